What follows belongs to an exercise in optimizing a design on an open flow for small area, a short achievable clock period and few clock cycles; a production flow would make more cautious choices.
RTL that was checked went through simulation tests only; none was proved equivalent to the original.
Order is by start time. A run may have started before the one above it ended, and the first run may already hold edits.
Some runs may be left out. An edit can pass the tests and still lose a function that they never use.
The RTL of runs 3 and 4 was laid out without a check of its function.
No activity file was given, so power comes from the tool's default toggle rates.

<file path="config.mk">
export PLATFORM = sky130hd
export DESIGN_NAME = nandio_core
export DESIGN_NICKNAME = nandio_core
export VERILOG_FILES = /design/flow/design.v
export SDC_FILE = /design/flow/constraint.sdc
export NUM_CORES = 4
export LEC_CHECK = 0
export CAP_MARGIN = 20
export CORE_MARGIN = 2
export CORE_UTILIZATION = 40
export SLEW_MARGIN = 20
</file>
<file path="constraint.sdc">
create_clock -name core_clock -period 10.0 [get_ports {clk}]
set_input_delay 2.0000 -clock core_clock [delete_from_list [all_inputs] [get_ports {clk}]]
set_output_delay 2.0000 -clock core_clock [all_outputs]
set_load 0.01 [all_outputs]
</file>
<file path="design.v">
module crc16_byte (
    input  wire [15:0] crc_in,
    input  wire [7:0]  data,
    output reg  [15:0] crc_out
);
    integer i;
    always @(*) begin
        crc_out = crc_in ^ {data, 8'h00};
        for (i = 0; i < 8; i = i + 1) begin
            if (crc_out[15])
                crc_out = {crc_out[14:0], 1'b0} ^ 16'h1021;
            else
                crc_out = {crc_out[14:0], 1'b0};
        end
    end
endmodule
module crc32_byte (
    input  wire [31:0] crc_in,
    input  wire [7:0]  data,
    output reg  [31:0] crc_out
);
    integer i;
    always @(*) begin
        crc_out = crc_in ^ {24'h000000, data};
        for (i = 0; i < 8; i = i + 1) begin
            if (crc_out[0])
                crc_out = {1'b0, crc_out[31:1]} ^ 32'hEDB88320;
            else
                crc_out = {1'b0, crc_out[31:1]};
        end
    end
endmodule
module nandio_core (
    input  wire        clk,
    input  wire        rst,
    input  wire        rx_valid,
    input  wire [7:0]  rx_data,
    output wire        rx_ready,
    output wire        tx_valid,
    output reg  [7:0]  tx_data,
    output wire        tx_last,
    input  wire        tx_ready,
    output wire        op_valid,
    output reg  [3:0]  op_code,
    output reg  [31:0] op_arg,
    input  wire        op_ready,
    input  wire [7:0]  op_rdata,
    input  wire [7:0]  dev_id,
    input  wire [31:0] baud,
    input  wire [31:0] free_mem
);
    localparam [31:0] MAGIC        = 32'hDEADC0DE;
    localparam [15:0] CRC16_SEED   = 16'hA281;
    localparam [31:0] CRC32_SEED   = 32'hFFFFFFFF;
    localparam [31:0] CRC32_XOROUT = 32'h00000000;
    localparam [15:0] PROTO_VER    = 16'h0001;
    localparam [31:0] RB_TIMEOUT   = 32'd3000;
    localparam integer CHUNK_SIZE  = 64;
    localparam [6:0]   CHUNK7      = 7'd64;
    localparam [15:0] CMD_PING       = 16'h0000;
    localparam [15:0] CMD_BOOTLOADER = 16'h0001;
    localparam [15:0] CMD_RESTART    = 16'h0002;
    localparam [15:0] CMD_READ_ID    = 16'h0100;
    localparam [15:0] CMD_ID_CONFIG  = 16'h0101;
    localparam [15:0] CMD_READ_PAGE  = 16'h0102;
    localparam [15:0] CMD_ERROR      = 16'hFFFF;
    localparam [7:0] RC_UNKNOWN        = 8'h01;
    localparam [7:0] RC_NOT_SUPPORTED  = 8'h02;
    localparam [7:0] RC_TRANSFER_ERROR = 8'h03;
    localparam [7:0] NAND_RESET   = 8'hFF;
    localparam [7:0] NAND_READ_ID = 8'h90;
    localparam [7:0] NAND_READ1   = 8'h00;
    localparam [7:0] NAND_READ2   = 8'h30;
    localparam [3:0] OP_ENABLE  = 4'd1;
    localparam [3:0] OP_DISABLE = 4'd2;
    localparam [3:0] OP_CMD     = 4'd3;
    localparam [3:0] OP_ALE     = 4'd4;
    localparam [3:0] OP_WRITE   = 4'd5;
    localparam [3:0] OP_DIR_IN  = 4'd6;
    localparam [3:0] OP_READ    = 4'd7;
    localparam [3:0] OP_WAIT    = 4'd8;
    localparam [3:0] OP_SLEEP   = 4'd9;
    localparam [2:0] S_RXHDR  = 3'd0;    
    localparam [2:0] S_EVAL   = 3'd1;    
    localparam [2:0] S_RXPAY  = 3'd2;    
    localparam [2:0] S_OPS    = 3'd3;    
    localparam [2:0] S_TX     = 3'd4;    
    localparam [2:0] S_PG_RD  = 3'd5;    
    localparam [2:0] S_PG_WR  = 3'd6;    
    localparam [2:0] S_PG_DIS = 3'd7;    
    localparam [1:0] P_HDR = 2'd0;
    localparam [1:0] P_PAY = 2'd1;
    localparam [1:0] P_TRL = 2'd2;
    localparam [1:0] POST_POLL  = 2'd0;
    localparam [1:0] POST_ERR   = 2'd1;    
    localparam [1:0] POST_CFG   = 2'd2;    
    localparam [1:0] POST_PAGE  = 2'd3;    
    localparam SEQ_READ_ID = 1'b0;
    localparam SEQ_PAGE    = 1'b1;
    reg [2:0]  state;
    reg        cfg_wait;
    reg [3:0]  hdr_cnt;
    reg [95:0] hdr_sh;
    reg [15:0] rx_c16;
    reg [3:0]  pay_cnt;
    reg        pay_is_cfg;
    reg [71:0] pl_buf;
    reg [31:0] trl_sh;
    reg [31:0] rx_c32;
    reg [31:0] cfg_size;
    reg [31:0] cfg_delay;
    reg        cfg_pull;
    reg [39:0] addr;
    reg [2:0]  alen;
    reg [31:0] remaining;
    reg [6:0]  chunk_n;
    reg [6:0]  rd_cnt;
    reg [7:0]  buf_mem [0:CHUNK_SIZE-1];
    reg        seq;
    reg [3:0]  step;
    reg [2:0]  acnt;
    reg [39:0] id_buf;
    reg [1:0]  tx_phase;
    reg [6:0]  tx_idx;
    reg [15:0] tx_cmd;
    reg [31:0] tx_len;
    reg [87:0] tx_pay;
    reg [3:0]  tx_npay;
    reg [1:0]  tx_post;
    reg [7:0]  err_code;
    reg [15:0] tx_c16;
    reg [31:0] tx_c32;
    wire [15:0] rx_c16_next;
    wire [31:0] rx_c32_next;
    wire [15:0] tx_c16_next;
    wire [31:0] tx_c32_next;
    crc16_byte u_rx_c16 (.crc_in(rx_c16), .data(rx_data), .crc_out(rx_c16_next));
    crc32_byte u_rx_c32 (.crc_in(rx_c32), .data(rx_data), .crc_out(rx_c32_next));
    crc16_byte u_tx_c16 (.crc_in(tx_c16), .data(tx_data), .crc_out(tx_c16_next));
    crc32_byte u_tx_c32 (.crc_in(tx_c32), .data(tx_data), .crc_out(tx_c32_next));
    assign rx_ready = (state == S_RXHDR) || (state == S_RXPAY);
    assign tx_valid = (state == S_TX) || (state == S_PG_WR);
    assign op_valid = (state == S_OPS) || (state == S_PG_RD) || (state == S_PG_DIS);
    wire rx_fire = rx_valid && rx_ready;
    wire tx_fire = tx_valid && tx_ready;
    wire op_fire = op_valid && op_ready;
    wire [31:0] h_magic = hdr_sh[31:0];
    wire [15:0] h_cmd   = hdr_sh[47:32];
    wire [15:0] h_crc   = hdr_sh[95:80];
    wire        h_ok    = (h_magic == MAGIC) && (h_crc == rx_c16);
    wire [3:0]  pay_len  = pay_is_cfg ? 4'd9 : 4'd6;
    wire [31:0] trl_full = {rx_data, trl_sh[31:8]};
    wire [79:0] tx_hdr10 = {tx_len, tx_cmd, MAGIC};    
    wire [31:0] tx_trl   = tx_c32 ^ CRC32_XOROUT;
    always @(*) begin
        tx_data = 8'h00;
        if (state == S_PG_WR) begin
            tx_data = buf_mem[tx_idx[5:0]];
        end else begin
            case (tx_phase)
                P_HDR: begin
                    if (tx_idx == 7'd10)
                        tx_data = tx_c16[7:0];
                    else if (tx_idx == 7'd11)
                        tx_data = tx_c16[15:8];
                    else
                        tx_data = tx_hdr10[tx_idx*8 +: 8];
                end
                P_PAY:   tx_data = tx_pay[tx_idx*8 +: 8];
                default: tx_data = tx_trl[tx_idx[1:0]*8 +: 8];
            endcase
        end
    end
    assign tx_last = (state == S_TX) &&
                     (((tx_phase == P_HDR) && (tx_idx == 7'd11) &&
                       (tx_npay == 4'd0) && (tx_post != POST_PAGE)) ||
                      ((tx_phase == P_TRL) && (tx_idx == 7'd3)));
    always @(*) begin
        op_code = 4'd0;
        op_arg  = 32'd0;
        case (state)
            S_PG_RD:  op_code = OP_READ;
            S_PG_DIS: op_code = OP_DISABLE;
            S_OPS: begin
                if (seq == SEQ_READ_ID) begin
                    case (step)
                        4'd0:  op_code = OP_ENABLE;
                        4'd1:  begin op_code = OP_CMD; op_arg = {24'd0, NAND_RESET}; end
                        4'd2:  begin op_code = OP_WAIT; op_arg = RB_TIMEOUT; end
                        4'd3:  op_code = OP_ENABLE;
                        4'd4:  begin op_code = OP_CMD; op_arg = {24'd0, NAND_READ_ID}; end
                        4'd5:  begin op_code = OP_ALE; op_arg = 32'd1; end
                        4'd6:  begin op_code = OP_WRITE; op_arg = 32'd0; end
                        4'd7:  begin op_code = OP_ALE; op_arg = 32'd0; end
                        4'd8:  begin op_code = OP_DIR_IN; op_arg = {31'd0, cfg_pull}; end
                        4'd14: op_code = OP_DISABLE;
                        default: op_code = OP_READ;    
                    endcase
                end else begin
                    case (step)
                        4'd0: op_code = OP_ENABLE;
                        4'd1: begin op_code = OP_CMD; op_arg = {24'd0, NAND_READ1}; end
                        4'd2: begin op_code = OP_ALE; op_arg = 32'd1; end
                        4'd3: begin op_code = OP_WRITE; op_arg = {24'd0, addr[acnt*8 +: 8]}; end
                        4'd4: begin op_code = OP_ALE; op_arg = 32'd0; end
                        4'd5: begin
                            if (cfg_delay != 32'd0) begin
                                op_code = OP_SLEEP; op_arg = cfg_delay;
                            end else begin
                                op_code = OP_CMD; op_arg = {24'd0, NAND_READ2};
                            end
                        end
                        4'd6: begin op_code = OP_DIR_IN; op_arg = {31'd0, cfg_pull}; end
                        default: begin op_code = OP_WAIT; op_arg = RB_TIMEOUT; end
                    endcase
                end
            end
            default: ;
        endcase
    end
    wire [6:0] next_chunk = (remaining > CHUNK_SIZE) ? CHUNK7 : remaining[6:0];
    wire [31:0] rem_after = remaining - {25'd0, chunk_n};
    wire [6:0] chunk_after = (rem_after > CHUNK_SIZE) ? CHUNK7 : rem_after[6:0];
    task start_send(input [15:0] cmd, input [31:0] len, input [87:0] pay,
                    input [3:0] npay, input [1:0] post);
        begin
            state    <= S_TX;
            tx_phase <= P_HDR;
            tx_idx   <= 7'd0;
            tx_cmd   <= cmd;
            tx_len   <= len;
            tx_pay   <= pay;
            tx_npay  <= npay;
            tx_post  <= post;
            tx_c16   <= CRC16_SEED;
            tx_c32   <= CRC32_SEED;
        end
    endtask
    task start_rx_header;
        begin
            state   <= S_RXHDR;
            hdr_cnt <= 4'd0;
            rx_c16  <= CRC16_SEED;
        end
    endtask
    always @(posedge clk) begin
        if (rst) begin
            state     <= S_RXHDR;
            cfg_wait  <= 1'b0;
            hdr_cnt   <= 4'd0;
            rx_c16    <= CRC16_SEED;
            cfg_size  <= 32'd0;
            cfg_delay <= 32'd0;
            cfg_pull  <= 1'b0;
        end else begin
            case (state)
                S_RXHDR: begin
                    if (rx_fire) begin
                        hdr_sh  <= {rx_data, hdr_sh[95:8]};
                        hdr_cnt <= hdr_cnt + 4'd1;
                        if (hdr_cnt < 4'd10)
                            rx_c16 <= rx_c16_next;
                        if (hdr_cnt == 4'd11)
                            state <= S_EVAL;
                    end
                end
                S_EVAL: begin
                    if (cfg_wait) begin
                        if (h_ok && (h_cmd == CMD_ID_CONFIG)) begin
                            state      <= S_RXPAY;
                            pay_cnt    <= 4'd0;
                            pay_is_cfg <= 1'b1;
                            rx_c32     <= CRC32_SEED;
                        end else begin
                            start_rx_header;            
                        end
                    end else if (!h_ok) begin
                        start_send(CMD_ERROR, 32'd1, {80'd0, RC_TRANSFER_ERROR}, 4'd1, POST_POLL);
                    end else begin
                        case (h_cmd)
                            CMD_PING:
                                start_send(CMD_PING, 32'd11,
                                           {free_mem, baud, PROTO_VER, dev_id}, 4'd11, POST_POLL);
                            CMD_BOOTLOADER, CMD_RESTART: begin
                                start_send(h_cmd, 32'd1, 88'd0, 4'd1, POST_ERR);
                                err_code <= RC_NOT_SUPPORTED;
                            end
                            CMD_READ_ID: begin
                                state <= S_OPS;
                                seq   <= SEQ_READ_ID;
                                step  <= 4'd0;
                            end
                            CMD_READ_PAGE: begin
                                state      <= S_RXPAY;
                                pay_cnt    <= 4'd0;
                                pay_is_cfg <= 1'b0;
                                rx_c32     <= CRC32_SEED;
                            end
                            default:
                                start_send(CMD_ERROR, 32'd1, {80'd0, RC_UNKNOWN}, 4'd1, POST_POLL);
                        endcase
                    end
                end
                S_RXPAY: begin
                    if (rx_fire) begin
                        pay_cnt <= pay_cnt + 4'd1;
                        if (pay_cnt < pay_len) begin
                            pl_buf[pay_cnt*8 +: 8] <= rx_data;
                            rx_c32 <= rx_c32_next;
                        end else begin
                            trl_sh <= trl_full;
                        end
                        if (pay_cnt == pay_len + 4'd3) begin
                            if (trl_full != (rx_c32 ^ CRC32_XOROUT)) begin
                                cfg_wait <= 1'b0;
                                start_send(CMD_ERROR, 32'd1, {80'd0, RC_TRANSFER_ERROR}, 4'd1, POST_POLL);
                            end else if (pay_is_cfg) begin
                                cfg_size  <= pl_buf[31:0];
                                cfg_delay <= pl_buf[63:32];
                                cfg_pull  <= (pl_buf[71:64] != 8'd0);
                                cfg_wait  <= 1'b0;
                                start_rx_header;
                            end else begin
                                addr      <= pl_buf[39:0];
                                alen      <= (pl_buf[47:40] > 8'd5) ? 3'd5 : pl_buf[42:40];
                                remaining <= cfg_size;
                                start_send(CMD_READ_PAGE, cfg_size, 88'd0, 4'd0, POST_PAGE);
                            end
                        end
                    end
                end
                S_OPS: begin
                    if (op_fire) begin
                        if (seq == SEQ_READ_ID) begin
                            if (step >= 4'd9 && step <= 4'd13)
                                id_buf[(step - 4'd9)*8 +: 8] <= op_rdata;
                            if (step == 4'd14)
                                start_send(CMD_READ_ID, 32'd5, {48'd0, id_buf}, 4'd5, POST_CFG);
                            else
                                step <= step + 4'd1;
                        end else begin
                            case (step)
                                4'd2: begin
                                    acnt <= 3'd0;
                                    step <= (alen == 3'd0) ? 4'd4 : 4'd3;
                                end
                                4'd3: begin
                                    acnt <= acnt + 3'd1;
                                    if (acnt + 3'd1 == alen)
                                        step <= 4'd4;
                                end
                                4'd7: begin
                                    state   <= S_PG_RD;
                                    chunk_n <= next_chunk;
                                    rd_cnt  <= 7'd0;
                                end
                                default: step <= step + 4'd1;
                            endcase
                        end
                    end
                end
                S_TX: begin
                    if (tx_fire) begin
                        tx_idx <= tx_idx + 7'd1;
                        case (tx_phase)
                            P_HDR: begin
                                if (tx_idx < 7'd10)
                                    tx_c16 <= tx_c16_next;
                                if (tx_idx == 7'd11) begin
                                    tx_idx <= 7'd0;
                                    if (tx_post == POST_PAGE) begin
                                        if (remaining == 32'd0) begin
                                            tx_phase <= P_TRL;
                                        end else begin
                                            state <= S_OPS;
                                            seq   <= SEQ_PAGE;
                                            step  <= 4'd0;
                                        end
                                    end else if (tx_npay == 4'd0) begin
                                        start_rx_header;
                                    end else begin
                                        tx_phase <= P_PAY;
                                    end
                                end
                            end
                            P_PAY: begin
                                tx_c32 <= tx_c32_next;
                                if (tx_idx == {3'd0, tx_npay} - 7'd1) begin
                                    tx_idx   <= 7'd0;
                                    tx_phase <= P_TRL;
                                end
                            end
                            default: begin
                                if (tx_idx == 7'd3) begin
                                    case (tx_post)
                                        POST_ERR:
                                            start_send(CMD_ERROR, 32'd1, {80'd0, err_code}, 4'd1, POST_POLL);
                                        POST_CFG: begin
                                            cfg_wait <= 1'b1;
                                            start_rx_header;
                                        end
                                        default:
                                            start_rx_header;
                                    endcase
                                end
                            end
                        endcase
                    end
                end
                S_PG_RD: begin
                    if (op_fire) begin
                        buf_mem[rd_cnt[5:0]] <= op_rdata;
                        rd_cnt <= rd_cnt + 7'd1;
                        if (rd_cnt == chunk_n - 7'd1) begin
                            state  <= S_PG_WR;
                            tx_idx <= 7'd0;
                        end
                    end
                end
                S_PG_WR: begin
                    if (tx_fire) begin
                        tx_c32 <= tx_c32_next;
                        tx_idx <= tx_idx + 7'd1;
                        if (tx_idx == chunk_n - 7'd1) begin
                            remaining <= rem_after;
                            if (rem_after == 32'd0) begin
                                state <= S_PG_DIS;
                            end else begin
                                state   <= S_PG_RD;
                                chunk_n <= chunk_after;
                                rd_cnt  <= 7'd0;
                            end
                        end
                    end
                end
                default: begin    
                    if (op_fire) begin
                        state    <= S_TX;
                        tx_phase <= P_TRL;
                        tx_idx   <= 7'd0;
                    end
                end
            endcase
        end
    end
endmodule
</file>
<file path="run.sh">
#!/bin/bash
# synth_recipe.tcl (not shown) runs the flow's synth.tcl, then flattens the netlist and writes it again
# the make line also repeats each setting of config.mk as NAME=value (left out here)
make -C /OpenROAD-flow-scripts/flow DESIGN_CONFIG=/design/flow/config.mk WORK_HOME=/design/flow/orfs CLKGATE_MAP_FILE= SYNTH_SCRIPT=/design/flow/synth_recipe.tcl finish
</file>
==> flow_metrics.py, run 1 <==
metrics = {
    "sta": {
        "setup-violations-final": 0,
        "timing_max_transition_violations_final": 0,
        "finalCriticalPeriod_ps": 7360,
        "hold_violations": 0,
        "final_hold_slack_ps": 418,
        "setup_repair_after_global_routing_missed_its_margin": "false",
        "tns_ps": 0,
        "maxSlewHeadroom_pct": 25.4,
        "worst_clock_skew_ps": 45.6,
        "achievable-frequency_mhz": 136,
        "timing.final.ws_setup_ps": 2640,
        "worst_pin_slew_ps": 1110,
        "fin_crit_sh_pct": 73.6,
    },
    "floorplan": {
        "io_pins": 141,
        "chipHeight_um": 367,
        "die_width_um": 367,
        "overall_die_area_um2": 134000,
        "placement_rows": 133,
        "initial_utilization_pct": 40.2,
        "core-area_um2": 131000,
    },
    "synthesis": {
        "ys_ff_latch": 1171,
        "synth.yosys.seq_area_share_pct": 65.0,
        "yosysWarningCount": 3,
        "synth_cell_type_count": 96,
        "synth_nets": 3762,
        "synth-async-reset-ratio_pct": 0,
        "synth_area_leaders": "edfxtp_1 61%, mux4_2 6.3%, dfxtp_1 3.6%",
        "post_synth.cell_area_avg_um2": 14.5,
        "synth_largest_area_cell": "edfxtp_1",
        "syn_inst": 3632,
        "synthTopCellsByCount": "1076 x edfxtp_1, 335 x nand2_1, 217 x nor2_1",
        "count_leader_synth": "edfxtp_1",
        "ys.flop_type": "edfxtp_1",
        "synth_edf_count": 1076,
        "post_synth_instance_area_um2": 52600,
        "yosys.area.top_type_share_pct": 61.4,
    },
    "clock_tree": {
        "tritoncts_num_sinks": 1171,
        "postCtsHoldBufs": 0,
        "clock_tree.htree_level_count": 3,
        "post_cts.repair.setup_buffers": 0,
        "clkLatencyLatePin_ps": 770,
        "clock_tree.root_cell": "clkbuf_16",
        "cts_buffers": 121,
        "cts.reportedPaths.clkPinSlew_ps": 60,
        "cts_buffer_depth": 3,
        "cts.repair.resized": 0,
        "tritoncts": "done",
    },
    "critical_path": {
        "crit_path_start_kind": "register",
        "setup.reg_to_reg.worst_slack_ps": 4410,
        "critPathCaptureType": "primary output",
        "critPathRequiredTime_ps": 8000,
        "critical_path.endpoint": "tx_data[7]",
        "rr_startpoint": "tx_idx[1]$_DFFE_PP_",
        "path_class": "register to primary output",
        "path_max_fanout": 35,
        "regToRegEndpoint": "tx_c32[26]$_DFFE_PP_",
        "worst-r2r-cell-count": 12,
        "timing.critical_path.from": "tx_idx[1]$_DFFE_PP_",
        "critical_path_arrival_ps": 5360,
    },
    "place": {
        "numPortBuffers": 140,
        "dpl.hpwl_um": 91100,
        "routabilityCongestion": 0.886,
        "pre_cts_slack_ps": 3190,
        "dpl-instance-area_um2": 55800,
    },
    "route": {
        "first_pass_iters": 6,
        "avgRoutedWirePerCell_um": 24.7,
        "vias_per_cell": 5.64,
        "remaining_drc_errors": 0,
        "route.vias.total": 31600,
        "route.final.wire_length_um": 138000,
        "ant_nets": 0,
        "drtIter0Drc": 3515,
    },
    "grt": {
        "grt_pass1_vias": 30800,
        "antenna_found_initial": 6,
        "grt_first_pass_wirelength_um": 206000,
        "grt-busiest-layer": "met2",
        "use_met2_pct": 33.4,
        "grt_use_met1_pct": 28.1,
        "track_usage_pct": 20.3,
        "groute.layer.met3.usage_pct": 3.15,
        "grt_overflow": 0,
        "grt_max_degree": 88,
    },
    "min_path": {
        "min_path_type": "register to register",
    },
    "pwr": {
        "static_leakage_nw": 19.0,
        "power.ir.vdd_worst_v": 0.000183,
        "power.density_nw_per_um2": 171,
    },
    "flow_run": {
        "drv_cap": 0,
    },
    "final_layout": {
        "final_net_count": 3888,
        "area_delta_synth_final_pct": 13.6,
        "share_of_final_layout_standard_cells_stronger_than_drive_strength_1_pct": 13.8,
        "final_design_area_no_fill_um2": 59700,
    },
    "outcome": {
        "outcome": "no timing/DRC/antenna violations",
    },
}
-- worst max-delay path, stage by stage, from the launching register on --
cell,delay (ps)
edfxtp_1,980
buf_4,550
ha_1,290
nor2b_1,260
and2_1,510
a31oi_1,150
a2111oi_1,890
a211oi_2,280
inv_1,120
clkdlybuf4s50_1,540
-- report_power, final --
part	total [W]	internal, W	switching, W
clock network	0.00451	0.00254	0.00197
registers	0.00539	0.00535	0.0000359
logic	0.000325	0.000138	0.000187
-- per-layer routing --
layer / routed length (um) / vias up
li1: - / 14200
met1: 59200 / 16200
met2: 67600 / 1088
met3: 8440 / 186
met4: 3160 / 2
met5: 8 / -
-- logic make-up (layout without fill, tap and decap cells) --
kind of cell | Yosys count | in the layout | share of synthesized area, %
adders and majority gates | 37 | 37 | 0.894
muxes | 307 | 307 | 9.91
DFF | 1171 | 1171 | 65.0
AOI/OAI and AO/OA | 526 | 526 | 6.81
and+or+nand+nor | 1038 | 1038 | 9.69
xor gates and xnor gates | 294 | 294 | 5.36
other | 0 | 1 | 0
buffers and inverters | 259 | 482 | 2.31
-- placed cells by master (no fill, tap or decap), types with 74 or more instances in the layout --
cell type        Yosys  layout
mux2_2              74      74
xnor2_1            200     200
edfxtp_1          1076    1076
a21oi_1            158     157
clkdlybuf4s50_1      0     131
xor2_1              74      74
clkbuf_16            0     121
and2_1             130     130
o21ai_0             95      95
nand2_1            335     334
dfxtp_1             95      91
mux4_2             147     147
nor2_1             217     206
-- per-stage QoR --
stage	total power [W]	util, %	std cells
2_1_floorplan	0.00568	-	3632
3_3_place_gp	0.00582	42.6	5389
3_5_place_dp	0.00582	42.6	5389
4_1_cts	0.0103	45.6	5609
5_1_grt	0.0105	45.6	5610
6_report	0.0102	45.6	5611
-- final cells by class --
type	count	area [um2]
Timing Repair Buffer	205	1880
Fill cell	11500	71200
Inverter	57	214
Antenna cell	1	2.50
Sequential cell	1171	34200
Tap cell	1755	2200
Clock inverter	70	778
Clock buffer	150	3160
Multi-Input combinational cell	2202	17300
-- worst min path at each step --
stage | from | endpoint | slack, ps | cells after the start
6_report | hdr_sh[77]$_DFFE_PP_ | hdr_sh[69]$_DFFE_PP_ | 420 | 0
5_1_grt | hdr_sh[50]$_DFFE_PP_ | hdr_sh[42]$_DFFE_PP_ | 420 | 0
4_1_cts | hdr_sh[72]$_DFFE_PP_ | hdr_sh[64]$_DFFE_PP_ | 420 | 0
3_5_place_dp | hdr_sh[66]$_DFFE_PP_ | hdr_sh[58]$_DFFE_PP_ | 400 | 0
3_3_place_gp | hdr_sh[76]$_DFFE_PP_ | hdr_sh[68]$_DFFE_PP_ | 400 | 0
2_1_floorplan | hdr_sh[48]$_DFFE_PP_ | hdr_sh[40]$_DFFE_PP_ | 400 | 0
-- flip-flops by register name, summed over array words and instances, names as in the netlist, 40 cells and up, named ones only --
name / cells
buf_mem: 512
hdr_sh: 96
tx_pay: 88
pl_buf: 72
addr: 40
id_buf: 40
Testbench counts, summed over its fixed seeds: cycles 188,328.
==> run 2: changes to the inputs <==
==> design.v (replaced) <==
module crc16_byte (
    input  wire [15:0] crc_in,
    input  wire [7:0]  data,
    output reg  [15:0] crc_out
);
    integer i;
    always @(*) begin
        crc_out = crc_in ^ {data, 8'h00};
        for (i = 0; i < 8; i = i + 1) begin
            if (crc_out[15])
                crc_out = {crc_out[14:0], 1'b0} ^ 16'h1021;
            else
                crc_out = {crc_out[14:0], 1'b0};
        end
    end
endmodule
module crc32_byte (
    input  wire [31:0] crc_in,
    input  wire [7:0]  data,
    output reg  [31:0] crc_out
);
    integer i;
    always @(*) begin
        crc_out = crc_in ^ {24'h000000, data};
        for (i = 0; i < 8; i = i + 1) begin
            if (crc_out[0])
                crc_out = {1'b0, crc_out[31:1]} ^ 32'hEDB88320;
            else
                crc_out = {1'b0, crc_out[31:1]};
        end
    end
endmodule
module nandio_core (
    input  wire        clk,
    input  wire        rst,
    input  wire        rx_valid,
    input  wire [7:0]  rx_data,
    output wire        rx_ready,
    output wire        tx_valid,
    output wire [7:0]  tx_data,
    output wire        tx_last,
    input  wire        tx_ready,
    output wire        op_valid,
    output wire [3:0]  op_code,
    output wire [31:0] op_arg,
    input  wire        op_ready,
    input  wire [7:0]  op_rdata,
    input  wire [7:0]  dev_id,
    input  wire [31:0] baud,
    input  wire [31:0] free_mem
);
    localparam [15:0] CRC16_SEED = 16'hA281;
    localparam [31:0] CRC32_SEED = 32'hFFFFFFFF;
    localparam [3:0] OP_ENABLE  = 4'd1;
    localparam [3:0] OP_DISABLE = 4'd2;
    localparam [3:0] OP_CMD     = 4'd3;
    localparam [3:0] OP_ALE     = 4'd4;
    localparam [3:0] OP_WRITE   = 4'd5;
    localparam [3:0] OP_DIR_IN  = 4'd6;
    localparam [3:0] OP_READ    = 4'd7;
    localparam [3:0] OP_WAIT    = 4'd8;
    localparam [3:0] OP_SLEEP   = 4'd9;
    localparam [2:0] T_PING    = 3'd0;
    localparam [2:0] T_BOOT    = 3'd1;
    localparam [2:0] T_RESTART = 3'd2;
    localparam [2:0] T_READID  = 3'd3;
    localparam [2:0] T_PAGE    = 3'd4;
    localparam [2:0] T_ERR     = 3'd5;
    localparam [1:0] P_HDR = 2'd0;
    localparam [1:0] P_PAY = 2'd1;
    localparam [1:0] P_TRL = 2'd2;
    localparam [2:0] K_HOLD = 3'd0;
    localparam [2:0] K_C16  = 3'd1;
    localparam [2:0] K_C32  = 3'd2;
    localparam [2:0] K_SH   = 3'd3;
    localparam [2:0] K_I32  = 3'd4;
    localparam [2:0] K_I16  = 3'd5;
    reg        rx_on;        
    reg        rx_rdy;
    reg        rxq_v;
    reg [7:0]  rxq_d;
    reg [3:0]  rcnt;         
    reg        rpay;         
    reg        rcfg;         
    reg        bad;
    reg [1:0]  clo;          
    reg [1:0]  chi;          
    reg        cfg_wait;
    reg [31:0] cfg_size;
    reg [31:0] cfg_delay;
    reg        cfg_pull;
    reg [71:0] p;
    reg [2:0]  an;
    reg [31:0] crc;
    reg        busy;
    reg        tx_run;
    reg [2:0]  ptype;
    reg [1:0]  ecode;
    reg        chain;
    reg [1:0]  tph;
    reg [3:0]  tidx;
    reg        out_v;
    reg [7:0]  out_d;
    reg [2:0]  out_k;
    reg        out_l;
    reg        skid_v;
    reg [7:0]  skid_d;
    reg        op_run;
    reg        oseq;         
    reg [3:0]  ostep;
    reg        op_v;
    reg [3:0]  op_c;
    reg [11:0] op_a;
    reg        op_rd;
    reg        op_sl;
    assign rx_ready = rx_rdy;
    assign tx_valid = out_v;
    assign tx_data  = out_d;
    assign tx_last  = out_l;
    assign op_valid = op_v & ~(op_rd & skid_v);
    assign op_code  = op_c;
    assign op_arg   = {op_sl ? cfg_delay[31:12] : 20'd0, op_a};
    wire rx_fire = rx_valid & rx_rdy;
    wire take    = out_v & tx_ready;
    wire tfree   = ~out_v | tx_ready;
    wire op_fire = op_valid & op_ready;
    wire ofree   = ~op_v | op_fire;
    wire rd_fire = op_fire & op_rd;
    wire [7:0]  eng_d = rxq_v ? rxq_d : out_d;
    wire [15:0] c16n;
    wire [31:0] c32n;
    crc16_byte u_c16 (.crc_in(crc[15:0]), .data(eng_d), .crc_out(c16n));
    crc32_byte u_c32 (.crc_in(crc),       .data(eng_d), .crc_out(c32n));
    reg [31:0] crc_t;
    always @(*) begin
        crc_t = crc;
        if (out_v) begin
            case (out_k)
                K_C16:   crc_t = {crc[31:16], c16n};
                K_C32:   crc_t = c32n;
                K_SH:    crc_t = {8'h00, crc[31:8]};
                K_I32:   crc_t = CRC32_SEED;
                K_I16:   crc_t = {16'h0000, CRC16_SEED};
                default: crc_t = crc;
            endcase
        end
    end
    wire [3:0] k  = rcnt - 4'd1;                   
    wire [3:0] pl = rcfg ? 4'd9 : 4'd6;            
    wire [3:0] seglen = rpay ? (rcfg ? 4'd13 : 4'd10) : 4'd12;
    wire       seg_end = rxq_v && (rcnt == seglen) && !rx_rdy;
    reg [7:0] magic_b;
    always @(*) begin
        case (k[1:0])
            2'd0: magic_b = 8'hDE;
            2'd1: magic_b = 8'hC0;
            2'd2: magic_b = 8'hAD;
            default: magic_b = 8'hDE;
        endcase
    end
    wire crc_b_ok = (rxq_d == crc[7:0]);
    wire hdr_ok   = !bad && crc_b_ok;              
    wire id_ping  = (clo == 2'd0) && (chi == 2'd0);
    wire id_boot  = (clo == 2'd1) && (chi == 2'd0);
    wire id_rst   = (clo == 2'd2) && (chi == 2'd0);
    wire id_rdid  = (clo == 2'd0) && (chi == 2'd1);
    wire id_cfg   = (clo == 2'd1) && (chi == 2'd1);
    wire id_page  = (clo == 2'd2) && (chi == 2'd1);
    wire stream  = (ptype == T_READID) || (ptype == T_PAGE);
    wire rd_done = !op_run && !(op_v && op_rd);
    reg [7:0] hdr_b;
    always @(*) begin
        case (tidx)
            4'd0: hdr_b = 8'hDE;
            4'd1: hdr_b = 8'hC0;
            4'd2: hdr_b = 8'hAD;
            4'd3: hdr_b = 8'hDE;
            4'd4: case (ptype)
                      T_BOOT:    hdr_b = 8'h01;
                      T_RESTART, T_PAGE: hdr_b = 8'h02;
                      T_ERR:     hdr_b = 8'hFF;
                      default:   hdr_b = 8'h00;
                  endcase
            4'd5: case (ptype)
                      T_READID, T_PAGE: hdr_b = 8'h01;
                      T_ERR:     hdr_b = 8'hFF;
                      default:   hdr_b = 8'h00;
                  endcase
            4'd6: case (ptype)
                      T_PING:    hdr_b = 8'h0B;
                      T_READID:  hdr_b = 8'h05;
                      T_PAGE:    hdr_b = cfg_size[7:0];
                      default:   hdr_b = 8'h01;
                  endcase
            4'd7: hdr_b = (ptype == T_PAGE) ? cfg_size[15:8]  : 8'h00;
            4'd8: hdr_b = (ptype == T_PAGE) ? cfg_size[23:16] : 8'h00;
            4'd9: hdr_b = (ptype == T_PAGE) ? cfg_size[31:24] : 8'h00;
            default: hdr_b = crc_t[7:0];
        endcase
    end
    reg [7:0] ping_b;
    always @(*) begin
        case (tidx)
            4'd0:  ping_b = dev_id;
            4'd1:  ping_b = 8'h01;
            4'd2:  ping_b = 8'h00;
            4'd3:  ping_b = baud[7:0];
            4'd4:  ping_b = baud[15:8];
            4'd5:  ping_b = baud[23:16];
            4'd6:  ping_b = baud[31:24];
            4'd7:  ping_b = free_mem[7:0];
            4'd8:  ping_b = free_mem[15:8];
            4'd9:  ping_b = free_mem[23:16];
            default: ping_b = free_mem[31:24];
        endcase
    end
    wire [7:0] one_b = (ptype == T_ERR) ? {6'd0, ecode} : 8'h00;
    reg [3:0]  n_c;
    reg [7:0]  n_a;
    reg        n_sl;
    always @(*) begin
        n_c  = OP_READ;
        n_a  = 8'h00;
        n_sl = 1'b0;
        if (!oseq) begin
            case (ostep)
                4'd0:  n_c = OP_ENABLE;
                4'd1:  begin n_c = OP_CMD; n_a = 8'hFF; end
                4'd2:  begin n_c = OP_WAIT; n_a = 8'hB8; end
                4'd3:  n_c = OP_ENABLE;
                4'd4:  begin n_c = OP_CMD; n_a = 8'h90; end
                4'd5:  begin n_c = OP_ALE; n_a = 8'h01; end
                4'd6:  n_c = OP_WRITE;
                4'd7:  n_c = OP_ALE;
                4'd8:  begin n_c = OP_DIR_IN; n_a = {7'd0, cfg_pull}; end
                4'd14: n_c = OP_DISABLE;
                default: n_c = OP_READ;
            endcase
        end else begin
            case (ostep)
                4'd0:  n_c = OP_ENABLE;
                4'd1:  n_c = OP_CMD;
                4'd2:  begin n_c = OP_ALE; n_a = 8'h01; end
                4'd3:  begin n_c = OP_WRITE; n_a = p[31:24]; end
                4'd4:  n_c = OP_ALE;
                4'd5:  begin
                    if (cfg_delay != 32'd0) begin
                        n_c = OP_SLEEP; n_a = cfg_delay[7:0]; n_sl = 1'b1;
                    end else begin
                        n_c = OP_CMD; n_a = 8'h30;
                    end
                end
                4'd6:  begin n_c = OP_DIR_IN; n_a = {7'd0, cfg_pull}; end
                4'd7:  begin n_c = OP_WAIT; n_a = 8'hB8; end
                4'd8:  n_c = OP_READ;
                default: n_c = OP_DISABLE;
            endcase
        end
    end
    wire [3:0] n_ah = n_sl ? cfg_delay[11:8] : ((n_c == OP_WAIT) ? 4'hB : 4'h0);
    task start_rx;
        input pay;
        input cfg;
        begin
            rx_on  <= 1'b1;
            rx_rdy <= 1'b1;
            rcnt   <= 4'd0;
            rpay   <= pay;
            rcfg   <= cfg;
            bad    <= 1'b0;
            crc    <= pay ? CRC32_SEED : {16'h0000, CRC16_SEED};
        end
    endtask
    task start_tx;
        input [2:0] t;
        input [1:0] e;
        begin
            rx_on  <= 1'b0;
            busy   <= 1'b1;
            tx_run <= 1'b1;
            ptype  <= t;
            ecode  <= e;
            chain  <= (t == T_BOOT) || (t == T_RESTART);
            tph    <= P_HDR;
            tidx   <= 4'd0;
            crc    <= {16'h0000, CRC16_SEED};
        end
    endtask
    always @(posedge clk) begin
        if (rst) begin
            rx_on    <= 1'b1;
            rx_rdy   <= 1'b1;
            rxq_v    <= 1'b0;
            rcnt     <= 4'd0;
            rpay     <= 1'b0;
            rcfg     <= 1'b0;
            bad      <= 1'b0;
            crc      <= {16'h0000, CRC16_SEED};
            cfg_wait <= 1'b0;
            cfg_size <= 32'd0;
            cfg_delay <= 32'd0;
            cfg_pull <= 1'b0;
            busy     <= 1'b0;
            tx_run   <= 1'b0;
            out_v    <= 1'b0;
            skid_v   <= 1'b0;
            op_run   <= 1'b0;
            op_v     <= 1'b0;
        end else begin
            rxq_v <= rx_fire;
            if (rx_fire) begin
                rxq_d <= rx_data;
                rcnt  <= rcnt + 4'd1;
                if (rcnt == seglen - 4'd1)
                    rx_rdy <= 1'b0;
            end
            if (rxq_v && rx_on) begin
                if (!rpay) begin
                    if (k < 4'd4 && rxq_d != magic_b)
                        bad <= 1'b1;
                    if (k == 4'd4)
                        clo <= (rxq_d == 8'h00) ? 2'd0 : (rxq_d == 8'h01) ? 2'd1 :
                               (rxq_d == 8'h02) ? 2'd2 : 2'd3;
                    if (k == 4'd5)
                        chi <= (rxq_d == 8'h00) ? 2'd0 : (rxq_d == 8'h01) ? 2'd1 : 2'd2;
                    if (k < 4'd10)
                        crc[15:0] <= c16n;
                    else begin
                        crc <= {8'h00, crc[31:8]};
                        if (!crc_b_ok) bad <= 1'b1;
                    end
                end else begin
                    if (k < pl) begin
                        p   <= {rxq_d, p[71:8]};
                        crc <= c32n;
                    end else begin
                        crc <= {8'h00, crc[31:8]};
                        if (!crc_b_ok) bad <= 1'b1;
                    end
                end
                if (seg_end) begin
                    if (!rpay) begin
                        if (cfg_wait) begin
                            if (hdr_ok && id_cfg)
                                start_rx(1'b1, 1'b1);
                            else
                                start_rx(1'b0, 1'b0);
                        end else if (!hdr_ok) begin
                            start_tx(T_ERR, 2'd3);
                        end else if (id_ping) begin
                            start_tx(T_PING, 2'd0);
                        end else if (id_boot) begin
                            start_tx(T_BOOT, 2'd2);
                        end else if (id_rst) begin
                            start_tx(T_RESTART, 2'd2);
                        end else if (id_rdid) begin
                            start_tx(T_READID, 2'd0);
                            op_run <= 1'b1;
                            oseq   <= 1'b0;
                            ostep  <= 4'd0;
                        end else if (id_page) begin
                            start_rx(1'b1, 1'b0);
                        end else begin
                            start_tx(T_ERR, 2'd1);
                        end
                    end else begin
                        if (!hdr_ok) begin
                            cfg_wait <= 1'b0;
                            start_tx(T_ERR, 2'd3);
                        end else if (rcfg) begin
                            cfg_size  <= p[31:0];
                            cfg_delay <= p[63:32];
                            cfg_pull  <= (p[71:64] != 8'd0);
                            cfg_wait  <= 1'b0;
                            start_rx(1'b0, 1'b0);
                        end else begin
                            start_tx(T_PAGE, 2'd0);
                            an     <= (p[71:64] > 8'd5) ? 3'd5 : p[66:64];
                            op_run <= (cfg_size != 32'd0);
                            oseq   <= 1'b1;
                            ostep  <= 4'd0;
                        end
                    end
                end
            end
            if (busy && !tx_run && !op_run && !op_v) begin
                busy <= 1'b0;
                if (ptype == T_READID)
                    cfg_wait <= 1'b1;
                start_rx(1'b0, 1'b0);
            end
            if (take && out_k != K_HOLD)
                crc <= crc_t;
            if (rd_fire)
                skid_d <= op_rdata;
            if (tfree) begin
                out_v <= 1'b0;
                if (tx_run) begin
                    out_l <= 1'b0;
                    case (tph)
                        P_HDR: begin
                            out_v <= 1'b1;
                            out_d <= hdr_b;
                            out_k <= (tidx < 4'd10) ? K_C16 : (tidx == 4'd10) ? K_SH : K_I32;
                            tidx  <= tidx + 4'd1;
                            if (tidx == 4'd11) begin
                                tph  <= P_PAY;
                                tidx <= 4'd0;
                            end
                        end
                        P_PAY: begin
                            if (stream) begin
                                if (skid_v) begin
                                    out_v <= 1'b1;
                                    out_d <= skid_d;
                                    out_k <= K_C32;
                                end else if (rd_fire) begin
                                    out_v <= 1'b1;
                                    out_d <= op_rdata;
                                    out_k <= K_C32;
                                end else if (rd_done) begin
                                    out_v <= 1'b1;
                                    out_d <= crc_t[7:0];
                                    out_k <= K_SH;
                                    tph   <= P_TRL;
                                    tidx  <= 4'd1;
                                end
                            end else begin
                                out_v <= 1'b1;
                                out_d <= (ptype == T_PING) ? ping_b : one_b;
                                out_k <= K_C32;
                                tidx  <= tidx + 4'd1;
                                if (ptype != T_PING || tidx == 4'd10) begin
                                    tph  <= P_TRL;
                                    tidx <= 4'd0;
                                end
                            end
                        end
                        default: begin
                            out_v <= 1'b1;
                            out_d <= crc_t[7:0];
                            out_k <= K_SH;
                            tidx  <= tidx + 4'd1;
                            if (tidx == 4'd3) begin
                                out_l <= 1'b1;
                                out_k <= chain ? K_I16 : K_HOLD;
                                if (chain) begin
                                    ptype <= T_ERR;
                                    chain <= 1'b0;
                                    tph   <= P_HDR;
                                    tidx  <= 4'd0;
                                end else begin
                                    tx_run <= 1'b0;
                                end
                            end
                        end
                    endcase
                end
            end
            if (rd_fire && !(tfree && tx_run && tph == P_PAY && stream && !skid_v))
                skid_v <= 1'b1;
            else if (tfree && tx_run && tph == P_PAY && stream && skid_v)
                skid_v <= 1'b0;
            if (ofree) begin
                op_v <= 1'b0;
                if (op_run) begin
                    op_v  <= 1'b1;
                    op_c  <= n_c;
                    op_a  <= {n_ah, n_a};
                    op_rd <= (n_c == OP_READ);
                    op_sl <= n_sl;
                    ostep <= ostep + 4'd1;
                    if (!oseq) begin
                        if (ostep == 4'd14)
                            op_run <= 1'b0;
                    end else begin
                        case (ostep)
                            4'd2: if (an == 3'd0) ostep <= 4'd4;
                            4'd3: begin
                                p  <= {8'h00, p[71:8]};
                                an <= an - 3'd1;
                                if (an != 3'd1) ostep <= 4'd3;
                            end
                            4'd7: p[31:0] <= cfg_size;
                            4'd8: begin
                                p[31:0] <= p[31:0] - 32'd1;
                                if (p[31:0] != 32'd1) ostep <= 4'd8;
                            end
                            4'd9: op_run <= 1'b0;
                            default: ;
                        endcase
                    end
                end
            end
        end
    end
endmodule
==> flow_metrics.py, run 2 <==
metrics = {
    "outcome": {
        "outcome": "no timing/DRC/antenna violations",
    },
    "floorplan": {
        "core-area_um2": 43300,
        "die_width_um": 214,
        "overall_die_area_um2": 45700,
        "chipHeight_um": 214,
        "initial_utilization_pct": 40.7,
        "io_pins": 141,
        "placement_rows": 76,
    },
    "synthesis": {
        "synth_largest_area_cell": "edfxtp_1",
        "post_synth.cell_area_avg_um2": 8.54,
        "syn_inst": 2064,
        "yosysWarningCount": 3,
        "synth-async-reset-ratio_pct": 0,
        "ys.flop_type": "edfxtp_1",
        "count_leader_synth": "nand2_1",
        "post_synth_instance_area_um2": 17600,
        "synth_edf_count": 142,
        "synthTopCellsByCount": "307 x nand2_1, 191 x a21oi_1, 147 x nor2_1",
        "ys_ff_latch": 256,
        "synth_nets": 2179,
        "synth_cell_type_count": 95,
        "synth_area_leaders": "edfxtp_1 24%, dfxtp_1 13%, nand2_1 6.5%",
        "yosys.area.top_type_share_pct": 24.2,
        "synth.yosys.seq_area_share_pct": 37.2,
    },
    "critical_path": {
        "critPathRequiredTime_ps": 10310,
        "crit_path_start_kind": "register",
        "path_max_fanout": 39,
        "path_class": "register to register",
        "critPathCaptureType": "register",
        "critical_path_arrival_ps": 5000,
    },
    "final_layout": {
        "most_common_library_cell_in_the_layout_ignoring_fill_and_taps": "nand2_1",
        "layoutNonFillerInstCount": 2694,
        "fillers": 4165,
        "most-common-layout-cells": "307 x nand2_1, 191 x a21oi_1, 142 x nor2_1, 142 x edfxtp_1, 139 x clkdlybuf4s50_1",
        "share_of_final_layout_standard_cells_stronger_than_drive_strength_1_pct": 7.78,
        "multi_input_comb_area_um2": 10200,
        "final_design_area_no_fill_um2": 20300,
        "n_antenna_cell": 0,
        "area.sequential_um2": 6550,
        "final_net_count": 2200,
        "largest_reg_flops": 72,
        "area_delta_synth_final_pct": 15.3,
    },
    "sta": {
        "achievable-frequency_mhz": 213,
        "worst_clock_skew_ps": 22.9,
        "tns_ps": 0,
        "setup-violations-final": 0,
        "timing_max_transition_violations_final": 0,
        "finalCriticalPeriod_ps": 4690,
        "setup_repair_after_global_routing_missed_its_margin": "false",
        "fin_crit_sh_pct": 46.9,
        "hold_violations": 0,
        "worst_pin_slew_ps": 1020,
        "maxSlewHeadroom_pct": 32.1,
    },
    "route": {
        "drtIter0Drc": 2071,
        "ant_nets": 0,
        "vias_per_cell": 6.10,
        "remaining_drc_errors": 0,
        "route.final.wire_length_um": 59900,
        "route.vias.total": 16400,
        "avgRoutedWirePerCell_um": 22.2,
        "first_pass_iters": 7,
    },
    "clock_tree": {
        "cts.reportedPaths.clkPinSlew_ps": 60,
        "postCtsHoldBufs": 0,
        "clock_tree.root_cell": "clkbuf_16",
        "clkLatencyLatePin_ps": 580,
        "cts_buffer_depth": 3,
        "cts.repair.resized": 0,
        "tritoncts": "done",
        "tritoncts_num_sinks": 256,
        "cts_buffers": 31,
        "post_cts.repair.setup_buffers": 0,
        "clock_tree.htree_level_count": 1,
    },
    "place": {
        "dpl.hpwl_um": 42000,
        "dpl-instance-area_um2": 19300,
        "numPortBuffers": 140,
        "placed_cells_incl_taps": 2637,
        "routabilityCongestion": 0.951,
    },
    "grt": {
        "antenna_found_initial": 0,
        "grt_overflow": 0,
        "track_usage_pct": 25.8,
        "grt_first_pass_wirelength_um": 91800,
        "grt_pass1_vias": 15200,
        "grt_max_degree": 80,
    },
    "pwr": {
        "power.density_nw_per_um2": 142,
        "power.ir.vdd_worst_v": 0.000130,
        "static_leakage_nw": 6.93,
    },
    "flow_run": {
        "drv_cap": 0,
    },
    "min_path": {
        "min_path_type": "register to register",
    },
}
[run 2: cell count changes after synthesis, sizes merged, moves of 28 or more]
| cell | delta |
|---|---|
| a32o | -50 |
| mux2 | -41 |
| a21oi | +33 |
| buf | -34 |
| mux2i | -47 |
| edfxtp | -934 |
| mux4 | -160 |
| xnor2 | -127 |
| nor2 | -70 |
| and2 | -89 |
| nand2 | -28 |
[run 2: cell type report]
class | instances | area share, %
multi-input combinational | 1590 | 50.4
inverter | 39 | 0.733
clock buffer | 48 | 4.64
clock inverter | 9 | 0.536
timing repair buffer | 167 | 7.89
tap | 585 | 3.60
sequential | 256 | 32.2
[run 2: worst max-delay path, cell delays in order, from the launching register on]
cell and delay, ps:
dfxtp_1 540, inv_1 220, ha_1 420, inv_1 80, ha_1 260, a21bo_2 220
a211oi_2 800, or2_2 620, nor2_2 50, buf_4 300, nor2_2 130, buf_4 370
mux2_2 390
[run 2: worst paths after layout]
path | startpoint | endpoint | slack [ps] | cells past startpoint
worst min register to register | cfg_delay[30]$_SDFFE_PP0P_ | cfg_delay[30]$_SDFFE_PP0P_ | 470 | 2
worst max register to register | rcnt[0]$_SDFF_PP0_ | p[49]$_DFFE_PN_ | 5310 | 12
worst min-delay path | cfg_delay[30]$_SDFFE_PP0P_ | cfg_delay[30]$_SDFFE_PP0P_ | 470 | 2
worst max-delay path | rcnt[0]$_SDFF_PP0_ | p[49]$_DFFE_PN_ | 5310 | 12
[run 2: power by group]
part,internal (W),switching [W]
Combinational,0.000233,0.000280
Clock,0.000697,0.000461
Sequential,0.00115,0.0000713
Total,0.00208,0.000812
[run 2: cell families after synthesis]
group,count (synthesis),share of synthesized area (%)
adder cells (fa/ha/maj),23,1.62
flip-flops,256,37.2
multiplexers,59,4.01
AO/OA/AOI/OAI,590,22.1
AND/OR/NAND/NOR,772,21.0
buffers and inverters,218,4.91
XOR/XNOR,146,9.18
[run 2: metal layers]
metal  track usage, %  share of wire [%]
met5                0                  0
met4             7.47                2.5
met2             41.6                 46
met1             36.1                 44
met3             3.32                7.4
[run 2: stage by stage]
stage,hold slack [ps],utilization [%],total power [W],worst slack (ps)
floorplan,432,-,0.00158,4480
global placement,457,44.5,0.00174,4990
detailed placement,456,44.5,0.00174,4960
CTS,468,46.9,0.00290,5320
global route,488,46.9,0.00299,5100
finish,468,46.9,0.00289,5310
Testbench counts for the RTL of run 2, summed over its fixed seeds: cycles 95,848.
==> run 3: changes to the inputs <==
==> design.v (replaced) <==
module crc16_byte (
    input  wire [15:0] crc_in,
    input  wire [7:0]  data,
    output reg  [15:0] crc_out
);
    integer i;
    always @(*) begin
        crc_out = crc_in ^ {data, 8'h00};
        for (i = 0; i < 8; i = i + 1) begin
            if (crc_out[15])
                crc_out = {crc_out[14:0], 1'b0} ^ 16'h1021;
            else
                crc_out = {crc_out[14:0], 1'b0};
        end
    end
endmodule
module crc32_byte (
    input  wire [31:0] crc_in,
    input  wire [7:0]  data,
    output reg  [31:0] crc_out
);
    integer i;
    always @(*) begin
        crc_out = crc_in ^ {24'h000000, data};
        for (i = 0; i < 8; i = i + 1) begin
            if (crc_out[0])
                crc_out = {1'b0, crc_out[31:1]} ^ 32'hEDB88320;
            else
                crc_out = {1'b0, crc_out[31:1]};
        end
    end
endmodule
module nandio_core (
    input  wire        clk,
    input  wire        rst,
    input  wire        rx_valid,
    input  wire [7:0]  rx_data,
    output wire        rx_ready,
    output wire        tx_valid,
    output wire [7:0]  tx_data,
    output wire        tx_last,
    input  wire        tx_ready,
    output wire        op_valid,
    output wire [3:0]  op_code,
    output wire [31:0] op_arg,
    input  wire        op_ready,
    input  wire [7:0]  op_rdata,
    input  wire [7:0]  dev_id,
    input  wire [31:0] baud,
    input  wire [31:0] free_mem
);
    localparam [15:0] CRC16_SEED = 16'hA281;
    localparam [3:0] OP_ENABLE  = 4'd1;
    localparam [3:0] OP_DISABLE = 4'd2;
    localparam [3:0] OP_CMD     = 4'd3;
    localparam [3:0] OP_ALE     = 4'd4;
    localparam [3:0] OP_WRITE   = 4'd5;
    localparam [3:0] OP_DIR_IN  = 4'd6;
    localparam [3:0] OP_READ    = 4'd7;
    localparam [3:0] OP_WAIT    = 4'd8;
    localparam [3:0] OP_SLEEP   = 4'd9;
    localparam [2:0] T_PING    = 3'd0;
    localparam [2:0] T_BOOT    = 3'd1;
    localparam [2:0] T_RESTART = 3'd2;
    localparam [2:0] T_READID  = 3'd3;
    localparam [2:0] T_PAGE    = 3'd4;
    localparam [2:0] T_ERR     = 3'd5;
    localparam [1:0] P_HDR = 2'd0;
    localparam [1:0] P_PAY = 2'd1;
    localparam [1:0] P_TRL = 2'd2;
    reg        rx_rdy;
    reg [3:0]  rcnt;         
    reg        rpay;         
    reg        rcfg;         
    reg        rxq_v;        
    reg [7:0]  rxq_d;
    reg        q_c16;        
    reg        q_c32;        
    reg        q_pull;       
    reg        q_cmp;        
    reg        q_last;       
    reg        q_mbad;       
    reg        bad;
    reg [1:0]  clo;          
    reg [1:0]  chi;          
    reg        cfg_wait;
    reg [31:0] cfg_size;
    reg [31:0] cfg_delay;
    reg        cfg_pull;
    reg [64:0] p;
    reg [2:0]  an;
    reg [31:0] crc;
    reg        busy;
    reg        tx_run;
    reg [2:0]  ptype;
    reg [1:0]  ecode;
    reg        chain;
    reg [1:0]  tph;
    reg [3:0]  tidx;
    reg        out_v;
    reg [7:0]  out_d;
    reg        out_l;
    reg        k_c16;        
    reg        k_c32;
    reg        k_sh;
    reg        k_i32;
    reg        k_i16;
    reg        skid_v;
    reg [7:0]  skid_d;
    reg        op_run;
    reg        oseq;         
    reg [3:0]  ostep;
    reg        op_v;         
    reg        opv_q;        
    reg [3:0]  op_c;
    reg [11:0] op_a;
    reg        op_rd;
    reg        op_sl;
    assign rx_ready = rx_rdy;
    assign tx_valid = out_v;
    assign tx_data  = out_d;
    assign tx_last  = out_l;
    assign op_valid = opv_q;
    assign op_code  = op_c;
    assign op_arg   = {op_sl ? cfg_delay[31:12] : 20'd0, op_a};
    wire rx_fire = rx_valid & rx_rdy;
    wire take    = out_v & tx_ready;
    wire tfree   = ~out_v | tx_ready;
    wire op_fire = opv_q & op_ready;
    wire ofree   = ~op_v | op_fire;
    wire rd_fire = op_fire & op_rd;
    wire [7:0]  eng_d = rxq_v ? rxq_d : out_d;
    wire [15:0] c16n;
    wire [31:0] c32n;
    crc16_byte u_c16 (.crc_in(crc[15:0]), .data(eng_d), .crc_out(c16n));
    crc32_byte u_c32 (.crc_in(crc),       .data(eng_d), .crc_out(c32n));
    wire [7:0] crc_tx_lo = !out_v ? crc[7:0] :
                           k_c16  ? c16n[7:0] :
                           k_c32  ? c32n[7:0] :
                           k_sh   ? crc[15:8] :
                           k_i32  ? 8'hFF : crc[7:0];
    wire [3:0] last_idx = rpay ? (rcfg ? 4'd12 : 4'd9) : 4'd11;
    wire [3:0] sum_len  = rpay ? (rcfg ? 4'd9 : 4'd6) : 4'd10;
    reg [7:0] magic_b;
    always @(*) begin
        case (rcnt[1:0])
            2'd0: magic_b = 8'hDE;
            2'd1: magic_b = 8'hC0;
            2'd2: magic_b = 8'hAD;
            default: magic_b = 8'hDE;
        endcase
    end
    wire crc_b_ok = (rxq_d == crc[7:0]);
    wire rx_ok    = !bad && crc_b_ok;              
    wire rx_end   = rxq_v && q_last;
    wire id_ping  = (clo == 2'd0) && (chi == 2'd0);
    wire id_boot  = (clo == 2'd1) && (chi == 2'd0);
    wire id_rst   = (clo == 2'd2) && (chi == 2'd0);
    wire id_rdid  = (clo == 2'd0) && (chi == 2'd1);
    wire id_cfg   = (clo == 2'd1) && (chi == 2'd1);
    wire id_page  = (clo == 2'd2) && (chi == 2'd1);
    wire go_rx_cfg  = rx_end && !rpay && cfg_wait && rx_ok && id_cfg;
    wire go_rx_page = rx_end && !rpay && !cfg_wait && rx_ok && id_page;
    wire go_rx_hdr  = rx_end && (rpay ? (rx_ok && rcfg) : (cfg_wait && !(rx_ok && id_cfg)));
    wire go_tx      = rx_end && !go_rx_cfg && !go_rx_page && !go_rx_hdr;
    wire cmd_end    = busy && !tx_run && !op_run && !op_v;
    wire stream  = (ptype == T_READID) || (ptype == T_PAGE);
    wire rd_done = !op_run && !(op_v && op_rd);
    reg [7:0] hdr_b;
    always @(*) begin
        case (tidx)
            4'd0: hdr_b = 8'hDE;
            4'd1: hdr_b = 8'hC0;
            4'd2: hdr_b = 8'hAD;
            4'd3: hdr_b = 8'hDE;
            4'd4: case (ptype)
                      T_BOOT:    hdr_b = 8'h01;
                      T_RESTART, T_PAGE: hdr_b = 8'h02;
                      T_ERR:     hdr_b = 8'hFF;
                      default:   hdr_b = 8'h00;
                  endcase
            4'd5: case (ptype)
                      T_READID, T_PAGE: hdr_b = 8'h01;
                      T_ERR:     hdr_b = 8'hFF;
                      default:   hdr_b = 8'h00;
                  endcase
            4'd6: case (ptype)
                      T_PING:    hdr_b = 8'h0B;
                      T_READID:  hdr_b = 8'h05;
                      T_PAGE:    hdr_b = cfg_size[7:0];
                      default:   hdr_b = 8'h01;
                  endcase
            4'd7: hdr_b = (ptype == T_PAGE) ? cfg_size[15:8]  : 8'h00;
            4'd8: hdr_b = (ptype == T_PAGE) ? cfg_size[23:16] : 8'h00;
            4'd9: hdr_b = (ptype == T_PAGE) ? cfg_size[31:24] : 8'h00;
            default: hdr_b = crc_tx_lo;
        endcase
    end
    reg [7:0] ping_b;
    always @(*) begin
        case (tidx)
            4'd0:  ping_b = dev_id;
            4'd1:  ping_b = 8'h01;
            4'd2:  ping_b = 8'h00;
            4'd3:  ping_b = baud[7:0];
            4'd4:  ping_b = baud[15:8];
            4'd5:  ping_b = baud[23:16];
            4'd6:  ping_b = baud[31:24];
            4'd7:  ping_b = free_mem[7:0];
            4'd8:  ping_b = free_mem[15:8];
            4'd9:  ping_b = free_mem[23:16];
            default: ping_b = free_mem[31:24];
        endcase
    end
    wire [7:0] one_b = (ptype == T_ERR) ? {6'd0, ecode} : 8'h00;
    wire ld_hdr  = tfree && tx_run && (tph == P_HDR);
    wire ld_pay  = tfree && tx_run && (tph == P_PAY);
    wire ld_trl  = tfree && tx_run && (tph == P_TRL);
    wire ld_skid = ld_pay && stream && skid_v;
    wire ld_rd   = ld_pay && stream && !skid_v && rd_fire;
    wire ld_str_trl = ld_pay && stream && !skid_v && !rd_fire && rd_done;
    wire ld_one  = ld_pay && !stream;
    reg [3:0]  n_c;
    reg [7:0]  n_a;
    reg        n_sl;
    always @(*) begin
        n_c  = OP_READ;
        n_a  = 8'h00;
        n_sl = 1'b0;
        if (!oseq) begin
            case (ostep)
                4'd0:  n_c = OP_ENABLE;
                4'd1:  begin n_c = OP_CMD; n_a = 8'hFF; end
                4'd2:  begin n_c = OP_WAIT; n_a = 8'hB8; end
                4'd3:  n_c = OP_ENABLE;
                4'd4:  begin n_c = OP_CMD; n_a = 8'h90; end
                4'd5:  begin n_c = OP_ALE; n_a = 8'h01; end
                4'd6:  n_c = OP_WRITE;
                4'd7:  n_c = OP_ALE;
                4'd8:  begin n_c = OP_DIR_IN; n_a = {7'd0, cfg_pull}; end
                4'd14: n_c = OP_DISABLE;
                default: n_c = OP_READ;
            endcase
        end else begin
            case (ostep)
                4'd0:  n_c = OP_ENABLE;
                4'd1:  n_c = OP_CMD;
                4'd2:  begin n_c = OP_ALE; n_a = 8'h01; end
                4'd3:  begin n_c = OP_WRITE; n_a = p[23:16]; end
                4'd4:  n_c = OP_ALE;
                4'd5:  begin
                    if (cfg_delay != 32'd0) begin
                        n_c = OP_SLEEP; n_a = cfg_delay[7:0]; n_sl = 1'b1;
                    end else begin
                        n_c = OP_CMD; n_a = 8'h30;
                    end
                end
                4'd6:  begin n_c = OP_DIR_IN; n_a = {7'd0, cfg_pull}; end
                4'd7:  begin n_c = OP_WAIT; n_a = 8'hB8; end
                4'd8:  n_c = OP_READ;
                default: n_c = OP_DISABLE;
            endcase
        end
    end
    wire [3:0] n_ah = n_sl ? cfg_delay[11:8] : ((n_c == OP_WAIT) ? 4'hB : 4'h0);
    wire       n_rd = (n_c == OP_READ);
    wire op_v_n   = ofree ? op_run : op_v;
    wire op_rd_n  = ofree ? (op_run && n_rd) : op_rd;
    wire skid_v_n = rd_fire ? !ld_rd : (ld_skid ? 1'b0 : skid_v);
    wire start_hdr = go_rx_hdr || cmd_end;
    wire a_i16 = start_hdr || go_tx || (take && k_i16);
    wire a_i32 = go_rx_cfg || go_rx_page || (take && k_i32);
    wire a_c16 = (rxq_v && q_c16) || (take && k_c16);
    wire a_c32 = (rxq_v && q_c32) || (take && k_c32);
    wire a_sh  = (rxq_v && q_cmp) || (take && k_sh);
    always @(posedge clk) begin
        if (rst)
            crc <= {16'hFFFF, CRC16_SEED};
        else if (a_i16)
            crc <= {16'hFFFF, CRC16_SEED};
        else if (a_i32)
            crc <= 32'hFFFFFFFF;
        else if (a_c16)
            crc <= {c32n[31:16], c16n};
        else if (a_c32)
            crc <= c32n;
        else if (a_sh)
            crc <= {8'hFF, crc[31:8]};
    end
    task start_rx;
        input pay;
        input cfg;
        begin
            rx_rdy <= 1'b1;
            rcnt   <= 4'd0;
            rpay   <= pay;
            rcfg   <= cfg;
            bad    <= 1'b0;
        end
    endtask
    task start_tx;
        input [2:0] t;
        input [1:0] e;
        begin
            busy   <= 1'b1;
            tx_run <= 1'b1;
            ptype  <= t;
            ecode  <= e;
            chain  <= (t == T_BOOT) || (t == T_RESTART);
            tph    <= P_HDR;
            tidx   <= 4'd0;
        end
    endtask
    always @(posedge clk) begin
        if (rst) begin
            rx_rdy   <= 1'b1;
            rcnt     <= 4'd0;
            rpay     <= 1'b0;
            rcfg     <= 1'b0;
            rxq_v    <= 1'b0;
            bad      <= 1'b0;
            cfg_wait <= 1'b0;
            cfg_size <= 32'd0;
            cfg_delay <= 32'd0;
            cfg_pull <= 1'b0;
            busy     <= 1'b0;
            tx_run   <= 1'b0;
            out_v    <= 1'b0;
            skid_v   <= 1'b0;
            op_run   <= 1'b0;
            op_v     <= 1'b0;
            opv_q    <= 1'b0;
        end else begin
            rxq_v <= rx_fire;
            if (rx_fire) begin
                rxq_d  <= rx_data;
                rcnt   <= rcnt + 4'd1;
                q_c16  <= !rpay && (rcnt < 4'd10);
                q_c32  <= rpay && (rcnt < sum_len);
                q_pull <= rcfg && (rcnt == 4'd8);
                q_cmp  <= (rcnt >= sum_len);
                q_last <= (rcnt == last_idx);
                q_mbad <= !rpay && (rcnt < 4'd4) && (rx_data != magic_b);
                if (rcnt == last_idx)
                    rx_rdy <= 1'b0;
                if (!rpay && rcnt == 4'd4)
                    clo <= (rx_data == 8'h00) ? 2'd0 : (rx_data == 8'h01) ? 2'd1 :
                           (rx_data == 8'h02) ? 2'd2 : 2'd3;
                if (!rpay && rcnt == 4'd5)
                    chi <= (rx_data == 8'h00) ? 2'd0 : (rx_data == 8'h01) ? 2'd1 : 2'd2;
            end
            if (rxq_v) begin
                if (q_mbad || (q_cmp && !crc_b_ok))
                    bad <= 1'b1;
                if (q_c32) begin
                    if (q_pull)
                        p[64] <= (rxq_d != 8'd0);
                    else
                        p[63:0] <= {rxq_d, p[63:8]};
                end
            end
            if (rx_end) begin
                if (!rpay) begin
                    if (cfg_wait) begin
                        if (rx_ok && id_cfg)
                            start_rx(1'b1, 1'b1);
                        else
                            start_rx(1'b0, 1'b0);
                    end else if (!rx_ok) begin
                        start_tx(T_ERR, 2'd3);
                    end else if (id_ping) begin
                        start_tx(T_PING, 2'd0);
                    end else if (id_boot) begin
                        start_tx(T_BOOT, 2'd2);
                    end else if (id_rst) begin
                        start_tx(T_RESTART, 2'd2);
                    end else if (id_rdid) begin
                        start_tx(T_READID, 2'd0);
                        op_run <= 1'b1;
                        oseq   <= 1'b0;
                        ostep  <= 4'd0;
                    end else if (id_page) begin
                        start_rx(1'b1, 1'b0);
                    end else begin
                        start_tx(T_ERR, 2'd1);
                    end
                end else begin
                    if (!rx_ok) begin
                        cfg_wait <= 1'b0;
                        start_tx(T_ERR, 2'd3);
                    end else if (rcfg) begin
                        cfg_size  <= p[31:0];
                        cfg_delay <= p[63:32];
                        cfg_pull  <= p[64];
                        cfg_wait  <= 1'b0;
                        start_rx(1'b0, 1'b0);
                    end else begin
                        start_tx(T_PAGE, 2'd0);
                        an     <= (p[63:56] > 8'd5) ? 3'd5 : p[58:56];
                        op_run <= (cfg_size != 32'd0);
                        oseq   <= 1'b1;
                        ostep  <= 4'd0;
                    end
                end
            end
            if (cmd_end) begin
                busy <= 1'b0;
                if (ptype == T_READID)
                    cfg_wait <= 1'b1;
                start_rx(1'b0, 1'b0);
            end
            if (rd_fire)
                skid_d <= op_rdata;
            skid_v <= skid_v_n;
            if (tfree)
                out_v <= 1'b0;
            if (ld_hdr) begin
                out_v <= 1'b1;
                out_d <= hdr_b;
                out_l <= 1'b0;
                k_c16 <= (tidx < 4'd10);
                k_c32 <= 1'b0;
                k_sh  <= (tidx == 4'd10);
                k_i32 <= (tidx == 4'd11);
                k_i16 <= 1'b0;
                tidx  <= tidx + 4'd1;
                if (tidx == 4'd11) begin
                    tph  <= P_PAY;
                    tidx <= 4'd0;
                end
            end
            if (ld_skid || ld_rd || ld_one) begin
                out_v <= 1'b1;
                out_d <= ld_skid ? skid_d : ld_rd ? op_rdata :
                         (ptype == T_PING) ? ping_b : one_b;
                out_l <= 1'b0;
                k_c16 <= 1'b0;
                k_c32 <= 1'b1;
                k_sh  <= 1'b0;
                k_i32 <= 1'b0;
                k_i16 <= 1'b0;
            end
            if (ld_one) begin
                tidx <= tidx + 4'd1;
                if (ptype != T_PING || tidx == 4'd10) begin
                    tph  <= P_TRL;
                    tidx <= 4'd0;
                end
            end
            if (ld_str_trl || ld_trl) begin
                out_v <= 1'b1;
                out_d <= crc_tx_lo;
                out_l <= (tidx == 4'd3);
                k_c16 <= 1'b0;
                k_c32 <= 1'b0;
                k_sh  <= (tidx != 4'd3);
                k_i32 <= 1'b0;
                k_i16 <= (tidx == 4'd3) && chain;
                tidx  <= tidx + 4'd1;
                tph   <= P_TRL;
                if (tidx == 4'd3) begin
                    if (chain) begin
                        ptype <= T_ERR;
                        chain <= 1'b0;
                        tph   <= P_HDR;
                        tidx  <= 4'd0;
                    end else begin
                        tx_run <= 1'b0;
                    end
                end
            end
            op_v  <= op_v_n;
            op_rd <= op_rd_n;
            opv_q <= op_v_n && !(op_rd_n && skid_v_n);
            if (ofree && op_run) begin
                op_c  <= n_c;
                op_a  <= {n_ah, n_a};
                op_sl <= n_sl;
                ostep <= ostep + 4'd1;
                if (!oseq) begin
                    if (ostep == 4'd14)
                        op_run <= 1'b0;
                end else begin
                    case (ostep)
                        4'd2: if (an == 3'd0) ostep <= 4'd4;
                        4'd3: begin
                            p[63:0] <= {8'h00, p[63:8]};
                            an <= an - 3'd1;
                            if (an != 3'd1) ostep <= 4'd3;
                        end
                        4'd7: p[31:0] <= cfg_size;
                        4'd8: begin
                            p[31:0] <= p[31:0] - 32'd1;
                            if (p[31:0] != 32'd1) ostep <= 4'd8;
                        end
                        4'd9: op_run <= 1'b0;
                        default: ;
                    endcase
                end
            end
        end
    end
endmodule
==> flow_metrics.py, run 3 <==
metrics = {
    "grt": {
        "grt_max_degree": 66,
        "antenna_found_initial": 0,
        "track_usage_pct": 24.3,
        "use_met2_pct": 38.6,
        "grt_use_met1_pct": 35.2,
        "grt_first_pass_wirelength_um": 80300,
        "grt_overflow": 0,
        "grt-busiest-layer": "met2",
        "groute.layer.met3.usage_pct": 2.57,
        "grt_pass1_vias": 13800,
    },
    "final_layout": {
        "most_common_library_cell_in_the_layout_ignoring_fill_and_taps": "nand2_1",
        "n_antenna_cell": 0,
        "area_delta_synth_final_pct": 16.8,
        "share_of_final_layout_standard_cells_stronger_than_drive_strength_1_pct": 7.09,
        "fillers": 3782,
        "largest_reg_flops": 65,
        "most-common-layout-cells": "300 x nand2_1, 170 x a21oi_1, 143 x edfxtp_1",
        "final_net_count": 1996,
    },
    "critical_path": {
        "rr_startpoint": "ostep[0]$_SDFFCE_PN0P_",
        "critPathCaptureType": "register",
        "timing.critical_path.from": "op_ready",
        "crit_path_start_kind": "input pin",
        "setup.reg_to_reg.worst_slack_ps": 6770,
        "critical_path_arrival_ps": 4900,
        "critPathRequiredTime_ps": 10300,
        "critical_path.endpoint": "p[25]$_DFFE_PN_",
        "worst-r2r-cell-count": 7,
        "path_max_fanout": 26,
        "regToRegEndpoint": "p[25]$_DFFE_PN_",
        "path_class": "input pin to register",
    },
    "place": {
        "numPortBuffers": 140,
        "routabilityCongestion": 0.878,
        "dpl.hpwl_um": 36300,
    },
    "route": {
        "first_pass_iters": 9,
        "avgRoutedWirePerCell_um": 21.1,
        "ant_nets": 0,
        "remaining_drc_errors": 0,
        "route.vias.total": 14500,
        "vias_per_cell": 5.98,
        "route.final.wire_length_um": 51300,
        "drtIter0Drc": 1655,
    },
    "synthesis": {
        "synth_edf_count": 143,
        "synth_area_leaders": "edfxtp_1 27%, dfxtp_1 14%, nand2_1 7.1%",
        "yosys.area.top_type_share_pct": 26.9,
        "synth_largest_area_cell": "edfxtp_1",
        "synth_cell_type_count": 80,
        "count_leader_synth": "nand2_1",
        "synth-async-reset-ratio_pct": 0,
        "synth.yosys.seq_area_share_pct": 41.1,
        "synthTopCellsByCount": "301 x nand2_1, 170 x a21oi_1, 143 x edfxtp_1",
        "post_synth.cell_area_avg_um2": 8.71,
        "ys.flop_type": "edfxtp_1",
        "yosysWarningCount": 3,
        "post_synth_instance_area_um2": 16000,
        "ys_ff_latch": 257,
        "syn_inst": 1835,
        "synth_nets": 1951,
    },
    "sta": {
        "timing_max_transition_violations_final": 0,
        "worst_clock_skew_ps": 10.3,
        "tns_ps": 0,
        "achievable-frequency_mhz": 218,
        "fin_crit_sh_pct": 45.9,
        "worst_pin_slew_ps": 1140,
        "final_hold_slack_ps": 465,
        "maxSlewHeadroom_pct": 24.0,
        "setup_repair_after_global_routing_missed_its_margin": "false",
        "finalCriticalPeriod_ps": 4590,
        "hold_violations": 0,
        "setup-violations-final": 0,
    },
    "pwr": {
        "power.density_nw_per_um2": 157,
        "static_leakage_nw": 6.49,
        "power.ir.vdd_worst_v": 0.000126,
    },
    "floorplan": {
        "placement_rows": 73,
        "die_width_um": 204,
        "chipHeight_um": 204,
        "io_pins": 141,
        "initial_utilization_pct": 40.4,
        "core-area_um2": 39500,
        "overall_die_area_um2": 41600,
    },
    "min_path": {
        "min_path_type": "register to register",
        "holdPathStages": 2,
        "hold_start": "cfg_delay[19]$_SDFFE_PP0P_",
    },
    "clock_tree": {
        "clock_tree.htree_level_count": 1,
        "cts.repair.resized": 0,
        "tritoncts_num_sinks": 257,
        "clock_tree.root_cell": "clkbuf_16",
        "cts_buffers": 31,
        "cts_buffer_depth": 3,
        "post_cts.repair.setup_buffers": 0,
        "cts.reportedPaths.clkPinSlew_ps": 60,
        "clkLatencyLatePin_ps": 570,
        "postCtsHoldBufs": 0,
        "tritoncts": "done",
    },
    "flow_run": {
        "drv_cap": 0,
    },
    "outcome": {
        "outcome": "no timing/DRC/antenna violations",
    },
}
[run 3: worst min-delay path by stage]
stage                                 endpoint  slack (ps)
floorplan                       oseq$_DFFE_PP_         420
global placement                bad$_SDFF_PP0_         460
detailed placement  cfg_delay[29]$_SDFFE_PP0P_         460
CTS                 cfg_delay[19]$_SDFFE_PP0P_         470
global route        cfg_delay[19]$_SDFFE_PP0P_         490
finish              cfg_delay[19]$_SDFFE_PP0P_         470
[run 3: per-layer routing]
metal	share of wire [%]	vias up	wire length [um]
met5	0	-	0
met4	2.4	0	1220
met3	7.0	85	3590
met2	45	599	23300
met1	45	7032	23200
li1	-	6814	-
[run 3: worst max-delay path: stages]
cell,delay (ps)
clkdlybuf4s50_1,540
nand2_1,120
a21boi_0,420
o211a_1,860
o21ai_1,410
a222oi_1,410
o21ai_0,130
[run 3: per-stage QoR]
stage | setup slack, ps | util (%) | power [W] | instances | area [um2]
3_5_place_dp | 4840 | 44.5 | 0.00179 | 2372 | 17600
3_3_place_gp | 4900 | 44.5 | 0.00178 | 2372 | 17600
6_report | 5410 | 47.2 | 0.00293 | 2430 | 18700
4_1_cts | 5460 | 47.2 | 0.00294 | 2430 | 18700
2_1_floorplan | 5730 | - | 0.00163 | 1835 | 16000
5_1_grt | 5120 | 47.2 | 0.00303 | 2430 | 18700
[run 3: area by class of cell]
cell class,count,area [um2],share of cell area (%)
inverter,39,146,0.784
sequential,257,6580,35.2
multi-input combinational,1392,8700,46.6
tap,525,657,3.52
timing repair buffer,159,1540,8.25
clock inverter,10,114,0.610
clock buffer,48,931,4.99
[run 3: where the power goes]
group / internal (W) / switching, W / total (W)
clock: 0.000690 / 0.000461 / 0.00115
combinational: 0.000243 / 0.000280 / 0.000523
sequential: 0.00117 / 0.0000851 / 0.00125
[run 3: kinds of logic (layout without fill, tap and decap cells)]
group / count (synthesis) / in the layout / share of synthesized area, %
and+or+nand+nor: 677 / 677 / 19.5
AOI/OAI and AO/OA: 525 / 525 / 21.6
DFF: 257 / 257 / 41.1
buffers and inverters: 186 / 256 / 4.54
xor gates and xnor gates: 126 / 126 / 8.35
muxes: 40 / 40 / 2.98
adders and majority gates: 24 / 24 / 1.86
==> run 4: changes to the inputs <==
--- a/design.v
+++ b/design.v
@@ -66,3 +66,5 @@
     localparam [2:0] T_PAGE    = 3'd4;
-    localparam [2:0] T_ERR     = 3'd5;
+    localparam [2:0] T_ERR1    = 3'd5;     
+    localparam [2:0] T_ERR2    = 3'd6;
+    localparam [2:0] T_ERR3    = 3'd7;
     localparam [1:0] P_HDR = 2'd0;
@@ -79,2 +81,4 @@
     reg        q_pull;       
+    reg        q_sz;         
+    reg        q_dz;         
     reg        q_cmp;        
@@ -89,2 +93,6 @@
     reg        cfg_pull;
+    reg        cfg_snz;      
+    reg        cfg_dnz;      
+    reg        snz_p;        
+    reg        dnz_p;
     reg [64:0] p;
@@ -95,4 +103,2 @@
     reg [2:0]  ptype;
-    reg [1:0]  ecode;
-    reg        chain;
     reg [1:0]  tph;
@@ -153,2 +159,3 @@
     wire crc_b_ok = (rxq_d == crc[7:0]);
+    wire rxq_nz   = (rxq_d != 8'd0);
     wire rx_ok    = !bad && crc_b_ok;              
@@ -178,3 +185,3 @@
                       T_RESTART, T_PAGE: hdr_b = 8'h02;
-                      T_ERR:     hdr_b = 8'hFF;
+                      T_ERR1, T_ERR2, T_ERR3: hdr_b = 8'hFF;
                       default:   hdr_b = 8'h00;
@@ -183,3 +190,3 @@
                       T_READID, T_PAGE: hdr_b = 8'h01;
-                      T_ERR:     hdr_b = 8'hFF;
+                      T_ERR1, T_ERR2, T_ERR3: hdr_b = 8'hFF;
                       default:   hdr_b = 8'h00;
@@ -214,3 +221,5 @@
     end
-    wire [7:0] one_b = (ptype == T_ERR) ? {6'd0, ecode} : 8'h00;
+    wire       chain = (ptype == T_BOOT) || (ptype == T_RESTART);
+    wire [7:0] one_b = {6'd0, (ptype == T_ERR2) ? 2'd2 : (ptype == T_ERR1) ? 2'd1 :
+                              (ptype == T_ERR3) ? 2'd3 : 2'd0};
     wire ld_hdr  = tfree && tx_run && (tph == P_HDR);
@@ -251,3 +260,3 @@
                 4'd5:  begin
-                    if (cfg_delay != 32'd0) begin
+                    if (cfg_dnz) begin
                         n_c = OP_SLEEP; n_a = cfg_delay[7:0]; n_sl = 1'b1;
@@ -266,2 +275,9 @@
     wire       n_rd = (n_c == OP_READ);
+    reg [31:0] dz;
+    integer di;
+    always @(*) begin
+        dz[0] = 1'b1;
+        for (di = 1; di < 32; di = di + 1)
+            dz[di] = dz[di-1] & ~p[di-1];
+    end
     wire op_v_n   = ofree ? op_run : op_v;
@@ -298,2 +314,4 @@
             bad    <= 1'b0;
+            snz_p  <= 1'b0;
+            dnz_p  <= 1'b0;
         end
@@ -302,3 +320,2 @@
         input [2:0] t;
-        input [1:0] e;
         begin
@@ -307,4 +324,2 @@
             ptype  <= t;
-            ecode  <= e;
-            chain  <= (t == T_BOOT) || (t == T_RESTART);
             tph    <= P_HDR;
@@ -325,2 +340,4 @@
             cfg_pull <= 1'b0;
+            cfg_snz  <= 1'b0;
+            cfg_dnz  <= 1'b0;
             busy     <= 1'b0;
@@ -340,2 +357,4 @@
                 q_pull <= rcfg && (rcnt == 4'd8);
+                q_sz   <= rcfg && (rcnt < 4'd4);
+                q_dz   <= rcfg && (rcnt[3:2] == 2'd1);
                 q_cmp  <= (rcnt >= sum_len);
@@ -354,5 +373,9 @@
                     bad <= 1'b1;
+                if (q_sz && rxq_nz)
+                    snz_p <= 1'b1;
+                if (q_dz && rxq_nz)
+                    dnz_p <= 1'b1;
                 if (q_c32) begin
                     if (q_pull)
-                        p[64] <= (rxq_d != 8'd0);
+                        p[64] <= rxq_nz;
                     else
@@ -369,11 +392,11 @@
                     end else if (!rx_ok) begin
-                        start_tx(T_ERR, 2'd3);
+                        start_tx(T_ERR3);
                     end else if (id_ping) begin
-                        start_tx(T_PING, 2'd0);
+                        start_tx(T_PING);
                     end else if (id_boot) begin
-                        start_tx(T_BOOT, 2'd2);
+                        start_tx(T_BOOT);
                     end else if (id_rst) begin
-                        start_tx(T_RESTART, 2'd2);
+                        start_tx(T_RESTART);
                     end else if (id_rdid) begin
-                        start_tx(T_READID, 2'd0);
+                        start_tx(T_READID);
                         op_run <= 1'b1;
@@ -384,3 +407,3 @@
                     end else begin
-                        start_tx(T_ERR, 2'd1);
+                        start_tx(T_ERR1);
                     end
@@ -389,3 +412,3 @@
                         cfg_wait <= 1'b0;
-                        start_tx(T_ERR, 2'd3);
+                        start_tx(T_ERR3);
                     end else if (rcfg) begin
@@ -394,2 +417,4 @@
                         cfg_pull  <= p[64];
+                        cfg_snz   <= snz_p;
+                        cfg_dnz   <= dnz_p;
                         cfg_wait  <= 1'b0;
@@ -397,5 +422,5 @@
                     end else begin
-                        start_tx(T_PAGE, 2'd0);
+                        start_tx(T_PAGE);
                         an     <= (p[63:56] > 8'd5) ? 3'd5 : p[58:56];
-                        op_run <= (cfg_size != 32'd0);
+                        op_run <= cfg_snz;
                         oseq   <= 1'b1;
@@ -462,4 +487,3 @@
                     if (chain) begin
-                        ptype <= T_ERR;
-                        chain <= 1'b0;
+                        ptype <= T_ERR2;
                         tph   <= P_HDR;
==> flow/run.sh (new file) <==
#!/bin/bash
set -euo pipefail
bash standard.sh SETUP_SLACK_MARGIN=6.5 \
  "BUFFER_PORTS_ARGS=-buffer_cell sky130_fd_sc_hd__buf_2" \
  finish > standard_flow.log 2>&1
==> standard.sh (new file) <==
#!/bin/bash
# synth_recipe.tcl (not shown) runs the flow's synth.tcl, then flattens the netlist and writes it again
# the make line also repeats each setting of config.mk as NAME=value (left out here)
make -C /OpenROAD-flow-scripts/flow DESIGN_CONFIG=/design/flow/config.mk WORK_HOME=/design/flow/orfs CLKGATE_MAP_FILE= SYNTH_SCRIPT=/design/flow/synth_recipe.tcl "${@:-finish}"
removed: run.sh
==> flow_metrics.py, run 4 <==
metrics = {
    "outcome": {
        "outcome": "no timing/DRC/antenna violations",
    },
    "critical_path": {
        "regToRegEndpoint": "out_d[7]$_DFFE_PP_",
        "worst-r2r-cell-count": 8,
        "crit_path_start_kind": "register",
        "path_max_fanout": 10,
        "critical_path_arrival_ps": 1430,
        "rr_startpoint": "tidx[1]$_DFFE_PP_",
        "setup.reg_to_reg.worst_slack_ps": 6670,
        "critPathCaptureType": "primary output",
        "critPathRequiredTime_ps": 8000,
        "path_class": "register to primary output",
    },
    "pwr": {
        "power.density_nw_per_um2": 160,
        "static_leakage_nw": 6.68,
        "power.ir.vdd_worst_v": 0.000143,
        "fin_total_pwr_w": 0.00292,
    },
    "grt": {
        "grt-busiest-layer": "met2",
        "grt_first_pass_wirelength_um": 78800,
        "use_met2_pct": 38.5,
        "grt_overflow": 0,
        "grt_use_met1_pct": 33.5,
        "track_usage_pct": 23.8,
        "grt_pass1_vias": 13400,
        "groute.layer.met3.usage_pct": 2.90,
        "antenna_found_initial": 1,
        "grt_max_degree": 84,
    },
    "min_path": {
        "worst_hold_path.endpoint": "cfg_delay[12]$_SDFFE_PP0P_",
        "hold_start": "cfg_delay[12]$_SDFFE_PP0P_",
        "holdPathStages": 2,
        "min_path_type": "register to register",
    },
    "route": {
        "route.final.wire_length_um": 50500,
        "vias_per_cell": 5.85,
        "route.vias.total": 14300,
        "avgRoutedWirePerCell_um": 20.7,
        "ant_nets": 0,
        "remaining_drc_errors": 0,
        "first_pass_iters": 6,
        "drtIter0Drc": 1414,
    },
    "synthesis": {
        "ys.flop_type": "edfxtp_1",
        "synth_nets": 1957,
        "post_synth_instance_area_um2": 16100,
        "synth_cell_type_count": 93,
        "synth_edf_count": 144,
        "synth_largest_area_cell": "edfxtp_1",
        "synth.yosys.seq_area_share_pct": 41.3,
        "post_synth.cell_area_avg_um2": 8.74,
        "yosysWarningCount": 3,
        "synth-async-reset-ratio_pct": 0,
        "yosys.area.top_type_share_pct": 26.9,
        "syn_inst": 1841,
        "ys_ff_latch": 260,
        "count_leader_synth": "nand2_1",
        "synthTopCellsByCount": "355 x nand2_1, 163 x a21oi_1, 144 x edfxtp_1",
        "synth_area_leaders": "edfxtp_1 27%, dfxtp_1 14%, nand2_1 8.3%",
    },
    "floorplan": {
        "io_pins": 141,
        "die_width_um": 205,
        "initial_utilization_pct": 40.5,
        "placement_rows": 73,
        "chipHeight_um": 205,
        "core-area_um2": 39700,
        "overall_die_area_um2": 41900,
    },
    "clock_tree": {
        "clock_tree.root_cell": "clkbuf_16",
        "postCtsHoldBufs": 0,
        "cts.reportedPaths.clkPinSlew_ps": 60,
        "tritoncts_num_sinks": 260,
        "cts_buffers": 30,
        "clkLatencyLatePin_ps": 590,
        "clock_tree.htree_level_count": 1,
        "tritoncts": "done",
        "cts_buffer_depth": 3,
    },
    "flow_run": {
        "drv_cap": 0,
    },
    "sta": {
        "worst_clock_skew_ps": 13.8,
        "setup_repair_after_global_routing_missed_its_margin": "true",
        "achievable-frequency_mhz": 291,
        "finalCriticalPeriod_ps": 3430,
        "setup-violations-final": 0,
        "hold_violations": 0,
        "fin_crit_sh_pct": 34.3,
        "maxSlewHeadroom_pct": 26.3,
        "worst_pin_slew_ps": 1100,
        "final_hold_slack_ps": 447,
        "timing_max_transition_violations_final": 0,
        "tns_ps": 0,
    },
    "final_layout": {
        "final_net_count": 2006,
        "most_common_library_cell_in_the_layout_ignoring_fill_and_taps": "nand2_1",
        "largest_reg_flops": 65,
        "fillers": 3886,
        "most-common-layout-cells": "352 x nand2_1, 163 x a21oi_1, 144 x edfxtp_1",
        "area_delta_synth_final_pct": 13.2,
        "layoutNonFillerInstCount": 2440,
        "final_util_pct": 45.9,
        "share_of_final_layout_standard_cells_stronger_than_drive_strength_1_pct": 15.8,
    },
    "place": {
        "numPortBuffers": 140,
        "dpl.hpwl_um": 35400,
        "placed_cells_incl_taps": 2375,
        "routabilityCongestion": 0.966,
    },
}
-- run 4: cell count changes in the layout (fill, tap and decap cells not counted), moves of 9 or more --
| cell | before | now |
|---|---|---|
| xor2_1 | 39 | 54 |
| a221oi_1 | 18 | 9 |
| nor4_1 | 30 | 15 |
| nor2_1 | 125 | 111 |
| and3_1 | 35 | 14 |
| nand2_1 | 300 | 352 |
| o21ai_0 | 82 | 94 |
| a22oi_1 | 48 | 35 |
| clkdlybuf4s50_1 | 139 | 0 |
| buf_2 | 1 | 140 |
-- run 4: worst max path at each step --
| stage | startpoint | to | cells after the start |
|---|---|---|---|
| after floorplan | rst | an[0]$_DFFE_PN_ | 3 |
| after global placement | tx_ready | k_i16$_SDFFCE_PP0P_ | 6 |
| after detailed placement | tx_ready | out_d[6]$_DFFE_PP_ | 6 |
| after CTS | op_sl$_DFFE_PP_ | op_arg[17] | 3 |
| after global routing | op_sl$_DFFE_PP_ | op_arg[22] | 3 |
| final | op_sl$_DFFE_PP_ | op_arg[30] | 3 |
-- run 4: cell type report --
cell class / instances / area (um2) / share of cell area, %
antenna: 1 / 2.50 / 0.0137
clock buffer: 41 / 876 / 4.81
clock inverter: 15 / 159 / 0.872
inverter: 40 / 154 / 0.845
multi-input combinational: 1396 / 8860 / 48.6
sequential: 260 / 6650 / 36.5
tap: 525 / 657 / 3.61
timing repair buffer: 162 / 870 / 4.77
-- run 4: timing repair --
action	CTS	global route
setup buffers	2	5
pin swaps	1	2
gates cloned	1	0
gates resized for setup	7	7
setup endpoints to repair	85	123
-- run 4: routing by layer --
layer	part of all wire (%)	wire length, um	vias up
met5	0	0	-
met4	2.5	1290	0
met3	6.6	3340	86
met2	47	23600	539
met1	44	22300	6909
li1	-	-	6748
-- run 4: stage by stage --
| step | worst slack, ps | area, um2 |
|---|---|---|
| final | 6570 | 18200 |
| after CTS | 6530 | 18200 |
| after floorplan | 6290 | 16300 |
| after global placement | 5760 | 17100 |
| after global routing | 6490 | 18200 |
| after detailed placement | 5720 | 17100 |
-- run 4: power by group --
| part | switching, W | total, W | internal [W] |
|---|---|---|---|
| clock | 0.000464 | 0.00115 | 0.000688 |
| combinational | 0.000282 | 0.000503 | 0.000221 |
| sequential | 0.0000848 | 0.00127 | 0.00118 |
-- run 4: logic make-up (layout without fill, tap and decap cells) --
| family | count (synthesis) | in the layout | synth area share, % |
|---|---|---|---|
| xor+xnor | 140 | 140 | 9.25 |
| mux | 38 | 38 | 3.12 |
| buf+inv | 186 | 258 | 4.69 |
| fa+ha+maj | 25 | 25 | 1.91 |
| compound gates | 496 | 496 | 20.0 |
| flops | 260 | 260 | 41.3 |
| simple gates | 696 | 697 | 19.7 |
| other cells | 0 | 1 | 0 |
-- run 4: critical path, stage by stage (launching register included) --
cell	delay (ps)
edfxtp_1	380
buf_4	180
and2_1	160
buf_2	130
==> run 5: changes to the inputs <==
--- a/design.v
+++ b/design.v
@@ -77,3 +77,3 @@
     reg        rxq_v;        
-    reg [7:0]  rxq_d;
+    reg [7:0]  eng_r;        
     reg        q_c16;        
@@ -108,2 +108,3 @@
     reg        out_l;
+    reg        out_new;      
     reg        k_c16;        
@@ -122,4 +123,8 @@
     reg [11:0] op_a;
+    reg [19:0] op_ah;
     reg        op_rd;
     reg        op_sl;
+    reg        ev_sh;        
+    reg        ev_ld;
+    reg        ev_dec;
     assign rx_ready = rx_rdy;
@@ -137,3 +142,3 @@
     wire rd_fire = op_fire & op_rd;
-    wire [7:0]  eng_d = rxq_v ? rxq_d : out_d;
+    wire [7:0]  eng_d = eng_r;
     wire [15:0] c16n;
@@ -142,3 +147,3 @@
     crc32_byte u_c32 (.crc_in(crc),       .data(eng_d), .crc_out(c32n));
-    wire [7:0] crc_tx_lo = !out_v ? crc[7:0] :
+    wire [7:0] crc_tx_lo = !out_new ? crc[7:0] :
                            k_c16  ? c16n[7:0] :
@@ -158,4 +163,4 @@
     end
-    wire crc_b_ok = (rxq_d == crc[7:0]);
-    wire rxq_nz   = (rxq_d != 8'd0);
+    wire crc_b_ok = (eng_r == crc[7:0]);
+    wire rxq_nz   = (eng_r != 8'd0);
     wire rx_ok    = !bad && crc_b_ok;              
@@ -231,2 +236,8 @@
     wire ld_one  = ld_pay && !stream;
+    wire tx_ld   = ld_hdr || ld_skid || ld_rd || ld_one || ld_str_trl || ld_trl;
+    wire [7:0] tx_byte = (tph == P_HDR) ? hdr_b :
+                         (tph != P_PAY) ? crc_tx_lo :
+                         !stream ? ((ptype == T_PING) ? ping_b : one_b) :
+                         skid_v ? skid_d :
+                         rd_fire ? op_rdata : crc_tx_lo;
     reg [3:0]  n_c;
@@ -257,3 +268,3 @@
                 4'd2:  begin n_c = OP_ALE; n_a = 8'h01; end
-                4'd3:  begin n_c = OP_WRITE; n_a = p[23:16]; end
+                4'd3:  begin n_c = OP_WRITE; n_a = ev_sh ? p[31:24] : p[23:16]; end
                 4'd4:  n_c = OP_ALE;
@@ -275,9 +286,30 @@
     wire       n_rd = (n_c == OP_READ);
-    reg [31:0] dz;
+    wire [7:0] gz;                 
+    wire [7:0] gb;                 
+    reg  [31:0] dflip;
+    genvar gk;
+    generate
+        for (gk = 0; gk < 8; gk = gk + 1) begin : g_dec
+            assign gz[gk] = ~|p[4*gk+3:4*gk];
+        end
+    endgenerate
+    assign gb[0] = 1'b1;
+    assign gb[1] = gz[0];
+    assign gb[2] = &gz[1:0];
+    assign gb[3] = &gz[2:0];
+    assign gb[4] = &gz[3:0];
+    assign gb[5] = gb[4] & gz[4];
+    assign gb[6] = gb[4] & (&gz[5:4]);
+    assign gb[7] = gb[4] & (&gz[6:4]);
     integer di;
     always @(*) begin
-        dz[0] = 1'b1;
-        for (di = 1; di < 32; di = di + 1)
-            dz[di] = dz[di-1] & ~p[di-1];
+        for (di = 0; di < 8; di = di + 1) begin
+            dflip[4*di]   = gb[di];
+            dflip[4*di+1] = gb[di] & ~p[4*di];
+            dflip[4*di+2] = gb[di] & ~(p[4*di] | p[4*di+1]);
+            dflip[4*di+3] = gb[di] & ~(p[4*di] | p[4*di+1] | p[4*di+2]);
+        end
     end
+    wire p_up0  = ~(p[2] | p[3]) & (&gz[7:1]);
+    wire p_last = p_up0 & (ev_dec ? (p[1] & ~p[0]) : (~p[1] & p[0]));    
     wire op_v_n   = ofree ? op_run : op_v;
@@ -286,11 +318,13 @@
     wire start_hdr = go_rx_hdr || cmd_end;
-    wire a_i16 = start_hdr || go_tx || (take && k_i16);
-    wire a_i32 = go_rx_cfg || go_rx_page || (take && k_i32);
-    wire a_c16 = (rxq_v && q_c16) || (take && k_c16);
-    wire a_c32 = (rxq_v && q_c32) || (take && k_c32);
-    wire a_sh  = (rxq_v && q_cmp) || (take && k_sh);
+    wire [31:0] crc_c16 = {c32n[31:16], c16n};
+    wire [31:0] crc_sh  = {8'hFF, crc[31:8]};
+    wire        init16  = start_hdr || go_tx;
+    wire        init32  = go_rx_cfg || go_rx_page;
+    wire a_i16 = init16 || (out_new && k_i16);
+    wire a_i32 = init32 || (out_new && k_i32);
+    wire a_c16 = (rxq_v && q_c16) || (out_new && k_c16);
+    wire a_c32 = (rxq_v && q_c32) || (out_new && k_c32);
+    wire a_sh  = (rxq_v && q_cmp) || (out_new && k_sh);
     always @(posedge clk) begin
-        if (rst)
-            crc <= {16'hFFFF, CRC16_SEED};
-        else if (a_i16)
+        if (rst || a_i16)
             crc <= {16'hFFFF, CRC16_SEED};
@@ -299,3 +333,3 @@
         else if (a_c16)
-            crc <= {c32n[31:16], c16n};
+            crc <= crc_c16;
         else if (a_c32)
@@ -303,3 +337,3 @@
         else if (a_sh)
-            crc <= {8'hFF, crc[31:8]};
+            crc <= crc_sh;
     end
@@ -345,2 +379,6 @@
             out_v    <= 1'b0;
+            out_new  <= 1'b0;
+            ev_sh    <= 1'b0;
+            ev_ld    <= 1'b0;
+            ev_dec   <= 1'b0;
             skid_v   <= 1'b0;
@@ -352,3 +390,3 @@
             if (rx_fire) begin
-                rxq_d  <= rx_data;
+                eng_r  <= rx_data;
                 rcnt   <= rcnt + 4'd1;
@@ -381,3 +419,3 @@
                     else
-                        p[63:0] <= {rxq_d, p[63:8]};
+                        p[63:0] <= {eng_r, p[63:8]};
                 end
@@ -441,5 +479,9 @@
                 out_v <= 1'b0;
+            out_new <= tx_ld;
+            if (tx_ld) begin
+                out_d <= tx_byte;
+                eng_r <= tx_byte;
+            end
             if (ld_hdr) begin
                 out_v <= 1'b1;
-                out_d <= hdr_b;
                 out_l <= 1'b0;
@@ -458,4 +500,2 @@
                 out_v <= 1'b1;
-                out_d <= ld_skid ? skid_d : ld_rd ? op_rdata :
-                         (ptype == T_PING) ? ping_b : one_b;
                 out_l <= 1'b0;
@@ -476,3 +516,2 @@
                 out_v <= 1'b1;
-                out_d <= crc_tx_lo;
                 out_l <= (tidx == 4'd3);
@@ -495,2 +534,11 @@
             end
+            ev_sh  <= 1'b0;
+            ev_ld  <= 1'b0;
+            ev_dec <= 1'b0;
+            if (ev_sh)
+                p[63:0] <= {8'h00, p[63:8]};
+            if (ev_ld)
+                p[31:0] <= cfg_size;
+            if (ev_dec)
+                p[31:0] <= p[31:0] ^ dflip;
             op_v  <= op_v_n;
@@ -510,3 +558,3 @@
                         4'd3: begin
-                            p[63:0] <= {8'h00, p[63:8]};
+                            ev_sh <= 1'b1;
                             an <= an - 3'd1;
@@ -514,6 +562,6 @@
                         end
-                        4'd7: p[31:0] <= cfg_size;
+                        4'd4: ev_ld <= 1'b1;
                         4'd8: begin
-                            p[31:0] <= p[31:0] - 32'd1;
-                            if (p[31:0] != 32'd1) ostep <= 4'd8;
+                            ev_dec <= 1'b1;
+                            if (!p_last) ostep <= 4'd8;
                         end
==> flow_metrics.py, run 5 <==
metrics = {
    "floorplan": {
        "initial_utilization_pct": 40.3,
        "core-area_um2": 38400,
        "overall_die_area_um2": 40200,
        "placement_rows": 72,
        "chipHeight_um": 201,
        "io_pins": 141,
        "die_width_um": 201,
    },
    "critical_path": {
        "critical_path.most_common_cell": "a221oi_1",
        "critPathRequiredTime_ps": 10340,
        "path_class": "input pin to register",
        "critical_path.top_delay_family": "compound AO/OA/AOI/OAI gates",
        "setup.reg_to_reg.worst_slack_ps": 6640,
        "crit_path_start_kind": "input pin",
        "worstPathBufferInverterCount": 1,
        "cell_breakdown_of_the_critical_path": "buf_2 -> a221oi_1 -> a21oi_1 -> a221oi_1 -> o22ai_1 -> or3b_1 -> mux2_2",
        "critical_path_arrival_ps": 3810,
        "path_max_fanout": 2,
        "worst_path_largest_cell_delay_ps": 500,
        "timing.critical_path.slowest_stage_cell": "a221oi_1",
        "critPathCaptureType": "register",
    },
    "pwr": {
        "p_clk_share_pct": 39.3,
        "power.density_nw_per_um2": 156,
        "switching_share_pct": 27.3,
        "p_switching_w": 0.000750,
        "power.ir.vdd_worst_v": 0.000153,
        "intPower_w": 0.00200,
        "static_leakage_nw": 6.32,
        "power_frac_comb_pct": 16.4,
        "seq_power_share_pct": 44.3,
    },
    "sta": {
        "hold_violations": 0,
        "timing_max_transition_violations_final": 0,
        "finalCriticalPeriod_ps": 3470,
        "setup-violations-final": 0,
        "tns_ps": 0,
        "achievable-frequency_mhz": 289,
        "worst_pin_slew_ps": 1020,
        "setup_repair_after_global_routing_missed_its_margin": "true",
        "worst_clock_skew_ps": 9.34,
        "maxSlewHeadroom_pct": 30.5,
        "fin_crit_sh_pct": 34.7,
    },
    "outcome": {
        "outcome": "no timing/DRC/antenna violations",
    },
    "synthesis": {
        "synth-async-reset-ratio_pct": 0,
        "synth_edf_count": 144,
        "synth.yosys.seq_area_share_pct": 43.5,
        "synthTopCellsByCount": "260 x nand2_1, 173 x a21oi_1, 144 x edfxtp_1",
        "synth_largest_area_cell": "edfxtp_1",
        "synth_area_leaders": "edfxtp_1 28%, dfxtp_1 16%, nand2_1 6.3%",
        "post_synth_instance_area_um2": 15500,
        "ys.flop_type": "edfxtp_1",
        "synth_nets": 1859,
        "syn_inst": 1731,
        "synth-compound-area-share_pct": 19.9,
        "synth.mux.area_fraction_pct": 2.80,
        "synth-simple-area-share_pct": 18.6,
        "post_synth.cell_area_avg_um2": 8.93,
        "yosys.area.top_type_share_pct": 28.0,
        "yosysWarningCount": 3,
        "ys_ff_latch": 264,
        "synth_cell_type_count": 81,
        "synth_comb_area_leader": "compound AO/OA/AOI/OAI gates",
        "synth_xor_xnor_area_share_pct": 8.04,
        "count_leader_synth": "nand2_1",
        "post_synth_fa_ha_maj_area_fraction_pct": 2.90,
    },
    "route": {
        "remaining_drc_errors": 0,
        "vias_per_cell": 5.72,
        "first_pass_iters": 5,
        "drtIter0Drc": 1189,
        "ant_nets": 0,
        "route.vias.total": 13500,
        "avgRoutedWirePerCell_um": 20.1,
        "route.final.wire_length_um": 47400,
    },
    "final_layout": {
        "fillers": 3860,
        "final_net_count": 1944,
        "share_of_final_layout_standard_cells_stronger_than_drive_strength_1_pct": 14.3,
        "final_design_area_no_fill_um2": 17600,
        "most-common-layout-cells": "259 x nand2_1, 170 x a21oi_1, 144 x edfxtp_1",
        "largest_reg_flops": 65,
        "area_delta_synth_final_pct": 13.9,
        "most_common_library_cell_in_the_layout_ignoring_fill_and_taps": "nand2_1",
    },
    "place": {
        "dpl-instance-area_um2": 16500,
        "dpl.hpwl_um": 33500,
        "numPortBuffers": 140,
        "routabilityCongestion": 0.920,
    },
    "min_path": {
        "min_path_type": "register to register",
    },
    "clock_tree": {
        "clock_tree.root_cell": "clkbuf_16",
        "postCtsHoldBufs": 0,
        "cts.reportedPaths.clkPinSlew_ps": 60,
        "tritoncts": "done",
        "tritoncts_num_sinks": 264,
        "clkLatencyLatePin_ps": 590,
        "clock_tree.htree_level_count": 1,
        "cts_buffer_depth": 3,
        "cts_buffers": 31,
    },
    "grt": {
        "antenna_found_initial": 2,
        "grt_pass1_vias": 13100,
        "grt_overflow": 0,
        "grt_max_degree": 72,
        "grt_first_pass_wirelength_um": 74900,
        "track_usage_pct": 23.1,
    },
    "flow_run": {
        "drv_cap": 0,
    },
}
==> run 5: cell types whose count changed after synthesis, sizes merged, moves of 11 or more <==
cell / previous run / this run
buf: 32 / 21
a222oi: 24 / 3
nor2b: 19 / 30
a221o: 12 / 1
xnor2: 82 / 68
mux2i: 14 / 35
ha: 23 / 35
xor2: 54 / 42
mux2: 24 / 7
a211oi: 8 / 23
nand2: 355 / 260
a21oi: 163 / 174
clkbuf: 114 / 94
==> run 5: final timing paths <==
path                               end                       from  cells after the start
max                 eng_r[3]$_DFFE_PP_                    baud[3]                      7
min          cfg_delay[5]$_SDFFE_PP0P_  cfg_delay[5]$_SDFFE_PP0P_                      2
max reg2reg         eng_r[7]$_DFFE_PP_          tidx[1]$_DFFE_PP_                     10
min reg2reg  cfg_delay[5]$_SDFFE_PP0P_  cfg_delay[5]$_SDFFE_PP0P_                      2
==> run 5: kinds of logic after synthesis <==
family,Yosys count
DFF,264
and+or+nand+nor,617
muxes,42
AOI/OAI and AO/OA,491
buffers and inverters,165
adders and majority gates,36
xor gates and xnor gates,116
==> run 5: worst reg2reg max path: cells and delay by family, from the launching register on <==
| kind | cells | cell delay (ps) |
|---|---|---|
| flip-flops | 1 | 430 |
| buffers and inverters | 2 | 360 |
| AO/OA/AOI/OAI | 5 | 1180 |
| AND/OR/NAND/NOR | 2 | 950 |
| adder cells (fa/ha/maj) | 1 | 200 |
==> run 5: repair_timing <==
item,4_1_cts,5_1_grt
setup buffers,2,11
resized for setup,5,6
endpoints found under the setup margin,39,60
pin swaps,0,3
==> run 5: layout make-up <==
cell class	instances	area [um2]	area share (%)
Inverter	50	190	1.08
Clock inverter	8	58.8	0.334
Multi-Input combinational cell	1302	8150	46.3
Clock buffer	49	905	5.14
Timing Repair Buffer	167	926	5.26
Sequential cell	264	6730	38.2
Antenna cell	1	2.50	0.0142
Tap cell	518	648	3.68
==> run 5: per-layer routing <==
layer  global-route usage (%)  vias up  routed length [um]
met5                        0        -                  13
met4                     6.11        2                1220
met3                     3.60       85                2930
met2                     38.6      437               22400
met1                     31.3     6557               20800
li1                         -     6404                   -
==> run 5: power groups by stage <==
stage / Sequential, W / Combinational, W / Clock (W)
detailed placement: 0.00124 / 0.000438 / 0
global route: 0.00122 / 0.000493 / 0.00114
CTS: 0.00122 / 0.000443 / 0.00110
finish: 0.00122 / 0.000450 / 0.00108
global placement: 0.00124 / 0.000434 / 0
floorplan: 0.00122 / 0.000345 / 0
==> run 5: per-stage QoR <==
step / power (W) / hold slack [ps] / setup WS [ps] / util, % / cells
floorplan: 0.00156 / 426 / 6470 / - / 1731
global placement: 0.00167 / 437 / 5970 / 42.9 / 2287
detailed placement: 0.00168 / 434 / 5860 / 43.0 / 2288
CTS: 0.00276 / 451 / 6500 / 45.6 / 2347
global route: 0.00285 / 462 / 6490 / 45.9 / 2358
finish: 0.00275 / 447 / 6530 / 45.9 / 2359
Testbench counts for the RTL of run 5, summed over its fixed seeds: cycles 95,848.
==> run 6: changes to the inputs <==
--- a/design.v
+++ b/design.v
@@ -126,2 +126,3 @@
     reg        op_sl;
+    reg [4:0]  op_slg;       
     reg        ev_sh;        
@@ -135,3 +136,9 @@
     assign op_code  = op_c;
-    assign op_arg   = {op_sl ? cfg_delay[31:12] : 20'd0, op_a};
+    genvar ak;
+    generate
+        for (ak = 0; ak < 5; ak = ak + 1) begin : g_arg
+            assign op_arg[12+4*ak+3:12+4*ak] = cfg_delay[12+4*ak+3:12+4*ak] & {4{op_slg[ak]}};
+        end
+    endgenerate
+    assign op_arg[11:0] = op_a;
     wire rx_fire = rx_valid & rx_rdy;
@@ -180,2 +187,12 @@
     wire rd_done = !op_run && !(op_v && op_rd);
+    reg [7:0] size_b;
+    always @(*) begin
+        case (tidx[1:0])
+            2'd2:    size_b = cfg_size[7:0];
+            2'd3:    size_b = cfg_size[15:8];
+            2'd0:    size_b = cfg_size[23:16];
+            default: size_b = cfg_size[31:24];
+        endcase
+        size_b = size_b & {8{cfg_snz}};
+    end
     reg [7:0] hdr_b;
@@ -201,9 +218,7 @@
                       T_READID:  hdr_b = 8'h05;
-                      T_PAGE:    hdr_b = cfg_size[7:0];
+                      T_PAGE:    hdr_b = size_b;
                       default:   hdr_b = 8'h01;
                   endcase
-            4'd7: hdr_b = (ptype == T_PAGE) ? cfg_size[15:8]  : 8'h00;
-            4'd8: hdr_b = (ptype == T_PAGE) ? cfg_size[23:16] : 8'h00;
-            4'd9: hdr_b = (ptype == T_PAGE) ? cfg_size[31:24] : 8'h00;
-            default: hdr_b = crc_tx_lo;
+            4'd7, 4'd8, 4'd9: hdr_b = (ptype == T_PAGE) ? size_b : 8'h00;
+            default: hdr_b = 8'h00;         
         endcase
@@ -237,7 +252,7 @@
     wire tx_ld   = ld_hdr || ld_skid || ld_rd || ld_one || ld_str_trl || ld_trl;
-    wire [7:0] tx_byte = (tph == P_HDR) ? hdr_b :
-                         (tph != P_PAY) ? crc_tx_lo :
-                         !stream ? ((ptype == T_PING) ? ping_b : one_b) :
-                         skid_v ? skid_d :
-                         rd_fire ? op_rdata : crc_tx_lo;
+    wire [7:0] pay_b = !stream ? ((ptype == T_PING) ? ping_b : one_b) :
+                       (skid_v ? skid_d : op_rdata);
+    wire [7:0] dat_b = (tph == P_HDR) ? hdr_b : pay_b;
+    wire       crc_sel = (tph == P_TRL) || ((tph == P_HDR) && tidx[3] && tidx[1]) ||
+                         ((tph == P_PAY) && stream && !skid_v && !rd_fire);
     reg [3:0]  n_c;
@@ -371,4 +386,2 @@
             cfg_wait <= 1'b0;
-            cfg_size <= 32'd0;
-            cfg_delay <= 32'd0;
             cfg_pull <= 1'b0;
@@ -481,4 +494,4 @@
             if (tx_ld) begin
-                out_d <= tx_byte;
-                eng_r <= tx_byte;
+                out_d <= crc_sel ? crc_tx_lo : dat_b;
+                eng_r <= dat_b;
             end
@@ -550,2 +563,4 @@
                 op_sl <= n_sl;
+                op_slg <= {5{n_sl}} & {|cfg_delay[31:28], |cfg_delay[27:24], |cfg_delay[23:20],
+                                       |cfg_delay[19:16], |cfg_delay[15:12]};
                 ostep <= ostep + 4'd1;
==> flow/run.sh (replaced) <==
#!/bin/bash
set -euo pipefail
bash standard.sh SETUP_SLACK_MARGIN=6.8 \
  "BUFFER_PORTS_ARGS=-buffer_cell sky130_fd_sc_hd__buf_2" \
  finish > standard_flow.log 2>&1
==> flow_metrics.py, run 6 <==
metrics = {
    "outcome": {
        "outcome": "no timing/DRC/antenna violations",
    },
    "clock_tree": {
        "clock_tree.root_cell": "clkbuf_16",
        "clkLatencyLatePin_ps": 580,
        "cts_buffer_depth": 3,
        "cts_buffers": 30,
        "clock_tree.htree_level_count": 1,
        "tritoncts": "done",
        "cts.reportedPaths.clkPinSlew_ps": 60,
        "tritoncts_num_sinks": 268,
        "postCtsHoldBufs": 0,
    },
    "grt": {
        "grt_pass1_vias": 11800,
        "grt_overflow": 0,
        "grt_max_degree": 67,
        "grt_first_pass_wirelength_um": 68700,
        "track_usage_pct": 22.2,
        "antenna_found_initial": 1,
    },
    "synthesis": {
        "ys.flop_type": "edfxtp_1",
        "synth_largest_area_cell": "edfxtp_1",
        "synth_cell_type_count": 84,
        "synth_area_leaders": "edfxtp_1 41%, dfxtp_1 7.3%, xnor2_1 4.2%",
        "synth-async-reset-ratio_pct": 0,
        "synth.yosys.seq_area_share_pct": 48.7,
        "yosys.area.top_type_share_pct": 41.4,
        "synth_edf_count": 212,
        "synthTopCellsByCount": "212 x edfxtp_1, 123 x nor2_1, 109 x nand2_1",
        "syn_inst": 1513,
        "post_synth.cell_area_avg_um2": 10.2,
        "synth_nets": 1642,
        "post_synth_instance_area_um2": 15400,
        "count_leader_synth": "edfxtp_1",
        "ys_ff_latch": 268,
        "yosysWarningCount": 3,
    },
    "place": {
        "dpl.hpwl_um": 31500,
        "numPortBuffers": 140,
        "routabilityCongestion": 0.898,
    },
    "sta": {
        "setup-violations-final": 0,
        "worst_pin_slew_ps": 955,
        "fin_crit_sh_pct": 33.2,
        "setup_repair_after_global_routing_missed_its_margin": "true",
        "maxSlewHeadroom_pct": 35.9,
        "hold_violations": 0,
        "tns_ps": 0,
        "finalCriticalPeriod_ps": 3320,
        "achievable-frequency_mhz": 301,
        "timing_max_transition_violations_final": 0,
        "worst_clock_skew_ps": 15.8,
    },
    "critical_path": {
        "critPathCaptureType": "primary output",
        "critical_path.endpoint": "op_arg[24]",
        "path_class": "register to primary output",
        "worst-r2r-cell-count": 10,
        "timing.critical_path.from": "op_slg[3]$_DFFE_PP_",
        "critPathRequiredTime_ps": 8000,
        "crit_path_start_kind": "register",
        "rr_startpoint": "tidx[0]$_DFFE_PP_",
        "critical_path_arrival_ps": 1320,
        "regToRegEndpoint": "eng_r[2]$_DFFE_PP_",
        "path_max_fanout": 4,
        "setup.reg_to_reg.worst_slack_ps": 6830,
    },
    "route": {
        "remaining_drc_errors": 0,
        "ant_nets": 0,
        "route.vias.total": 12400,
        "vias_per_cell": 5.72,
        "route.final.wire_length_um": 44300,
        "drtIter0Drc": 1097,
        "first_pass_iters": 6,
        "avgRoutedWirePerCell_um": 20.5,
    },
    "flow_run": {
        "drv_cap": 0,
    },
    "floorplan": {
        "chipHeight_um": 200,
        "die_width_um": 200,
        "initial_utilization_pct": 40.7,
        "core-area_um2": 37800,
        "overall_die_area_um2": 40000,
        "placement_rows": 71,
        "io_pins": 141,
    },
    "pwr": {
        "fin_total_pwr_w": 0.00275,
        "power.ir.vdd_worst_v": 0.000173,
        "static_leakage_nw": 6.43,
        "power.density_nw_per_um2": 153,
    },
    "final_layout": {
        "largest_reg_flops": 65,
        "area_delta_synth_final_pct": 17.2,
        "n_antenna_cell": 0,
        "most_common_library_cell_in_the_layout_ignoring_fill_and_taps": "edfxtp_1",
        "share_of_final_layout_standard_cells_stronger_than_drive_strength_1_pct": 18.6,
        "final_net_count": 1760,
        "most-common-layout-cells": "212 x edfxtp_1, 135 x buf_2, 117 x nor2_1",
    },
    "min_path": {
        "min_path_type": "register to register",
    },
}
## run 6: cell types whose count changed after synthesis, sizes merged, moves of 14 or more
cell and change:
nand2 -151, a21oi -79, edfxtp +68, dfxtp -64, clkbuf -16, nor2b +14
## run 6: worst max-delay path, stage by stage, from the launching register on
cell and delay [ps]:
edfxtp_1 430, and2_4 200, buf_6 110
## run 6: worst min-delay path by stage
stage | startpoint | end | slack, ps | cells past startpoint
final | p[41]$_DFFE_PP_ | p[33]$_DFFE_PP_ | 440 | 0
after global routing | p[41]$_DFFE_PP_ | p[33]$_DFFE_PP_ | 450 | 0
after CTS | p[41]$_DFFE_PP_ | p[33]$_DFFE_PP_ | 450 | 0
after detailed placement | p[45]$_DFFE_PP_ | cfg_delay[13]$_DFFE_PP_ | 430 | 0
after global placement | p[45]$_DFFE_PP_ | p[37]$_DFFE_PP_ | 430 | 0
after floorplan | p[32]$_DFFE_PP_ | cfg_delay[0]$_DFFE_PP_ | 420 | 0
## run 6: metal layers
metal | vias up | global-route usage [%] | wire, um
met1 | 5992 | 31.5 | 19900
li1 | 5873 | - | -
met2 | 444 | 35.6 | 20400
met5 | - | 0 | 0
met3 | 68 | 3.31 | 2900
met4 | 0 | 5.62 | 1020
## run 6: logic make-up (layout without fill, tap and decap cells)
kind of cell / count (synthesis) / after routing / share of synthesized area [%]
xor+xnor: 125 / 125 / 7.93
buf+inv: 143 / 284 / 3.62
fa+ha+maj: 37 / 37 / 3.00
compound gates: 402 / 402 / 17.3
simple gates: 486 / 486 / 15.9
mux: 52 / 52 / 3.50
flops: 268 / 268 / 48.7
## run 6: area by class of cell
| type | count | area [um2] |
|---|---|---|
| clock buffers | 41 | 822 |
| clock inverters | 14 | 120 |
| fillers | 3470 | 19800 |
| inverters | 46 | 173 |
| multi-input cells | 1102 | 7650 |
| flip-flops and latches | 268 | 7490 |
| well taps | 511 | 639 |
| repair buffers | 183 | 1110 |
## run 6: repair_timing
item | in CTS | in global routing
endpoints found under the hold margin | 0 | 0
setup buffers | 8 | 19
setup endpoints to repair | 139 | 131
gates resized for setup | 25 | 23
pin swaps | 8 | 6
## run 6: where the power goes
part | switching, W | internal, W | leakage (nW)
Combinational | 0.000234 | 0.000194 | 3.56
Clock | 0.000463 | 0.000603 | 0.456
Sequential | 0.0000415 | 0.00122 | 2.41
Total | 0.000738 | 0.00202 | 6.43
## run 6: metrics by stage
step           hold slack [ps]  cells  util, %  setup slack (ps)  cell area (um2)
4_1_cts                    446   2146     47.0              6650            17700
3_5_place_dp               433   2083     43.9              6040            16600
5_1_grt                    450   2165     47.7              6640            18000
2_1_floorplan              418   1513        -              5730            15500
6_report                   445   2165     47.7              6680            18000
3_3_place_gp               432   2081     43.8              6020            16500
Testbench counts for the RTL of run 6, summed over its fixed seeds: cycles 95,848.
==> run 7: changes to the inputs <==
--- a/design.v
+++ b/design.v
@@ -3,14 +3,25 @@
     input  wire [7:0]  data,
-    output reg  [15:0] crc_out
+    output wire [15:0] crc_out
 );
-    integer i;
-    always @(*) begin
-        crc_out = crc_in ^ {data, 8'h00};
-        for (i = 0; i < 8; i = i + 1) begin
-            if (crc_out[15])
-                crc_out = {crc_out[14:0], 1'b0} ^ 16'h1021;
-            else
-                crc_out = {crc_out[14:0], 1'b0};
-        end
-    end
+    wire [7:0] t = crc_in[15:8] ^ data;
+    wire x0 = t[0] ^ t[4];
+    wire x1 = t[1] ^ t[5];
+    wire x2 = t[2] ^ t[6];
+    wire x3 = t[3] ^ t[7];
+    assign crc_out[0] = x0;
+    assign crc_out[1] = x1;
+    assign crc_out[2] = x2;
+    assign crc_out[3] = x3;
+    assign crc_out[4] = t[4];
+    assign crc_out[5] = t[5] ^ x0;
+    assign crc_out[6] = t[6] ^ x1;
+    assign crc_out[7] = t[7] ^ x2;
+    assign crc_out[8] = crc_in[0] ^ x3;
+    assign crc_out[9] = crc_in[1] ^ t[4];
+    assign crc_out[10] = crc_in[2] ^ t[5];
+    assign crc_out[11] = crc_in[3] ^ t[6];
+    assign crc_out[12] = crc_in[4] ^ t[7] ^ x0;
+    assign crc_out[13] = crc_in[5] ^ x1;
+    assign crc_out[14] = crc_in[6] ^ x2;
+    assign crc_out[15] = crc_in[7] ^ x3;
 endmodule
@@ -19,14 +30,54 @@
     input  wire [7:0]  data,
-    output reg  [31:0] crc_out
+    output wire [31:0] crc_out
 );
-    integer i;
-    always @(*) begin
-        crc_out = crc_in ^ {24'h000000, data};
-        for (i = 0; i < 8; i = i + 1) begin
-            if (crc_out[0])
-                crc_out = {1'b0, crc_out[31:1]} ^ 32'hEDB88320;
-            else
-                crc_out = {1'b0, crc_out[31:1]};
-        end
-    end
+    wire [7:0] t = crc_in[7:0] ^ data;
+    wire x0 = t[0] ^ t[1];
+    wire x1 = t[2] ^ t[3];
+    wire x2 = t[4] ^ t[5];
+    wire x3 = t[6] ^ t[7];
+    wire x4 = t[0] ^ t[6];
+    wire x5 = t[1] ^ t[7];
+    wire x6 = t[2] ^ x2;
+    wire x7 = t[3] ^ t[4];
+    wire x8 = t[5] ^ x0;
+    wire x9 = t[0] ^ t[4];
+    wire x10 = t[1] ^ t[2];
+    wire x11 = t[1] ^ x3;
+    wire x12 = t[3] ^ x2;
+    wire x13 = t[4] ^ x0;
+    wire x14 = t[5] ^ x1;
+    wire x15 = t[7] ^ x6;
+    wire x16 = x3 ^ x7;
+    assign crc_out[0] = crc_in[8] ^ t[2];
+    assign crc_out[1] = crc_in[9] ^ t[0] ^ t[3];
+    assign crc_out[2] = crc_in[10] ^ x13;
+    assign crc_out[3] = crc_in[11] ^ t[5] ^ x10;
+    assign crc_out[4] = crc_in[12] ^ x1 ^ x4;
+    assign crc_out[5] = crc_in[13] ^ x5 ^ x7;
+    assign crc_out[6] = crc_in[14] ^ x2;
+    assign crc_out[7] = crc_in[15] ^ t[5] ^ x4;
+    assign crc_out[8] = crc_in[16] ^ x11;
+    assign crc_out[9] = crc_in[17] ^ t[7];
+    assign crc_out[10] = crc_in[18] ^ t[2];
+    assign crc_out[11] = crc_in[19] ^ t[3];
+    assign crc_out[12] = crc_in[20] ^ x9;
+    assign crc_out[13] = crc_in[21] ^ x8;
+    assign crc_out[14] = crc_in[22] ^ t[6] ^ x10;
+    assign crc_out[15] = crc_in[23] ^ t[7] ^ x1;
+    assign crc_out[16] = crc_in[24] ^ x1 ^ x9;
+    assign crc_out[17] = crc_in[25] ^ x0 ^ x12;
+    assign crc_out[18] = crc_in[26] ^ t[6] ^ x0 ^ x6;
+    assign crc_out[19] = crc_in[27] ^ x11 ^ x14;
+    assign crc_out[20] = crc_in[28] ^ x16;
+    assign crc_out[21] = crc_in[29] ^ x15;
+    assign crc_out[22] = crc_in[30] ^ t[6] ^ x14;
+    assign crc_out[23] = crc_in[31] ^ x16;
+    assign crc_out[24] = t[0] ^ x15;
+    assign crc_out[25] = t[6] ^ x1 ^ x8;
+    assign crc_out[26] = x1 ^ x3 ^ x13;
+    assign crc_out[27] = x5 ^ x12;
+    assign crc_out[28] = x2 ^ x4;
+    assign crc_out[29] = x3 ^ x8;
+    assign crc_out[30] = x0 ^ x3;
+    assign crc_out[31] = x5;
 endmodule
@@ -187,59 +238,52 @@
     wire rd_done = !op_run && !(op_v && op_rd);
-    reg [7:0] size_b;
+    wire ph_hdr  = (tph == P_HDR);
+    wire ph_pay  = (tph == P_PAY);
+    wire is_ping = (ptype == T_PING);
+    wire is_page = (ptype == T_PAGE);
+    reg [7:0] const_b;
     always @(*) begin
-        case (tidx[1:0])
-            2'd2:    size_b = cfg_size[7:0];
-            2'd3:    size_b = cfg_size[15:8];
-            2'd0:    size_b = cfg_size[23:16];
-            default: size_b = cfg_size[31:24];
-        endcase
-        size_b = size_b & {8{cfg_snz}};
-    end
-    reg [7:0] hdr_b;
-    always @(*) begin
-        case (tidx)
-            4'd0: hdr_b = 8'hDE;
-            4'd1: hdr_b = 8'hC0;
-            4'd2: hdr_b = 8'hAD;
-            4'd3: hdr_b = 8'hDE;
-            4'd4: case (ptype)
-                      T_BOOT:    hdr_b = 8'h01;
-                      T_RESTART, T_PAGE: hdr_b = 8'h02;
-                      T_ERR1, T_ERR2, T_ERR3: hdr_b = 8'hFF;
-                      default:   hdr_b = 8'h00;
-                  endcase
-            4'd5: case (ptype)
-                      T_READID, T_PAGE: hdr_b = 8'h01;
-                      T_ERR1, T_ERR2, T_ERR3: hdr_b = 8'hFF;
-                      default:   hdr_b = 8'h00;
-                  endcase
-            4'd6: case (ptype)
-                      T_PING:    hdr_b = 8'h0B;
-                      T_READID:  hdr_b = 8'h05;
-                      T_PAGE:    hdr_b = size_b;
-                      default:   hdr_b = 8'h01;
-                  endcase
-            4'd7, 4'd8, 4'd9: hdr_b = (ptype == T_PAGE) ? size_b : 8'h00;
-            default: hdr_b = 8'h00;         
-        endcase
-    end
-    reg [7:0] ping_b;
-    always @(*) begin
-        case (tidx)
-            4'd0:  ping_b = dev_id;
-            4'd1:  ping_b = 8'h01;
-            4'd2:  ping_b = 8'h00;
-            4'd3:  ping_b = baud[7:0];
-            4'd4:  ping_b = baud[15:8];
-            4'd5:  ping_b = baud[23:16];
-            4'd6:  ping_b = baud[31:24];
-            4'd7:  ping_b = free_mem[7:0];
-            4'd8:  ping_b = free_mem[15:8];
-            4'd9:  ping_b = free_mem[23:16];
-            default: ping_b = free_mem[31:24];
-        endcase
+        const_b = 8'h00;
+        if (ph_hdr) begin
+            case (tidx)
+                4'd0: const_b = 8'hDE;
+                4'd1: const_b = 8'hC0;
+                4'd2: const_b = 8'hAD;
+                4'd3: const_b = 8'hDE;
+                4'd4: case (ptype)
+                          T_BOOT:    const_b = 8'h01;
+                          T_RESTART, T_PAGE: const_b = 8'h02;
+                          T_ERR1, T_ERR2, T_ERR3: const_b = 8'hFF;
+                          default:   const_b = 8'h00;
+                      endcase
+                4'd5: case (ptype)
+                          T_READID, T_PAGE: const_b = 8'h01;
+                          T_ERR1, T_ERR2, T_ERR3: const_b = 8'hFF;
+                          default:   const_b = 8'h00;
+                      endcase
+                4'd6: case (ptype)
+                          T_PING:    const_b = 8'h0B;
+                          T_READID:  const_b = 8'h05;
+                          T_PAGE:    const_b = 8'h00;
+                          default:   const_b = 8'h01;
+                      endcase
+                default: const_b = 8'h00;
+            endcase
+        end else if (ph_pay && !stream) begin
+            if (is_ping)
+                const_b = {7'd0, tidx == 4'd1};
+            else
+                const_b = {6'd0, (ptype == T_ERR2) ? 2'd2 : (ptype == T_ERR1) ? 2'd1 :
+                                 (ptype == T_ERR3) ? 2'd3 : 2'd0};
+        end
     end
+    wire       s_sz   = ph_hdr && is_page && cfg_snz && (tidx > 4'd5) && (tidx < 4'd10);
+    wire [3:0] s_szk  = {4{s_sz}} & {tidx[1:0] == 2'd1, tidx[1:0] == 2'd0,
+                                     tidx[1:0] == 2'd3, tidx[1:0] == 2'd2};
+    wire       s_png  = ph_pay && !stream && is_ping;
+    wire       s_dev  = s_png && (tidx == 4'd0);
+    wire [3:0] s_bd   = {4{s_png}} & {tidx == 4'd6, tidx == 4'd5, tidx == 4'd4, tidx == 4'd3};
+    wire [3:0] s_fm   = {4{s_png}} & {tidx == 4'd10, tidx == 4'd9, tidx == 4'd8, tidx == 4'd7};
+    wire       s_skid = ph_pay && stream && skid_v;
+    wire       s_rd   = ph_pay && stream && !skid_v;
     wire       chain = (ptype == T_BOOT) || (ptype == T_RESTART);
-    wire [7:0] one_b = {6'd0, (ptype == T_ERR2) ? 2'd2 : (ptype == T_ERR1) ? 2'd1 :
-                              (ptype == T_ERR3) ? 2'd3 : 2'd0};
     wire ld_hdr  = tfree && tx_run && (tph == P_HDR);
@@ -252,5 +296,11 @@
     wire tx_ld   = ld_hdr || ld_skid || ld_rd || ld_one || ld_str_trl || ld_trl;
-    wire [7:0] pay_b = !stream ? ((ptype == T_PING) ? ping_b : one_b) :
-                       (skid_v ? skid_d : op_rdata);
-    wire [7:0] dat_b = (tph == P_HDR) ? hdr_b : pay_b;
+    wire [7:0] dat_b = const_b
+        | ({8{s_szk[0]}} & cfg_size[7:0])   | ({8{s_szk[1]}} & cfg_size[15:8])
+        | ({8{s_szk[2]}} & cfg_size[23:16]) | ({8{s_szk[3]}} & cfg_size[31:24])
+        | ({8{s_dev}}    & dev_id)
+        | ({8{s_bd[0]}}  & baud[7:0])       | ({8{s_bd[1]}}  & baud[15:8])
+        | ({8{s_bd[2]}}  & baud[23:16])     | ({8{s_bd[3]}}  & baud[31:24])
+        | ({8{s_fm[0]}}  & free_mem[7:0])   | ({8{s_fm[1]}}  & free_mem[15:8])
+        | ({8{s_fm[2]}}  & free_mem[23:16]) | ({8{s_fm[3]}}  & free_mem[31:24])
+        | ({8{s_skid}}   & skid_d)          | ({8{s_rd}}     & op_rdata);
     wire       crc_sel = (tph == P_TRL) || ((tph == P_HDR) && tidx[3] && tidx[1]) ||
==> flow/run.sh (replaced) <==
#!/bin/bash
set -euo pipefail
bash standard.sh SETUP_SLACK_MARGIN=6.8 CORE_UTILIZATION=60 \
  "BUFFER_PORTS_ARGS=-buffer_cell sky130_fd_sc_hd__buf_2" \
  CTS_BUF_LIST=sky130_fd_sc_hd__clkbuf_8 \
  finish > standard_flow.log 2>&1
==> flow_metrics.py, run 7 <==
metrics = {
    "outcome": {
        "outcome": "no timing/DRC/antenna violations",
    },
    "sta": {
        "tns_ps": 0,
        "timing_max_transition_violations_final": 0,
        "worst_pin_slew_ps": 1140,
        "setup_repair_after_global_routing_missed_its_margin": "true",
        "timing.final.ws_setup_ps": 6700,
        "hold_violations": 0,
        "achievable-frequency_mhz": 303,
        "maxSlewHeadroom_pct": 24.1,
        "setup-violations-final": 0,
        "fin_crit_sh_pct": 33.0,
        "finalCriticalPeriod_ps": 3300,
        "worst_clock_skew_ps": 27.8,
    },
    "route": {
        "route.final.wire_length_um": 40300,
        "first_pass_iters": 7,
        "vias_per_cell": 6.27,
        "drtIter0Drc": 1335,
        "remaining_drc_errors": 0,
        "avgRoutedWirePerCell_um": 20.7,
        "ant_nets": 0,
        "route.vias.total": 12200,
    },
    "grt": {
        "grt-busiest-layer": "met2",
        "track_usage_pct": 30.5,
        "use_met2_pct": 48.8,
        "grt_max_degree": 67,
        "grt_overflow": 0,
        "grt_first_pass_wirelength_um": 63400,
        "grt_pass1_vias": 11700,
        "antenna_found_initial": 0,
        "groute.layer.met3.usage_pct": 4.48,
        "grt_use_met1_pct": 42.8,
    },
    "floorplan": {
        "die_width_um": 162,
        "placement_rows": 57,
        "chipHeight_um": 162,
        "core-area_um2": 24500,
        "io_pins": 141,
        "initial_utilization_pct": 61.5,
        "overall_die_area_um2": 26400,
    },
    "final_layout": {
        "area_delta_synth_final_pct": 14.1,
        "layoutNonFillerInstCount": 1948,
        "most-common-layout-cells": "212 x edfxtp_1, 136 x buf_2, 113 x nor2_1",
        "final_net_count": 1718,
        "most_common_library_cell_in_the_layout_ignoring_fill_and_taps": "edfxtp_1",
        "share_of_final_layout_standard_cells_stronger_than_drive_strength_1_pct": 17.9,
        "largest_reg_flops": 65,
        "final_util_pct": 70.2,
        "final_design_area_no_fill_um2": 17200,
        "n_antenna_cell": 0,
    },
    "synthesis": {
        "synth-compound-area-share_pct": 17.3,
        "syn_inst": 1472,
        "synth-async-reset-ratio_pct": 0,
        "synth_xor_xnor_area_share_pct": 6.69,
        "synth_comb_area_leader": "compound AO/OA/AOI/OAI gates",
        "post_synth_instance_area_um2": 15000,
        "count_leader_synth": "edfxtp_1",
        "synth-simple-area-share_pct": 16.3,
        "yosysWarningCount": 1,
        "synth.yosys.seq_area_share_pct": 49.8,
        "synth.mux.area_fraction_pct": 3.43,
        "synth_area_leaders": "edfxtp_1 42%, dfxtp_1 7.4%, xnor2_1 4.1%",
        "synth_edf_count": 212,
        "ys_ff_latch": 268,
        "post_synth_fa_ha_maj_area_fraction_pct": 3.06,
        "yosys.area.top_type_share_pct": 42.3,
        "synth_largest_area_cell": "edfxtp_1",
        "ys.flop_type": "edfxtp_1",
        "post_synth.cell_area_avg_um2": 10.2,
        "synth_cell_type_count": 78,
        "synth_nets": 1601,
        "synthTopCellsByCount": "212 x edfxtp_1, 120 x nor2_1, 112 x nand2_1",
    },
    "critical_path": {
        "path_class": "register to primary output",
        "critPathRequiredTime_ps": 8000,
        "crit_path_start_kind": "register",
        "setup.reg_to_reg.worst_slack_ps": 6880,
        "path_max_fanout": 4,
        "critical_path_arrival_ps": 1300,
        "critPathCaptureType": "primary output",
    },
    "flow_run": {
        "drv_cap": 0,
    },
    "clock_tree": {
        "clkLatencyLatePin_ps": 570,
        "cts_buffers": 45,
        "tritoncts": "done",
        "clock_tree.htree_level_count": 2,
        "cts_buffer_depth": 3,
        "cts.reportedPaths.clkPinSlew_ps": 60,
        "postCtsHoldBufs": 0,
        "clock_tree.root_cell": "clkbuf_8",
        "tritoncts_num_sinks": 268,
    },
    "place": {
        "placed_cells_incl_taps": 1858,
        "dpl-instance-area_um2": 16100,
        "pre_cts_slack_ps": 5750,
        "dpl.hpwl_um": 28200,
        "routabilityCongestion": 0.916,
        "numPortBuffers": 140,
    },
    "min_path": {
        "min_path_type": "register to register",
    },
    "pwr": {
        "static_leakage_nw": 6.33,
        "power.density_nw_per_um2": 151,
        "power.ir.vdd_worst_v": 0.000140,
    },
}
run 7: cells by family (layout without fill, tap and decap cells):
| logic type | count (synthesis) | after routing |
|---|---|---|
| mux | 50 | 50 |
| buf+inv | 136 | 288 |
| xor+xnor | 107 | 107 |
| fa+ha+maj | 37 | 37 |
| flops | 268 | 268 |
| simple gates | 483 | 483 |
| compound gates | 391 | 391 |
run 7: final cells by class:
cell class,instances,area (um2)
sequential,268,7490
multi-input combinational,1068,7310
fill,1863,7300
clock buffer,48,661
timing repair buffer,162,922
clock inverter,34,203
tap,324,405
inverter,44,169
run 7: through the flow:
stage	hold slack (ps)	total power, W
after global placement	429	0.00164
final	446	0.00259
after floorplan	418	0.00155
after detailed placement	434	0.00165
after global routing	461	0.00268
after CTS	443	0.00259
run 7: final timing paths:
check                            from                      to  depth (start not counted)
setup reg to reg   eng_r[0]$_DFFE_PP_      out_d[2]$_DFFE_PP_                          8
hold reg to reg       p[40]$_DFFE_PP_  cfg_delay[8]$_DFFE_PP_                          0
setup / recovery  op_slg[3]$_DFFE_PP_              op_arg[24]                          2
hold / removal        p[40]$_DFFE_PP_  cfg_delay[8]$_DFFE_PP_                          0
run 7: metal layers:
metal	vias up	wire length (um)	share of wire, %
met3	88	2980	7.4
met1	5866	17300	43
met2	522	18700	46
li1	5744	-	-
met4	0	1270	3.2
met5	-	0	0
run 7: what timing repair did:
action,in CTS,in global routing
endpoints found under the setup margin,127,99
gates resized for setup,16,12
pin swaps,8,4
setup buffers,7,0
run 7: report_power, final:
part           switching [W]  leakage, nW  internal [W]
sequential         0.0000406         2.42       0.00122
combinational       0.000209         3.42      0.000172
clock               0.000447        0.498      0.000498
total               0.000697         6.33       0.00189
run 7: critical path, stage by stage, from the launching register on:
cell and delay (ps):
edfxtp_1 440, and2_1 170, buf_2 130
Testbench counts for the RTL of run 7, summed over its fixed seeds: cycles 95,848.
==> run 8: changes to the inputs <==
--- a/design.v
+++ b/design.v
@@ -305,2 +305,9 @@
         | ({8{s_skid}}   & skid_d)          | ({8{s_rd}}     & op_rdata);
+    wire k_n_c16 = (tph == P_HDR) && (tidx < 4'd10);
+    wire k_n_c32 = (tph == P_PAY) && (!stream || skid_v || rd_fire);
+    wire k_n_sh  = ((tph == P_HDR) && (tidx == 4'd10)) ||
+                   ((tph == P_PAY) && stream && !skid_v && !rd_fire) ||
+                   ((tph == P_TRL) && (tidx != 4'd3));
+    wire k_n_i32 = (tph == P_HDR) && (tidx == 4'd11);
+    wire k_n_i16 = (tph == P_TRL) && (tidx == 4'd3) && chain;
     wire       crc_sel = (tph == P_TRL) || ((tph == P_HDR) && tidx[3] && tidx[1]) ||
@@ -428,2 +435,18 @@
     always @(posedge clk) begin
+        q_c16  <= !rpay && (rcnt < 4'd10);
+        q_c32  <= rpay && (rcnt < sum_len);
+        q_pull <= rcfg && (rcnt == 4'd8);
+        q_sz   <= rcfg && (rcnt < 4'd4);
+        q_dz   <= rcfg && (rcnt[3:2] == 2'd1);
+        q_cmp  <= (rcnt >= sum_len);
+        q_last <= (rcnt == last_idx);
+        q_mbad <= !rpay && (rcnt < 4'd4) && (rx_data != magic_b);
+        eng_r  <= rx_rdy ? rx_data : dat_b;
+        k_c16  <= k_n_c16;
+        k_c32  <= k_n_c32;
+        k_sh   <= k_n_sh;
+        k_i32  <= k_n_i32;
+        k_i16  <= k_n_i16;
+    end
+    always @(posedge clk) begin
         if (rst) begin
@@ -453,12 +476,3 @@
             if (rx_fire) begin
-                eng_r  <= rx_data;
                 rcnt   <= rcnt + 4'd1;
-                q_c16  <= !rpay && (rcnt < 4'd10);
-                q_c32  <= rpay && (rcnt < sum_len);
-                q_pull <= rcfg && (rcnt == 4'd8);
-                q_sz   <= rcfg && (rcnt < 4'd4);
-                q_dz   <= rcfg && (rcnt[3:2] == 2'd1);
-                q_cmp  <= (rcnt >= sum_len);
-                q_last <= (rcnt == last_idx);
-                q_mbad <= !rpay && (rcnt < 4'd4) && (rx_data != magic_b);
                 if (rcnt == last_idx)
@@ -545,3 +559,2 @@
                 out_d <= crc_sel ? crc_tx_lo : dat_b;
-                eng_r <= dat_b;
             end
@@ -550,7 +563,2 @@
                 out_l <= 1'b0;
-                k_c16 <= (tidx < 4'd10);
-                k_c32 <= 1'b0;
-                k_sh  <= (tidx == 4'd10);
-                k_i32 <= (tidx == 4'd11);
-                k_i16 <= 1'b0;
                 tidx  <= tidx + 4'd1;
@@ -564,7 +572,2 @@
                 out_l <= 1'b0;
-                k_c16 <= 1'b0;
-                k_c32 <= 1'b1;
-                k_sh  <= 1'b0;
-                k_i32 <= 1'b0;
-                k_i16 <= 1'b0;
             end
@@ -580,7 +583,2 @@
                 out_l <= (tidx == 4'd3);
-                k_c16 <= 1'b0;
-                k_c32 <= 1'b0;
-                k_sh  <= (tidx != 4'd3);
-                k_i32 <= 1'b0;
-                k_i16 <= (tidx == 4'd3) && chain;
                 tidx  <= tidx + 4'd1;
==> flow_metrics.py, run 8 <==
metrics = {
    "floorplan": {
        "placement_rows": 57,
        "initial_utilization_pct": 61.5,
        "chipHeight_um": 162,
        "io_pins": 141,
        "core-area_um2": 24400,
        "overall_die_area_um2": 26300,
        "die_width_um": 162,
    },
    "place": {
        "placed_cells_incl_taps": 1870,
        "numPortBuffers": 140,
        "dpl.hpwl_um": 27700,
        "routabilityCongestion": 0.965,
    },
    "clock_tree": {
        "clkLatencyLatePin_ps": 590,
        "tritoncts": "done",
        "clock_tree.htree_level_count": 2,
        "clock_tree.root_cell": "clkbuf_8",
        "tritoncts_num_sinks": 268,
        "cts.reportedPaths.clkPinSlew_ps": 60,
        "cts_buffers": 45,
        "cts_buffer_depth": 3,
    },
    "min_path": {
        "min_path_type": "register to register",
    },
    "synthesis": {
        "synth_cell_type_count": 83,
        "synth_nets": 1617,
        "synth_area_leaders": "edfxtp_1 38%, dfxtp_1 10%, xnor2_1 4.1%",
        "ys.flop_type": "edfxtp_1",
        "synth_largest_area_cell": "edfxtp_1",
        "synth.yosys.seq_area_share_pct": 48.5,
        "synth_edf_count": 191,
        "yosysWarningCount": 1,
        "count_leader_synth": "edfxtp_1",
        "syn_inst": 1487,
        "post_synth_instance_area_um2": 15000,
        "synth-async-reset-ratio_pct": 0,
        "ys_ff_latch": 268,
        "synthTopCellsByCount": "191 x edfxtp_1, 138 x nor2_1, 115 x nand2_1",
        "yosys.area.top_type_share_pct": 38.3,
        "post_synth.cell_area_avg_um2": 10.1,
    },
    "sta": {
        "tns_ps": 0,
        "fin_crit_sh_pct": 33.0,
        "timing_max_transition_violations_final": 0,
        "setup_repair_after_global_routing_missed_its_margin": "true",
        "hold_violations": 0,
        "final_hold_slack_ps": 454,
        "maxSlewHeadroom_pct": 31.5,
        "finalCriticalPeriod_ps": 3300,
        "worst_pin_slew_ps": 1020,
        "worst_clock_skew_ps": 33.5,
        "achievable-frequency_mhz": 303,
        "setup-violations-final": 0,
    },
    "grt": {
        "grt_max_degree": 67,
        "track_usage_pct": 30.0,
        "grt_first_pass_wirelength_um": 62500,
        "antenna_found_initial": 1,
        "grt_overflow": 0,
        "grt_pass1_vias": 11600,
    },
    "pwr": {
        "static_leakage_nw": 6.35,
        "power.ir.vdd_worst_v": 0.000136,
        "power.density_nw_per_um2": 146,
    },
    "critical_path": {
        "critical_path_arrival_ps": 1300,
        "critPathCaptureType": "primary output",
        "critPathRequiredTime_ps": 8000,
        "path_max_fanout": 4,
        "path_class": "register to primary output",
        "crit_path_start_kind": "register",
    },
    "route": {
        "route.final.wire_length_um": 39600,
        "vias_per_cell": 6.24,
        "drtIter0Drc": 1252,
        "avgRoutedWirePerCell_um": 20.2,
        "ant_nets": 0,
        "remaining_drc_errors": 0,
        "first_pass_iters": 6,
        "route.vias.total": 12200,
    },
    "final_layout": {
        "most-common-layout-cells": "191 x edfxtp_1, 140 x buf_2, 134 x nor2_1",
        "most_common_library_cell_in_the_layout_ignoring_fill_and_taps": "edfxtp_1",
        "fillers": 1959,
        "final_net_count": 1729,
        "area_delta_synth_final_pct": 13.3,
        "largest_reg_flops": 65,
        "share_of_final_layout_standard_cells_stronger_than_drive_strength_1_pct": 17.7,
        "layoutNonFillerInstCount": 1960,
    },
    "outcome": {
        "outcome": "no timing/DRC/antenna violations",
    },
    "flow_run": {
        "drv_cap": 0,
    },
}
## run 8: cell types whose count changed after synthesis, sizes merged, moves of 15 or more
cell / previous run / this run
a21oi: 74 / 89
edfxtp: 212 / 191
dfxtp: 56 / 77
o21ai: 91 / 75
nor2: 120 / 138
## run 8: cell type report
class / count / area (um2) / area share, %
multi-input combinational: 1079 / 7340 / 43.2
sequential: 268 / 7280 / 42.9
timing repair buffer: 159 / 870 / 5.12
clock buffer: 51 / 702 / 4.13
tap: 324 / 405 / 2.39
clock inverter: 32 / 204 / 1.20
inverter: 46 / 173 / 1.02
antenna: 1 / 2.50 / 0.0147
## run 8: worst paths after layout
check / start / endpoint / cells after the start / slack (ps)
worst max-delay path: op_slg[3]$_DFFE_PP_ / op_arg[24] / 2 / 6700
worst min-delay path: p[53]$_DFFE_PP_ / p[45]$_DFFE_PP_ / 0 / 450
worst max register to register: tidx[0]$_DFFE_PP_ / out_d[7]$_DFFE_PP_ / 8 / 6890
worst min register to register: p[53]$_DFFE_PP_ / p[45]$_DFFE_PP_ / 0 / 450
## run 8: per-stage QoR
stage,total power [W],setup slack (ps),area [um2],utilization (%)
after floorplan,0.00144,5870,15100,-
after global placement,0.00151,6040,15900,65.1
after detailed placement,0.00151,5980,15900,65.1
after CTS,0.00249,6690,16800,69.0
after global routing,0.00257,6650,17000,69.6
final,0.00249,6700,17000,69.6
## run 8: worst max-delay path, cell delays in order (launching register included)
cell and delay (ps):
edfxtp_1 430, and2_1 170, buf_2 130
## run 8: kinds of logic after synthesis
| group | after synthesis | share of synthesized area, % |
|---|---|---|
| DFF | 268 | 48.5 |
| muxes | 48 | 3.32 |
| xor gates and xnor gates | 114 | 7.47 |
| AOI/OAI and AO/OA | 394 | 17.7 |
| adders and majority gates | 38 | 3.15 |
| and+or+nand+nor | 485 | 16.2 |
| buffers and inverters | 140 | 3.60 |
## run 8: power breakdown
| part | switching, W | internal [W] | total [W] | leakage [nW] |
|---|---|---|---|---|
| clock network | 0.000463 | 0.000524 | 0.000987 | 0.519 |
| registers | 0.0000319 | 0.00120 | 0.00123 | 2.38 |
| logic | 0.000143 | 0.000128 | 0.000271 | 3.45 |
## run 8: repair_timing
item,4_1_cts,5_1_grt
setup buffers,0,5
pin swaps,2,2
gates resized for setup,9,15
cloned,0,0
hold buffers,0,0
setup endpoints to repair,101,111
## run 8: routing by layer
layer	vias to the layer above	global-route usage, %	share of wire (%)
met1	5886	42.8	43
met2	510	47.5	46
met5	-	0	0
met4	0	9.09	3.0
met3	99	4.90	7.7
li1	5736	-	-
Testbench counts for the RTL of run 8, summed over its fixed seeds: cycles 95,848.
==> run 9: changes to the inputs <==
==> flow/run.sh (replaced) <==
#!/bin/bash
set -euo pipefail
bash standard.sh SETUP_SLACK_MARGIN=6.8 CORE_UTILIZATION=60 \
  "BUFFER_PORTS_ARGS=-buffer_cell sky130_fd_sc_hd__buf_1" \
  CTS_BUF_LIST=sky130_fd_sc_hd__clkbuf_8 \
  finish > standard_flow.log 2>&1
==> flow_metrics.py, run 9 <==
metrics = {
    "sta": {
        "setup_repair_after_global_routing_missed_its_margin": "true",
        "final_hold_slack_ps": 448,
        "setup-violations-final": 0,
        "achievable-frequency_mhz": 307,
        "maxSlewHeadroom_pct": 36.1,
        "fin_crit_sh_pct": 32.6,
        "finalCriticalPeriod_ps": 3260,
        "worst_pin_slew_ps": 956,
        "worst_clock_skew_ps": 27.5,
        "hold_violations": 0,
        "timing_max_transition_violations_final": 0,
        "timing.final.ws_setup_ps": 6740,
        "tns_ps": 0,
    },
    "final_layout": {
        "multi_input_comb_area_um2": 7350,
        "area_delta_synth_final_pct": 12.0,
        "n_antenna_cell": 0,
        "area.sequential_um2": 7280,
        "final_util_pct": 68.9,
        "most_common_library_cell_in_the_layout_ignoring_fill_and_taps": "edfxtp_1",
        "largest_reg_flops": 65,
        "final_net_count": 1727,
        "most-common-layout-cells": "191 x edfxtp_1, 133 x nor2_1, 123 x buf_1",
        "share_of_final_layout_standard_cells_stronger_than_drive_strength_1_pct": 9.86,
        "fillers": 1971,
    },
    "synthesis": {
        "synth_nets": 1617,
        "syn_inst": 1487,
        "ys_ff_latch": 268,
        "synth-async-reset-ratio_pct": 0,
        "synth.yosys.seq_area_share_pct": 48.5,
        "post_synth_instance_area_um2": 15000,
        "yosysWarningCount": 1,
        "yosys.area.top_type_share_pct": 38.3,
        "synth_largest_area_cell": "edfxtp_1",
        "synthTopCellsByCount": "191 x edfxtp_1, 138 x nor2_1, 115 x nand2_1",
        "synth_edf_count": 191,
        "count_leader_synth": "edfxtp_1",
        "ys.flop_type": "edfxtp_1",
        "synth_cell_type_count": 83,
        "synth_area_leaders": "edfxtp_1 38%, dfxtp_1 10%, xnor2_1 4.1%",
        "post_synth.cell_area_avg_um2": 10.1,
    },
    "place": {
        "pre_cts_slack_ps": 6330,
        "dpl.hpwl_um": 27500,
        "routabilityCongestion": 0.967,
        "numPortBuffers": 140,
    },
    "clock_tree": {
        "postCtsHoldBufs": 0,
        "cts.reportedPaths.clkPinSlew_ps": 60,
        "tritoncts": "done",
        "clkLatencyLatePin_ps": 580,
        "cts_buffers": 45,
        "cts_buffer_depth": 3,
        "clock_tree.htree_level_count": 2,
        "tritoncts_num_sinks": 268,
        "clock_tree.root_cell": "clkbuf_8",
    },
    "critical_path": {
        "critical_path_arrival_ps": 1260,
        "critPathRequiredTime_ps": 8000,
        "crit_path_start_kind": "register",
        "critPathCaptureType": "primary output",
        "path_max_fanout": 4,
        "path_class": "register to primary output",
        "setup.reg_to_reg.worst_slack_ps": 6840,
    },
    "pwr": {
        "power.density_nw_per_um2": 147,
        "static_leakage_nw": 5.98,
        "power.ir.vdd_worst_v": 0.000117,
        "fin_total_pwr_w": 0.00246,
    },
    "route": {
        "remaining_drc_errors": 0,
        "ant_nets": 0,
        "vias_per_cell": 6.11,
        "drtIter0Drc": 1229,
        "route.vias.total": 12000,
        "first_pass_iters": 6,
        "route.final.wire_length_um": 39000,
        "avgRoutedWirePerCell_um": 19.9,
    },
    "min_path": {
        "min_path_type": "register to register",
    },
    "outcome": {
        "outcome": "no timing/DRC/antenna violations",
    },
    "floorplan": {
        "overall_die_area_um2": 26300,
        "die_width_um": 162,
        "chipHeight_um": 162,
        "placement_rows": 57,
        "initial_utilization_pct": 61.5,
        "io_pins": 141,
        "core-area_um2": 24400,
    },
    "grt": {
        "grt_first_pass_wirelength_um": 61900,
        "grt_max_degree": 67,
        "track_usage_pct": 29.8,
        "grt_pass1_vias": 11300,
        "grt_overflow": 0,
        "antenna_found_initial": 0,
    },
    "flow_run": {
        "drv_cap": 0,
    },
}
==> run 9: cell type report <==
type / count / area share [%]
Clock buffer: 47 / 3.85
Clock inverter: 36 / 1.39
Inverter: 46 / 1.03
Multi-Input combinational cell: 1079 / 43.8
Sequential cell: 268 / 43.4
Tap cell: 324 / 2.41
Timing Repair Buffer: 157 / 4.18
==> run 9: metal layers <==
| metal | routed length [um] | part of all wire (%) | GRT usage, % |
|---|---|---|---|
| met4 | 845 | 2.2 | 7.44 |
| met2 | 18400 | 47 | 47.5 |
| met1 | 17300 | 44 | 42.7 |
| met3 | 2490 | 6.4 | 5.01 |
| met5 | 0 | 0 | 0 |
==> run 9: what timing repair did <==
action,CTS,global route
endpoints found under the hold margin,0,0
setup buffers,0,2
pin swaps,0,0
resized for setup,9,32
endpoints found under the setup margin,102,103
==> run 9: critical path, stage by stage, from the launching register on <==
cell and delay (ps):
edfxtp_1 420, and2_1 160, clkbuf_2 120
==> run 9: cells by family after synthesis <==
family | count (synthesis) | share of synthesized area [%]
AND/OR/NAND/NOR | 485 | 16.2
AO/OA/AOI/OAI | 394 | 17.7
flip-flops | 268 | 48.5
buffers and inverters | 140 | 3.60
XOR/XNOR | 114 | 7.47
multiplexers | 48 | 3.32
adder cells (fa/ha/maj) | 38 | 3.15
==> run 9: path summary, 6_finish.rpt <==
check                           start  cells after the start                      end
hold / removal        p[54]$_DFFE_PP_                      0  cfg_delay[22]$_DFFE_PP_
setup reg to reg    tidx[1]$_DFFE_PP_                      8       out_d[7]$_DFFE_PP_
hold reg to reg       p[54]$_DFFE_PP_                      0  cfg_delay[22]$_DFFE_PP_
setup / recovery  op_slg[3]$_DFFE_PP_                      2               op_arg[24]
==> run 9: power by group <==
| group | leakage (nW) | switching (W) | total, W | internal [W] |
|---|---|---|---|---|
| clock network | 0.513 | 0.000452 | 0.000968 | 0.000516 |
| registers | 2.38 | 0.0000318 | 0.00123 | 0.00120 |
| logic | 3.09 | 0.000142 | 0.000266 | 0.000124 |
| total | 5.98 | 0.000626 | 0.00246 | 0.00184 |
==> run 9: per-stage QoR <==
step | instances | instance area, um2
after floorplan | 1487 | 15100
after CTS | 1954 | 16600
final | 1957 | 16800
after global placement | 1870 | 15700
after global routing | 1957 | 16800
after detailed placement | 1871 | 15700

## separate check: timing with driven ports
How much do the figures lean on ideal ports? The routed layouts below were timed once more, with nothing changed but the port constraints. Step 1 (the two cells are an assumption about what drives the block):
set clk [get_ports {clk}]
set_driving_cell -lib_cell sky130_fd_sc_hd__clkbuf_16 $clk
set_driving_cell -lib_cell sky130_fd_sc_hd__buf_2 [delete_from_list [all_inputs] $clk]
Step 2 moves the port delays by t, midway between the first and last clock arrival at a register: inputs arrive t later, outputs are due t later. That takes back most of the time a late clock gives input paths. Slacks: ideal ports / drivers / drivers and shift; pairs: ideal ports / drivers.
run	t (ns)	setup slack, ns	worst setup path after step 2	latest minus earliest clock arrival (ns)	slew at the worst register clock pin (ns)
run 1	0.815	2.636 / 2.566 / 3.380	register to output	0.050 / 0.051	0.07 / 0.07
run 2	0.627	5.307 / 5.307 / 4.867	input to register	0.023 / 0.023	0.07 / 0.07
run 3	0.616	5.405 / 5.398 / 4.782	input to register	0.012 / 0.012	0.07 / 0.07
run 4	0.635	6.566 / 6.511 / 5.945	input to register	0.014 / 0.014	0.07 / 0.07
run 5	0.639	6.535 / 6.511 / 5.927	input to register	0.009 / 0.010	0.06 / 0.06
run 6	0.629	6.677 / 6.622 / 6.155	input to register	0.016 / 0.016	0.07 / 0.07
run 7	0.601	6.701 / 6.654 / 6.153	input to register	0.027 / 0.027	0.06 / 0.06
run 8	0.614	6.698 / 6.654 / 6.293	input to register	0.034 / 0.034	0.07 / 0.07
run 9	0.613	6.739 / 6.691 / 6.297	input to register	0.031 / 0.032	0.07 / 0.07
After both steps setup and hold are still met in every run listed. The setup slack of run 3, which loses most, moves by -0.007 ns with the drivers and by -0.623 ns with both steps.
